Context: an optimization exercise on an open-source flow, tuned for a short achievable clock period and few clock cycles. The choices shown serve that exercise and are no tape-out recipe.
At most, simulation tests tie the RTL to the original design; equivalence was not proved.
The runs stand in the order in which they began. Some may have run side by side, so a run need not build on the results above it, and the first need not be the original design.
Some runs may be left out. An edit can pass the tests and still lose a function that they never use.
Only the layout flow was run in runs 2 to 4; the RTL was not checked for function there.

**flow/design.v**
```verilog
module mcc_core (
    input  wire        clk,
    input  wire        rst,           
    output wire [31:0] imem_addr,
    input  wire [31:0] imem_rdata,
    output wire        dmem_valid,
    output wire        dmem_we,
    output wire [31:0] dmem_addr,
    output wire [31:0] dmem_wdata,
    input  wire        dmem_ready,
    input  wire [31:0] dmem_rdata,
    output wire        wb_valid,
    output wire [3:0]  wb_reg,
    output wire [31:0] wb_data,
    output wire        halted
);
    localparam [6:0] OP_ADD  = 7'd0,  OP_SUB  = 7'd1,  OP_AND  = 7'd2,
                     OP_OR   = 7'd3,  OP_XOR  = 7'd4,  OP_MUL  = 7'd5,
                     OP_SLL  = 7'd6,  OP_SRL  = 7'd7,  OP_SRA  = 7'd8,
                     OP_BEQ  = 7'd9,  OP_BNE  = 7'd10, OP_BLT  = 7'd11,
                     OP_BGT  = 7'd12, OP_BLE  = 7'd13, OP_BGE  = 7'd14,
                     OP_JAL  = 7'd15, OP_LW   = 7'd16, OP_SW   = 7'd17,
                     OP_LL   = 7'd18, OP_SC   = 7'd19, OP_HALT = 7'd20;
    reg [31:0] pc;
    reg        drained;
    reg [1:0]  hz_count;
    reg [31:0] regs [2:15];           
    reg        d_valid;
    reg [31:0] d_instr;
    reg [31:0] d_pc;
    reg        e_valid;
    reg [6:0]  e_op;
    reg        e_wr;
    reg [3:0]  e_dest;
    reg [31:0] e_a;
    reg [31:0] e_b;
    reg [31:0] e_sdata;
    reg [31:0] e_ret;
    reg        m_valid;
    reg [6:0]  m_op;
    reg        m_wr;
    reg [3:0]  m_dest;
    reg [31:0] m_res;                 
    reg [31:0] m_sdata;
    reg        w_valid;
    reg        w_halt;
    reg        w_wr;
    reg [3:0]  w_dest;
    reg [31:0] w_val;
    function is_regop(input [6:0] op);
        is_regop = (op <= OP_SRA);
    endfunction
    function is_branch(input [6:0] op);
        is_branch = (op >= OP_BEQ) && (op <= OP_BGE);
    endfunction
    function is_mem(input [6:0] op);
        is_mem = (op == OP_LW) || (op == OP_SW) || (op == OP_LL) || (op == OP_SC);
    endfunction
    wire        d_isel = d_instr[31];
    wire [6:0]  d_op   = d_instr[30:24];
    wire [3:0]  d_rd   = d_instr[23:20];
    wire [3:0]  d_rs   = d_instr[19:16];
    wire [3:0]  d_rt   = d_instr[15:12];
    wire [31:0] d_imm  = {{20{d_instr[11]}}, d_instr[11:0]};
    wire [31:0] rs_val = (d_rs < 4'd2) ? 32'd0 : regs[d_rs];
    wire [31:0] rt_val = (d_rt < 4'd2) ? 32'd0 : regs[d_rt];
    wire [31:0] rd_val = (d_rd < 4'd2) ? 32'd0 : regs[d_rd];
    wire [31:0] d_a = rs_val;
    wire [31:0] d_b = d_isel ? d_imm : rt_val;
    wire use_rs = d_valid && (is_regop(d_op) || is_branch(d_op) || is_mem(d_op));
    wire use_rt = d_valid && ((is_regop(d_op) && !d_isel) || is_branch(d_op) || is_mem(d_op));
    wire use_rd = d_valid && ((d_op == OP_SW) || (d_op == OP_SC));
    function reads_reg(input [3:0] r);
        reads_reg = (r >= 4'd2) &&
                    ((use_rs && d_rs == r) || (use_rt && d_rt == r) || (use_rd && d_rd == r));
    endfunction
    wire hz_e = e_valid && e_wr && reads_reg(e_dest);
    wire hz_m = m_valid && m_wr && reads_reg(m_dest);
    wire hz_w = w_valid && w_wr && reads_reg(w_dest);
    wire [1:0] hz_new = hz_e ? 2'd3 : hz_m ? 2'd2 : hz_w ? 2'd1 : 2'd0;
    wire [1:0] hz_cur = (hz_count != 2'd0) ? hz_count : hz_new;
    wire       hz_stall = (hz_cur != 2'd0);
    reg        d_wr;
    reg [3:0]  d_dest;
    always @(*) begin
        d_wr   = 1'b0;
        d_dest = d_rd;
        if (d_valid) begin
            if (d_op == OP_JAL) begin
                d_wr   = 1'b1;
                d_dest = 4'd15;
            end else if (is_regop(d_op) || d_op == OP_LW || d_op == OP_LL || d_op == OP_SC) begin
                d_wr = (d_rd >= 4'd2);
            end
        end
    end
    reg br_cond;
    always @(*) begin
        case (d_op)
            OP_BEQ:  br_cond = (d_a == d_b);
            OP_BNE:  br_cond = (d_a != d_b);
            OP_BLT:  br_cond = ($signed(d_a) <  $signed(d_b));
            OP_BGT:  br_cond = ($signed(d_a) >  $signed(d_b));
            OP_BLE:  br_cond = ($signed(d_a) <= $signed(d_b));
            OP_BGE:  br_cond = ($signed(d_a) >= $signed(d_b));
            default: br_cond = 1'b0;
        endcase
    end
    wire d_taken = d_valid && ((is_branch(d_op) && br_cond) || d_op == OP_JAL);
    reg [31:0] alu;
    always @(*) begin
        case (e_op)
            OP_ADD:  alu = e_a + e_b;
            OP_SUB:  alu = e_a - e_b;
            OP_AND:  alu = e_a & e_b;
            OP_OR:   alu = e_a | e_b;
            OP_XOR:  alu = e_a ^ e_b;
            OP_MUL:  alu = e_a * e_b;
            OP_SLL:  alu = e_a << e_b;
            OP_SRL:  alu = e_a >> e_b;
            OP_SRA:  alu = $signed(e_a) >>> e_b;
            OP_JAL:  alu = e_ret;
            default: alu = e_a + e_b;     
        endcase
    end
    wire m_access  = m_valid && is_mem(m_op);
    wire mem_stall = m_access && !dmem_ready;
    assign dmem_valid = m_access && !drained;
    assign dmem_we    = (m_op == OP_SW) || (m_op == OP_SC);
    assign dmem_addr  = m_res;
    assign dmem_wdata = m_sdata;
    reg [31:0] m_val;
    always @(*) begin
        case (m_op)
            OP_LW, OP_LL: m_val = dmem_rdata;
            OP_SC:        m_val = 32'd1;      
            default:      m_val = m_res;
        endcase
    end
    assign imem_addr = pc;
    assign wb_valid  = w_valid && w_wr && !drained;
    assign wb_reg    = w_dest;
    assign wb_data   = w_val;
    assign halted    = drained;
    wire [6:0] f_op = imem_rdata[30:24];
    integer i;
    always @(posedge clk) begin
        if (rst) begin
            pc       <= 32'd0;
            drained  <= 1'b0;
            hz_count <= 2'd0;
            d_valid  <= 1'b0;
            e_valid  <= 1'b0;
            m_valid  <= 1'b0;
            w_valid  <= 1'b0;
            for (i = 2; i < 16; i = i + 1)
                regs[i] <= 32'd0;
        end else if (!drained) begin
            if (w_valid && w_wr)
                regs[w_dest] <= w_val;
            if (w_valid && w_halt)
                drained <= 1'b1;
            if (mem_stall) begin
                w_valid <= 1'b0;
            end else begin
                w_valid <= m_valid;
                w_halt  <= (m_op == OP_HALT);
                w_wr    <= m_wr;
                w_dest  <= m_dest;
                w_val   <= m_val;
            end
            if (!mem_stall) begin
                m_valid <= e_valid;
                m_op    <= e_op;
                m_wr    <= e_wr;
                m_dest  <= e_dest;
                m_res   <= alu;
                m_sdata <= e_sdata;
                if (hz_stall) begin
                    e_valid  <= 1'b0;
                    hz_count <= hz_cur - 2'd1;
                end else begin
                    e_valid <= d_valid;
                    e_op    <= d_op;
                    e_wr    <= d_wr;
                    e_dest  <= d_dest;
                    e_a     <= d_a;
                    e_b     <= d_b;
                    e_sdata <= rd_val;
                    e_ret   <= d_pc + 32'd1;
                    if (d_taken) begin
                        pc      <= d_imm;
                        d_valid <= 1'b0;
                    end else begin
                        d_valid <= 1'b1;
                        d_instr <= imem_rdata;
                        d_pc    <= pc;
                        if (f_op != OP_HALT)
                            pc <= pc + 32'd1;
                    end
                end
            end
        end
    end
endmodule
```
**flow/run.sh**
```bash
#!/bin/bash
# synth_recipe.tcl (not shown) runs the flow's synth.tcl, then flattens the netlist and writes it again
# the make line also repeats each setting of config.mk as NAME=value (left out here)
make -C /OpenROAD-flow-scripts/flow DESIGN_CONFIG=/design/flow/config.mk WORK_HOME=/design/flow/orfs CLKGATE_MAP_FILE= SYNTH_SCRIPT=/design/flow/synth_recipe.tcl finish
```
**flow/config.mk**
```make
export PLATFORM = sky130hd
export DESIGN_NAME = mcc_core
export DESIGN_NICKNAME = mcc_core
export VERILOG_FILES = /design/flow/design.v
export SDC_FILE = /design/flow/constraint.sdc
export NUM_CORES = 4
export LEC_CHECK = 0
export CAP_MARGIN = 20
export CORE_MARGIN = 2
export CORE_UTILIZATION = 40
export PLACE_DENSITY = 0.6
export SLEW_MARGIN = 20
```
**flow/constraint.sdc**
```tcl
create_clock -name core_clock -period 10.0 [get_ports {clk}]
set_input_delay 2.0000 -clock core_clock [delete_from_list [all_inputs] [get_ports {clk}]]
set_output_delay 2.0000 -clock core_clock [all_outputs]
set_load 0.01 [all_outputs]
```
==> metrics.md, run 1 <==
| Metric | Value |
|---|---|
| Outcome | `complete, no violations` |
| Bufs on Longest Clock Path | `3` |
| Max Slew Vio Count | `0` |
| Mean area per synthesized cell | `about 12 sq um` |
| Post-route clock skew | `roughly 0.040 ns` |
| P&R area growth vs syn | `11.6%` |
| Mean number of vias per cell | `6.19` |
| Most frequent cells after synthesis | `sky130_fd_sc_hd__edfxtp_1, sky130_fd_sc_hd__nor2_1, sky130_fd_sc_hd__inv_1, sky130_fd_sc_hd__and2_1, sky130_fd_sc_hd__mux4_2` |
| Layout cell share with drive strength beyond 1 | `0.150` |
| Setup-failing EPs final | `0` |
| Total area of sequential cells | `about 26000 sq um` |
| Critical register-to-register path endpoint | `m_res[19]$_DFFE_PP_` |
| Overall Global Routing Usage | `0.306` |
| Synth Warn # | `1` |
| Type of the worst setup path | `reg2reg` |
| HP Start | `e_sdata[14]$_SDFFCE_PP0P_` |
| Cell type with the largest total area after synthesis | `sky130_fd_sc_hd__edfxtp_1` |
| Max frequency | `114 MHz` |
| Dominant synthesized flop cell | `sky130_fd_sc_hd__edfxtp_1` |
| Post-CTS Resized | `0` |
| Number of post-CTS setup repair buffers | `0` |
| Critical path arrival | `9.21 ns` |
| EDFF count, synth | `830` |
| Clock latency reported for the late side of the worst-skew pair | `~0.73 ns` |
| Data required time of the worst path | `about 10 ns` |
| Height of the die | `416 microns` |
| DRC violations left | `0` |
| Portion of the post-synthesis area used by sequential elements | `0.380` |
| Number of buffers created by CTS | `99` |
| Number of placement rows | `151` |
| First-pass GRT wire length | `379000 microns` |
| Reg clk slew, reported paths | `roughly 0.060 ns` |
| Gpl congestion | `between 1 and 1.5` |
| Pre-CTS setup slack | `between 1 and 1.5 ns` |
| CTS sink cnt | `877` |
| Period utilization | `0.879` |
| Maximum number of pins on one net before global-route repair | `about 130` |
| Final hold viol count | `0` |
| Post-Syn Instances | `5849` |
| Number of global-route vias before repair | `51497` |
| Capture endpoint of the worst hold path | `m_sdata[14]$_DFFE_PP_` |
| Final period demand of the worst path | `8.79 ns` |
| Total wire length | `about 270000 microns` |
| Startpoint of the worst-slack reg-to-reg timing path | `e_b[2]$_DFFE_PP_` |
| Post-synth net total | `6579` |
| Number of optimization iterations in the first detailed-route pass | `8` |
| Vias post-DR | `50806` |
| Worst-path maximum fanout | `27` |
| Final net count | `6635` |
| Max-cap check violation count | `0` |
| Post-synth ARST share | `0` |
| Yosys cell types | `93` |
| Combined area of the multi-input logic cells | `between 30000 and 40000 sq um` |
| Core area | `between 150000 and 200000 sq um` |
| Area share of the leading cell type in the synthesized netlist | `0.366` |
| Overall die area | `between 150000 and 200000 sq um` |
| Count of routing violations after the opening detailed-route iteration | `6094` |
| Avg WL per Cell | `around 33 microns` |
| TritonCTS clock tree | `done` |
| Total Neg Setup Slack | `0 ns` |
| Kind of end point of the critical path | `register` |
| Hold buffer count at CTS | `0` |
| RSZ-0062 raised after global routing | `no` |
| Overflow left after global routing | `0` |
| Fin util | `0.449` |
| Post-Synthesis Cell Area | `between 60000 and 70000 sq um` |
| Relative max-transition margin | `0.174` |
| Initial antenna violation count | `11` |
| Cell depth of the worst min-delay path | `0` |
| Transition time of the tightest slew-check pin | `approximately 1.2 ns` |
| Clock tree root driver cell | `sky130_fd_sc_hd__clkbuf_16` |
| Synthesized flop and latch total | `~900` |
| Worst reg2reg path depth | `23` |
| Estimated wirelength of the detail-placed design | `188000 microns` |
| Category of the worst setup path launch point | `register` |
| Port Buffer Count | `roughly 200` |
| Boundary Pins | `203` |
| Count of fill cells added during filler insertion | `15521` |
| Path category of the worst min-delay check | `reg2reg` |
| Largest cells by area after synthesis | `sky130_fd_sc_hd__edfxtp_1, sky130_fd_sc_hd__mux4_2, sky130_fd_sc_hd__fa_1, sky130_fd_sc_hd__ha_1, sky130_fd_sc_hd__and2_1` |
| Final setup margin | `roughly 1.2 ns` |
| Hold_ws | `0.418 ns` |
| Flop-to-flop setup slack | `1.21 ns` |
| Most frequently used cell type in the post-synthesis netlist | `sky130_fd_sc_hd__edfxtp_1` |
| H-tree depth reported by CTS | `3` |
| Starting density of the core | `0.402` |
| Die Span X | `416 microns` |
| Count of antenna-violating nets left after detailed routing | `0` |
## layout make-up
type | count | area share
clock buffer | 128 | 0.0353
antenna | 6 | 0.000198
sequential | 877 | 0.341
tap | 2218 | 0.0366
timing repair buffer | 376 | 0.0448
multi-input combinational | 4049 | 0.512
clock inverter | 51 | 0.00554
inverter | 502 | 0.0248
## logic make-up after synthesis
group | Yosys count | share of synthesized area
adder cells (fa/ha/maj) | 663 | 0.167
buffers and inverters | 923 | 0.0518
XOR/XNOR | 204 | 0.0263
flip-flops | 877 | 0.380
AO/OA/AOI/OAI | 786 | 0.0779
multiplexers | 602 | 0.166
AND/OR/NAND/NOR | 1794 | 0.130
## critical path, stage by stage, from the launching register on
cell,delay (ns)
sky130_fd_sc_hd__edfxtp_1,0.40
sky130_fd_sc_hd__inv_2,0.55
sky130_fd_sc_hd__buf_4,0.40
sky130_fd_sc_hd__nor2_1,0.10
sky130_fd_sc_hd__fa_1,0.56
sky130_fd_sc_hd__inv_1,0.05
sky130_fd_sc_hd__fa_1,0.49
sky130_fd_sc_hd__fa_1,0.48
sky130_fd_sc_hd__fa_1,0.55
sky130_fd_sc_hd__inv_1,0.04
sky130_fd_sc_hd__ha_1,0.26
sky130_fd_sc_hd__ha_1,0.30
sky130_fd_sc_hd__fa_1,0.52
sky130_fd_sc_hd__fa_1,0.43
sky130_fd_sc_hd__ha_1,0.37
sky130_fd_sc_hd__a21oi_1,0.16
sky130_fd_sc_hd__nor2b_1,0.08
sky130_fd_sc_hd__o31ai_1,0.48
sky130_fd_sc_hd__a21oi_1,0.25
sky130_fd_sc_hd__a311oi_1,0.39
sky130_fd_sc_hd__xnor2_1,0.30
sky130_fd_sc_hd__a211oi_1,1.02
sky130_fd_sc_hd__buf_4,0.24
sky130_fd_sc_hd__a21oi_1,0.04
## worst max-delay path by stage
| stage | startpoint | to | slack [ns] | depth (start not counted) |
|---|---|---|---|---|
| after CTS | e_a[11]$_DFFE_PP_ | m_res[31]$_DFFE_PP_ | 1.46 | 25 |
| after floorplan | dmem_ready | d_instr[0]$_DFFE_PP_ | 1.10 | 5 |
| final | e_b[2]$_DFFE_PP_ | m_res[19]$_DFFE_PP_ | 1.21 | 23 |
| after detailed placement | e_a[11]$_DFFE_PP_ | m_res[31]$_DFFE_PP_ | 1.48 | 25 |
| after global routing | e_b[2]$_DFFE_PP_ | m_res[19]$_DFFE_PP_ | 1.12 | 23 |
| after global placement | e_a[11]$_DFFE_PP_ | m_res[31]$_DFFE_PP_ | 1.63 | 25 |
## through the flow
step	area [sq um]	std cells
floorplan	68000	5849
global placement	72800	8022
detailed placement	72800	8022
CTS	75900	8201
global route	75900	8201
finish	75900	8207
## registers in the layout, summed over array words and instances, names as in the netlist, 7 cells and up, named ones only
signal	cells
pc	32
e_ret	32
w_val	32
d_pc	32
e_b	32
e_sdata	32
e_a	32
d_instr	32
m_op	7
m_res	32
e_op	7
m_sdata	32
regs	512
## metal layers
metal	up-vias	track usage	share of wire
met3	760	0.0660	0.092
met5	-	0	0.00010
met2	2789	0.487	0.46
met1	26128	0.379	0.37
li1	21125	-	-
met4	4	0.191	0.074
## layout by cell type, fill, tap and decap left out, types with 101 or more instances in the layout
master                            Yosys  final
sky130_fd_sc_hd__a21oi_1            225    225
sky130_fd_sc_hd__and2_1             459    459
sky130_fd_sc_hd__buf_4                0    168
sky130_fd_sc_hd__clkbuf_16            0    101
sky130_fd_sc_hd__clkdlybuf4s50_1      0    201
sky130_fd_sc_hd__edfxtp_1           830    830
sky130_fd_sc_hd__fa_1               409    409
sky130_fd_sc_hd__ha_1               254    254
sky130_fd_sc_hd__inv_1              477    475
sky130_fd_sc_hd__mux2i_1            115    115
sky130_fd_sc_hd__mux4_2             416    416
sky130_fd_sc_hd__nand2_1            395    394
sky130_fd_sc_hd__nor2_1             544    530
sky130_fd_sc_hd__o21ai_0            112    112
sky130_fd_sc_hd__xnor2_1            143    143
Testbench counts, summed over its fixed seeds: cycles 87,673.
Power of run 1 is not shown: default switching activity piles up to over one toggle a cycle in this logic, so the estimate is an artifact.
==> run 2, diff against run 1 <==
==> flow/design.v (replaced) <==
module mcc_core (
    input  wire        clk,
    input  wire        rst,           
    output wire [31:0] imem_addr,
    input  wire [31:0] imem_rdata,
    output wire        dmem_valid,
    output wire        dmem_we,
    output wire [31:0] dmem_addr,
    output wire [31:0] dmem_wdata,
    input  wire        dmem_ready,
    input  wire [31:0] dmem_rdata,
    output wire        wb_valid,
    output wire [3:0]  wb_reg,
    output wire [31:0] wb_data,
    output wire        halted
);
    localparam [6:0] OP_ADD  = 7'd0,  OP_SUB  = 7'd1,  OP_AND  = 7'd2,
                     OP_OR   = 7'd3,  OP_XOR  = 7'd4,  OP_MUL  = 7'd5,
                     OP_SLL  = 7'd6,  OP_SRL  = 7'd7,  OP_SRA  = 7'd8,
                     OP_BEQ  = 7'd9,  OP_BNE  = 7'd10, OP_BLT  = 7'd11,
                     OP_BGT  = 7'd12, OP_BLE  = 7'd13, OP_BGE  = 7'd14,
                     OP_JAL  = 7'd15, OP_LW   = 7'd16, OP_SW   = 7'd17,
                     OP_LL   = 7'd18, OP_SC   = 7'd19, OP_HALT = 7'd20;
    reg [31:0] pc;
    reg        stopped;               
    reg        halted_r;
    reg [31:0] rf [2:15];             
    reg        e_valid;
    reg        e_wr;                  
    reg [3:0]  e_dest;
    reg        e_late;                
    reg        e_isel;
    reg [31:0] e_a, e_b, e_s, e_imm, e_pc1;
    reg        e_fa_m, e_fa_w, e_fb_m, e_fb_w, e_fs_m, e_fs_w;
    reg        e_add, e_sub, e_and, e_or, e_xor, e_sll, e_srl, e_sra;
    reg        e_jal, e_sc, e_mul, e_halt;
    reg        e_load, e_store, e_mem;
    reg        e_branch, e_pred;
    reg        e_beq, e_bne, e_blt, e_bgt, e_ble, e_bge;
    reg        m_valid;
    reg        m_wr;
    reg [3:0]  m_dest;
    reg        m_load, m_we, m_mem, m_mul, m_halt;
    reg [31:0] m_res;                 
    reg [31:0] m_addr;
    reg [31:0] m_sdata;
    reg        w_valid;
    reg [3:0]  w_dest;
    reg [31:0] w_val;
    wire [31:0] ins   = imem_rdata;
    wire        f_isel = ins[31];
    wire [6:0]  f_op  = ins[30:24];
    wire [3:0]  f_rd  = ins[23:20];
    wire [3:0]  f_rs  = ins[19:16];
    wire [3:0]  f_rt  = ins[15:12];
    wire [31:0] f_imm = {{20{ins[11]}}, ins[11:0]};
    wire f_alu    = (f_op <= OP_SRA);
    wire f_branch = (f_op >= OP_BEQ) && (f_op <= OP_BGE);
    wire f_jal    = (f_op == OP_JAL);
    wire f_load   = (f_op == OP_LW) || (f_op == OP_LL);
    wire f_sw     = (f_op == OP_SW);
    wire f_sc     = (f_op == OP_SC);
    wire f_halt   = (f_op == OP_HALT);
    wire f_mul    = (f_op == OP_MUL);
    wire f_mem    = f_load || f_sw || f_sc;
    wire       f_wr   = f_jal || ((f_alu || f_load || f_sc) && (f_rd >= 4'd2));
    wire [3:0] f_dest = f_jal ? 4'd15 : f_rd;
    wire       f_use_rd = f_sw || f_sc;
    function [31:0] rf_read(input [3:0] r);
        rf_read = (r < 4'd2) ? 32'd0 : rf[r];
    endfunction
    wire [31:0] f_a = rf_read(f_rs);
    wire [31:0] f_b = rf_read(f_rt);
    wire [31:0] f_s = rf_read(f_rd);
    wire hz_late = e_valid && e_wr && e_late &&
                   ((f_rs == e_dest) || (f_rt == e_dest) || (f_use_rd && f_rd == e_dest));
    wire em = e_valid && e_wr;
    wire mw = m_valid && m_wr;
    wire fa_m = em && (f_rs == e_dest);
    wire fb_m = em && (f_rt == e_dest);
    wire fs_m = em && (f_rd == e_dest);
    wire fa_w = mw && (f_rs == m_dest);
    wire fb_w = mw && (f_rt == m_dest);
    wire fs_w = mw && (f_rd == m_dest);
    wire f_pred = f_jal || (f_branch && (f_imm <= pc));
    wire [31:0] pc1 = pc + 32'd1;
    wire [31:0] x_a  = e_fa_m ? m_res : e_fa_w ? w_val : e_a;
    wire [31:0] x_bt = e_fb_m ? m_res : e_fb_w ? w_val : e_b;
    wire [31:0] x_b  = e_isel ? e_imm : x_bt;
    wire [31:0] x_s  = e_fs_m ? m_res : e_fs_w ? w_val : e_s;
    wire [31:0] x_sum = x_a + x_b;
    wire [31:0] x_dif = x_a - x_b;
    wire        x_big = |x_b[31:5];
    wire [31:0] x_sll = x_big ? 32'd0 : (x_a << x_b[4:0]);
    wire [31:0] x_srl = x_big ? 32'd0 : (x_a >> x_b[4:0]);
    wire [31:0] x_asr = $signed(x_a) >>> x_b[4:0];
    wire [31:0] x_sra = x_big ? {32{x_a[31]}} : x_asr;
    reg [31:0] x_res;
    always @(*) begin
        x_res = 32'd0;
        if (e_add) x_res = x_res | x_sum;
        if (e_sub) x_res = x_res | x_dif;
        if (e_and) x_res = x_res | (x_a & x_b);
        if (e_or)  x_res = x_res | (x_a | x_b);
        if (e_xor) x_res = x_res | (x_a ^ x_b);
        if (e_sll) x_res = x_res | x_sll;
        if (e_srl) x_res = x_res | x_srl;
        if (e_sra) x_res = x_res | x_sra;
        if (e_jal) x_res = x_res | e_pc1;
        if (e_sc)  x_res = x_res | 32'd1;
    end
    wire x_eq = (x_a == x_bt);
    wire x_lt = ($signed(x_a) < $signed(x_bt));
    wire x_taken = (e_beq && x_eq) || (e_bne && !x_eq) || (e_blt && x_lt) ||
                   (e_bgt && !x_lt && !x_eq) || (e_ble && (x_lt || x_eq)) ||
                   (e_bge && !x_lt);
    wire [166:0] x_mulq;
    mcc_mul_a u_mul_a (.a(x_a), .b(x_b), .q(x_mulq));
    reg  [166:0] m_mulq;
    wire [31:0]     m_prod;
    mcc_mul_b u_mul_b (.q(m_mulq), .p(m_prod));
    wire mstall = m_valid && m_mem && !dmem_ready;
    wire [31:0] m_val = m_load ? dmem_rdata : m_mul ? m_prod : m_res;
    assign dmem_valid = m_valid && m_mem;
    assign dmem_we    = m_we;
    assign dmem_addr  = m_addr;
    assign dmem_wdata = m_sdata;
    wire redirect = e_valid && e_branch && (x_taken != e_pred) && !mstall;
    wire issue    = !mstall && !redirect && !hz_late && !stopped;
    assign imem_addr = pc;
    assign wb_valid  = w_valid;
    assign wb_reg    = w_dest;
    assign wb_data   = w_val;
    assign halted    = halted_r;
    integer i;
    always @(posedge clk) begin
        if (rst) begin
            pc       <= 32'd0;
            stopped  <= 1'b0;
            halted_r <= 1'b0;
            e_valid  <= 1'b0;
            m_valid  <= 1'b0;
            w_valid  <= 1'b0;
            for (i = 2; i < 16; i = i + 1)
                rf[i] <= 32'd0;
        end else begin
            if (redirect)
                pc <= x_taken ? e_imm : e_pc1;
            else if (issue && !f_halt)
                pc <= f_pred ? f_imm : pc1;
            if (issue && f_halt)
                stopped <= 1'b1;
            if (!mstall) begin
                e_valid <= issue;
                if (issue) begin
                    e_wr     <= f_wr;
                    e_dest   <= f_dest;
                    e_late   <= f_load || f_mul;
                    e_isel   <= f_isel;
                    e_a      <= f_a;
                    e_b      <= f_b;
                    e_s      <= f_s;
                    e_imm    <= f_imm;
                    e_pc1    <= pc1;
                    e_fa_m   <= fa_m;
                    e_fa_w   <= fa_w && !fa_m;
                    e_fb_m   <= fb_m;
                    e_fb_w   <= fb_w && !fb_m;
                    e_fs_m   <= fs_m;
                    e_fs_w   <= fs_w && !fs_m;
                    e_add    <= (f_op == OP_ADD);
                    e_sub    <= (f_op == OP_SUB);
                    e_and    <= (f_op == OP_AND);
                    e_or     <= (f_op == OP_OR);
                    e_xor    <= (f_op == OP_XOR);
                    e_sll    <= (f_op == OP_SLL);
                    e_srl    <= (f_op == OP_SRL);
                    e_sra    <= (f_op == OP_SRA);
                    e_mul    <= f_mul;
                    e_jal    <= f_jal;
                    e_sc     <= f_sc;
                    e_halt   <= f_halt;
                    e_load   <= f_load;
                    e_store  <= f_sw || f_sc;
                    e_mem    <= f_mem;
                    e_branch <= f_branch;
                    e_pred   <= f_pred;
                    e_beq    <= (f_op == OP_BEQ);
                    e_bne    <= (f_op == OP_BNE);
                    e_blt    <= (f_op == OP_BLT);
                    e_bgt    <= (f_op == OP_BGT);
                    e_ble    <= (f_op == OP_BLE);
                    e_bge    <= (f_op == OP_BGE);
                end
            end
            if (!mstall) begin
                m_valid <= e_valid;
                m_wr    <= e_wr;
                m_dest  <= e_dest;
                m_load  <= e_load;
                m_we    <= e_store;
                m_mem   <= e_mem;
                m_mul   <= e_mul;
                m_halt  <= e_halt;
                m_res   <= x_res;
                m_addr  <= x_sum;
                m_sdata <= x_s;
                m_mulq  <= x_mulq;
            end
            if (!mstall) begin
                w_valid <= m_valid && m_wr;
                if (m_valid && m_wr) begin
                    w_dest <= m_dest;
                    w_val  <= m_val;
                    rf[m_dest] <= m_val;
                end
                if (m_valid && m_halt)
                    halted_r <= 1'b1;
            end else begin
                w_valid <= 1'b0;
            end
        end
    end
endmodule
module mcc_mul_a (input wire [31:0] a, input wire [31:0] b, output wire [166:0] q);
    wire one0 = b[0] ^ 1'b0;
    wire two0 = (b[1] & ~b[0] & ~1'b0) | (~b[1] & b[0] & 1'b0);
    wire neg0 = b[1];
    wire pp0_0 = ((one0 & a[0]) | (two0 & 1'b0)) ^ neg0;
    wire pp0_1 = ((one0 & a[1]) | (two0 & a[0])) ^ neg0;
    wire pp0_2 = ((one0 & a[2]) | (two0 & a[1])) ^ neg0;
    wire pp0_3 = ((one0 & a[3]) | (two0 & a[2])) ^ neg0;
    wire pp0_4 = ((one0 & a[4]) | (two0 & a[3])) ^ neg0;
    wire pp0_5 = ((one0 & a[5]) | (two0 & a[4])) ^ neg0;
    wire pp0_6 = ((one0 & a[6]) | (two0 & a[5])) ^ neg0;
    wire pp0_7 = ((one0 & a[7]) | (two0 & a[6])) ^ neg0;
    wire pp0_8 = ((one0 & a[8]) | (two0 & a[7])) ^ neg0;
    wire pp0_9 = ((one0 & a[9]) | (two0 & a[8])) ^ neg0;
    wire pp0_10 = ((one0 & a[10]) | (two0 & a[9])) ^ neg0;
    wire pp0_11 = ((one0 & a[11]) | (two0 & a[10])) ^ neg0;
    wire pp0_12 = ((one0 & a[12]) | (two0 & a[11])) ^ neg0;
    wire pp0_13 = ((one0 & a[13]) | (two0 & a[12])) ^ neg0;
    wire pp0_14 = ((one0 & a[14]) | (two0 & a[13])) ^ neg0;
    wire pp0_15 = ((one0 & a[15]) | (two0 & a[14])) ^ neg0;
    wire pp0_16 = ((one0 & a[16]) | (two0 & a[15])) ^ neg0;
    wire pp0_17 = ((one0 & a[17]) | (two0 & a[16])) ^ neg0;
    wire pp0_18 = ((one0 & a[18]) | (two0 & a[17])) ^ neg0;
    wire pp0_19 = ((one0 & a[19]) | (two0 & a[18])) ^ neg0;
    wire pp0_20 = ((one0 & a[20]) | (two0 & a[19])) ^ neg0;
    wire pp0_21 = ((one0 & a[21]) | (two0 & a[20])) ^ neg0;
    wire pp0_22 = ((one0 & a[22]) | (two0 & a[21])) ^ neg0;
    wire pp0_23 = ((one0 & a[23]) | (two0 & a[22])) ^ neg0;
    wire pp0_24 = ((one0 & a[24]) | (two0 & a[23])) ^ neg0;
    wire pp0_25 = ((one0 & a[25]) | (two0 & a[24])) ^ neg0;
    wire pp0_26 = ((one0 & a[26]) | (two0 & a[25])) ^ neg0;
    wire pp0_27 = ((one0 & a[27]) | (two0 & a[26])) ^ neg0;
    wire pp0_28 = ((one0 & a[28]) | (two0 & a[27])) ^ neg0;
    wire pp0_29 = ((one0 & a[29]) | (two0 & a[28])) ^ neg0;
    wire pp0_30 = ((one0 & a[30]) | (two0 & a[29])) ^ neg0;
    wire pp0_31 = ((one0 & a[31]) | (two0 & a[30])) ^ neg0;
    wire one1 = b[2] ^ b[1];
    wire two1 = (b[3] & ~b[2] & ~b[1]) | (~b[3] & b[2] & b[1]);
    wire neg1 = b[3];
    wire pp1_0 = ((one1 & a[0]) | (two1 & 1'b0)) ^ neg1;
    wire pp1_1 = ((one1 & a[1]) | (two1 & a[0])) ^ neg1;
    wire pp1_2 = ((one1 & a[2]) | (two1 & a[1])) ^ neg1;
    wire pp1_3 = ((one1 & a[3]) | (two1 & a[2])) ^ neg1;
    wire pp1_4 = ((one1 & a[4]) | (two1 & a[3])) ^ neg1;
    wire pp1_5 = ((one1 & a[5]) | (two1 & a[4])) ^ neg1;
    wire pp1_6 = ((one1 & a[6]) | (two1 & a[5])) ^ neg1;
    wire pp1_7 = ((one1 & a[7]) | (two1 & a[6])) ^ neg1;
    wire pp1_8 = ((one1 & a[8]) | (two1 & a[7])) ^ neg1;
    wire pp1_9 = ((one1 & a[9]) | (two1 & a[8])) ^ neg1;
    wire pp1_10 = ((one1 & a[10]) | (two1 & a[9])) ^ neg1;
    wire pp1_11 = ((one1 & a[11]) | (two1 & a[10])) ^ neg1;
    wire pp1_12 = ((one1 & a[12]) | (two1 & a[11])) ^ neg1;
    wire pp1_13 = ((one1 & a[13]) | (two1 & a[12])) ^ neg1;
    wire pp1_14 = ((one1 & a[14]) | (two1 & a[13])) ^ neg1;
    wire pp1_15 = ((one1 & a[15]) | (two1 & a[14])) ^ neg1;
    wire pp1_16 = ((one1 & a[16]) | (two1 & a[15])) ^ neg1;
    wire pp1_17 = ((one1 & a[17]) | (two1 & a[16])) ^ neg1;
    wire pp1_18 = ((one1 & a[18]) | (two1 & a[17])) ^ neg1;
    wire pp1_19 = ((one1 & a[19]) | (two1 & a[18])) ^ neg1;
    wire pp1_20 = ((one1 & a[20]) | (two1 & a[19])) ^ neg1;
    wire pp1_21 = ((one1 & a[21]) | (two1 & a[20])) ^ neg1;
    wire pp1_22 = ((one1 & a[22]) | (two1 & a[21])) ^ neg1;
    wire pp1_23 = ((one1 & a[23]) | (two1 & a[22])) ^ neg1;
    wire pp1_24 = ((one1 & a[24]) | (two1 & a[23])) ^ neg1;
    wire pp1_25 = ((one1 & a[25]) | (two1 & a[24])) ^ neg1;
    wire pp1_26 = ((one1 & a[26]) | (two1 & a[25])) ^ neg1;
    wire pp1_27 = ((one1 & a[27]) | (two1 & a[26])) ^ neg1;
    wire pp1_28 = ((one1 & a[28]) | (two1 & a[27])) ^ neg1;
    wire pp1_29 = ((one1 & a[29]) | (two1 & a[28])) ^ neg1;
    wire one2 = b[4] ^ b[3];
    wire two2 = (b[5] & ~b[4] & ~b[3]) | (~b[5] & b[4] & b[3]);
    wire neg2 = b[5];
    wire pp2_0 = ((one2 & a[0]) | (two2 & 1'b0)) ^ neg2;
    wire pp2_1 = ((one2 & a[1]) | (two2 & a[0])) ^ neg2;
    wire pp2_2 = ((one2 & a[2]) | (two2 & a[1])) ^ neg2;
    wire pp2_3 = ((one2 & a[3]) | (two2 & a[2])) ^ neg2;
    wire pp2_4 = ((one2 & a[4]) | (two2 & a[3])) ^ neg2;
    wire pp2_5 = ((one2 & a[5]) | (two2 & a[4])) ^ neg2;
    wire pp2_6 = ((one2 & a[6]) | (two2 & a[5])) ^ neg2;
    wire pp2_7 = ((one2 & a[7]) | (two2 & a[6])) ^ neg2;
    wire pp2_8 = ((one2 & a[8]) | (two2 & a[7])) ^ neg2;
    wire pp2_9 = ((one2 & a[9]) | (two2 & a[8])) ^ neg2;
    wire pp2_10 = ((one2 & a[10]) | (two2 & a[9])) ^ neg2;
    wire pp2_11 = ((one2 & a[11]) | (two2 & a[10])) ^ neg2;
    wire pp2_12 = ((one2 & a[12]) | (two2 & a[11])) ^ neg2;
    wire pp2_13 = ((one2 & a[13]) | (two2 & a[12])) ^ neg2;
    wire pp2_14 = ((one2 & a[14]) | (two2 & a[13])) ^ neg2;
    wire pp2_15 = ((one2 & a[15]) | (two2 & a[14])) ^ neg2;
    wire pp2_16 = ((one2 & a[16]) | (two2 & a[15])) ^ neg2;
    wire pp2_17 = ((one2 & a[17]) | (two2 & a[16])) ^ neg2;
    wire pp2_18 = ((one2 & a[18]) | (two2 & a[17])) ^ neg2;
    wire pp2_19 = ((one2 & a[19]) | (two2 & a[18])) ^ neg2;
    wire pp2_20 = ((one2 & a[20]) | (two2 & a[19])) ^ neg2;
    wire pp2_21 = ((one2 & a[21]) | (two2 & a[20])) ^ neg2;
    wire pp2_22 = ((one2 & a[22]) | (two2 & a[21])) ^ neg2;
    wire pp2_23 = ((one2 & a[23]) | (two2 & a[22])) ^ neg2;
    wire pp2_24 = ((one2 & a[24]) | (two2 & a[23])) ^ neg2;
    wire pp2_25 = ((one2 & a[25]) | (two2 & a[24])) ^ neg2;
    wire pp2_26 = ((one2 & a[26]) | (two2 & a[25])) ^ neg2;
    wire pp2_27 = ((one2 & a[27]) | (two2 & a[26])) ^ neg2;
    wire one3 = b[6] ^ b[5];
    wire two3 = (b[7] & ~b[6] & ~b[5]) | (~b[7] & b[6] & b[5]);
    wire neg3 = b[7];
    wire pp3_0 = ((one3 & a[0]) | (two3 & 1'b0)) ^ neg3;
    wire pp3_1 = ((one3 & a[1]) | (two3 & a[0])) ^ neg3;
    wire pp3_2 = ((one3 & a[2]) | (two3 & a[1])) ^ neg3;
    wire pp3_3 = ((one3 & a[3]) | (two3 & a[2])) ^ neg3;
    wire pp3_4 = ((one3 & a[4]) | (two3 & a[3])) ^ neg3;
    wire pp3_5 = ((one3 & a[5]) | (two3 & a[4])) ^ neg3;
    wire pp3_6 = ((one3 & a[6]) | (two3 & a[5])) ^ neg3;
    wire pp3_7 = ((one3 & a[7]) | (two3 & a[6])) ^ neg3;
    wire pp3_8 = ((one3 & a[8]) | (two3 & a[7])) ^ neg3;
    wire pp3_9 = ((one3 & a[9]) | (two3 & a[8])) ^ neg3;
    wire pp3_10 = ((one3 & a[10]) | (two3 & a[9])) ^ neg3;
    wire pp3_11 = ((one3 & a[11]) | (two3 & a[10])) ^ neg3;
    wire pp3_12 = ((one3 & a[12]) | (two3 & a[11])) ^ neg3;
    wire pp3_13 = ((one3 & a[13]) | (two3 & a[12])) ^ neg3;
    wire pp3_14 = ((one3 & a[14]) | (two3 & a[13])) ^ neg3;
    wire pp3_15 = ((one3 & a[15]) | (two3 & a[14])) ^ neg3;
    wire pp3_16 = ((one3 & a[16]) | (two3 & a[15])) ^ neg3;
    wire pp3_17 = ((one3 & a[17]) | (two3 & a[16])) ^ neg3;
    wire pp3_18 = ((one3 & a[18]) | (two3 & a[17])) ^ neg3;
    wire pp3_19 = ((one3 & a[19]) | (two3 & a[18])) ^ neg3;
    wire pp3_20 = ((one3 & a[20]) | (two3 & a[19])) ^ neg3;
    wire pp3_21 = ((one3 & a[21]) | (two3 & a[20])) ^ neg3;
    wire pp3_22 = ((one3 & a[22]) | (two3 & a[21])) ^ neg3;
    wire pp3_23 = ((one3 & a[23]) | (two3 & a[22])) ^ neg3;
    wire pp3_24 = ((one3 & a[24]) | (two3 & a[23])) ^ neg3;
    wire pp3_25 = ((one3 & a[25]) | (two3 & a[24])) ^ neg3;
    wire one4 = b[8] ^ b[7];
    wire two4 = (b[9] & ~b[8] & ~b[7]) | (~b[9] & b[8] & b[7]);
    wire neg4 = b[9];
    wire pp4_0 = ((one4 & a[0]) | (two4 & 1'b0)) ^ neg4;
    wire pp4_1 = ((one4 & a[1]) | (two4 & a[0])) ^ neg4;
    wire pp4_2 = ((one4 & a[2]) | (two4 & a[1])) ^ neg4;
    wire pp4_3 = ((one4 & a[3]) | (two4 & a[2])) ^ neg4;
    wire pp4_4 = ((one4 & a[4]) | (two4 & a[3])) ^ neg4;
    wire pp4_5 = ((one4 & a[5]) | (two4 & a[4])) ^ neg4;
    wire pp4_6 = ((one4 & a[6]) | (two4 & a[5])) ^ neg4;
    wire pp4_7 = ((one4 & a[7]) | (two4 & a[6])) ^ neg4;
    wire pp4_8 = ((one4 & a[8]) | (two4 & a[7])) ^ neg4;
    wire pp4_9 = ((one4 & a[9]) | (two4 & a[8])) ^ neg4;
    wire pp4_10 = ((one4 & a[10]) | (two4 & a[9])) ^ neg4;
    wire pp4_11 = ((one4 & a[11]) | (two4 & a[10])) ^ neg4;
    wire pp4_12 = ((one4 & a[12]) | (two4 & a[11])) ^ neg4;
    wire pp4_13 = ((one4 & a[13]) | (two4 & a[12])) ^ neg4;
    wire pp4_14 = ((one4 & a[14]) | (two4 & a[13])) ^ neg4;
    wire pp4_15 = ((one4 & a[15]) | (two4 & a[14])) ^ neg4;
    wire pp4_16 = ((one4 & a[16]) | (two4 & a[15])) ^ neg4;
    wire pp4_17 = ((one4 & a[17]) | (two4 & a[16])) ^ neg4;
    wire pp4_18 = ((one4 & a[18]) | (two4 & a[17])) ^ neg4;
    wire pp4_19 = ((one4 & a[19]) | (two4 & a[18])) ^ neg4;
    wire pp4_20 = ((one4 & a[20]) | (two4 & a[19])) ^ neg4;
    wire pp4_21 = ((one4 & a[21]) | (two4 & a[20])) ^ neg4;
    wire pp4_22 = ((one4 & a[22]) | (two4 & a[21])) ^ neg4;
    wire pp4_23 = ((one4 & a[23]) | (two4 & a[22])) ^ neg4;
    wire one5 = b[10] ^ b[9];
    wire two5 = (b[11] & ~b[10] & ~b[9]) | (~b[11] & b[10] & b[9]);
    wire neg5 = b[11];
    wire pp5_0 = ((one5 & a[0]) | (two5 & 1'b0)) ^ neg5;
    wire pp5_1 = ((one5 & a[1]) | (two5 & a[0])) ^ neg5;
    wire pp5_2 = ((one5 & a[2]) | (two5 & a[1])) ^ neg5;
    wire pp5_3 = ((one5 & a[3]) | (two5 & a[2])) ^ neg5;
    wire pp5_4 = ((one5 & a[4]) | (two5 & a[3])) ^ neg5;
    wire pp5_5 = ((one5 & a[5]) | (two5 & a[4])) ^ neg5;
    wire pp5_6 = ((one5 & a[6]) | (two5 & a[5])) ^ neg5;
    wire pp5_7 = ((one5 & a[7]) | (two5 & a[6])) ^ neg5;
    wire pp5_8 = ((one5 & a[8]) | (two5 & a[7])) ^ neg5;
    wire pp5_9 = ((one5 & a[9]) | (two5 & a[8])) ^ neg5;
    wire pp5_10 = ((one5 & a[10]) | (two5 & a[9])) ^ neg5;
    wire pp5_11 = ((one5 & a[11]) | (two5 & a[10])) ^ neg5;
    wire pp5_12 = ((one5 & a[12]) | (two5 & a[11])) ^ neg5;
    wire pp5_13 = ((one5 & a[13]) | (two5 & a[12])) ^ neg5;
    wire pp5_14 = ((one5 & a[14]) | (two5 & a[13])) ^ neg5;
    wire pp5_15 = ((one5 & a[15]) | (two5 & a[14])) ^ neg5;
    wire pp5_16 = ((one5 & a[16]) | (two5 & a[15])) ^ neg5;
    wire pp5_17 = ((one5 & a[17]) | (two5 & a[16])) ^ neg5;
    wire pp5_18 = ((one5 & a[18]) | (two5 & a[17])) ^ neg5;
    wire pp5_19 = ((one5 & a[19]) | (two5 & a[18])) ^ neg5;
    wire pp5_20 = ((one5 & a[20]) | (two5 & a[19])) ^ neg5;
    wire pp5_21 = ((one5 & a[21]) | (two5 & a[20])) ^ neg5;
    wire one6 = b[12] ^ b[11];
    wire two6 = (b[13] & ~b[12] & ~b[11]) | (~b[13] & b[12] & b[11]);
    wire neg6 = b[13];
    wire pp6_0 = ((one6 & a[0]) | (two6 & 1'b0)) ^ neg6;
    wire pp6_1 = ((one6 & a[1]) | (two6 & a[0])) ^ neg6;
    wire pp6_2 = ((one6 & a[2]) | (two6 & a[1])) ^ neg6;
    wire pp6_3 = ((one6 & a[3]) | (two6 & a[2])) ^ neg6;
    wire pp6_4 = ((one6 & a[4]) | (two6 & a[3])) ^ neg6;
    wire pp6_5 = ((one6 & a[5]) | (two6 & a[4])) ^ neg6;
    wire pp6_6 = ((one6 & a[6]) | (two6 & a[5])) ^ neg6;
    wire pp6_7 = ((one6 & a[7]) | (two6 & a[6])) ^ neg6;
    wire pp6_8 = ((one6 & a[8]) | (two6 & a[7])) ^ neg6;
    wire pp6_9 = ((one6 & a[9]) | (two6 & a[8])) ^ neg6;
    wire pp6_10 = ((one6 & a[10]) | (two6 & a[9])) ^ neg6;
    wire pp6_11 = ((one6 & a[11]) | (two6 & a[10])) ^ neg6;
    wire pp6_12 = ((one6 & a[12]) | (two6 & a[11])) ^ neg6;
    wire pp6_13 = ((one6 & a[13]) | (two6 & a[12])) ^ neg6;
    wire pp6_14 = ((one6 & a[14]) | (two6 & a[13])) ^ neg6;
    wire pp6_15 = ((one6 & a[15]) | (two6 & a[14])) ^ neg6;
    wire pp6_16 = ((one6 & a[16]) | (two6 & a[15])) ^ neg6;
    wire pp6_17 = ((one6 & a[17]) | (two6 & a[16])) ^ neg6;
    wire pp6_18 = ((one6 & a[18]) | (two6 & a[17])) ^ neg6;
    wire pp6_19 = ((one6 & a[19]) | (two6 & a[18])) ^ neg6;
    wire one7 = b[14] ^ b[13];
    wire two7 = (b[15] & ~b[14] & ~b[13]) | (~b[15] & b[14] & b[13]);
    wire neg7 = b[15];
    wire pp7_0 = ((one7 & a[0]) | (two7 & 1'b0)) ^ neg7;
    wire pp7_1 = ((one7 & a[1]) | (two7 & a[0])) ^ neg7;
    wire pp7_2 = ((one7 & a[2]) | (two7 & a[1])) ^ neg7;
    wire pp7_3 = ((one7 & a[3]) | (two7 & a[2])) ^ neg7;
    wire pp7_4 = ((one7 & a[4]) | (two7 & a[3])) ^ neg7;
    wire pp7_5 = ((one7 & a[5]) | (two7 & a[4])) ^ neg7;
    wire pp7_6 = ((one7 & a[6]) | (two7 & a[5])) ^ neg7;
    wire pp7_7 = ((one7 & a[7]) | (two7 & a[6])) ^ neg7;
    wire pp7_8 = ((one7 & a[8]) | (two7 & a[7])) ^ neg7;
    wire pp7_9 = ((one7 & a[9]) | (two7 & a[8])) ^ neg7;
    wire pp7_10 = ((one7 & a[10]) | (two7 & a[9])) ^ neg7;
    wire pp7_11 = ((one7 & a[11]) | (two7 & a[10])) ^ neg7;
    wire pp7_12 = ((one7 & a[12]) | (two7 & a[11])) ^ neg7;
    wire pp7_13 = ((one7 & a[13]) | (two7 & a[12])) ^ neg7;
    wire pp7_14 = ((one7 & a[14]) | (two7 & a[13])) ^ neg7;
    wire pp7_15 = ((one7 & a[15]) | (two7 & a[14])) ^ neg7;
    wire pp7_16 = ((one7 & a[16]) | (two7 & a[15])) ^ neg7;
    wire pp7_17 = ((one7 & a[17]) | (two7 & a[16])) ^ neg7;
    wire one8 = b[16] ^ b[15];
    wire two8 = (b[17] & ~b[16] & ~b[15]) | (~b[17] & b[16] & b[15]);
    wire neg8 = b[17];
    wire pp8_0 = ((one8 & a[0]) | (two8 & 1'b0)) ^ neg8;
    wire pp8_1 = ((one8 & a[1]) | (two8 & a[0])) ^ neg8;
    wire pp8_2 = ((one8 & a[2]) | (two8 & a[1])) ^ neg8;
    wire pp8_3 = ((one8 & a[3]) | (two8 & a[2])) ^ neg8;
    wire pp8_4 = ((one8 & a[4]) | (two8 & a[3])) ^ neg8;
    wire pp8_5 = ((one8 & a[5]) | (two8 & a[4])) ^ neg8;
    wire pp8_6 = ((one8 & a[6]) | (two8 & a[5])) ^ neg8;
    wire pp8_7 = ((one8 & a[7]) | (two8 & a[6])) ^ neg8;
    wire pp8_8 = ((one8 & a[8]) | (two8 & a[7])) ^ neg8;
    wire pp8_9 = ((one8 & a[9]) | (two8 & a[8])) ^ neg8;
    wire pp8_10 = ((one8 & a[10]) | (two8 & a[9])) ^ neg8;
    wire pp8_11 = ((one8 & a[11]) | (two8 & a[10])) ^ neg8;
    wire pp8_12 = ((one8 & a[12]) | (two8 & a[11])) ^ neg8;
    wire pp8_13 = ((one8 & a[13]) | (two8 & a[12])) ^ neg8;
    wire pp8_14 = ((one8 & a[14]) | (two8 & a[13])) ^ neg8;
    wire pp8_15 = ((one8 & a[15]) | (two8 & a[14])) ^ neg8;
    wire one9 = b[18] ^ b[17];
    wire two9 = (b[19] & ~b[18] & ~b[17]) | (~b[19] & b[18] & b[17]);
    wire neg9 = b[19];
    wire pp9_0 = ((one9 & a[0]) | (two9 & 1'b0)) ^ neg9;
    wire pp9_1 = ((one9 & a[1]) | (two9 & a[0])) ^ neg9;
    wire pp9_2 = ((one9 & a[2]) | (two9 & a[1])) ^ neg9;
    wire pp9_3 = ((one9 & a[3]) | (two9 & a[2])) ^ neg9;
    wire pp9_4 = ((one9 & a[4]) | (two9 & a[3])) ^ neg9;
    wire pp9_5 = ((one9 & a[5]) | (two9 & a[4])) ^ neg9;
    wire pp9_6 = ((one9 & a[6]) | (two9 & a[5])) ^ neg9;
    wire pp9_7 = ((one9 & a[7]) | (two9 & a[6])) ^ neg9;
    wire pp9_8 = ((one9 & a[8]) | (two9 & a[7])) ^ neg9;
    wire pp9_9 = ((one9 & a[9]) | (two9 & a[8])) ^ neg9;
    wire pp9_10 = ((one9 & a[10]) | (two9 & a[9])) ^ neg9;
    wire pp9_11 = ((one9 & a[11]) | (two9 & a[10])) ^ neg9;
    wire pp9_12 = ((one9 & a[12]) | (two9 & a[11])) ^ neg9;
    wire pp9_13 = ((one9 & a[13]) | (two9 & a[12])) ^ neg9;
    wire one10 = b[20] ^ b[19];
    wire two10 = (b[21] & ~b[20] & ~b[19]) | (~b[21] & b[20] & b[19]);
    wire neg10 = b[21];
    wire pp10_0 = ((one10 & a[0]) | (two10 & 1'b0)) ^ neg10;
    wire pp10_1 = ((one10 & a[1]) | (two10 & a[0])) ^ neg10;
    wire pp10_2 = ((one10 & a[2]) | (two10 & a[1])) ^ neg10;
    wire pp10_3 = ((one10 & a[3]) | (two10 & a[2])) ^ neg10;
    wire pp10_4 = ((one10 & a[4]) | (two10 & a[3])) ^ neg10;
    wire pp10_5 = ((one10 & a[5]) | (two10 & a[4])) ^ neg10;
    wire pp10_6 = ((one10 & a[6]) | (two10 & a[5])) ^ neg10;
    wire pp10_7 = ((one10 & a[7]) | (two10 & a[6])) ^ neg10;
    wire pp10_8 = ((one10 & a[8]) | (two10 & a[7])) ^ neg10;
    wire pp10_9 = ((one10 & a[9]) | (two10 & a[8])) ^ neg10;
    wire pp10_10 = ((one10 & a[10]) | (two10 & a[9])) ^ neg10;
    wire pp10_11 = ((one10 & a[11]) | (two10 & a[10])) ^ neg10;
    wire one11 = b[22] ^ b[21];
    wire two11 = (b[23] & ~b[22] & ~b[21]) | (~b[23] & b[22] & b[21]);
    wire neg11 = b[23];
    wire pp11_0 = ((one11 & a[0]) | (two11 & 1'b0)) ^ neg11;
    wire pp11_1 = ((one11 & a[1]) | (two11 & a[0])) ^ neg11;
    wire pp11_2 = ((one11 & a[2]) | (two11 & a[1])) ^ neg11;
    wire pp11_3 = ((one11 & a[3]) | (two11 & a[2])) ^ neg11;
    wire pp11_4 = ((one11 & a[4]) | (two11 & a[3])) ^ neg11;
    wire pp11_5 = ((one11 & a[5]) | (two11 & a[4])) ^ neg11;
    wire pp11_6 = ((one11 & a[6]) | (two11 & a[5])) ^ neg11;
    wire pp11_7 = ((one11 & a[7]) | (two11 & a[6])) ^ neg11;
    wire pp11_8 = ((one11 & a[8]) | (two11 & a[7])) ^ neg11;
    wire pp11_9 = ((one11 & a[9]) | (two11 & a[8])) ^ neg11;
    wire one12 = b[24] ^ b[23];
    wire two12 = (b[25] & ~b[24] & ~b[23]) | (~b[25] & b[24] & b[23]);
    wire neg12 = b[25];
    wire pp12_0 = ((one12 & a[0]) | (two12 & 1'b0)) ^ neg12;
    wire pp12_1 = ((one12 & a[1]) | (two12 & a[0])) ^ neg12;
    wire pp12_2 = ((one12 & a[2]) | (two12 & a[1])) ^ neg12;
    wire pp12_3 = ((one12 & a[3]) | (two12 & a[2])) ^ neg12;
    wire pp12_4 = ((one12 & a[4]) | (two12 & a[3])) ^ neg12;
    wire pp12_5 = ((one12 & a[5]) | (two12 & a[4])) ^ neg12;
    wire pp12_6 = ((one12 & a[6]) | (two12 & a[5])) ^ neg12;
    wire pp12_7 = ((one12 & a[7]) | (two12 & a[6])) ^ neg12;
    wire one13 = b[26] ^ b[25];
    wire two13 = (b[27] & ~b[26] & ~b[25]) | (~b[27] & b[26] & b[25]);
    wire neg13 = b[27];
    wire pp13_0 = ((one13 & a[0]) | (two13 & 1'b0)) ^ neg13;
    wire pp13_1 = ((one13 & a[1]) | (two13 & a[0])) ^ neg13;
    wire pp13_2 = ((one13 & a[2]) | (two13 & a[1])) ^ neg13;
    wire pp13_3 = ((one13 & a[3]) | (two13 & a[2])) ^ neg13;
    wire pp13_4 = ((one13 & a[4]) | (two13 & a[3])) ^ neg13;
    wire pp13_5 = ((one13 & a[5]) | (two13 & a[4])) ^ neg13;
    wire one14 = b[28] ^ b[27];
    wire two14 = (b[29] & ~b[28] & ~b[27]) | (~b[29] & b[28] & b[27]);
    wire neg14 = b[29];
    wire pp14_0 = ((one14 & a[0]) | (two14 & 1'b0)) ^ neg14;
    wire pp14_1 = ((one14 & a[1]) | (two14 & a[0])) ^ neg14;
    wire pp14_2 = ((one14 & a[2]) | (two14 & a[1])) ^ neg14;
    wire pp14_3 = ((one14 & a[3]) | (two14 & a[2])) ^ neg14;
    wire one15 = b[30] ^ b[29];
    wire two15 = (b[31] & ~b[30] & ~b[29]) | (~b[31] & b[30] & b[29]);
    wire neg15 = b[31];
    wire pp15_0 = ((one15 & a[0]) | (two15 & 1'b0)) ^ neg15;
    wire pp15_1 = ((one15 & a[1]) | (two15 & a[0])) ^ neg15;
    wire s1 = pp0_24 ^ pp1_22;
    wire c2 = pp0_24 & pp1_22;
    wire s3 = pp0_25 ^ pp1_23;
    wire c4 = pp0_25 & pp1_23;
    wire s5 = pp0_26 ^ pp1_24 ^ pp2_22;
    wire c6 = (pp0_26 & pp1_24) | (pp0_26 & pp2_22) | (pp1_24 & pp2_22);
    wire s7 = pp3_20 ^ pp4_18;
    wire c8 = pp3_20 & pp4_18;
    wire s9 = pp0_27 ^ pp1_25 ^ pp2_23;
    wire c10 = (pp0_27 & pp1_25) | (pp0_27 & pp2_23) | (pp1_25 & pp2_23);
    wire s11 = pp3_21 ^ pp4_19;
    wire c12 = pp3_21 & pp4_19;
    wire s13 = pp0_28 ^ pp1_26 ^ pp2_24;
    wire c14 = (pp0_28 & pp1_26) | (pp0_28 & pp2_24) | (pp1_26 & pp2_24);
    wire s15 = pp3_22 ^ pp4_20 ^ pp5_18;
    wire c16 = (pp3_22 & pp4_20) | (pp3_22 & pp5_18) | (pp4_20 & pp5_18);
    wire s17 = pp6_16 ^ pp7_14;
    wire c18 = pp6_16 & pp7_14;
    wire s19 = pp0_29 ^ pp1_27 ^ pp2_25;
    wire c20 = (pp0_29 & pp1_27) | (pp0_29 & pp2_25) | (pp1_27 & pp2_25);
    wire s21 = pp3_23 ^ pp4_21 ^ pp5_19;
    wire c22 = (pp3_23 & pp4_21) | (pp3_23 & pp5_19) | (pp4_21 & pp5_19);
    wire s23 = pp6_17 ^ pp7_15;
    wire c24 = pp6_17 & pp7_15;
    wire s25 = pp0_30 ^ pp1_28 ^ pp2_26;
    wire c26 = (pp0_30 & pp1_28) | (pp0_30 & pp2_26) | (pp1_28 & pp2_26);
    wire s27 = pp3_24 ^ pp4_22 ^ pp5_20;
    wire c28 = (pp3_24 & pp4_22) | (pp3_24 & pp5_20) | (pp4_22 & pp5_20);
    wire s29 = pp6_18 ^ pp7_16 ^ pp8_14;
    wire c30 = (pp6_18 & pp7_16) | (pp6_18 & pp8_14) | (pp7_16 & pp8_14);
    wire s31 = pp9_12 ^ pp10_10;
    wire c32 = pp9_12 & pp10_10;
    wire s33 = pp0_31 ^ pp1_29 ^ pp2_27;
    wire c34 = (pp0_31 & pp1_29) | (pp0_31 & pp2_27) | (pp1_29 & pp2_27);
    wire s35 = pp3_25 ^ pp4_23 ^ pp5_21;
    wire c36 = (pp3_25 & pp4_23) | (pp3_25 & pp5_21) | (pp4_23 & pp5_21);
    wire s37 = pp6_19 ^ pp7_17 ^ pp8_15;
    wire c38 = (pp6_19 & pp7_17) | (pp6_19 & pp8_15) | (pp7_17 & pp8_15);
    wire s39 = pp9_13 ^ pp10_11;
    wire c40 = pp9_13 & pp10_11;
    wire s41 = pp0_16 ^ pp1_14;
    wire c42 = pp0_16 & pp1_14;
    wire s43 = pp0_17 ^ pp1_15;
    wire c44 = pp0_17 & pp1_15;
    wire s45 = pp0_18 ^ pp1_16 ^ pp2_14;
    wire c46 = (pp0_18 & pp1_16) | (pp0_18 & pp2_14) | (pp1_16 & pp2_14);
    wire s47 = pp3_12 ^ pp4_10;
    wire c48 = pp3_12 & pp4_10;
    wire s49 = pp0_19 ^ pp1_17 ^ pp2_15;
    wire c50 = (pp0_19 & pp1_17) | (pp0_19 & pp2_15) | (pp1_17 & pp2_15);
    wire s51 = pp3_13 ^ pp4_11;
    wire c52 = pp3_13 & pp4_11;
    wire s53 = pp0_20 ^ pp1_18 ^ pp2_16;
    wire c54 = (pp0_20 & pp1_18) | (pp0_20 & pp2_16) | (pp1_18 & pp2_16);
    wire s55 = pp3_14 ^ pp4_12 ^ pp5_10;
    wire c56 = (pp3_14 & pp4_12) | (pp3_14 & pp5_10) | (pp4_12 & pp5_10);
    wire s57 = pp6_8 ^ pp7_6;
    wire c58 = pp6_8 & pp7_6;
    wire s59 = pp0_21 ^ pp1_19 ^ pp2_17;
    wire c60 = (pp0_21 & pp1_19) | (pp0_21 & pp2_17) | (pp1_19 & pp2_17);
    wire s61 = pp3_15 ^ pp4_13 ^ pp5_11;
    wire c62 = (pp3_15 & pp4_13) | (pp3_15 & pp5_11) | (pp4_13 & pp5_11);
    wire s63 = pp6_9 ^ pp7_7;
    wire c64 = pp6_9 & pp7_7;
    wire s65 = pp0_22 ^ pp1_20 ^ pp2_18;
    wire c66 = (pp0_22 & pp1_20) | (pp0_22 & pp2_18) | (pp1_20 & pp2_18);
    wire s67 = pp3_16 ^ pp4_14 ^ pp5_12;
    wire c68 = (pp3_16 & pp4_14) | (pp3_16 & pp5_12) | (pp4_14 & pp5_12);
    wire s69 = pp6_10 ^ pp7_8 ^ pp8_6;
    wire c70 = (pp6_10 & pp7_8) | (pp6_10 & pp8_6) | (pp7_8 & pp8_6);
    wire s71 = pp9_4 ^ pp10_2;
    wire c72 = pp9_4 & pp10_2;
    wire s73 = pp0_23 ^ pp1_21 ^ pp2_19;
    wire c74 = (pp0_23 & pp1_21) | (pp0_23 & pp2_19) | (pp1_21 & pp2_19);
    wire s75 = pp3_17 ^ pp4_15 ^ pp5_13;
    wire c76 = (pp3_17 & pp4_15) | (pp3_17 & pp5_13) | (pp4_15 & pp5_13);
    wire s77 = pp6_11 ^ pp7_9 ^ pp8_7;
    wire c78 = (pp6_11 & pp7_9) | (pp6_11 & pp8_7) | (pp7_9 & pp8_7);
    wire s79 = pp9_5 ^ pp10_3;
    wire c80 = pp9_5 & pp10_3;
    wire s81 = pp2_20 ^ pp3_18 ^ pp4_16;
    wire c82 = (pp2_20 & pp3_18) | (pp2_20 & pp4_16) | (pp3_18 & pp4_16);
    wire s83 = pp5_14 ^ pp6_12 ^ pp7_10;
    wire c84 = (pp5_14 & pp6_12) | (pp5_14 & pp7_10) | (pp6_12 & pp7_10);
    wire s85 = pp8_8 ^ pp9_6 ^ pp10_4;
    wire c86 = (pp8_8 & pp9_6) | (pp8_8 & pp10_4) | (pp9_6 & pp10_4);
    wire s87 = pp11_2 ^ pp12_0 ^ neg12;
    wire c88 = (pp11_2 & pp12_0) | (pp11_2 & neg12) | (pp12_0 & neg12);
    wire s89 = pp2_21 ^ pp3_19 ^ pp4_17;
    wire c90 = (pp2_21 & pp3_19) | (pp2_21 & pp4_17) | (pp3_19 & pp4_17);
    wire s91 = pp5_15 ^ pp6_13 ^ pp7_11;
    wire c92 = (pp5_15 & pp6_13) | (pp5_15 & pp7_11) | (pp6_13 & pp7_11);
    wire s93 = pp8_9 ^ pp9_7 ^ pp10_5;
    wire c94 = (pp8_9 & pp9_7) | (pp8_9 & pp10_5) | (pp9_7 & pp10_5);
    wire s95 = pp11_3 ^ pp12_1 ^ s3;
    wire c96 = (pp11_3 & pp12_1) | (pp11_3 & s3) | (pp12_1 & s3);
    wire s97 = pp5_16 ^ pp6_14 ^ pp7_12;
    wire c98 = (pp5_16 & pp6_14) | (pp5_16 & pp7_12) | (pp6_14 & pp7_12);
    wire s99 = pp8_10 ^ pp9_8 ^ pp10_6;
    wire c100 = (pp8_10 & pp9_8) | (pp8_10 & pp10_6) | (pp9_8 & pp10_6);
    wire s101 = pp11_4 ^ pp12_2 ^ pp13_0;
    wire c102 = (pp11_4 & pp12_2) | (pp11_4 & pp13_0) | (pp12_2 & pp13_0);
    wire s103 = neg13 ^ s5 ^ s7;
    wire c104 = (neg13 & s5) | (neg13 & s7) | (s5 & s7);
    wire s105 = pp5_17 ^ pp6_15 ^ pp7_13;
    wire c106 = (pp5_17 & pp6_15) | (pp5_17 & pp7_13) | (pp6_15 & pp7_13);
    wire s107 = pp8_11 ^ pp9_9 ^ pp10_7;
    wire c108 = (pp8_11 & pp9_9) | (pp8_11 & pp10_7) | (pp9_9 & pp10_7);
    wire s109 = pp11_5 ^ pp12_3 ^ pp13_1;
    wire c110 = (pp11_5 & pp12_3) | (pp11_5 & pp13_1) | (pp12_3 & pp13_1);
    wire s111 = s9 ^ s11 ^ c6;
    wire c112 = (s9 & s11) | (s9 & c6) | (s11 & c6);
    wire s113 = pp8_12 ^ pp9_10 ^ pp10_8;
    wire c114 = (pp8_12 & pp9_10) | (pp8_12 & pp10_8) | (pp9_10 & pp10_8);
    wire s115 = pp11_6 ^ pp12_4 ^ pp13_2;
    wire c116 = (pp11_6 & pp12_4) | (pp11_6 & pp13_2) | (pp12_4 & pp13_2);
    wire s117 = pp14_0 ^ neg14 ^ s13;
    wire c118 = (pp14_0 & neg14) | (pp14_0 & s13) | (neg14 & s13);
    wire s119 = s15 ^ s17 ^ c10;
    wire c120 = (s15 & s17) | (s15 & c10) | (s17 & c10);
    wire s121 = pp8_13 ^ pp9_11 ^ pp10_9;
    wire c122 = (pp8_13 & pp9_11) | (pp8_13 & pp10_9) | (pp9_11 & pp10_9);
    wire s123 = pp11_7 ^ pp12_5 ^ pp13_3;
    wire c124 = (pp11_7 & pp12_5) | (pp11_7 & pp13_3) | (pp12_5 & pp13_3);
    wire s125 = pp14_1 ^ s19 ^ s21;
    wire c126 = (pp14_1 & s19) | (pp14_1 & s21) | (s19 & s21);
    wire s127 = s23 ^ c14 ^ c16;
    wire c128 = (s23 & c14) | (s23 & c16) | (c14 & c16);
    wire s129 = pp11_8 ^ pp12_6 ^ pp13_4;
    wire c130 = (pp11_8 & pp12_6) | (pp11_8 & pp13_4) | (pp12_6 & pp13_4);
    wire s131 = pp14_2 ^ pp15_0 ^ neg15;
    wire c132 = (pp14_2 & pp15_0) | (pp14_2 & neg15) | (pp15_0 & neg15);
    wire s133 = s25 ^ s27 ^ s29;
    wire c134 = (s25 & s27) | (s25 & s29) | (s27 & s29);
    wire s135 = s31 ^ c20 ^ c22;
    wire c136 = (s31 & c20) | (s31 & c22) | (c20 & c22);
    wire s137 = pp11_9 ^ pp12_7 ^ pp13_5;
    wire c138 = (pp11_9 & pp12_7) | (pp11_9 & pp13_5) | (pp12_7 & pp13_5);
    wire s139 = pp14_3 ^ pp15_1 ^ s33;
    wire c140 = (pp14_3 & pp15_1) | (pp14_3 & s33) | (pp15_1 & s33);
    wire s141 = s35 ^ s37 ^ s39;
    wire c142 = (s35 & s37) | (s35 & s39) | (s37 & s39);
    wire s143 = c26 ^ c28 ^ c30;
    wire c144 = (c26 & c28) | (c26 & c30) | (c28 & c30);
    wire s145 = pp0_10 ^ pp1_8;
    wire c146 = pp0_10 & pp1_8;
    wire s147 = pp0_11 ^ pp1_9;
    wire c148 = pp0_11 & pp1_9;
    wire s149 = pp0_12 ^ pp1_10 ^ pp2_8;
    wire c150 = (pp0_12 & pp1_10) | (pp0_12 & pp2_8) | (pp1_10 & pp2_8);
    wire s151 = pp3_6 ^ pp4_4;
    wire c152 = pp3_6 & pp4_4;
    wire s153 = pp0_13 ^ pp1_11 ^ pp2_9;
    wire c154 = (pp0_13 & pp1_11) | (pp0_13 & pp2_9) | (pp1_11 & pp2_9);
    wire s155 = pp3_7 ^ pp4_5;
    wire c156 = pp3_7 & pp4_5;
    wire s157 = pp0_14 ^ pp1_12 ^ pp2_10;
    wire c158 = (pp0_14 & pp1_12) | (pp0_14 & pp2_10) | (pp1_12 & pp2_10);
    wire s159 = pp3_8 ^ pp4_6 ^ pp5_4;
    wire c160 = (pp3_8 & pp4_6) | (pp3_8 & pp5_4) | (pp4_6 & pp5_4);
    wire s161 = pp6_2 ^ pp7_0;
    wire c162 = pp6_2 & pp7_0;
    wire s163 = pp0_15 ^ pp1_13 ^ pp2_11;
    wire c164 = (pp0_15 & pp1_13) | (pp0_15 & pp2_11) | (pp1_13 & pp2_11);
    wire s165 = pp3_9 ^ pp4_7 ^ pp5_5;
    wire c166 = (pp3_9 & pp4_7) | (pp3_9 & pp5_5) | (pp4_7 & pp5_5);
    wire s167 = pp6_3 ^ pp7_1;
    wire c168 = pp6_3 & pp7_1;
    wire s169 = pp2_12 ^ pp3_10 ^ pp4_8;
    wire c170 = (pp2_12 & pp3_10) | (pp2_12 & pp4_8) | (pp3_10 & pp4_8);
    wire s171 = pp5_6 ^ pp6_4 ^ pp7_2;
    wire c172 = (pp5_6 & pp6_4) | (pp5_6 & pp7_2) | (pp6_4 & pp7_2);
    wire s173 = pp8_0 ^ neg8 ^ s41;
    wire c174 = (pp8_0 & neg8) | (pp8_0 & s41) | (neg8 & s41);
    wire s175 = pp2_13 ^ pp3_11 ^ pp4_9;
    wire c176 = (pp2_13 & pp3_11) | (pp2_13 & pp4_9) | (pp3_11 & pp4_9);
    wire s177 = pp5_7 ^ pp6_5 ^ pp7_3;
    wire c178 = (pp5_7 & pp6_5) | (pp5_7 & pp7_3) | (pp6_5 & pp7_3);
    wire s179 = pp8_1 ^ s43 ^ c42;
    wire c180 = (pp8_1 & s43) | (pp8_1 & c42) | (s43 & c42);
    wire s181 = pp5_8 ^ pp6_6 ^ pp7_4;
    wire c182 = (pp5_8 & pp6_6) | (pp5_8 & pp7_4) | (pp6_6 & pp7_4);
    wire s183 = pp8_2 ^ pp9_0 ^ neg9;
    wire c184 = (pp8_2 & pp9_0) | (pp8_2 & neg9) | (pp9_0 & neg9);
    wire s185 = s45 ^ s47 ^ c44;
    wire c186 = (s45 & s47) | (s45 & c44) | (s47 & c44);
    wire s187 = pp5_9 ^ pp6_7 ^ pp7_5;
    wire c188 = (pp5_9 & pp6_7) | (pp5_9 & pp7_5) | (pp6_7 & pp7_5);
    wire s189 = pp8_3 ^ pp9_1 ^ s49;
    wire c190 = (pp8_3 & pp9_1) | (pp8_3 & s49) | (pp9_1 & s49);
    wire s191 = s51 ^ c46 ^ c48;
    wire c192 = (s51 & c46) | (s51 & c48) | (c46 & c48);
    wire s193 = pp8_4 ^ pp9_2 ^ pp10_0;
    wire c194 = (pp8_4 & pp9_2) | (pp8_4 & pp10_0) | (pp9_2 & pp10_0);
    wire s195 = neg10 ^ s53 ^ s55;
    wire c196 = (neg10 & s53) | (neg10 & s55) | (s53 & s55);
    wire s197 = s57 ^ c50 ^ c52;
    wire c198 = (s57 & c50) | (s57 & c52) | (c50 & c52);
    wire s199 = pp8_5 ^ pp9_3 ^ pp10_1;
    wire c200 = (pp8_5 & pp9_3) | (pp8_5 & pp10_1) | (pp9_3 & pp10_1);
    wire s201 = s59 ^ s61 ^ s63;
    wire c202 = (s59 & s61) | (s59 & s63) | (s61 & s63);
    wire s203 = c54 ^ c56 ^ c58;
    wire c204 = (c54 & c56) | (c54 & c58) | (c56 & c58);
    wire s205 = pp11_0 ^ neg11 ^ s65;
    wire c206 = (pp11_0 & neg11) | (pp11_0 & s65) | (neg11 & s65);
    wire s207 = s67 ^ s69 ^ s71;
    wire c208 = (s67 & s69) | (s67 & s71) | (s69 & s71);
    wire s209 = c60 ^ c62 ^ c64;
    wire c210 = (c60 & c62) | (c60 & c64) | (c62 & c64);
    wire s211 = pp11_1 ^ s73 ^ s75;
    wire c212 = (pp11_1 & s73) | (pp11_1 & s75) | (s73 & s75);
    wire s213 = s77 ^ s79 ^ c66;
    wire c214 = (s77 & s79) | (s77 & c66) | (s79 & c66);
    wire s215 = c68 ^ c70 ^ c72;
    wire c216 = (c68 & c70) | (c68 & c72) | (c70 & c72);
    wire s217 = s1 ^ s81 ^ s83;
    wire c218 = (s1 & s81) | (s1 & s83) | (s81 & s83);
    wire s219 = s85 ^ s87 ^ c74;
    wire c220 = (s85 & s87) | (s85 & c74) | (s87 & c74);
    wire s221 = c76 ^ c78 ^ c80;
    wire c222 = (c76 & c78) | (c76 & c80) | (c78 & c80);
    wire s223 = c2 ^ s89 ^ s91;
    wire c224 = (c2 & s89) | (c2 & s91) | (s89 & s91);
    wire s225 = s93 ^ s95 ^ c82;
    wire c226 = (s93 & s95) | (s93 & c82) | (s95 & c82);
    wire s227 = c84 ^ c86 ^ c88;
    wire c228 = (c84 & c86) | (c84 & c88) | (c86 & c88);
    wire s229 = c4 ^ s97 ^ s99;
    wire c230 = (c4 & s97) | (c4 & s99) | (s97 & s99);
    wire s231 = s101 ^ s103 ^ c90;
    wire c232 = (s101 & s103) | (s101 & c90) | (s103 & c90);
    wire s233 = c92 ^ c94 ^ c96;
    wire c234 = (c92 & c94) | (c92 & c96) | (c94 & c96);
    wire s235 = c8 ^ s105 ^ s107;
    wire c236 = (c8 & s105) | (c8 & s107) | (s105 & s107);
    wire s237 = s109 ^ s111 ^ c98;
    wire c238 = (s109 & s111) | (s109 & c98) | (s111 & c98);
    wire s239 = c100 ^ c102 ^ c104;
    wire c240 = (c100 & c102) | (c100 & c104) | (c102 & c104);
    wire s241 = c12 ^ s113 ^ s115;
    wire c242 = (c12 & s113) | (c12 & s115) | (s113 & s115);
    wire s243 = s117 ^ s119 ^ c106;
    wire c244 = (s117 & s119) | (s117 & c106) | (s119 & c106);
    wire s245 = c108 ^ c110 ^ c112;
    wire c246 = (c108 & c110) | (c108 & c112) | (c110 & c112);
    wire s247 = c18 ^ s121 ^ s123;
    wire c248 = (c18 & s121) | (c18 & s123) | (s121 & s123);
    wire s249 = s125 ^ s127 ^ c114;
    wire c250 = (s125 & s127) | (s125 & c114) | (s127 & c114);
    wire s251 = c116 ^ c118 ^ c120;
    wire c252 = (c116 & c118) | (c116 & c120) | (c118 & c120);
    wire s253 = c24 ^ s129 ^ s131;
    wire c254 = (c24 & s129) | (c24 & s131) | (s129 & s131);
    wire s255 = s133 ^ s135 ^ c122;
    wire c256 = (s133 & s135) | (s133 & c122) | (s135 & c122);
    wire s257 = c124 ^ c126 ^ c128;
    wire c258 = (c124 & c126) | (c124 & c128) | (c126 & c128);
    wire s259 = c32 ^ s137 ^ s139;
    wire c260 = (c32 & s137) | (c32 & s139) | (s137 & s139);
    wire s261 = s141 ^ s143 ^ c130;
    wire c262 = (s141 & s143) | (s141 & c130) | (s143 & c130);
    wire s263 = c132 ^ c134 ^ c136;
    wire c264 = (c132 & c134) | (c132 & c136) | (c134 & c136);
    assign q[0] = pp0_0;
    assign q[1] = neg0;
    assign q[2] = pp0_1;
    assign q[3] = pp0_2;
    assign q[4] = pp1_0;
    assign q[5] = neg1;
    assign q[6] = pp0_3;
    assign q[7] = pp1_1;
    assign q[8] = pp0_4;
    assign q[9] = pp1_2;
    assign q[10] = pp2_0;
    assign q[11] = neg2;
    assign q[12] = pp0_5;
    assign q[13] = pp1_3;
    assign q[14] = pp2_1;
    assign q[15] = pp0_6;
    assign q[16] = pp1_4;
    assign q[17] = pp2_2;
    assign q[18] = pp3_0;
    assign q[19] = neg3;
    assign q[20] = pp0_7;
    assign q[21] = pp1_5;
    assign q[22] = pp2_3;
    assign q[23] = pp3_1;
    assign q[24] = pp0_8;
    assign q[25] = pp1_6;
    assign q[26] = pp2_4;
    assign q[27] = pp3_2;
    assign q[28] = pp4_0;
    assign q[29] = neg4;
    assign q[30] = pp0_9;
    assign q[31] = pp1_7;
    assign q[32] = pp2_5;
    assign q[33] = pp3_3;
    assign q[34] = pp4_1;
    assign q[35] = pp2_6;
    assign q[36] = pp3_4;
    assign q[37] = pp4_2;
    assign q[38] = pp5_0;
    assign q[39] = neg5;
    assign q[40] = s145;
    assign q[41] = pp2_7;
    assign q[42] = pp3_5;
    assign q[43] = pp4_3;
    assign q[44] = pp5_1;
    assign q[45] = s147;
    assign q[46] = c146;
    assign q[47] = pp5_2;
    assign q[48] = pp6_0;
    assign q[49] = neg6;
    assign q[50] = s149;
    assign q[51] = s151;
    assign q[52] = c148;
    assign q[53] = pp5_3;
    assign q[54] = pp6_1;
    assign q[55] = s153;
    assign q[56] = s155;
    assign q[57] = c150;
    assign q[58] = c152;
    assign q[59] = neg7;
    assign q[60] = s157;
    assign q[61] = s159;
    assign q[62] = s161;
    assign q[63] = c154;
    assign q[64] = c156;
    assign q[65] = s163;
    assign q[66] = s165;
    assign q[67] = s167;
    assign q[68] = c158;
    assign q[69] = c160;
    assign q[70] = c162;
    assign q[71] = s169;
    assign q[72] = s171;
    assign q[73] = s173;
    assign q[74] = c164;
    assign q[75] = c166;
    assign q[76] = c168;
    assign q[77] = s175;
    assign q[78] = s177;
    assign q[79] = s179;
    assign q[80] = c170;
    assign q[81] = c172;
    assign q[82] = c174;
    assign q[83] = s181;
    assign q[84] = s183;
    assign q[85] = s185;
    assign q[86] = c176;
    assign q[87] = c178;
    assign q[88] = c180;
    assign q[89] = s187;
    assign q[90] = s189;
    assign q[91] = s191;
    assign q[92] = c182;
    assign q[93] = c184;
    assign q[94] = c186;
    assign q[95] = s193;
    assign q[96] = s195;
    assign q[97] = s197;
    assign q[98] = c188;
    assign q[99] = c190;
    assign q[100] = c192;
    assign q[101] = s199;
    assign q[102] = s201;
    assign q[103] = s203;
    assign q[104] = c194;
    assign q[105] = c196;
    assign q[106] = c198;
    assign q[107] = s205;
    assign q[108] = s207;
    assign q[109] = s209;
    assign q[110] = c200;
    assign q[111] = c202;
    assign q[112] = c204;
    assign q[113] = s211;
    assign q[114] = s213;
    assign q[115] = s215;
    assign q[116] = c206;
    assign q[117] = c208;
    assign q[118] = c210;
    assign q[119] = s217;
    assign q[120] = s219;
    assign q[121] = s221;
    assign q[122] = c212;
    assign q[123] = c214;
    assign q[124] = c216;
    assign q[125] = s223;
    assign q[126] = s225;
    assign q[127] = s227;
    assign q[128] = c218;
    assign q[129] = c220;
    assign q[130] = c222;
    assign q[131] = s229;
    assign q[132] = s231;
    assign q[133] = s233;
    assign q[134] = c224;
    assign q[135] = c226;
    assign q[136] = c228;
    assign q[137] = s235;
    assign q[138] = s237;
    assign q[139] = s239;
    assign q[140] = c230;
    assign q[141] = c232;
    assign q[142] = c234;
    assign q[143] = s241;
    assign q[144] = s243;
    assign q[145] = s245;
    assign q[146] = c236;
    assign q[147] = c238;
    assign q[148] = c240;
    assign q[149] = s247;
    assign q[150] = s249;
    assign q[151] = s251;
    assign q[152] = c242;
    assign q[153] = c244;
    assign q[154] = c246;
    assign q[155] = s253;
    assign q[156] = s255;
    assign q[157] = s257;
    assign q[158] = c248;
    assign q[159] = c250;
    assign q[160] = c252;
    assign q[161] = s259;
    assign q[162] = s261;
    assign q[163] = s263;
    assign q[164] = c254;
    assign q[165] = c256;
    assign q[166] = c258;
endmodule
module mcc_mul_b (input wire [166:0] q, output wire [31:0] p);
    wire pp0_0 = q[0];
    wire neg0 = q[1];
    wire pp0_1 = q[2];
    wire pp0_2 = q[3];
    wire pp1_0 = q[4];
    wire neg1 = q[5];
    wire pp0_3 = q[6];
    wire pp1_1 = q[7];
    wire pp0_4 = q[8];
    wire pp1_2 = q[9];
    wire pp2_0 = q[10];
    wire neg2 = q[11];
    wire pp0_5 = q[12];
    wire pp1_3 = q[13];
    wire pp2_1 = q[14];
    wire pp0_6 = q[15];
    wire pp1_4 = q[16];
    wire pp2_2 = q[17];
    wire pp3_0 = q[18];
    wire neg3 = q[19];
    wire pp0_7 = q[20];
    wire pp1_5 = q[21];
    wire pp2_3 = q[22];
    wire pp3_1 = q[23];
    wire pp0_8 = q[24];
    wire pp1_6 = q[25];
    wire pp2_4 = q[26];
    wire pp3_2 = q[27];
    wire pp4_0 = q[28];
    wire neg4 = q[29];
    wire pp0_9 = q[30];
    wire pp1_7 = q[31];
    wire pp2_5 = q[32];
    wire pp3_3 = q[33];
    wire pp4_1 = q[34];
    wire pp2_6 = q[35];
    wire pp3_4 = q[36];
    wire pp4_2 = q[37];
    wire pp5_0 = q[38];
    wire neg5 = q[39];
    wire s145 = q[40];
    wire pp2_7 = q[41];
    wire pp3_5 = q[42];
    wire pp4_3 = q[43];
    wire pp5_1 = q[44];
    wire s147 = q[45];
    wire c146 = q[46];
    wire pp5_2 = q[47];
    wire pp6_0 = q[48];
    wire neg6 = q[49];
    wire s149 = q[50];
    wire s151 = q[51];
    wire c148 = q[52];
    wire pp5_3 = q[53];
    wire pp6_1 = q[54];
    wire s153 = q[55];
    wire s155 = q[56];
    wire c150 = q[57];
    wire c152 = q[58];
    wire neg7 = q[59];
    wire s157 = q[60];
    wire s159 = q[61];
    wire s161 = q[62];
    wire c154 = q[63];
    wire c156 = q[64];
    wire s163 = q[65];
    wire s165 = q[66];
    wire s167 = q[67];
    wire c158 = q[68];
    wire c160 = q[69];
    wire c162 = q[70];
    wire s169 = q[71];
    wire s171 = q[72];
    wire s173 = q[73];
    wire c164 = q[74];
    wire c166 = q[75];
    wire c168 = q[76];
    wire s175 = q[77];
    wire s177 = q[78];
    wire s179 = q[79];
    wire c170 = q[80];
    wire c172 = q[81];
    wire c174 = q[82];
    wire s181 = q[83];
    wire s183 = q[84];
    wire s185 = q[85];
    wire c176 = q[86];
    wire c178 = q[87];
    wire c180 = q[88];
    wire s187 = q[89];
    wire s189 = q[90];
    wire s191 = q[91];
    wire c182 = q[92];
    wire c184 = q[93];
    wire c186 = q[94];
    wire s193 = q[95];
    wire s195 = q[96];
    wire s197 = q[97];
    wire c188 = q[98];
    wire c190 = q[99];
    wire c192 = q[100];
    wire s199 = q[101];
    wire s201 = q[102];
    wire s203 = q[103];
    wire c194 = q[104];
    wire c196 = q[105];
    wire c198 = q[106];
    wire s205 = q[107];
    wire s207 = q[108];
    wire s209 = q[109];
    wire c200 = q[110];
    wire c202 = q[111];
    wire c204 = q[112];
    wire s211 = q[113];
    wire s213 = q[114];
    wire s215 = q[115];
    wire c206 = q[116];
    wire c208 = q[117];
    wire c210 = q[118];
    wire s217 = q[119];
    wire s219 = q[120];
    wire s221 = q[121];
    wire c212 = q[122];
    wire c214 = q[123];
    wire c216 = q[124];
    wire s223 = q[125];
    wire s225 = q[126];
    wire s227 = q[127];
    wire c218 = q[128];
    wire c220 = q[129];
    wire c222 = q[130];
    wire s229 = q[131];
    wire s231 = q[132];
    wire s233 = q[133];
    wire c224 = q[134];
    wire c226 = q[135];
    wire c228 = q[136];
    wire s235 = q[137];
    wire s237 = q[138];
    wire s239 = q[139];
    wire c230 = q[140];
    wire c232 = q[141];
    wire c234 = q[142];
    wire s241 = q[143];
    wire s243 = q[144];
    wire s245 = q[145];
    wire c236 = q[146];
    wire c238 = q[147];
    wire c240 = q[148];
    wire s247 = q[149];
    wire s249 = q[150];
    wire s251 = q[151];
    wire c242 = q[152];
    wire c244 = q[153];
    wire c246 = q[154];
    wire s253 = q[155];
    wire s255 = q[156];
    wire s257 = q[157];
    wire c248 = q[158];
    wire c250 = q[159];
    wire c252 = q[160];
    wire s259 = q[161];
    wire s261 = q[162];
    wire s263 = q[163];
    wire c254 = q[164];
    wire c256 = q[165];
    wire c258 = q[166];
    wire s265 = pp0_6 ^ pp1_4;
    wire c266 = pp0_6 & pp1_4;
    wire s267 = pp0_7 ^ pp1_5;
    wire c268 = pp0_7 & pp1_5;
    wire s269 = pp0_8 ^ pp1_6 ^ pp2_4;
    wire c270 = (pp0_8 & pp1_6) | (pp0_8 & pp2_4) | (pp1_6 & pp2_4);
    wire s271 = pp3_2 ^ pp4_0;
    wire c272 = pp3_2 & pp4_0;
    wire s273 = pp0_9 ^ pp1_7 ^ pp2_5;
    wire c274 = (pp0_9 & pp1_7) | (pp0_9 & pp2_5) | (pp1_7 & pp2_5);
    wire s275 = pp3_3 ^ pp4_1;
    wire c276 = pp3_3 & pp4_1;
    wire s277 = pp2_6 ^ pp3_4 ^ pp4_2;
    wire c278 = (pp2_6 & pp3_4) | (pp2_6 & pp4_2) | (pp3_4 & pp4_2);
    wire s279 = pp5_0 ^ neg5 ^ s145;
    wire c280 = (pp5_0 & neg5) | (pp5_0 & s145) | (neg5 & s145);
    wire s281 = pp2_7 ^ pp3_5 ^ pp4_3;
    wire c282 = (pp2_7 & pp3_5) | (pp2_7 & pp4_3) | (pp3_5 & pp4_3);
    wire s283 = pp5_1 ^ s147 ^ c146;
    wire c284 = (pp5_1 & s147) | (pp5_1 & c146) | (s147 & c146);
    wire s285 = pp5_2 ^ pp6_0 ^ neg6;
    wire c286 = (pp5_2 & pp6_0) | (pp5_2 & neg6) | (pp6_0 & neg6);
    wire s287 = s149 ^ s151 ^ c148;
    wire c288 = (s149 & s151) | (s149 & c148) | (s151 & c148);
    wire s289 = pp5_3 ^ pp6_1 ^ s153;
    wire c290 = (pp5_3 & pp6_1) | (pp5_3 & s153) | (pp6_1 & s153);
    wire s291 = s155 ^ c150 ^ c152;
    wire c292 = (s155 & c150) | (s155 & c152) | (c150 & c152);
    wire s293 = neg7 ^ s157 ^ s159;
    wire c294 = (neg7 & s157) | (neg7 & s159) | (s157 & s159);
    wire s295 = s161 ^ c154 ^ c156;
    wire c296 = (s161 & c154) | (s161 & c156) | (c154 & c156);
    wire s297 = s163 ^ s165 ^ s167;
    wire c298 = (s163 & s165) | (s163 & s167) | (s165 & s167);
    wire s299 = c158 ^ c160 ^ c162;
    wire c300 = (c158 & c160) | (c158 & c162) | (c160 & c162);
    wire s301 = s169 ^ s171 ^ s173;
    wire c302 = (s169 & s171) | (s169 & s173) | (s171 & s173);
    wire s303 = c164 ^ c166 ^ c168;
    wire c304 = (c164 & c166) | (c164 & c168) | (c166 & c168);
    wire s305 = s175 ^ s177 ^ s179;
    wire c306 = (s175 & s177) | (s175 & s179) | (s177 & s179);
    wire s307 = c170 ^ c172 ^ c174;
    wire c308 = (c170 & c172) | (c170 & c174) | (c172 & c174);
    wire s309 = s181 ^ s183 ^ s185;
    wire c310 = (s181 & s183) | (s181 & s185) | (s183 & s185);
    wire s311 = c176 ^ c178 ^ c180;
    wire c312 = (c176 & c178) | (c176 & c180) | (c178 & c180);
    wire s313 = s187 ^ s189 ^ s191;
    wire c314 = (s187 & s189) | (s187 & s191) | (s189 & s191);
    wire s315 = c182 ^ c184 ^ c186;
    wire c316 = (c182 & c184) | (c182 & c186) | (c184 & c186);
    wire s317 = s193 ^ s195 ^ s197;
    wire c318 = (s193 & s195) | (s193 & s197) | (s195 & s197);
    wire s319 = c188 ^ c190 ^ c192;
    wire c320 = (c188 & c190) | (c188 & c192) | (c190 & c192);
    wire s321 = s199 ^ s201 ^ s203;
    wire c322 = (s199 & s201) | (s199 & s203) | (s201 & s203);
    wire s323 = c194 ^ c196 ^ c198;
    wire c324 = (c194 & c196) | (c194 & c198) | (c196 & c198);
    wire s325 = s205 ^ s207 ^ s209;
    wire c326 = (s205 & s207) | (s205 & s209) | (s207 & s209);
    wire s327 = c200 ^ c202 ^ c204;
    wire c328 = (c200 & c202) | (c200 & c204) | (c202 & c204);
    wire s329 = s211 ^ s213 ^ s215;
    wire c330 = (s211 & s213) | (s211 & s215) | (s213 & s215);
    wire s331 = c206 ^ c208 ^ c210;
    wire c332 = (c206 & c208) | (c206 & c210) | (c208 & c210);
    wire s333 = s217 ^ s219 ^ s221;
    wire c334 = (s217 & s219) | (s217 & s221) | (s219 & s221);
    wire s335 = c212 ^ c214 ^ c216;
    wire c336 = (c212 & c214) | (c212 & c216) | (c214 & c216);
    wire s337 = s223 ^ s225 ^ s227;
    wire c338 = (s223 & s225) | (s223 & s227) | (s225 & s227);
    wire s339 = c218 ^ c220 ^ c222;
    wire c340 = (c218 & c220) | (c218 & c222) | (c220 & c222);
    wire s341 = s229 ^ s231 ^ s233;
    wire c342 = (s229 & s231) | (s229 & s233) | (s231 & s233);
    wire s343 = c224 ^ c226 ^ c228;
    wire c344 = (c224 & c226) | (c224 & c228) | (c226 & c228);
    wire s345 = s235 ^ s237 ^ s239;
    wire c346 = (s235 & s237) | (s235 & s239) | (s237 & s239);
    wire s347 = c230 ^ c232 ^ c234;
    wire c348 = (c230 & c232) | (c230 & c234) | (c232 & c234);
    wire s349 = s241 ^ s243 ^ s245;
    wire c350 = (s241 & s243) | (s241 & s245) | (s243 & s245);
    wire s351 = c236 ^ c238 ^ c240;
    wire c352 = (c236 & c238) | (c236 & c240) | (c238 & c240);
    wire s353 = s247 ^ s249 ^ s251;
    wire c354 = (s247 & s249) | (s247 & s251) | (s249 & s251);
    wire s355 = c242 ^ c244 ^ c246;
    wire c356 = (c242 & c244) | (c242 & c246) | (c244 & c246);
    wire s357 = s253 ^ s255 ^ s257;
    wire c358 = (s253 & s255) | (s253 & s257) | (s255 & s257);
    wire s359 = c248 ^ c250 ^ c252;
    wire c360 = (c248 & c250) | (c248 & c252) | (c250 & c252);
    wire s361 = s259 ^ s261 ^ s263;
    wire c362 = (s259 & s261) | (s259 & s263) | (s261 & s263);
    wire s363 = c254 ^ c256 ^ c258;
    wire c364 = (c254 & c256) | (c254 & c258) | (c256 & c258);
    wire s365 = pp0_4 ^ pp1_2;
    wire c366 = pp0_4 & pp1_2;
    wire s367 = pp0_5 ^ pp1_3;
    wire c368 = pp0_5 & pp1_3;
    wire s369 = pp2_2 ^ pp3_0 ^ neg3;
    wire c370 = (pp2_2 & pp3_0) | (pp2_2 & neg3) | (pp3_0 & neg3);
    wire s371 = pp2_3 ^ pp3_1 ^ s267;
    wire c372 = (pp2_3 & pp3_1) | (pp2_3 & s267) | (pp3_1 & s267);
    wire s373 = neg4 ^ s269 ^ s271;
    wire c374 = (neg4 & s269) | (neg4 & s271) | (s269 & s271);
    wire s375 = s273 ^ s275 ^ c270;
    wire c376 = (s273 & s275) | (s273 & c270) | (s275 & c270);
    wire s377 = s277 ^ s279 ^ c274;
    wire c378 = (s277 & s279) | (s277 & c274) | (s279 & c274);
    wire s379 = s281 ^ s283 ^ c278;
    wire c380 = (s281 & s283) | (s281 & c278) | (s283 & c278);
    wire s381 = s285 ^ s287 ^ c282;
    wire c382 = (s285 & s287) | (s285 & c282) | (s287 & c282);
    wire s383 = s289 ^ s291 ^ c286;
    wire c384 = (s289 & s291) | (s289 & c286) | (s291 & c286);
    wire s385 = s293 ^ s295 ^ c290;
    wire c386 = (s293 & s295) | (s293 & c290) | (s295 & c290);
    wire s387 = s297 ^ s299 ^ c294;
    wire c388 = (s297 & s299) | (s297 & c294) | (s299 & c294);
    wire s389 = s301 ^ s303 ^ c298;
    wire c390 = (s301 & s303) | (s301 & c298) | (s303 & c298);
    wire s391 = s305 ^ s307 ^ c302;
    wire c392 = (s305 & s307) | (s305 & c302) | (s307 & c302);
    wire s393 = s309 ^ s311 ^ c306;
    wire c394 = (s309 & s311) | (s309 & c306) | (s311 & c306);
    wire s395 = s313 ^ s315 ^ c310;
    wire c396 = (s313 & s315) | (s313 & c310) | (s315 & c310);
    wire s397 = s317 ^ s319 ^ c314;
    wire c398 = (s317 & s319) | (s317 & c314) | (s319 & c314);
    wire s399 = s321 ^ s323 ^ c318;
    wire c400 = (s321 & s323) | (s321 & c318) | (s323 & c318);
    wire s401 = s325 ^ s327 ^ c322;
    wire c402 = (s325 & s327) | (s325 & c322) | (s327 & c322);
    wire s403 = s329 ^ s331 ^ c326;
    wire c404 = (s329 & s331) | (s329 & c326) | (s331 & c326);
    wire s405 = s333 ^ s335 ^ c330;
    wire c406 = (s333 & s335) | (s333 & c330) | (s335 & c330);
    wire s407 = s337 ^ s339 ^ c334;
    wire c408 = (s337 & s339) | (s337 & c334) | (s339 & c334);
    wire s409 = s341 ^ s343 ^ c338;
    wire c410 = (s341 & s343) | (s341 & c338) | (s343 & c338);
    wire s411 = s345 ^ s347 ^ c342;
    wire c412 = (s345 & s347) | (s345 & c342) | (s347 & c342);
    wire s413 = s349 ^ s351 ^ c346;
    wire c414 = (s349 & s351) | (s349 & c346) | (s351 & c346);
    wire s415 = s353 ^ s355 ^ c350;
    wire c416 = (s353 & s355) | (s353 & c350) | (s355 & c350);
    wire s417 = s357 ^ s359 ^ c354;
    wire c418 = (s357 & s359) | (s357 & c354) | (s359 & c354);
    wire s419 = s361 ^ s363 ^ c358;
    wire c420 = (s361 & s363) | (s361 & c358) | (s363 & c358);
    wire s421 = pp0_2 ^ pp1_0;
    wire c422 = pp0_2 & pp1_0;
    wire s423 = pp0_3 ^ pp1_1;
    wire c424 = pp0_3 & pp1_1;
    wire s425 = pp2_0 ^ neg2 ^ s365;
    wire c426 = (pp2_0 & neg2) | (pp2_0 & s365) | (neg2 & s365);
    wire s427 = pp2_1 ^ s367 ^ c366;
    wire c428 = (pp2_1 & s367) | (pp2_1 & c366) | (s367 & c366);
    wire s429 = s265 ^ s369 ^ c368;
    wire c430 = (s265 & s369) | (s265 & c368) | (s369 & c368);
    wire s431 = c266 ^ s371 ^ c370;
    wire c432 = (c266 & s371) | (c266 & c370) | (s371 & c370);
    wire s433 = c268 ^ s373 ^ c372;
    wire c434 = (c268 & s373) | (c268 & c372) | (s373 & c372);
    wire s435 = c272 ^ s375 ^ c374;
    wire c436 = (c272 & s375) | (c272 & c374) | (s375 & c374);
    wire s437 = c276 ^ s377 ^ c376;
    wire c438 = (c276 & s377) | (c276 & c376) | (s377 & c376);
    wire s439 = c280 ^ s379 ^ c378;
    wire c440 = (c280 & s379) | (c280 & c378) | (s379 & c378);
    wire s441 = c284 ^ s381 ^ c380;
    wire c442 = (c284 & s381) | (c284 & c380) | (s381 & c380);
    wire s443 = c288 ^ s383 ^ c382;
    wire c444 = (c288 & s383) | (c288 & c382) | (s383 & c382);
    wire s445 = c292 ^ s385 ^ c384;
    wire c446 = (c292 & s385) | (c292 & c384) | (s385 & c384);
    wire s447 = c296 ^ s387 ^ c386;
    wire c448 = (c296 & s387) | (c296 & c386) | (s387 & c386);
    wire s449 = c300 ^ s389 ^ c388;
    wire c450 = (c300 & s389) | (c300 & c388) | (s389 & c388);
    wire s451 = c304 ^ s391 ^ c390;
    wire c452 = (c304 & s391) | (c304 & c390) | (s391 & c390);
    wire s453 = c308 ^ s393 ^ c392;
    wire c454 = (c308 & s393) | (c308 & c392) | (s393 & c392);
    wire s455 = c312 ^ s395 ^ c394;
    wire c456 = (c312 & s395) | (c312 & c394) | (s395 & c394);
    wire s457 = c316 ^ s397 ^ c396;
    wire c458 = (c316 & s397) | (c316 & c396) | (s397 & c396);
    wire s459 = c320 ^ s399 ^ c398;
    wire c460 = (c320 & s399) | (c320 & c398) | (s399 & c398);
    wire s461 = c324 ^ s401 ^ c400;
    wire c462 = (c324 & s401) | (c324 & c400) | (s401 & c400);
    wire s463 = c328 ^ s403 ^ c402;
    wire c464 = (c328 & s403) | (c328 & c402) | (s403 & c402);
    wire s465 = c332 ^ s405 ^ c404;
    wire c466 = (c332 & s405) | (c332 & c404) | (s405 & c404);
    wire s467 = c336 ^ s407 ^ c406;
    wire c468 = (c336 & s407) | (c336 & c406) | (s407 & c406);
    wire s469 = c340 ^ s409 ^ c408;
    wire c470 = (c340 & s409) | (c340 & c408) | (s409 & c408);
    wire s471 = c344 ^ s411 ^ c410;
    wire c472 = (c344 & s411) | (c344 & c410) | (s411 & c410);
    wire s473 = c348 ^ s413 ^ c412;
    wire c474 = (c348 & s413) | (c348 & c412) | (s413 & c412);
    wire s475 = c352 ^ s415 ^ c414;
    wire c476 = (c352 & s415) | (c352 & c414) | (s415 & c414);
    wire s477 = c356 ^ s417 ^ c416;
    wire c478 = (c356 & s417) | (c356 & c416) | (s417 & c416);
    wire s479 = c360 ^ s419 ^ c418;
    wire c480 = (c360 & s419) | (c360 & c418) | (s419 & c418);
    wire [31:0] ra = {s479, s477, s475, s473, s471, s469, s467, s465, s463, s461, s459, s457, s455, s453, s451, s449, s447, s445, s443, s441, s439, s437, s435, s433, s431, s429, s427, s425, s423, neg1, pp0_1, pp0_0};
    wire [31:0] rb = {c478, c476, c474, c472, c470, c468, c466, c464, c462, c460, c458, c456, c454, c452, c450, c448, c446, c444, c442, c440, c438, c436, c434, c432, c430, c428, c426, c424, c422, s421, 1'b0, neg0};
    assign p = ra + rb;
endmodule
==> metrics.md, run 2 <==
| Metric | Value |
|---|---|
| Outcome | `complete, no violations` |
| Xor/xnor share of the synthesized area | `0.0422` |
| Max frequency | `about 150 MHz` |
| Combinational family with the most area after synthesis | `compound AO/OA/AOI/OAI gates` |
| Setup-failing EPs final | `0` |
| Number of global-route vias before repair | `55142` |
| Dominant synthesized flop cell | `sky130_fd_sc_hd__edfxtp_1` |
| Max FFs per register | `448` |
| Synthesized flop and latch total | `970` |
| Layout cell share with drive strength beyond 1 | `0.136` |
| Initial antenna violation count | `13` |
| Bufs on Longest Clock Path | `3` |
| Area share of and/or/nand/nor cells after synthesis | `0.0925` |
| Clock tree root driver cell | `sky130_fd_sc_hd__clkbuf_16` |
| Largest registers in the final layout | `rf: 448 flops, m_mulq: 167 flops` |
| Path category of the worst min-delay check | `reg2reg` |
| Number of placement rows | `roughly 150` |
| Max-cap check violation count | `0` |
| P&R area growth vs syn | `11.5%` |
| Transition time of the tightest slew-check pin | `1.22 ns` |
| Core area | `about 170000 sq um` |
| Max Slew Vio Count | `0` |
| Vias post-DR | `approximately 57000` |
| Number of buffers created by CTS | `roughly 110` |
| Largest cells by area after synthesis | `sky130_fd_sc_hd__edfxtp_1, sky130_fd_sc_hd__mux4_2, sky130_fd_sc_hd__fa_1, sky130_fd_sc_hd__ha_1, sky130_fd_sc_hd__nor2_1` |
| Most flops, register | `rf` |
| Number of optimization iterations in the first detailed-route pass | `14` |
| Height of the die | `423 microns` |
| Post-synthesis compound-gate area fraction | `0.156` |
| Source of the critical timing path | `e_fb_w$_DFFE_PP_` |
| Most common cell after layout, fill and taps aside | `sky130_fd_sc_hd__edfxtp_1` |
| Synth Warn # | `1` |
| Type of the worst setup path | `reg2reg` |
| Overall die area | `about 180000 sq um` |
| Most used cells in the layout excluding fill and tap cells | `sky130_fd_sc_hd__edfxtp_1, sky130_fd_sc_hd__nor2_1, sky130_fd_sc_hd__a21oi_1` |
| Cell depth of the worst min-delay path | `0` |
| Startpoint of the worst-slack reg-to-reg timing path | `e_fb_w$_DFFE_PP_` |
| Final period demand of the worst path | `~6.8 ns` |
| Overall Global Routing Usage | `0.314` |
| Area share of the leading cell type in the synthesized netlist | `0.398` |
| End point of the critical path | `m_res[14]$_DFFE_PP_` |
| Final net count | `~7000` |
| Post-synth net total | `around 7100` |
| Estimated wirelength of the detail-placed design | `just over 200000 microns` |
| Maximum number of pins on one net before global-route repair | `94` |
| Overflow left after global routing | `0` |
| Hold_ws | `about 0.42 ns` |
| Worst-path maximum fanout | `32` |
| Mean area per synthesized cell | `10.7 sq um` |
| Post-Syn Instances | `around 6600` |
| Post-CTS Resized | `0` |
| Hold buffer count at CTS | `0` |
| Data required time of the worst path | `between 10 and 15 ns` |
| Clock latency reported for the late side of the worst-skew pair | `about 0.8 ns` |
| Port Buffer Count | `202` |
| Critical register-to-register path endpoint | `m_res[14]$_DFFE_PP_` |
| Critical path arrival | `between 7 and 8 ns` |
| Relative max-transition margin | `0.189` |
| Cell type with the largest total area after synthesis | `sky130_fd_sc_hd__edfxtp_1` |
| Count of routing violations after the opening detailed-route iteration | `approximately 8600` |
| Number of post-CTS setup repair buffers | `0` |
| Die Span X | `423 microns` |
| Boundary Pins | `203` |
| Count of fill cells added during filler insertion | `approximately 16000` |
| Non-filler instance count after layout | `a little under 9000` |
| Post-synth ARST share | `0` |
| Yosys cell types | `96` |
| Count of antenna-violating nets left after detailed routing | `0` |
| Reg clk slew, reported paths | `~0.060 ns` |
| Avg WL per Cell | `approximately 32 microns` |
| Post-Synthesis Cell Area | `just over 70000 sq um` |
| Mean number of vias per cell | `around 6.5` |
| Total wire length | `288000 microns` |
| CTS sink cnt | `970` |
| Pre-CTS setup slack | `roughly 3.3 ns` |
| EDFF count, synth | `between 900 and 1000` |
| TritonCTS clock tree | `done` |
| Gpl congestion | `about 1.0` |
| Post-route clock skew | `0.0851 ns` |
| Kind of end point of the critical path | `register` |
| RSZ-0062 raised after global routing | `no` |
| Flop-to-flop setup slack | `~3.2 ns` |
| First-pass GRT wire length | `approximately 400000 microns` |
| Period utilization | `0.682` |
| H-tree depth reported by CTS | `3` |
| Category of the worst setup path launch point | `register` |
| Worst reg2reg path depth | `18` |
| Final hold viol count | `0` |
| Final setup margin | `between 3 and 4 ns` |
| Starting density of the core | `0.404` |
| Number of placed instances, taps included | `approximately 8700` |
| Portion of the post-synthesis area used by sequential elements | `0.409` |
| Most frequently used cell type in the post-synthesis netlist | `sky130_fd_sc_hd__edfxtp_1` |
| Most frequent cells after synthesis | `sky130_fd_sc_hd__edfxtp_1, sky130_fd_sc_hd__nor2_1, sky130_fd_sc_hd__a21oi_1, sky130_fd_sc_hd__clkbuf_1, sky130_fd_sc_hd__nand2_1` |
| Mux contribution to synthesized area | `0.152` |
| Adder-cell share of the synthesized area | `0.0961` |
| DRC violations left | `0` |
## run 2: final cells by class
class                           instances  area (sq um)  share of cell area
Inverter                              374          1410              0.0180
Clock buffer                          119          2740              0.0350
Antenna cell                            6          15.0            0.000191
Tap cell                             2325          2910              0.0371
Clock inverter                         82           936              0.0119
Timing Repair Buffer                  373          3340              0.0426
Sequential cell                       970         28800               0.367
Multi-Input combinational cell       4638         38300               0.489
## run 2: through the flow
stage	util	instance area (sq um)	TNS (ns)
3_3_place_gp	0.428	74700	0
4_1_cts	0.449	78400	0
5_1_grt	0.450	78400	0
6_report	0.450	78400	0
3_5_place_dp	0.428	74700	0
2_1_floorplan	-	70400	-13.70
## run 2: metal layers
layer | vias up | global-route usage | wire length (microns)
met5 | - | 0 | 67
met3 | 710 | 0.0737 | 30900
met4 | 12 | 0.178 | 19400
met1 | 28661 | 0.398 | 106000
met2 | 3753 | 0.493 | 132000
li1 | 24276 | - | -
## run 2: how the worst min path moves through the flow
stage | slack [ns] | from | to
floorplan | 0.40 | e_halt$_DFFE_PP_ | m_halt$_DFFE_PP_
global placement | 0.40 | e_load$_DFFE_PP_ | m_load$_DFFE_PP_
detailed placement | 0.40 | e_mul$_DFFE_PP_ | m_mul$_DFFE_PP_
CTS | 0.42 | e_mul$_DFFE_PP_ | m_mul$_DFFE_PP_
global route | 0.45 | e_halt$_DFFE_PP_ | m_halt$_DFFE_PP_
finish | 0.42 | e_mul$_DFFE_PP_ | m_mul$_DFFE_PP_
## run 2: worst max-delay path, stage by stage, from the launching register on
cell                       delay (ns)
sky130_fd_sc_hd__edfxtp_1        0.33
sky130_fd_sc_hd__buf_4           0.46
sky130_fd_sc_hd__mux2i_1         0.33
sky130_fd_sc_hd__a211o_1         0.72
sky130_fd_sc_hd__and2_4          0.57
sky130_fd_sc_hd__inv_2           0.33
sky130_fd_sc_hd__ha_1            0.33
sky130_fd_sc_hd__fa_1            0.44
sky130_fd_sc_hd__o21bai_1        0.27
sky130_fd_sc_hd__a21oi_1         0.18
sky130_fd_sc_hd__nor2_1          0.15
sky130_fd_sc_hd__a221oi_1        0.23
sky130_fd_sc_hd__o31ai_1         0.81
sky130_fd_sc_hd__a21oi_1         0.15
sky130_fd_sc_hd__nor2_1          0.14
sky130_fd_sc_hd__nor2_1          0.05
sky130_fd_sc_hd__a21oi_1         0.15
sky130_fd_sc_hd__a32oi_1         0.13
sky130_fd_sc_hd__or4_1           0.65
## run 2: kinds of logic after synthesis
| group | after synthesis |
|---|---|
| and+or+nand+nor | 1516 |
| AOI/OAI and AO/OA | 1676 |
| xor gates and xnor gates | 337 |
| adders and majority gates | 426 |
| muxes | 683 |
| DFF | 970 |
| buffers and inverters | 962 |
Power of run 2 is not shown: the default activity estimate is doubtful for this run.
==> run 3, diff against run 2 <==
--- a/flow/design.v
+++ b/flow/design.v
@@ -22,20 +22,29 @@
                      OP_JAL  = 7'd15, OP_LW   = 7'd16, OP_SW   = 7'd17,
                      OP_LL   = 7'd18, OP_SC   = 7'd19, OP_HALT = 7'd20;
+    localparam BHT_B = 6;
+    localparam BHT_N = 1 << BHT_B;
     reg [31:0] pc;
     reg        stopped;               
     reg        halted_r;
+    reg        rst_q;                 
     reg [31:0] rf [2:15];             
+    reg [BHT_N-1:0] bht_seen;
+    reg [1:0]       bht_ctr [0:BHT_N-1];
     reg        e_valid;
     reg        e_wr;                  
     reg [3:0]  e_dest;
     reg        e_late;                
-    reg        e_isel;
-    reg [31:0] e_a, e_b, e_s, e_imm, e_pc1;
-    reg        e_fa_m, e_fa_w, e_fb_m, e_fb_w, e_fs_m, e_fs_w;
-    reg        e_add, e_sub, e_and, e_or, e_xor, e_sll, e_srl, e_sra;
-    reg        e_jal, e_sc, e_mul, e_halt;
-    reg        e_load, e_store, e_mem;
     reg        e_branch, e_pred;
+    reg [BHT_B-1:0] e_bidx;
+    reg        e_halt;
+    reg [31:0] e_imm, e_pc1, e_alt;
+    reg        e_add, e_sub, e_and, e_or, e_xor, e_sll, e_srl, e_sra;
+    reg        e_jal, e_sc, e_mul, e_load, e_store, e_mem;
     reg        e_beq, e_bne, e_blt, e_bgt, e_ble, e_bge;
+    reg [31:0] ea_a, ea_b;   reg ea_ar, ea_am, ea_aw, ea_br, ea_bm, ea_bw, ea_bi;    
+    reg [31:0] es_a, es_b;   reg es_ar, es_am, es_aw, es_br, es_bm, es_bw, es_bi;    
+    reg [31:0] ec_a, ec_b;   reg ec_ar, ec_am, ec_aw, ec_br, ec_bm, ec_bw;           
+    reg [31:0] ex_a, ex_b;   reg ex_ar, ex_am, ex_aw, ex_br, ex_bm, ex_bw, ex_bi;    
+    reg [31:0] ed_s;         reg ed_sr, ed_sm, ed_sw;                                
     reg        m_valid;
     reg        m_wr;
@@ -80,20 +89,32 @@
     wire fb_m = em && (f_rt == e_dest);
     wire fs_m = em && (f_rd == e_dest);
-    wire fa_w = mw && (f_rs == m_dest);
-    wire fb_w = mw && (f_rt == m_dest);
-    wire fs_w = mw && (f_rd == m_dest);
-    wire f_pred = f_jal || (f_branch && (f_imm <= pc));
+    wire fa_w = mw && (f_rs == m_dest) && !fa_m;
+    wire fb_w = mw && (f_rt == m_dest) && !fb_m;
+    wire fs_w = mw && (f_rd == m_dest) && !fs_m;
+    wire fa_r = !fa_m && !fa_w;
+    wire fb_r = !fb_m && !fb_w;
+    wire fs_r = !fs_m && !fs_w;
+    wire [BHT_B-1:0] f_bidx = pc[BHT_B-1:0];
+    wire       f_seen   = bht_seen[f_bidx];
+    wire [1:0] f_ctr    = bht_ctr[f_bidx];
+    wire       f_static = (f_imm <= pc) || (f_op == OP_BNE);
+    wire       f_pred   = f_jal || (f_branch && (f_seen ? f_ctr[1] : f_static));
     wire [31:0] pc1 = pc + 32'd1;
-    wire [31:0] x_a  = e_fa_m ? m_res : e_fa_w ? w_val : e_a;
-    wire [31:0] x_bt = e_fb_m ? m_res : e_fb_w ? w_val : e_b;
-    wire [31:0] x_b  = e_isel ? e_imm : x_bt;
-    wire [31:0] x_s  = e_fs_m ? m_res : e_fs_w ? w_val : e_s;
-    wire [31:0] x_sum = x_a + x_b;
-    wire [31:0] x_dif = x_a - x_b;
-    wire        x_big = |x_b[31:5];
-    wire [31:0] x_sll = x_big ? 32'd0 : (x_a << x_b[4:0]);
-    wire [31:0] x_srl = x_big ? 32'd0 : (x_a >> x_b[4:0]);
-    wire [31:0] x_asr = $signed(x_a) >>> x_b[4:0];
-    wire [31:0] x_sra = x_big ? {32{x_a[31]}} : x_asr;
+    function [31:0] fwd3(input r, input [31:0] rv, input m, input w);
+        fwd3 = ({32{r}} & rv) | ({32{m}} & m_res) | ({32{w}} & w_val);
+    endfunction
+    wire [31:0] xa_a = fwd3(ea_ar, ea_a, ea_am, ea_aw);
+    wire [31:0] xa_b = fwd3(ea_br, ea_b, ea_bm, ea_bw) | ({32{ea_bi}} & e_imm);
+    wire [31:0] x_sum = xa_a + xa_b;
+    wire [31:0] x_dif = xa_a - xa_b;
+    wire [31:0] xs_a = fwd3(es_ar, es_a, es_am, es_aw);
+    wire [31:0] xs_b = fwd3(es_br, es_b, es_bm, es_bw) | ({32{es_bi}} & e_imm);
+    wire        x_big = |xs_b[31:5];
+    wire [31:0] x_shl = xs_a << xs_b[4:0];
+    wire [31:0] x_shr = xs_a >> xs_b[4:0];
+    wire [31:0] x_asr = $signed(xs_a) >>> xs_b[4:0];
+    wire [31:0] x_sll = x_big ? 32'd0 : x_shl;
+    wire [31:0] x_srl = x_big ? 32'd0 : x_shr;
+    wire [31:0] x_sra = x_big ? {32{xs_a[31]}} : x_asr;
     reg [31:0] x_res;
     always @(*) begin
@@ -101,7 +122,7 @@
         if (e_add) x_res = x_res | x_sum;
         if (e_sub) x_res = x_res | x_dif;
-        if (e_and) x_res = x_res | (x_a & x_b);
-        if (e_or)  x_res = x_res | (x_a | x_b);
-        if (e_xor) x_res = x_res | (x_a ^ x_b);
+        if (e_and) x_res = x_res | (xa_a & xa_b);
+        if (e_or)  x_res = x_res | (xa_a | xa_b);
+        if (e_xor) x_res = x_res | (xa_a ^ xa_b);
         if (e_sll) x_res = x_res | x_sll;
         if (e_srl) x_res = x_res | x_srl;
@@ -110,11 +131,16 @@
         if (e_sc)  x_res = x_res | 32'd1;
     end
-    wire x_eq = (x_a == x_bt);
-    wire x_lt = ($signed(x_a) < $signed(x_bt));
+    wire [31:0] xc_a = fwd3(ec_ar, ec_a, ec_am, ec_aw);
+    wire [31:0] xc_b = fwd3(ec_br, ec_b, ec_bm, ec_bw);
+    wire x_eq = (xc_a == xc_b);
+    wire x_lt = ($signed(xc_a) < $signed(xc_b));
     wire x_taken = (e_beq && x_eq) || (e_bne && !x_eq) || (e_blt && x_lt) ||
                    (e_bgt && !x_lt && !x_eq) || (e_ble && (x_lt || x_eq)) ||
                    (e_bge && !x_lt);
+    wire [31:0] xx_a = fwd3(ex_ar, ex_a, ex_am, ex_aw);
+    wire [31:0] xx_b = fwd3(ex_br, ex_b, ex_bm, ex_bw) | ({32{ex_bi}} & e_imm);
     wire [166:0] x_mulq;
-    mcc_mul_a u_mul_a (.a(x_a), .b(x_b), .q(x_mulq));
+    mcc_mul_a u_mul_a (.a(xx_a), .b(xx_b), .q(x_mulq));
+    wire [31:0] x_s = fwd3(ed_sr, ed_s, ed_sm, ed_sw);
     reg  [166:0] m_mulq;
     wire [31:0]     m_prod;
@@ -126,5 +152,6 @@
     assign dmem_addr  = m_addr;
     assign dmem_wdata = m_sdata;
-    wire redirect = e_valid && e_branch && (x_taken != e_pred) && !mstall;
+    wire mispred  = e_valid && e_branch && (x_taken != e_pred);
+    wire redirect = mispred && !mstall;
     wire issue    = !mstall && !redirect && !hz_late && !stopped;
     assign imem_addr = pc;
@@ -133,5 +160,4 @@
     assign wb_data   = w_val;
     assign halted    = halted_r;
-    integer i;
     always @(posedge clk) begin
         if (rst) begin
@@ -142,9 +168,7 @@
             m_valid  <= 1'b0;
             w_valid  <= 1'b0;
-            for (i = 2; i < 16; i = i + 1)
-                rf[i] <= 32'd0;
         end else begin
             if (redirect)
-                pc <= x_taken ? e_imm : e_pc1;
+                pc <= e_alt;
             else if (issue && !f_halt)
                 pc <= f_pred ? f_imm : pc1;
@@ -153,66 +177,6 @@
             if (!mstall) begin
                 e_valid <= issue;
-                if (issue) begin
-                    e_wr     <= f_wr;
-                    e_dest   <= f_dest;
-                    e_late   <= f_load || f_mul;
-                    e_isel   <= f_isel;
-                    e_a      <= f_a;
-                    e_b      <= f_b;
-                    e_s      <= f_s;
-                    e_imm    <= f_imm;
-                    e_pc1    <= pc1;
-                    e_fa_m   <= fa_m;
-                    e_fa_w   <= fa_w && !fa_m;
-                    e_fb_m   <= fb_m;
-                    e_fb_w   <= fb_w && !fb_m;
-                    e_fs_m   <= fs_m;
-                    e_fs_w   <= fs_w && !fs_m;
-                    e_add    <= (f_op == OP_ADD);
-                    e_sub    <= (f_op == OP_SUB);
-                    e_and    <= (f_op == OP_AND);
-                    e_or     <= (f_op == OP_OR);
-                    e_xor    <= (f_op == OP_XOR);
-                    e_sll    <= (f_op == OP_SLL);
-                    e_srl    <= (f_op == OP_SRL);
-                    e_sra    <= (f_op == OP_SRA);
-                    e_mul    <= f_mul;
-                    e_jal    <= f_jal;
-                    e_sc     <= f_sc;
-                    e_halt   <= f_halt;
-                    e_load   <= f_load;
-                    e_store  <= f_sw || f_sc;
-                    e_mem    <= f_mem;
-                    e_branch <= f_branch;
-                    e_pred   <= f_pred;
-                    e_beq    <= (f_op == OP_BEQ);
-                    e_bne    <= (f_op == OP_BNE);
-                    e_blt    <= (f_op == OP_BLT);
-                    e_bgt    <= (f_op == OP_BGT);
-                    e_ble    <= (f_op == OP_BLE);
-                    e_bge    <= (f_op == OP_BGE);
-                end
-            end
-            if (!mstall) begin
                 m_valid <= e_valid;
-                m_wr    <= e_wr;
-                m_dest  <= e_dest;
-                m_load  <= e_load;
-                m_we    <= e_store;
-                m_mem   <= e_mem;
-                m_mul   <= e_mul;
-                m_halt  <= e_halt;
-                m_res   <= x_res;
-                m_addr  <= x_sum;
-                m_sdata <= x_s;
-                m_mulq  <= x_mulq;
-            end
-            if (!mstall) begin
                 w_valid <= m_valid && m_wr;
-                if (m_valid && m_wr) begin
-                    w_dest <= m_dest;
-                    w_val  <= m_val;
-                    rf[m_dest] <= m_val;
-                end
                 if (m_valid && m_halt)
                     halted_r <= 1'b1;
@@ -222,4 +186,85 @@
         end
     end
+    integer i;
+    always @(posedge clk) begin
+        rst_q <= rst;
+        if (rst_q) begin
+            for (i = 2; i < 16; i = i + 1)
+                rf[i] <= 32'd0;
+            bht_seen <= {BHT_N{1'b0}};
+            for (i = 0; i < BHT_N; i = i + 1)
+                bht_ctr[i] <= 2'b00;
+        end else begin
+            if (m_valid && m_wr)
+                rf[m_dest] <= m_val;
+            if (e_valid && e_branch && !mstall) begin
+                bht_seen[e_bidx] <= 1'b1;
+                if (!bht_seen[e_bidx])
+                    bht_ctr[e_bidx] <= x_taken ? 2'b10 : 2'b01;
+                else if (x_taken && bht_ctr[e_bidx] != 2'b11)
+                    bht_ctr[e_bidx] <= bht_ctr[e_bidx] + 2'b01;
+                else if (!x_taken && bht_ctr[e_bidx] != 2'b00)
+                    bht_ctr[e_bidx] <= bht_ctr[e_bidx] - 2'b01;
+            end
+        end
+    end
+    always @(posedge clk) begin
+        if (!mstall) begin
+            e_wr     <= f_wr;
+            e_dest   <= f_dest;
+            e_late   <= f_load || f_mul;
+            e_branch <= f_branch;
+            e_pred   <= f_pred;
+            e_bidx   <= f_bidx;
+            e_halt   <= f_halt;
+            e_imm    <= f_imm;
+            e_pc1    <= pc1;
+            e_alt    <= f_pred ? pc1 : f_imm;
+            e_add    <= (f_op == OP_ADD);
+            e_sub    <= (f_op == OP_SUB);
+            e_and    <= (f_op == OP_AND);
+            e_or     <= (f_op == OP_OR);
+            e_xor    <= (f_op == OP_XOR);
+            e_sll    <= (f_op == OP_SLL);
+            e_srl    <= (f_op == OP_SRL);
+            e_sra    <= (f_op == OP_SRA);
+            e_mul    <= f_mul;
+            e_jal    <= f_jal;
+            e_sc     <= f_sc;
+            e_load   <= f_load;
+            e_store  <= f_sw || f_sc;
+            e_mem    <= f_mem;
+            e_beq    <= (f_op == OP_BEQ);
+            e_bne    <= (f_op == OP_BNE);
+            e_blt    <= (f_op == OP_BLT);
+            e_bgt    <= (f_op == OP_BGT);
+            e_ble    <= (f_op == OP_BLE);
+            e_bge    <= (f_op == OP_BGE);
+            ea_a <= f_a; ea_ar <= fa_r; ea_am <= fa_m; ea_aw <= fa_w;
+            ea_b <= f_b; ea_br <= fb_r && !f_isel; ea_bm <= fb_m && !f_isel; ea_bw <= fb_w && !f_isel; ea_bi <= f_isel;
+            es_a <= f_a; es_ar <= fa_r; es_am <= fa_m; es_aw <= fa_w;
+            es_b <= f_b; es_br <= fb_r && !f_isel; es_bm <= fb_m && !f_isel; es_bw <= fb_w && !f_isel; es_bi <= f_isel;
+            ec_a <= f_a; ec_ar <= fa_r; ec_am <= fa_m; ec_aw <= fa_w;
+            ec_b <= f_b; ec_br <= fb_r; ec_bm <= fb_m; ec_bw <= fb_w;
+            ex_a <= f_a; ex_ar <= fa_r; ex_am <= fa_m; ex_aw <= fa_w;
+            ex_b <= f_b; ex_br <= fb_r && !f_isel; ex_bm <= fb_m && !f_isel; ex_bw <= fb_w && !f_isel; ex_bi <= f_isel;
+            ed_s <= f_s; ed_sr <= fs_r; ed_sm <= fs_m; ed_sw <= fs_w;
+            m_wr    <= e_wr;
+            m_dest  <= e_dest;
+            m_load  <= e_load;
+            m_we    <= e_store;
+            m_mem   <= e_mem;
+            m_mul   <= e_mul;
+            m_halt  <= e_halt;
+            m_res   <= x_res;
+            m_addr  <= x_sum;
+            m_sdata <= x_s;
+            if (m_valid && m_wr) begin
+                w_dest <= m_dest;
+                w_val  <= m_val;
+            end
+        end
+        m_mulq <= x_mulq;
+    end
 endmodule
 module mcc_mul_a (input wire [31:0] a, input wire [31:0] b, output wire [166:0] q);
--- a/flow/config.mk
+++ b/flow/config.mk
@@ -6,7 +6,9 @@
 export NUM_CORES = 4
 export LEC_CHECK = 0
-export CAP_MARGIN = 20
+export ABC_CLOCK_PERIOD_IN_PS = 2500
+export CAP_MARGIN = 30
 export CORE_MARGIN = 2
 export CORE_UTILIZATION = 40
 export PLACE_DENSITY = 0.6
+export SETUP_SLACK_MARGIN = 5
 export SLEW_MARGIN = 20
==> metrics.md, run 3 <==
| Metric | Value |
|---|---|
| Clock latency reported for the late side of the worst-skew pair | `approximately 0.85 ns` |
| Kind of end point of the critical path | `register` |
| Final net count | `approximately 8000` |
| Final hold viol count | `0` |
| Data required time of the worst path | `10.61 ns` |
| Reg clk slew, reported paths | `about 0.060 ns` |
| Initial antenna violation count | `16` |
| Yosys cell types | `91` |
| Worst reg2reg path depth | `16` |
| Slowest cell on the critical path | `sky130_fd_sc_hd__clkinv_1` |
| Estimated wirelength of the detail-placed design | `approximately 220000 microns` |
| Worst-path maximum fanout | `34` |
| RSZ-0062 raised after global routing | `yes` |
| HP Start | `e_halt$_DFFE_PN_` |
| Most used cells in the layout excluding fill and tap cells | `sky130_fd_sc_hd__edfxtp_1, sky130_fd_sc_hd__nor2_1, sky130_fd_sc_hd__a21oi_1` |
| First-pass GRT wire length | `466000 microns` |
| Synthesized flop and latch total | `~1200` |
| Bufs on Longest Clock Path | `3` |
| Die Span X | `452 microns` |
| Post-Syn Instances | `7510` |
| Largest cells by area after synthesis | `sky130_fd_sc_hd__edfxtp_1, sky130_fd_sc_hd__mux4_2, sky130_fd_sc_hd__dfxtp_1, sky130_fd_sc_hd__fa_1, sky130_fd_sc_hd__nor2_1` |
| Mean area per synthesized cell | `~11 sq um` |
| Most flops, register | `rf` |
| DRC violations left | `0` |
| Portion of the post-synthesis area used by sequential elements | `0.422` |
| Clock tree root driver cell | `sky130_fd_sc_hd__clkbuf_16` |
| Number of global-route vias before repair | `around 65000` |
| Total wire length | `around 330000 microns` |
| Number of buffer and inverter stages on the critical path | `5` |
| Capture endpoint of the worst hold path | `m_halt$_DFFE_PN_` |
| Relative max-transition margin | `0.254` |
| Synth Warn # | `1` |
| Type of the worst setup path | `reg2reg` |
| Setup-failing EPs final | `0` |
| H-tree depth reported by CTS | `4` |
| Post-route clock skew | `0.0490 ns` |
| Gpl congestion | `between 1 and 1.5` |
| Post-Synthesis Cell Area | `80100 sq um` |
| Number of optimization iterations in the first detailed-route pass | `10` |
| Post-synth ARST share | `0` |
| Cell type with the largest total area after synthesis | `sky130_fd_sc_hd__edfxtp_1` |
| Avg WL per Cell | `between 30 and 40 microns` |
| Source of the critical timing path | `ex_am$_DFFE_PN_` |
| Layout cell share with drive strength beyond 1 | `0.167` |
| EDFF count, synth | `938` |
| Overflow left after global routing | `0` |
| Boundary Pins | `slightly above 200` |
| Most frequent cells after synthesis | `sky130_fd_sc_hd__edfxtp_1, sky130_fd_sc_hd__nor2_1, sky130_fd_sc_hd__clkbuf_1, sky130_fd_sc_hd__a21oi_1, sky130_fd_sc_hd__nand2_1` |
| Max Slew Vio Count | `0` |
| Worst path most repeated cell | `sky130_fd_sc_hd__buf_4` |
| Largest registers in the final layout | `rf: 448 flops, m_mulq: 167 flops, bht_ctr: 128 flops` |
| Startpoint of the worst-slack reg-to-reg timing path | `ex_am$_DFFE_PN_` |
| Final period demand of the worst path | `between 5 and 6 ns` |
| Category of the worst setup path launch point | `register` |
| Post-synth net total | `8001` |
| Count of antenna-violating nets left after detailed routing | `0` |
| Overall die area | `a little over 200000 sq um` |
| Core area | `199000 sq um` |
| Number of placement rows | `164` |
| Hold buffer count at CTS | `0` |
| Height of the die | `between 400 and 500 microns` |
| Transition time of the tightest slew-check pin | `roughly 1.1 ns` |
| Max-cap check violation count | `0` |
| Max frequency | `193 MHz` |
| Number of buffers created by CTS | `between 100 and 150` |
| Mean number of vias per cell | `between 6 and 7` |
| Critical register-to-register path endpoint | `m_res[31]$_DFFE_PN_` |
| Count of routing violations after the opening detailed-route iteration | `approximately 11000` |
| TritonCTS clock tree | `done` |
| CP delay by family, top | `buffers and inverters` |
| Cells along the critical path | `buf_8 -> a22oi_1 -> nand2_1 -> buf_4 -> buf_4 -> clkinv_1 -> buf_4 -> nor2_1 -> a211oi_1 -> a21oi_1 -> mux2i_2 -> mux2i_1 -> and2_1 -> a31oi_1 -> o21ai_0 -> a211o_1` |
| Delay of the slowest cell on the worst path | `a little under 0.5 ns` |
| Path category of the worst min-delay check | `reg2reg` |
| Starting density of the core | `0.402` |
| Maximum number of pins on one net before global-route repair | `~110` |
| Cell depth of the worst min-delay path | `0` |
| Total Neg Setup Slack | `0 ns` |
| Overall Global Routing Usage | `0.313` |
| Dominant synthesized flop cell | `sky130_fd_sc_hd__edfxtp_1` |
| Most common cell after layout, fill and taps aside | `sky130_fd_sc_hd__edfxtp_1` |
| Outcome | `complete, no violations` |
| Critical path arrival | `5.80 ns` |
| Most frequently used cell type in the post-synthesis netlist | `sky130_fd_sc_hd__edfxtp_1` |
| Max FFs per register | `448` |
| Flop-to-flop setup slack | `between 4 and 5 ns` |
| P&R area growth vs syn | `14.3%` |
| Area share of the leading cell type in the synthesized netlist | `0.351` |
| Port Buffer Count | `~200` |
| Period utilization | `0.518` |
| CTS sink cnt | `1219` |
| Vias post-DR | `67627` |
-- run 3: cell types whose count changed after synthesis, moves of 52 or more --
cell                       before  now
sky130_fd_sc_hd__a222oi_1       0   71
sky130_fd_sc_hd__nor2_1       770  850
sky130_fd_sc_hd__nand2_1      375  450
sky130_fd_sc_hd__nor3_1        79  176
sky130_fd_sc_hd__clkbuf_1     442  545
sky130_fd_sc_hd__o21ai_0      273  332
sky130_fd_sc_hd__dfxtp_1       37  281
sky130_fd_sc_hd__inv_1        352  404
sky130_fd_sc_hd__mux4_2       294  378
-- run 3: layout make-up --
type	instances	area (sq um)
inverters	442	1710
well taps	2656	3320
fillers	18417	108000
diodes	9	22.5
multi-input cells	5188	43400
clock buffers	178	3680
repair buffers	503	4830
flip-flops and latches	1219	33800
clock inverters	71	783
-- run 3: metrics by stage --
stage	cell area [sq um]	setup WS, ns	cells	util	hold WS [ns]
detailed placement	85100	2.67	9941	0.427	0.405
finish	91600	4.82	10266	0.459	0.419
global placement	84800	2.66	9926	0.425	0.403
global route	91600	4.90	10257	0.459	0.434
CTS	90400	5.01	10221	0.453	0.420
floorplan	80200	1.64	7510	-	0.400
-- run 3: worst max path at each step --
stage	end	slack [ns]	cells past startpoint
global placement	e_alt[15]$_DFFE_PN_	2.66	14
finish	m_res[31]$_DFFE_PN_	4.82	16
detailed placement	e_alt[15]$_DFFE_PN_	2.67	14
global route	rf[3][29]$_SDFFCE_PN0P_	4.90	20
CTS	m_mulq[132]$_DFF_P_	5.01	13
floorplan	pc[20]$_SDFFE_PP0N_	1.64	11
-- run 3: kinds of logic after synthesis --
family,Yosys count,synth area share
compound gates,1854,0.153
xor+xnor,355,0.0388
simple gates,1823,0.0983
fa+ha+maj,424,0.0842
mux,727,0.152
flops,1219,0.422
buf+inv,1108,0.0523
-- run 3: timing repair --
action	CTS	global route
pin swaps	15	38
setup buffers	29	16
resized for setup	143	164
cloned	2	8
endpoints found under the setup margin	565	496
-- run 3: metal layers --
layer	vias to the layer above	track usage	routed length, microns
met3	1117	0.0720	39800
met2	5049	0.470	144000
met1	33458	0.404	120000
met4	16	0.209	26600
li1	27987	-	-
met5	-	0	97
Power of run 3 is not shown: the default activity estimate is doubtful for this run.
==> run 4, diff against run 3 <==
--- a/flow/design.v
+++ b/flow/design.v
@@ -38,5 +38,5 @@
     reg [BHT_B-1:0] e_bidx;
     reg        e_halt;
-    reg [31:0] e_imm, e_pc1, e_alt;
+    reg [31:0] e_imm, e_pc1;
     reg        e_add, e_sub, e_and, e_or, e_xor, e_sll, e_srl, e_sra;
     reg        e_jal, e_sc, e_mul, e_load, e_store, e_mem;
@@ -54,4 +54,9 @@
     reg [31:0] m_addr;
     reg [31:0] m_sdata;
+    reg        r_valid;
+    reg        r_we;
+    reg [31:0] r_addr;
+    reg [31:0] r_data;
+    reg        m_iss;                 
     reg        w_valid;
     reg [3:0]  w_dest;
@@ -76,6 +81,13 @@
     wire [3:0] f_dest = f_jal ? 4'd15 : f_rd;
     wire       f_use_rd = f_sw || f_sc;
+    wire       f_ua = (f_op <= OP_XOR) || f_mem;           
+    wire       f_us = (f_op >= OP_SLL) && (f_op <= OP_SRA);  
     function [31:0] rf_read(input [3:0] r);
-        rf_read = (r < 4'd2) ? 32'd0 : rf[r];
+        integer k;
+        begin
+            rf_read = 32'd0;
+            for (k = 2; k < 16; k = k + 1)
+                rf_read = rf_read | ({32{r == k}} & rf[k]);
+        end
     endfunction
     wire [31:0] f_a = rf_read(f_rs);
@@ -140,16 +152,23 @@
     wire [31:0] xx_a = fwd3(ex_ar, ex_a, ex_am, ex_aw);
     wire [31:0] xx_b = fwd3(ex_br, ex_b, ex_bm, ex_bw) | ({32{ex_bi}} & e_imm);
-    wire [166:0] x_mulq;
+    wire [118:0] x_mulq;
     mcc_mul_a u_mul_a (.a(xx_a), .b(xx_b), .q(x_mulq));
     wire [31:0] x_s = fwd3(ed_sr, ed_s, ed_sm, ed_sw);
-    reg  [166:0] m_mulq;
+    reg  [118:0] m_mulq;
     wire [31:0]     m_prod;
     mcc_mul_b u_mul_b (.q(m_mulq), .p(m_prod));
-    wire mstall = m_valid && m_mem && !dmem_ready;
+    wire r_free  = !r_valid || dmem_ready;           
+    wire m_wait  = m_valid && m_mem && !m_iss;       
+    wire r_from_m = m_wait && r_free;
+    wire mstall = m_valid && ((m_mem && !m_iss && (m_load || !r_free)) ||
+                              (m_load && m_iss && !dmem_ready) ||
+                              (m_halt && r_valid && !dmem_ready));
+    wire r_from_e = e_valid && e_mem && !mstall && r_free && !m_wait;
     wire [31:0] m_val = m_load ? dmem_rdata : m_mul ? m_prod : m_res;
-    assign dmem_valid = m_valid && m_mem;
-    assign dmem_we    = m_we;
-    assign dmem_addr  = m_addr;
-    assign dmem_wdata = m_sdata;
+    assign dmem_valid = r_valid;
+    assign dmem_we    = r_we;
+    assign dmem_addr  = r_addr;
+    assign dmem_wdata = r_data;
+    wire [31:0] x_alt = e_pred ? e_pc1 : e_imm;
     wire mispred  = e_valid && e_branch && (x_taken != e_pred);
     wire redirect = mispred && !mstall;
@@ -168,7 +187,16 @@
             m_valid  <= 1'b0;
             w_valid  <= 1'b0;
+            r_valid  <= 1'b0;
         end else begin
+            if (r_from_m || r_from_e)
+                r_valid <= 1'b1;
+            else if (dmem_ready)
+                r_valid <= 1'b0;
+            if (!mstall)
+                m_iss <= r_from_e;
+            else if (r_from_m)
+                m_iss <= 1'b1;
             if (redirect)
-                pc <= e_alt;
+                pc <= x_alt;
             else if (issue && !f_halt)
                 pc <= f_pred ? f_imm : pc1;
@@ -220,5 +248,4 @@
             e_imm    <= f_imm;
             e_pc1    <= pc1;
-            e_alt    <= f_pred ? pc1 : f_imm;
             e_add    <= (f_op == OP_ADD);
             e_sub    <= (f_op == OP_SUB);
@@ -241,13 +268,21 @@
             e_ble    <= (f_op == OP_BLE);
             e_bge    <= (f_op == OP_BGE);
-            ea_a <= f_a; ea_ar <= fa_r; ea_am <= fa_m; ea_aw <= fa_w;
-            ea_b <= f_b; ea_br <= fb_r && !f_isel; ea_bm <= fb_m && !f_isel; ea_bw <= fb_w && !f_isel; ea_bi <= f_isel;
-            es_a <= f_a; es_ar <= fa_r; es_am <= fa_m; es_aw <= fa_w;
-            es_b <= f_b; es_br <= fb_r && !f_isel; es_bm <= fb_m && !f_isel; es_bw <= fb_w && !f_isel; es_bi <= f_isel;
-            ec_a <= f_a; ec_ar <= fa_r; ec_am <= fa_m; ec_aw <= fa_w;
-            ec_b <= f_b; ec_br <= fb_r; ec_bm <= fb_m; ec_bw <= fb_w;
-            ex_a <= f_a; ex_ar <= fa_r; ex_am <= fa_m; ex_aw <= fa_w;
-            ex_b <= f_b; ex_br <= fb_r && !f_isel; ex_bm <= fb_m && !f_isel; ex_bw <= fb_w && !f_isel; ex_bi <= f_isel;
-            ed_s <= f_s; ed_sr <= fs_r; ed_sm <= fs_m; ed_sw <= fs_w;
+            ea_ar <= fa_r && f_ua; ea_am <= fa_m && f_ua; ea_aw <= fa_w && f_ua;
+            ea_br <= fb_r && f_ua && !f_isel; ea_bm <= fb_m && f_ua && !f_isel;
+            ea_bw <= fb_w && f_ua && !f_isel; ea_bi <= f_isel && f_ua;
+            es_ar <= fa_r && f_us; es_am <= fa_m && f_us; es_aw <= fa_w && f_us;
+            es_br <= fb_r && f_us && !f_isel; es_bm <= fb_m && f_us && !f_isel;
+            es_bw <= fb_w && f_us && !f_isel; es_bi <= f_isel && f_us;
+            ec_ar <= fa_r && f_branch; ec_am <= fa_m && f_branch; ec_aw <= fa_w && f_branch;
+            ec_br <= fb_r && f_branch; ec_bm <= fb_m && f_branch; ec_bw <= fb_w && f_branch;
+            ex_ar <= fa_r && f_mul; ex_am <= fa_m && f_mul; ex_aw <= fa_w && f_mul;
+            ex_br <= fb_r && f_mul && !f_isel; ex_bm <= fb_m && f_mul && !f_isel;
+            ex_bw <= fb_w && f_mul && !f_isel; ex_bi <= f_isel && f_mul;
+            ed_sr <= fs_r && f_use_rd; ed_sm <= fs_m && f_use_rd; ed_sw <= fs_w && f_use_rd;
+            if (f_ua) begin ea_a <= f_a; ea_b <= f_b; end
+            if (f_us) begin es_a <= f_a; es_b <= f_b; end
+            if (f_branch) begin ec_a <= f_a; ec_b <= f_b; end
+            if (f_mul) begin ex_a <= f_a; ex_b <= f_b; end
+            if (f_use_rd) ed_s <= f_s;
             m_wr    <= e_wr;
             m_dest  <= e_dest;
@@ -265,8 +300,17 @@
             end
         end
+        if (r_from_m) begin
+            r_we   <= m_we;
+            r_addr <= m_addr;
+            r_data <= m_sdata;
+        end else if (r_from_e) begin
+            r_we   <= e_store;
+            r_addr <= x_sum;
+            r_data <= x_s;
+        end
         m_mulq <= x_mulq;
     end
 endmodule
-module mcc_mul_a (input wire [31:0] a, input wire [31:0] b, output wire [166:0] q);
+module mcc_mul_a (input wire [31:0] a, input wire [31:0] b, output wire [118:0] q);
     wire one0 = b[0] ^ 1'b0;
     wire two0 = (b[1] & ~b[0] & ~1'b0) | (~b[1] & b[0] & 1'b0);
@@ -853,340 +897,4 @@
     wire s263 = c132 ^ c134 ^ c136;
     wire c264 = (c132 & c134) | (c132 & c136) | (c134 & c136);
-    assign q[0] = pp0_0;
-    assign q[1] = neg0;
-    assign q[2] = pp0_1;
-    assign q[3] = pp0_2;
-    assign q[4] = pp1_0;
-    assign q[5] = neg1;
-    assign q[6] = pp0_3;
-    assign q[7] = pp1_1;
-    assign q[8] = pp0_4;
-    assign q[9] = pp1_2;
-    assign q[10] = pp2_0;
-    assign q[11] = neg2;
-    assign q[12] = pp0_5;
-    assign q[13] = pp1_3;
-    assign q[14] = pp2_1;
-    assign q[15] = pp0_6;
-    assign q[16] = pp1_4;
-    assign q[17] = pp2_2;
-    assign q[18] = pp3_0;
-    assign q[19] = neg3;
-    assign q[20] = pp0_7;
-    assign q[21] = pp1_5;
-    assign q[22] = pp2_3;
-    assign q[23] = pp3_1;
-    assign q[24] = pp0_8;
-    assign q[25] = pp1_6;
-    assign q[26] = pp2_4;
-    assign q[27] = pp3_2;
-    assign q[28] = pp4_0;
-    assign q[29] = neg4;
-    assign q[30] = pp0_9;
-    assign q[31] = pp1_7;
-    assign q[32] = pp2_5;
-    assign q[33] = pp3_3;
-    assign q[34] = pp4_1;
-    assign q[35] = pp2_6;
-    assign q[36] = pp3_4;
-    assign q[37] = pp4_2;
-    assign q[38] = pp5_0;
-    assign q[39] = neg5;
-    assign q[40] = s145;
-    assign q[41] = pp2_7;
-    assign q[42] = pp3_5;
-    assign q[43] = pp4_3;
-    assign q[44] = pp5_1;
-    assign q[45] = s147;
-    assign q[46] = c146;
-    assign q[47] = pp5_2;
-    assign q[48] = pp6_0;
-    assign q[49] = neg6;
-    assign q[50] = s149;
-    assign q[51] = s151;
-    assign q[52] = c148;
-    assign q[53] = pp5_3;
-    assign q[54] = pp6_1;
-    assign q[55] = s153;
-    assign q[56] = s155;
-    assign q[57] = c150;
-    assign q[58] = c152;
-    assign q[59] = neg7;
-    assign q[60] = s157;
-    assign q[61] = s159;
-    assign q[62] = s161;
-    assign q[63] = c154;
-    assign q[64] = c156;
-    assign q[65] = s163;
-    assign q[66] = s165;
-    assign q[67] = s167;
-    assign q[68] = c158;
-    assign q[69] = c160;
-    assign q[70] = c162;
-    assign q[71] = s169;
-    assign q[72] = s171;
-    assign q[73] = s173;
-    assign q[74] = c164;
-    assign q[75] = c166;
-    assign q[76] = c168;
-    assign q[77] = s175;
-    assign q[78] = s177;
-    assign q[79] = s179;
-    assign q[80] = c170;
-    assign q[81] = c172;
-    assign q[82] = c174;
-    assign q[83] = s181;
-    assign q[84] = s183;
-    assign q[85] = s185;
-    assign q[86] = c176;
-    assign q[87] = c178;
-    assign q[88] = c180;
-    assign q[89] = s187;
-    assign q[90] = s189;
-    assign q[91] = s191;
-    assign q[92] = c182;
-    assign q[93] = c184;
-    assign q[94] = c186;
-    assign q[95] = s193;
-    assign q[96] = s195;
-    assign q[97] = s197;
-    assign q[98] = c188;
-    assign q[99] = c190;
-    assign q[100] = c192;
-    assign q[101] = s199;
-    assign q[102] = s201;
-    assign q[103] = s203;
-    assign q[104] = c194;
-    assign q[105] = c196;
-    assign q[106] = c198;
-    assign q[107] = s205;
-    assign q[108] = s207;
-    assign q[109] = s209;
-    assign q[110] = c200;
-    assign q[111] = c202;
-    assign q[112] = c204;
-    assign q[113] = s211;
-    assign q[114] = s213;
-    assign q[115] = s215;
-    assign q[116] = c206;
-    assign q[117] = c208;
-    assign q[118] = c210;
-    assign q[119] = s217;
-    assign q[120] = s219;
-    assign q[121] = s221;
-    assign q[122] = c212;
-    assign q[123] = c214;
-    assign q[124] = c216;
-    assign q[125] = s223;
-    assign q[126] = s225;
-    assign q[127] = s227;
-    assign q[128] = c218;
-    assign q[129] = c220;
-    assign q[130] = c222;
-    assign q[131] = s229;
-    assign q[132] = s231;
-    assign q[133] = s233;
-    assign q[134] = c224;
-    assign q[135] = c226;
-    assign q[136] = c228;
-    assign q[137] = s235;
-    assign q[138] = s237;
-    assign q[139] = s239;
-    assign q[140] = c230;
-    assign q[141] = c232;
-    assign q[142] = c234;
-    assign q[143] = s241;
-    assign q[144] = s243;
-    assign q[145] = s245;
-    assign q[146] = c236;
-    assign q[147] = c238;
-    assign q[148] = c240;
-    assign q[149] = s247;
-    assign q[150] = s249;
-    assign q[151] = s251;
-    assign q[152] = c242;
-    assign q[153] = c244;
-    assign q[154] = c246;
-    assign q[155] = s253;
-    assign q[156] = s255;
-    assign q[157] = s257;
-    assign q[158] = c248;
-    assign q[159] = c250;
-    assign q[160] = c252;
-    assign q[161] = s259;
-    assign q[162] = s261;
-    assign q[163] = s263;
-    assign q[164] = c254;
-    assign q[165] = c256;
-    assign q[166] = c258;
-endmodule
-module mcc_mul_b (input wire [166:0] q, output wire [31:0] p);
-    wire pp0_0 = q[0];
-    wire neg0 = q[1];
-    wire pp0_1 = q[2];
-    wire pp0_2 = q[3];
-    wire pp1_0 = q[4];
-    wire neg1 = q[5];
-    wire pp0_3 = q[6];
-    wire pp1_1 = q[7];
-    wire pp0_4 = q[8];
-    wire pp1_2 = q[9];
-    wire pp2_0 = q[10];
-    wire neg2 = q[11];
-    wire pp0_5 = q[12];
-    wire pp1_3 = q[13];
-    wire pp2_1 = q[14];
-    wire pp0_6 = q[15];
-    wire pp1_4 = q[16];
-    wire pp2_2 = q[17];
-    wire pp3_0 = q[18];
-    wire neg3 = q[19];
-    wire pp0_7 = q[20];
-    wire pp1_5 = q[21];
-    wire pp2_3 = q[22];
-    wire pp3_1 = q[23];
-    wire pp0_8 = q[24];
-    wire pp1_6 = q[25];
-    wire pp2_4 = q[26];
-    wire pp3_2 = q[27];
-    wire pp4_0 = q[28];
-    wire neg4 = q[29];
-    wire pp0_9 = q[30];
-    wire pp1_7 = q[31];
-    wire pp2_5 = q[32];
-    wire pp3_3 = q[33];
-    wire pp4_1 = q[34];
-    wire pp2_6 = q[35];
-    wire pp3_4 = q[36];
-    wire pp4_2 = q[37];
-    wire pp5_0 = q[38];
-    wire neg5 = q[39];
-    wire s145 = q[40];
-    wire pp2_7 = q[41];
-    wire pp3_5 = q[42];
-    wire pp4_3 = q[43];
-    wire pp5_1 = q[44];
-    wire s147 = q[45];
-    wire c146 = q[46];
-    wire pp5_2 = q[47];
-    wire pp6_0 = q[48];
-    wire neg6 = q[49];
-    wire s149 = q[50];
-    wire s151 = q[51];
-    wire c148 = q[52];
-    wire pp5_3 = q[53];
-    wire pp6_1 = q[54];
-    wire s153 = q[55];
-    wire s155 = q[56];
-    wire c150 = q[57];
-    wire c152 = q[58];
-    wire neg7 = q[59];
-    wire s157 = q[60];
-    wire s159 = q[61];
-    wire s161 = q[62];
-    wire c154 = q[63];
-    wire c156 = q[64];
-    wire s163 = q[65];
-    wire s165 = q[66];
-    wire s167 = q[67];
-    wire c158 = q[68];
-    wire c160 = q[69];
-    wire c162 = q[70];
-    wire s169 = q[71];
-    wire s171 = q[72];
-    wire s173 = q[73];
-    wire c164 = q[74];
-    wire c166 = q[75];
-    wire c168 = q[76];
-    wire s175 = q[77];
-    wire s177 = q[78];
-    wire s179 = q[79];
-    wire c170 = q[80];
-    wire c172 = q[81];
-    wire c174 = q[82];
-    wire s181 = q[83];
-    wire s183 = q[84];
-    wire s185 = q[85];
-    wire c176 = q[86];
-    wire c178 = q[87];
-    wire c180 = q[88];
-    wire s187 = q[89];
-    wire s189 = q[90];
-    wire s191 = q[91];
-    wire c182 = q[92];
-    wire c184 = q[93];
-    wire c186 = q[94];
-    wire s193 = q[95];
-    wire s195 = q[96];
-    wire s197 = q[97];
-    wire c188 = q[98];
-    wire c190 = q[99];
-    wire c192 = q[100];
-    wire s199 = q[101];
-    wire s201 = q[102];
-    wire s203 = q[103];
-    wire c194 = q[104];
-    wire c196 = q[105];
-    wire c198 = q[106];
-    wire s205 = q[107];
-    wire s207 = q[108];
-    wire s209 = q[109];
-    wire c200 = q[110];
-    wire c202 = q[111];
-    wire c204 = q[112];
-    wire s211 = q[113];
-    wire s213 = q[114];
-    wire s215 = q[115];
-    wire c206 = q[116];
-    wire c208 = q[117];
-    wire c210 = q[118];
-    wire s217 = q[119];
-    wire s219 = q[120];
-    wire s221 = q[121];
-    wire c212 = q[122];
-    wire c214 = q[123];
-    wire c216 = q[124];
-    wire s223 = q[125];
-    wire s225 = q[126];
-    wire s227 = q[127];
-    wire c218 = q[128];
-    wire c220 = q[129];
-    wire c222 = q[130];
-    wire s229 = q[131];
-    wire s231 = q[132];
-    wire s233 = q[133];
-    wire c224 = q[134];
-    wire c226 = q[135];
-    wire c228 = q[136];
-    wire s235 = q[137];
-    wire s237 = q[138];
-    wire s239 = q[139];
-    wire c230 = q[140];
-    wire c232 = q[141];
-    wire c234 = q[142];
-    wire s241 = q[143];
-    wire s243 = q[144];
-    wire s245 = q[145];
-    wire c236 = q[146];
-    wire c238 = q[147];
-    wire c240 = q[148];
-    wire s247 = q[149];
-    wire s249 = q[150];
-    wire s251 = q[151];
-    wire c242 = q[152];
-    wire c244 = q[153];
-    wire c246 = q[154];
-    wire s253 = q[155];
-    wire s255 = q[156];
-    wire s257 = q[157];
-    wire c248 = q[158];
-    wire c250 = q[159];
-    wire c252 = q[160];
-    wire s259 = q[161];
-    wire s261 = q[162];
-    wire s263 = q[163];
-    wire c254 = q[164];
-    wire c256 = q[165];
-    wire c258 = q[166];
     wire s265 = pp0_6 ^ pp1_4;
     wire c266 = pp0_6 & pp1_4;
@@ -1289,4 +997,244 @@
     wire s363 = c254 ^ c256 ^ c258;
     wire c364 = (c254 & c256) | (c254 & c258) | (c256 & c258);
+    assign q[0] = pp0_0;
+    assign q[1] = neg0;
+    assign q[2] = pp0_1;
+    assign q[3] = pp0_2;
+    assign q[4] = pp1_0;
+    assign q[5] = neg1;
+    assign q[6] = pp0_3;
+    assign q[7] = pp1_1;
+    assign q[8] = pp0_4;
+    assign q[9] = pp1_2;
+    assign q[10] = pp2_0;
+    assign q[11] = neg2;
+    assign q[12] = pp0_5;
+    assign q[13] = pp1_3;
+    assign q[14] = pp2_1;
+    assign q[15] = pp2_2;
+    assign q[16] = pp3_0;
+    assign q[17] = neg3;
+    assign q[18] = s265;
+    assign q[19] = pp2_3;
+    assign q[20] = pp3_1;
+    assign q[21] = s267;
+    assign q[22] = c266;
+    assign q[23] = neg4;
+    assign q[24] = s269;
+    assign q[25] = s271;
+    assign q[26] = c268;
+    assign q[27] = s273;
+    assign q[28] = s275;
+    assign q[29] = c270;
+    assign q[30] = c272;
+    assign q[31] = s277;
+    assign q[32] = s279;
+    assign q[33] = c274;
+    assign q[34] = c276;
+    assign q[35] = s281;
+    assign q[36] = s283;
+    assign q[37] = c278;
+    assign q[38] = c280;
+    assign q[39] = s285;
+    assign q[40] = s287;
+    assign q[41] = c282;
+    assign q[42] = c284;
+    assign q[43] = s289;
+    assign q[44] = s291;
+    assign q[45] = c286;
+    assign q[46] = c288;
+    assign q[47] = s293;
+    assign q[48] = s295;
+    assign q[49] = c290;
+    assign q[50] = c292;
+    assign q[51] = s297;
+    assign q[52] = s299;
+    assign q[53] = c294;
+    assign q[54] = c296;
+    assign q[55] = s301;
+    assign q[56] = s303;
+    assign q[57] = c298;
+    assign q[58] = c300;
+    assign q[59] = s305;
+    assign q[60] = s307;
+    assign q[61] = c302;
+    assign q[62] = c304;
+    assign q[63] = s309;
+    assign q[64] = s311;
+    assign q[65] = c306;
+    assign q[66] = c308;
+    assign q[67] = s313;
+    assign q[68] = s315;
+    assign q[69] = c310;
+    assign q[70] = c312;
+    assign q[71] = s317;
+    assign q[72] = s319;
+    assign q[73] = c314;
+    assign q[74] = c316;
+    assign q[75] = s321;
+    assign q[76] = s323;
+    assign q[77] = c318;
+    assign q[78] = c320;
+    assign q[79] = s325;
+    assign q[80] = s327;
+    assign q[81] = c322;
+    assign q[82] = c324;
+    assign q[83] = s329;
+    assign q[84] = s331;
+    assign q[85] = c326;
+    assign q[86] = c328;
+    assign q[87] = s333;
+    assign q[88] = s335;
+    assign q[89] = c330;
+    assign q[90] = c332;
+    assign q[91] = s337;
+    assign q[92] = s339;
+    assign q[93] = c334;
+    assign q[94] = c336;
+    assign q[95] = s341;
+    assign q[96] = s343;
+    assign q[97] = c338;
+    assign q[98] = c340;
+    assign q[99] = s345;
+    assign q[100] = s347;
+    assign q[101] = c342;
+    assign q[102] = c344;
+    assign q[103] = s349;
+    assign q[104] = s351;
+    assign q[105] = c346;
+    assign q[106] = c348;
+    assign q[107] = s353;
+    assign q[108] = s355;
+    assign q[109] = c350;
+    assign q[110] = c352;
+    assign q[111] = s357;
+    assign q[112] = s359;
+    assign q[113] = c354;
+    assign q[114] = c356;
+    assign q[115] = s361;
+    assign q[116] = s363;
+    assign q[117] = c358;
+    assign q[118] = c360;
+endmodule
+module mcc_mul_b (input wire [118:0] q, output wire [31:0] p);
+    wire pp0_0 = q[0];
+    wire neg0 = q[1];
+    wire pp0_1 = q[2];
+    wire pp0_2 = q[3];
+    wire pp1_0 = q[4];
+    wire neg1 = q[5];
+    wire pp0_3 = q[6];
+    wire pp1_1 = q[7];
+    wire pp0_4 = q[8];
+    wire pp1_2 = q[9];
+    wire pp2_0 = q[10];
+    wire neg2 = q[11];
+    wire pp0_5 = q[12];
+    wire pp1_3 = q[13];
+    wire pp2_1 = q[14];
+    wire pp2_2 = q[15];
+    wire pp3_0 = q[16];
+    wire neg3 = q[17];
+    wire s265 = q[18];
+    wire pp2_3 = q[19];
+    wire pp3_1 = q[20];
+    wire s267 = q[21];
+    wire c266 = q[22];
+    wire neg4 = q[23];
+    wire s269 = q[24];
+    wire s271 = q[25];
+    wire c268 = q[26];
+    wire s273 = q[27];
+    wire s275 = q[28];
+    wire c270 = q[29];
+    wire c272 = q[30];
+    wire s277 = q[31];
+    wire s279 = q[32];
+    wire c274 = q[33];
+    wire c276 = q[34];
+    wire s281 = q[35];
+    wire s283 = q[36];
+    wire c278 = q[37];
+    wire c280 = q[38];
+    wire s285 = q[39];
+    wire s287 = q[40];
+    wire c282 = q[41];
+    wire c284 = q[42];
+    wire s289 = q[43];
+    wire s291 = q[44];
+    wire c286 = q[45];
+    wire c288 = q[46];
+    wire s293 = q[47];
+    wire s295 = q[48];
+    wire c290 = q[49];
+    wire c292 = q[50];
+    wire s297 = q[51];
+    wire s299 = q[52];
+    wire c294 = q[53];
+    wire c296 = q[54];
+    wire s301 = q[55];
+    wire s303 = q[56];
+    wire c298 = q[57];
+    wire c300 = q[58];
+    wire s305 = q[59];
+    wire s307 = q[60];
+    wire c302 = q[61];
+    wire c304 = q[62];
+    wire s309 = q[63];
+    wire s311 = q[64];
+    wire c306 = q[65];
+    wire c308 = q[66];
+    wire s313 = q[67];
+    wire s315 = q[68];
+    wire c310 = q[69];
+    wire c312 = q[70];
+    wire s317 = q[71];
+    wire s319 = q[72];
+    wire c314 = q[73];
+    wire c316 = q[74];
+    wire s321 = q[75];
+    wire s323 = q[76];
+    wire c318 = q[77];
+    wire c320 = q[78];
+    wire s325 = q[79];
+    wire s327 = q[80];
+    wire c322 = q[81];
+    wire c324 = q[82];
+    wire s329 = q[83];
+    wire s331 = q[84];
+    wire c326 = q[85];
+    wire c328 = q[86];
+    wire s333 = q[87];
+    wire s335 = q[88];
+    wire c330 = q[89];
+    wire c332 = q[90];
+    wire s337 = q[91];
+    wire s339 = q[92];
+    wire c334 = q[93];
+    wire c336 = q[94];
+    wire s341 = q[95];
+    wire s343 = q[96];
+    wire c338 = q[97];
+    wire c340 = q[98];
+    wire s345 = q[99];
+    wire s347 = q[100];
+    wire c342 = q[101];
+    wire c344 = q[102];
+    wire s349 = q[103];
+    wire s351 = q[104];
+    wire c346 = q[105];
+    wire c348 = q[106];
+    wire s353 = q[107];
+    wire s355 = q[108];
+    wire c350 = q[109];
+    wire c352 = q[110];
+    wire s357 = q[111];
+    wire s359 = q[112];
+    wire c354 = q[113];
+    wire c356 = q[114];
+    wire s361 = q[115];
+    wire s363 = q[116];
+    wire c358 = q[117];
+    wire c360 = q[118];
     wire s365 = pp0_4 ^ pp1_2;
     wire c366 = pp0_4 & pp1_2;
==> flow/flow/run.sh (new file) <==
#!/bin/bash
set -euo pipefail
export SETUP_SLACK_MARGIN=$(cat flow/margin.txt)
bash standard.sh > standard_flow.log 2>&1
==> flow/flow/margin.txt (new file) <==
6.5
==> flow/standard.sh (new file) <==
#!/bin/bash
# synth_recipe.tcl (not shown) runs the flow's synth.tcl, then flattens the netlist and writes it again
# the make line also repeats each setting of config.mk as NAME=value (left out here)
make -C /OpenROAD-flow-scripts/flow DESIGN_CONFIG=/design/flow/config.mk WORK_HOME=/design/flow/orfs CLKGATE_MAP_FILE= SYNTH_SCRIPT=/design/flow/synth_recipe.tcl "${@:-finish}"
--- a/flow/config.mk
+++ b/flow/config.mk
@@ -11,4 +11,3 @@
 export CORE_UTILIZATION = 40
 export PLACE_DENSITY = 0.6
-export SETUP_SLACK_MARGIN = 5
 export SLEW_MARGIN = 20
removed: flow/run.sh
==> metrics.md, run 4 <==
| Metric | Value |
|---|---|
| Post-route clock skew | `around 0.065 ns` |
| P&R area growth vs syn | `32.9%` |
| Final hold viol count | `0` |
| First-pass GRT wire length | `between 600000 and 700000 microns` |
| Reg clk slew, reported paths | `roughly 0.060 ns` |
| Cell depth of the worst min-delay path | `0` |
| Max FFs per register | `around 450` |
| Most frequent cells after synthesis | `sky130_fd_sc_hd__edfxtp_1, sky130_fd_sc_hd__nor2_1, sky130_fd_sc_hd__nand2_1, sky130_fd_sc_hd__clkbuf_1, sky130_fd_sc_hd__a21oi_1` |
| Cell type with the largest total area after synthesis | `sky130_fd_sc_hd__edfxtp_1` |
| Total Neg Setup Slack | `0 ns` |
| Overall die area | `around 230000 sq um` |
| Kind of end point of the critical path | `register` |
| Post-synth net total | `between 9000 and 10000` |
| Final net count | `just over 10000` |
| Delay of the slowest cell on the worst path | `roughly 0.43 ns` |
| Max Slew Vio Count | `3` |
| Port Buffer Count | `approximately 200` |
| DRC violations left | `0` |
| Most frequently used cell type in the post-synthesis netlist | `sky130_fd_sc_hd__edfxtp_1` |
| TritonCTS clock tree | `done` |
| Most flops, register | `rf` |
| Bufs on Longest Clock Path | `3` |
| Setup-failing EPs final | `0` |
| Period utilization | `0.479` |
| Number of optimization iterations in the first detailed-route pass | `14` |
| Category of the worst setup path launch point | `register` |
| Starting density of the core | `0.403` |
| Overall Global Routing Usage | `0.406` |
| Worst-path maximum fanout | `11` |
| Number of placement rows | `~170` |
| Worst reg2reg path depth | `18` |
| Dpl cell area | `approximately 94000 sq um` |
| Layout cell share with drive strength beyond 1 | `0.308` |
| Clock tree root driver cell | `sky130_fd_sc_hd__clkbuf_16` |
| Post-Synthesis Cell Area | `around 89000 sq um` |
| Most common cell after layout, fill and taps aside | `sky130_fd_sc_hd__edfxtp_1` |
| Combined area of the multi-input logic cells | `approximately 52000 sq um` |
| Type of the worst setup path | `reg2reg` |
| Estimated wirelength of the detail-placed design | `around 280000 microns` |
| Height of the die | `475 microns` |
| Core area | `around 220000 sq um` |
| Post-synth ARST share | `0` |
| Vias post-DR | `just over 90000` |
| Die Span X | `475 microns` |
| Violated checks | `max-capacitance violations, max-slew violations` |
| Post-Syn Instances | `8980` |
| Data required time of the worst path | `10.58 ns` |
| Synthesized flop and latch total | `1415` |
| Mean area per synthesized cell | `slightly below 10 sq um` |
| Transition time of the tightest slew-check pin | `between 1.5 and 2 ns` |
| Yosys cell types | `97` |
| Max-cap check violation count | `1` |
| RSZ-0062 raised after global routing | `yes` |
| Cells along the critical path | `buf_4 -> a222oi_1 -> inv_1 -> ha_1 -> nand4_1 -> buf_6 -> nor4_4 -> nand2_2 -> mux2_4 -> or2_4 -> mux2_4 -> and3_4 -> o2111ai_4 -> buf_12 -> buf_16 -> nand4_4 -> clkbuf_16 -> o21bai_4` |
| Most used cells in the layout excluding fill and tap cells | `sky130_fd_sc_hd__edfxtp_1, sky130_fd_sc_hd__nor2_1, sky130_fd_sc_hd__buf_4` |
| Number of global-route vias before repair | `83829` |
| Total wire length | `a little under 500000 microns` |
| H-tree depth reported by CTS | `4` |
| Largest cells by area after synthesis | `sky130_fd_sc_hd__edfxtp_1, sky130_fd_sc_hd__dfxtp_1, sky130_fd_sc_hd__a22oi_1, sky130_fd_sc_hd__nor2_1, sky130_fd_sc_hd__fa_1` |
| Count of fill cells added during filler insertion | `18792` |
| Initial antenna violation count | `between 50 and 60` |
| Area share of the leading cell type in the synthesized netlist | `0.400` |
| Relative max-transition margin | `-0.128` |
| Slowest cell on the critical path | `sky130_fd_sc_hd__edfxtp_1` |
| Overflow left after global routing | `0` |
| Number of buffers created by CTS | `around 160` |
| Portion of the post-synthesis area used by sequential elements | `0.453` |
| Path category of the worst min-delay check | `reg2reg` |
| Finished layout cell area | `approximately 120000 sq um` |
| Count of antenna-violating nets left after detailed routing | `0` |
| Outcome | `finished with violations` |
| Avg WL per Cell | `between 30 and 40 microns` |
| Final period demand of the worst path | `4.79 ns` |
| Worst path most repeated cell | `sky130_fd_sc_hd__mux2_4` |
| EDFF count, synth | `about 1200` |
| Max frequency | `between 200 and 250 MHz` |
| Hold buffer count at CTS | `0` |
| Clock latency reported for the late side of the worst-skew pair | `between 0.9 and 1 ns` |
| Boundary Pins | `between 200 and 250` |
| Gpl congestion | `between 1 and 1.5` |
| Synth Warn # | `1` |
| Count of routing violations after the opening detailed-route iteration | `18863` |
| Dominant synthesized flop cell | `sky130_fd_sc_hd__edfxtp_1` |
| CTS sink cnt | `1415` |
| Largest registers in the final layout | `rf: 448 flops, bht_ctr: 128 flops, m_mulq: 119 flops` |
| Fin util | `0.535` |
| Total area of sequential cells | `slightly above 40000 sq um` |
| Maximum number of pins on one net before global-route repair | `73` |
| Critical path arrival | `roughly 5.4 ns` |
| Mean number of vias per cell | `just over 7` |
run 4: cell count changes in the layout (fill, tap and decap cells not counted), sizes merged, moves of 153 or more:
cell	delta
nand2	+316
buf	+908
edfxtp	+243
xnor2	-165
clkdlybuf4s50	-153
a22oi	+379
mux4	-300
nor2	+177
run 4: cell families after synthesis:
logic type | after synthesis | synth area share
AOI/OAI and AO/OA | 2914 | 0.228
xor gates and xnor gates | 206 | 0.0205
adders and majority gates | 417 | 0.0749
buffers and inverters | 1248 | 0.0544
DFF | 1415 | 0.453
muxes | 290 | 0.0444
and+or+nand+nor | 2490 | 0.125
run 4: timing repair:
item,in CTS,in global routing
gates resized for setup,2086,916
gates cloned,79,27
pin swaps,606,444
endpoints found under the setup margin,1835,1809
setup buffers,611,174
run 4: worst max-delay path, delay by kind of cell, from the launching register on:
| family | cells | cell delay [ns] |
|---|---|---|
| buf+inv | 6 | 1.10 |
| compound gates | 3 | 0.77 |
| fa+ha+maj | 1 | 0.31 |
| flops | 1 | 0.43 |
| mux | 2 | 0.64 |
| simple gates | 6 | 1.21 |
run 4: layer usage:
metal	vias up	GRT usage	share of wire
met2	8975	0.577	0.40
met4	46	0.281	0.094
met5	-	0.00735	0.0014
li1	35593	-	-
met3	2661	0.164	0.16
met1	44069	0.499	0.34
run 4: worst paths after layout:
check / endpoint / start / slack [ns]
min reg2reg: m_halt$_DFFE_PN_ / e_halt$_DFFE_PN_ / 0.41
max: bht_ctr[41][1]$_SDFFCE_PN0P_ / m_res[18]$_DFFE_PN_ / 5.21
min: m_halt$_DFFE_PN_ / e_halt$_DFFE_PN_ / 0.41
max reg2reg: bht_ctr[41][1]$_SDFFCE_PN0P_ / m_res[18]$_DFFE_PN_ / 5.21
run 4: final cells by class:
cell class	count	area share
Multi-Input combinational cell	6351	0.442
Sequential cell	1415	0.342
Timing Repair Buffer	1372	0.125
Clock buffer	200	0.0368
Tap cell	2958	0.0314
Inverter	367	0.0124
Clock inverter	93	0.00892
Antenna cell	41	0.000872
Timing Repair inverter	4	0.000457
run 4: per-stage QoR:
stage / setup WS [ns] / hold slack [ns] / cells
floorplan: 5.49 / 0.400 / 8980
global placement: 4.03 / 0.407 / 11550
detailed placement: 4.01 / 0.418 / 11568
CTS: 5.44 / 0.413 / 12551
global route: 5.15 / 0.416 / 12770
finish: 5.21 / 0.409 / 12801
Power of run 4 is not shown: the default activity estimate is doubtful for this run.
==> run 5, diff against run 4 <==
--- a/flow/design.v
+++ b/flow/design.v
@@ -54,9 +54,7 @@
     reg [31:0] m_addr;
     reg [31:0] m_sdata;
-    reg        r_valid;
-    reg        r_we;
-    reg [31:0] r_addr;
-    reg [31:0] r_data;
-    reg        m_iss;                 
+    reg        sb_valid;
+    reg [31:0] sb_addr;
+    reg [31:0] sb_data;
     reg        w_valid;
     reg [3:0]  w_dest;
@@ -152,22 +150,17 @@
     wire [31:0] xx_a = fwd3(ex_ar, ex_a, ex_am, ex_aw);
     wire [31:0] xx_b = fwd3(ex_br, ex_b, ex_bm, ex_bw) | ({32{ex_bi}} & e_imm);
-    wire [118:0] x_mulq;
+    wire [166:0] x_mulq;
     mcc_mul_a u_mul_a (.a(xx_a), .b(xx_b), .q(x_mulq));
     wire [31:0] x_s = fwd3(ed_sr, ed_s, ed_sm, ed_sw);
-    reg  [118:0] m_mulq;
+    reg  [166:0] m_mulq;
     wire [31:0]     m_prod;
     mcc_mul_b u_mul_b (.q(m_mulq), .p(m_prod));
-    wire r_free  = !r_valid || dmem_ready;           
-    wire m_wait  = m_valid && m_mem && !m_iss;       
-    wire r_from_m = m_wait && r_free;
-    wire mstall = m_valid && ((m_mem && !m_iss && (m_load || !r_free)) ||
-                              (m_load && m_iss && !dmem_ready) ||
-                              (m_halt && r_valid && !dmem_ready));
-    wire r_from_e = e_valid && e_mem && !mstall && r_free && !m_wait;
+    wire mstall = m_valid && (((m_mem || m_halt) && sb_valid) || (m_load && !dmem_ready));
+    wire sb_post = m_valid && m_we && !sb_valid && !dmem_ready;
     wire [31:0] m_val = m_load ? dmem_rdata : m_mul ? m_prod : m_res;
-    assign dmem_valid = r_valid;
-    assign dmem_we    = r_we;
-    assign dmem_addr  = r_addr;
-    assign dmem_wdata = r_data;
+    assign dmem_valid = sb_valid || (m_valid && m_mem);
+    assign dmem_we    = sb_valid || m_we;
+    assign dmem_addr  = sb_valid ? sb_addr : m_addr;
+    assign dmem_wdata = sb_valid ? sb_data : m_sdata;
     wire [31:0] x_alt = e_pred ? e_pc1 : e_imm;
     wire mispred  = e_valid && e_branch && (x_taken != e_pred);
@@ -187,14 +180,10 @@
             m_valid  <= 1'b0;
             w_valid  <= 1'b0;
-            r_valid  <= 1'b0;
+            sb_valid <= 1'b0;
         end else begin
-            if (r_from_m || r_from_e)
-                r_valid <= 1'b1;
-            else if (dmem_ready)
-                r_valid <= 1'b0;
-            if (!mstall)
-                m_iss <= r_from_e;
-            else if (r_from_m)
-                m_iss <= 1'b1;
+            if (sb_valid && dmem_ready)
+                sb_valid <= 1'b0;
+            else if (sb_post)
+                sb_valid <= 1'b1;
             if (redirect)
                 pc <= x_alt;
@@ -300,17 +289,12 @@
             end
         end
-        if (r_from_m) begin
-            r_we   <= m_we;
-            r_addr <= m_addr;
-            r_data <= m_sdata;
-        end else if (r_from_e) begin
-            r_we   <= e_store;
-            r_addr <= x_sum;
-            r_data <= x_s;
+        if (!sb_valid) begin
+            sb_addr <= m_addr;
+            sb_data <= m_sdata;
         end
         m_mulq <= x_mulq;
     end
 endmodule
-module mcc_mul_a (input wire [31:0] a, input wire [31:0] b, output wire [118:0] q);
+module mcc_mul_a (input wire [31:0] a, input wire [31:0] b, output wire [166:0] q);
     wire one0 = b[0] ^ 1'b0;
     wire two0 = (b[1] & ~b[0] & ~1'b0) | (~b[1] & b[0] & 1'b0);
@@ -897,4 +881,340 @@
     wire s263 = c132 ^ c134 ^ c136;
     wire c264 = (c132 & c134) | (c132 & c136) | (c134 & c136);
+    assign q[0] = pp0_0;
+    assign q[1] = neg0;
+    assign q[2] = pp0_1;
+    assign q[3] = pp0_2;
+    assign q[4] = pp1_0;
+    assign q[5] = neg1;
+    assign q[6] = pp0_3;
+    assign q[7] = pp1_1;
+    assign q[8] = pp0_4;
+    assign q[9] = pp1_2;
+    assign q[10] = pp2_0;
+    assign q[11] = neg2;
+    assign q[12] = pp0_5;
+    assign q[13] = pp1_3;
+    assign q[14] = pp2_1;
+    assign q[15] = pp0_6;
+    assign q[16] = pp1_4;
+    assign q[17] = pp2_2;
+    assign q[18] = pp3_0;
+    assign q[19] = neg3;
+    assign q[20] = pp0_7;
+    assign q[21] = pp1_5;
+    assign q[22] = pp2_3;
+    assign q[23] = pp3_1;
+    assign q[24] = pp0_8;
+    assign q[25] = pp1_6;
+    assign q[26] = pp2_4;
+    assign q[27] = pp3_2;
+    assign q[28] = pp4_0;
+    assign q[29] = neg4;
+    assign q[30] = pp0_9;
+    assign q[31] = pp1_7;
+    assign q[32] = pp2_5;
+    assign q[33] = pp3_3;
+    assign q[34] = pp4_1;
+    assign q[35] = pp2_6;
+    assign q[36] = pp3_4;
+    assign q[37] = pp4_2;
+    assign q[38] = pp5_0;
+    assign q[39] = neg5;
+    assign q[40] = s145;
+    assign q[41] = pp2_7;
+    assign q[42] = pp3_5;
+    assign q[43] = pp4_3;
+    assign q[44] = pp5_1;
+    assign q[45] = s147;
+    assign q[46] = c146;
+    assign q[47] = pp5_2;
+    assign q[48] = pp6_0;
+    assign q[49] = neg6;
+    assign q[50] = s149;
+    assign q[51] = s151;
+    assign q[52] = c148;
+    assign q[53] = pp5_3;
+    assign q[54] = pp6_1;
+    assign q[55] = s153;
+    assign q[56] = s155;
+    assign q[57] = c150;
+    assign q[58] = c152;
+    assign q[59] = neg7;
+    assign q[60] = s157;
+    assign q[61] = s159;
+    assign q[62] = s161;
+    assign q[63] = c154;
+    assign q[64] = c156;
+    assign q[65] = s163;
+    assign q[66] = s165;
+    assign q[67] = s167;
+    assign q[68] = c158;
+    assign q[69] = c160;
+    assign q[70] = c162;
+    assign q[71] = s169;
+    assign q[72] = s171;
+    assign q[73] = s173;
+    assign q[74] = c164;
+    assign q[75] = c166;
+    assign q[76] = c168;
+    assign q[77] = s175;
+    assign q[78] = s177;
+    assign q[79] = s179;
+    assign q[80] = c170;
+    assign q[81] = c172;
+    assign q[82] = c174;
+    assign q[83] = s181;
+    assign q[84] = s183;
+    assign q[85] = s185;
+    assign q[86] = c176;
+    assign q[87] = c178;
+    assign q[88] = c180;
+    assign q[89] = s187;
+    assign q[90] = s189;
+    assign q[91] = s191;
+    assign q[92] = c182;
+    assign q[93] = c184;
+    assign q[94] = c186;
+    assign q[95] = s193;
+    assign q[96] = s195;
+    assign q[97] = s197;
+    assign q[98] = c188;
+    assign q[99] = c190;
+    assign q[100] = c192;
+    assign q[101] = s199;
+    assign q[102] = s201;
+    assign q[103] = s203;
+    assign q[104] = c194;
+    assign q[105] = c196;
+    assign q[106] = c198;
+    assign q[107] = s205;
+    assign q[108] = s207;
+    assign q[109] = s209;
+    assign q[110] = c200;
+    assign q[111] = c202;
+    assign q[112] = c204;
+    assign q[113] = s211;
+    assign q[114] = s213;
+    assign q[115] = s215;
+    assign q[116] = c206;
+    assign q[117] = c208;
+    assign q[118] = c210;
+    assign q[119] = s217;
+    assign q[120] = s219;
+    assign q[121] = s221;
+    assign q[122] = c212;
+    assign q[123] = c214;
+    assign q[124] = c216;
+    assign q[125] = s223;
+    assign q[126] = s225;
+    assign q[127] = s227;
+    assign q[128] = c218;
+    assign q[129] = c220;
+    assign q[130] = c222;
+    assign q[131] = s229;
+    assign q[132] = s231;
+    assign q[133] = s233;
+    assign q[134] = c224;
+    assign q[135] = c226;
+    assign q[136] = c228;
+    assign q[137] = s235;
+    assign q[138] = s237;
+    assign q[139] = s239;
+    assign q[140] = c230;
+    assign q[141] = c232;
+    assign q[142] = c234;
+    assign q[143] = s241;
+    assign q[144] = s243;
+    assign q[145] = s245;
+    assign q[146] = c236;
+    assign q[147] = c238;
+    assign q[148] = c240;
+    assign q[149] = s247;
+    assign q[150] = s249;
+    assign q[151] = s251;
+    assign q[152] = c242;
+    assign q[153] = c244;
+    assign q[154] = c246;
+    assign q[155] = s253;
+    assign q[156] = s255;
+    assign q[157] = s257;
+    assign q[158] = c248;
+    assign q[159] = c250;
+    assign q[160] = c252;
+    assign q[161] = s259;
+    assign q[162] = s261;
+    assign q[163] = s263;
+    assign q[164] = c254;
+    assign q[165] = c256;
+    assign q[166] = c258;
+endmodule
+module mcc_mul_b (input wire [166:0] q, output wire [31:0] p);
+    wire pp0_0 = q[0];
+    wire neg0 = q[1];
+    wire pp0_1 = q[2];
+    wire pp0_2 = q[3];
+    wire pp1_0 = q[4];
+    wire neg1 = q[5];
+    wire pp0_3 = q[6];
+    wire pp1_1 = q[7];
+    wire pp0_4 = q[8];
+    wire pp1_2 = q[9];
+    wire pp2_0 = q[10];
+    wire neg2 = q[11];
+    wire pp0_5 = q[12];
+    wire pp1_3 = q[13];
+    wire pp2_1 = q[14];
+    wire pp0_6 = q[15];
+    wire pp1_4 = q[16];
+    wire pp2_2 = q[17];
+    wire pp3_0 = q[18];
+    wire neg3 = q[19];
+    wire pp0_7 = q[20];
+    wire pp1_5 = q[21];
+    wire pp2_3 = q[22];
+    wire pp3_1 = q[23];
+    wire pp0_8 = q[24];
+    wire pp1_6 = q[25];
+    wire pp2_4 = q[26];
+    wire pp3_2 = q[27];
+    wire pp4_0 = q[28];
+    wire neg4 = q[29];
+    wire pp0_9 = q[30];
+    wire pp1_7 = q[31];
+    wire pp2_5 = q[32];
+    wire pp3_3 = q[33];
+    wire pp4_1 = q[34];
+    wire pp2_6 = q[35];
+    wire pp3_4 = q[36];
+    wire pp4_2 = q[37];
+    wire pp5_0 = q[38];
+    wire neg5 = q[39];
+    wire s145 = q[40];
+    wire pp2_7 = q[41];
+    wire pp3_5 = q[42];
+    wire pp4_3 = q[43];
+    wire pp5_1 = q[44];
+    wire s147 = q[45];
+    wire c146 = q[46];
+    wire pp5_2 = q[47];
+    wire pp6_0 = q[48];
+    wire neg6 = q[49];
+    wire s149 = q[50];
+    wire s151 = q[51];
+    wire c148 = q[52];
+    wire pp5_3 = q[53];
+    wire pp6_1 = q[54];
+    wire s153 = q[55];
+    wire s155 = q[56];
+    wire c150 = q[57];
+    wire c152 = q[58];
+    wire neg7 = q[59];
+    wire s157 = q[60];
+    wire s159 = q[61];
+    wire s161 = q[62];
+    wire c154 = q[63];
+    wire c156 = q[64];
+    wire s163 = q[65];
+    wire s165 = q[66];
+    wire s167 = q[67];
+    wire c158 = q[68];
+    wire c160 = q[69];
+    wire c162 = q[70];
+    wire s169 = q[71];
+    wire s171 = q[72];
+    wire s173 = q[73];
+    wire c164 = q[74];
+    wire c166 = q[75];
+    wire c168 = q[76];
+    wire s175 = q[77];
+    wire s177 = q[78];
+    wire s179 = q[79];
+    wire c170 = q[80];
+    wire c172 = q[81];
+    wire c174 = q[82];
+    wire s181 = q[83];
+    wire s183 = q[84];
+    wire s185 = q[85];
+    wire c176 = q[86];
+    wire c178 = q[87];
+    wire c180 = q[88];
+    wire s187 = q[89];
+    wire s189 = q[90];
+    wire s191 = q[91];
+    wire c182 = q[92];
+    wire c184 = q[93];
+    wire c186 = q[94];
+    wire s193 = q[95];
+    wire s195 = q[96];
+    wire s197 = q[97];
+    wire c188 = q[98];
+    wire c190 = q[99];
+    wire c192 = q[100];
+    wire s199 = q[101];
+    wire s201 = q[102];
+    wire s203 = q[103];
+    wire c194 = q[104];
+    wire c196 = q[105];
+    wire c198 = q[106];
+    wire s205 = q[107];
+    wire s207 = q[108];
+    wire s209 = q[109];
+    wire c200 = q[110];
+    wire c202 = q[111];
+    wire c204 = q[112];
+    wire s211 = q[113];
+    wire s213 = q[114];
+    wire s215 = q[115];
+    wire c206 = q[116];
+    wire c208 = q[117];
+    wire c210 = q[118];
+    wire s217 = q[119];
+    wire s219 = q[120];
+    wire s221 = q[121];
+    wire c212 = q[122];
+    wire c214 = q[123];
+    wire c216 = q[124];
+    wire s223 = q[125];
+    wire s225 = q[126];
+    wire s227 = q[127];
+    wire c218 = q[128];
+    wire c220 = q[129];
+    wire c222 = q[130];
+    wire s229 = q[131];
+    wire s231 = q[132];
+    wire s233 = q[133];
+    wire c224 = q[134];
+    wire c226 = q[135];
+    wire c228 = q[136];
+    wire s235 = q[137];
+    wire s237 = q[138];
+    wire s239 = q[139];
+    wire c230 = q[140];
+    wire c232 = q[141];
+    wire c234 = q[142];
+    wire s241 = q[143];
+    wire s243 = q[144];
+    wire s245 = q[145];
+    wire c236 = q[146];
+    wire c238 = q[147];
+    wire c240 = q[148];
+    wire s247 = q[149];
+    wire s249 = q[150];
+    wire s251 = q[151];
+    wire c242 = q[152];
+    wire c244 = q[153];
+    wire c246 = q[154];
+    wire s253 = q[155];
+    wire s255 = q[156];
+    wire s257 = q[157];
+    wire c248 = q[158];
+    wire c250 = q[159];
+    wire c252 = q[160];
+    wire s259 = q[161];
+    wire s261 = q[162];
+    wire s263 = q[163];
+    wire c254 = q[164];
+    wire c256 = q[165];
+    wire c258 = q[166];
     wire s265 = pp0_6 ^ pp1_4;
     wire c266 = pp0_6 & pp1_4;
@@ -997,244 +1317,4 @@
     wire s363 = c254 ^ c256 ^ c258;
     wire c364 = (c254 & c256) | (c254 & c258) | (c256 & c258);
-    assign q[0] = pp0_0;
-    assign q[1] = neg0;
-    assign q[2] = pp0_1;
-    assign q[3] = pp0_2;
-    assign q[4] = pp1_0;
-    assign q[5] = neg1;
-    assign q[6] = pp0_3;
-    assign q[7] = pp1_1;
-    assign q[8] = pp0_4;
-    assign q[9] = pp1_2;
-    assign q[10] = pp2_0;
-    assign q[11] = neg2;
-    assign q[12] = pp0_5;
-    assign q[13] = pp1_3;
-    assign q[14] = pp2_1;
-    assign q[15] = pp2_2;
-    assign q[16] = pp3_0;
-    assign q[17] = neg3;
-    assign q[18] = s265;
-    assign q[19] = pp2_3;
-    assign q[20] = pp3_1;
-    assign q[21] = s267;
-    assign q[22] = c266;
-    assign q[23] = neg4;
-    assign q[24] = s269;
-    assign q[25] = s271;
-    assign q[26] = c268;
-    assign q[27] = s273;
-    assign q[28] = s275;
-    assign q[29] = c270;
-    assign q[30] = c272;
-    assign q[31] = s277;
-    assign q[32] = s279;
-    assign q[33] = c274;
-    assign q[34] = c276;
-    assign q[35] = s281;
-    assign q[36] = s283;
-    assign q[37] = c278;
-    assign q[38] = c280;
-    assign q[39] = s285;
-    assign q[40] = s287;
-    assign q[41] = c282;
-    assign q[42] = c284;
-    assign q[43] = s289;
-    assign q[44] = s291;
-    assign q[45] = c286;
-    assign q[46] = c288;
-    assign q[47] = s293;
-    assign q[48] = s295;
-    assign q[49] = c290;
-    assign q[50] = c292;
-    assign q[51] = s297;
-    assign q[52] = s299;
-    assign q[53] = c294;
-    assign q[54] = c296;
-    assign q[55] = s301;
-    assign q[56] = s303;
-    assign q[57] = c298;
-    assign q[58] = c300;
-    assign q[59] = s305;
-    assign q[60] = s307;
-    assign q[61] = c302;
-    assign q[62] = c304;
-    assign q[63] = s309;
-    assign q[64] = s311;
-    assign q[65] = c306;
-    assign q[66] = c308;
-    assign q[67] = s313;
-    assign q[68] = s315;
-    assign q[69] = c310;
-    assign q[70] = c312;
-    assign q[71] = s317;
-    assign q[72] = s319;
-    assign q[73] = c314;
-    assign q[74] = c316;
-    assign q[75] = s321;
-    assign q[76] = s323;
-    assign q[77] = c318;
-    assign q[78] = c320;
-    assign q[79] = s325;
-    assign q[80] = s327;
-    assign q[81] = c322;
-    assign q[82] = c324;
-    assign q[83] = s329;
-    assign q[84] = s331;
-    assign q[85] = c326;
-    assign q[86] = c328;
-    assign q[87] = s333;
-    assign q[88] = s335;
-    assign q[89] = c330;
-    assign q[90] = c332;
-    assign q[91] = s337;
-    assign q[92] = s339;
-    assign q[93] = c334;
-    assign q[94] = c336;
-    assign q[95] = s341;
-    assign q[96] = s343;
-    assign q[97] = c338;
-    assign q[98] = c340;
-    assign q[99] = s345;
-    assign q[100] = s347;
-    assign q[101] = c342;
-    assign q[102] = c344;
-    assign q[103] = s349;
-    assign q[104] = s351;
-    assign q[105] = c346;
-    assign q[106] = c348;
-    assign q[107] = s353;
-    assign q[108] = s355;
-    assign q[109] = c350;
-    assign q[110] = c352;
-    assign q[111] = s357;
-    assign q[112] = s359;
-    assign q[113] = c354;
-    assign q[114] = c356;
-    assign q[115] = s361;
-    assign q[116] = s363;
-    assign q[117] = c358;
-    assign q[118] = c360;
-endmodule
-module mcc_mul_b (input wire [118:0] q, output wire [31:0] p);
-    wire pp0_0 = q[0];
-    wire neg0 = q[1];
-    wire pp0_1 = q[2];
-    wire pp0_2 = q[3];
-    wire pp1_0 = q[4];
-    wire neg1 = q[5];
-    wire pp0_3 = q[6];
-    wire pp1_1 = q[7];
-    wire pp0_4 = q[8];
-    wire pp1_2 = q[9];
-    wire pp2_0 = q[10];
-    wire neg2 = q[11];
-    wire pp0_5 = q[12];
-    wire pp1_3 = q[13];
-    wire pp2_1 = q[14];
-    wire pp2_2 = q[15];
-    wire pp3_0 = q[16];
-    wire neg3 = q[17];
-    wire s265 = q[18];
-    wire pp2_3 = q[19];
-    wire pp3_1 = q[20];
-    wire s267 = q[21];
-    wire c266 = q[22];
-    wire neg4 = q[23];
-    wire s269 = q[24];
-    wire s271 = q[25];
-    wire c268 = q[26];
-    wire s273 = q[27];
-    wire s275 = q[28];
-    wire c270 = q[29];
-    wire c272 = q[30];
-    wire s277 = q[31];
-    wire s279 = q[32];
-    wire c274 = q[33];
-    wire c276 = q[34];
-    wire s281 = q[35];
-    wire s283 = q[36];
-    wire c278 = q[37];
-    wire c280 = q[38];
-    wire s285 = q[39];
-    wire s287 = q[40];
-    wire c282 = q[41];
-    wire c284 = q[42];
-    wire s289 = q[43];
-    wire s291 = q[44];
-    wire c286 = q[45];
-    wire c288 = q[46];
-    wire s293 = q[47];
-    wire s295 = q[48];
-    wire c290 = q[49];
-    wire c292 = q[50];
-    wire s297 = q[51];
-    wire s299 = q[52];
-    wire c294 = q[53];
-    wire c296 = q[54];
-    wire s301 = q[55];
-    wire s303 = q[56];
-    wire c298 = q[57];
-    wire c300 = q[58];
-    wire s305 = q[59];
-    wire s307 = q[60];
-    wire c302 = q[61];
-    wire c304 = q[62];
-    wire s309 = q[63];
-    wire s311 = q[64];
-    wire c306 = q[65];
-    wire c308 = q[66];
-    wire s313 = q[67];
-    wire s315 = q[68];
-    wire c310 = q[69];
-    wire c312 = q[70];
-    wire s317 = q[71];
-    wire s319 = q[72];
-    wire c314 = q[73];
-    wire c316 = q[74];
-    wire s321 = q[75];
-    wire s323 = q[76];
-    wire c318 = q[77];
-    wire c320 = q[78];
-    wire s325 = q[79];
-    wire s327 = q[80];
-    wire c322 = q[81];
-    wire c324 = q[82];
-    wire s329 = q[83];
-    wire s331 = q[84];
-    wire c326 = q[85];
-    wire c328 = q[86];
-    wire s333 = q[87];
-    wire s335 = q[88];
-    wire c330 = q[89];
-    wire c332 = q[90];
-    wire s337 = q[91];
-    wire s339 = q[92];
-    wire c334 = q[93];
-    wire c336 = q[94];
-    wire s341 = q[95];
-    wire s343 = q[96];
-    wire c338 = q[97];
-    wire c340 = q[98];
-    wire s345 = q[99];
-    wire s347 = q[100];
-    wire c342 = q[101];
-    wire c344 = q[102];
-    wire s349 = q[103];
-    wire s351 = q[104];
-    wire c346 = q[105];
-    wire c348 = q[106];
-    wire s353 = q[107];
-    wire s355 = q[108];
-    wire c350 = q[109];
-    wire c352 = q[110];
-    wire s357 = q[111];
-    wire s359 = q[112];
-    wire c354 = q[113];
-    wire c356 = q[114];
-    wire s361 = q[115];
-    wire s363 = q[116];
-    wire c358 = q[117];
-    wire c360 = q[118];
     wire s365 = pp0_4 ^ pp1_2;
     wire c366 = pp0_4 & pp1_2;
==> flow/run.sh (new file) <==
#!/bin/bash
# synth_recipe.tcl (not shown) runs the flow's synth.tcl, then flattens the netlist and writes it again
# the make line also repeats each setting of config.mk as NAME=value (left out here)
make -C /OpenROAD-flow-scripts/flow DESIGN_CONFIG=/design/flow/config.mk WORK_HOME=/design/flow/orfs CLKGATE_MAP_FILE= SYNTH_SCRIPT=/design/flow/synth_recipe.tcl finish
--- a/flow/config.mk
+++ b/flow/config.mk
@@ -11,3 +11,4 @@
 export CORE_UTILIZATION = 40
 export PLACE_DENSITY = 0.6
+export SETUP_SLACK_MARGIN = 5
 export SLEW_MARGIN = 20
removed: flow/flow/run.sh
removed: flow/flow/margin.txt
removed: flow/standard.sh
==> metrics.md, run 5 <==
| Metric | Value |
|---|---|
| Path category of the worst min-delay check | `reg2reg` |
| Fin util | `0.464` |
| Cells along the critical path | `nand2_1 -> buf_4 -> nand4_1 -> ha_1 -> inv_1 -> o21ai_0 -> a21oi_1 -> o22ai_1 -> a211oi_2 -> o311a_1 -> o31ai_1 -> or4_1` |
| Met3 routed wirelength | `63700 microns` |
| Post-Syn Instances | `about 9000` |
| Total Neg Setup Slack | `0 ns` |
| Initial antenna violation count | `30` |
| Setup-failing EPs final | `0` |
| Clock latency reported for the late side of the worst-skew pair | `around 0.87 ns` |
| EDFF count, synth | `1115` |
| Vias post-DR | `84859` |
| Post-synth net total | `between 9000 and 10000` |
| Relative max-transition margin | `0.124` |
| Most used cells in the layout excluding fill and tap cells | `sky130_fd_sc_hd__edfxtp_1, sky130_fd_sc_hd__nor2_1, sky130_fd_sc_hd__nand2_1` |
| Estimated wirelength of the detail-placed design | `270000 microns` |
| Max-cap check violation count | `0` |
| Yosys cell types | `95` |
| Period utilization | `0.511` |
| Mean area per synthesized cell | `between 9 and 10 sq um` |
| Synth Warn # | `1` |
| Data required time of the worst path | `10.51 ns` |
| Overall Global Routing Usage | `0.360` |
| Detailed-routed wire length on met2 | `between 150000 and 200000 microns` |
| Max frequency | `slightly below 200 MHz` |
| RSZ-0062 raised after global routing | `yes` |
| Largest registers in the final layout | `rf: 448 flops, m_mulq: 167 flops, bht_ctr: 128 flops` |
| Kind of end point of the critical path | `register` |
| Outcome | `complete, no violations` |
| Reg clk slew, reported paths | `0.07 ns` |
| Mux contribution to synthesized area | `0.0472` |
| DRC violations left | `0` |
| Final period demand of the worst path | `5.11 ns` |
| Mean number of vias per cell | `6.99` |
| P&R area growth vs syn | `15.4%` |
| TritonCTS clock tree | `done` |
| Cell type with the largest total area after synthesis | `sky130_fd_sc_hd__edfxtp_1` |
| Combinational family with the most area after synthesis | `compound AO/OA/AOI/OAI gates` |
| Core area | `between 200000 and 250000 sq um` |
| Gpl congestion | `around 0.99` |
| Category of the worst setup path launch point | `register` |
| Most frequently used cell type in the post-synthesis netlist | `sky130_fd_sc_hd__edfxtp_1` |
| Hold buffer count at CTS | `0` |
| Delay of the slowest cell on the worst path | `0.70 ns` |
| Overflow left after global routing | `0` |
| Maximum number of pins on one net before global-route repair | `74` |
| Largest cells by area after synthesis | `sky130_fd_sc_hd__edfxtp_1, sky130_fd_sc_hd__dfxtp_1, sky130_fd_sc_hd__a22oi_1, sky130_fd_sc_hd__fa_1, sky130_fd_sc_hd__nor2_1` |
| Avg WL per Cell | `~35 microns` |
| Port Buffer Count | `202` |
| Slowest cell on the critical path | `sky130_fd_sc_hd__ha_1` |
| Boundary Pins | `between 200 and 250` |
| Post-synth ARST share | `0` |
| Post-route clock skew | `0.0639 ns` |
| Die Span X | `477 microns` |
| Detailed-route wire length on metal 1 | `around 150000 microns` |
| Transition time of the tightest slew-check pin | `approximately 1.3 ns` |
| Most frequent cells after synthesis | `sky130_fd_sc_hd__edfxtp_1, sky130_fd_sc_hd__nor2_1, sky130_fd_sc_hd__clkbuf_1, sky130_fd_sc_hd__nand2_1, sky130_fd_sc_hd__a22oi_1` |
| Number of global-route vias before repair | `just under 80000` |
| Height of the die | `between 400 and 500 microns` |
| Worst-path maximum fanout | `20` |
| Synthesized flop and latch total | `between 1000 and 1500` |
| Dominant synthesized flop cell | `sky130_fd_sc_hd__edfxtp_1` |
| Type of the worst setup path | `reg2reg` |
| Clock tree root driver cell | `sky130_fd_sc_hd__clkbuf_16` |
| Starting density of the core | `0.403` |
| Total wire length | `approximately 430000 microns` |
| Layout cell share with drive strength beyond 1 | `0.136` |
| H-tree depth reported by CTS | `4` |
| Area share of and/or/nand/nor cells after synthesis | `0.124` |
| Number of buffers created by CTS | `163` |
| Max Slew Vio Count | `0` |
| Number of placement rows | `about 170` |
| CTS sink cnt | `about 1500` |
| Bufs on Longest Clock Path | `3` |
| Max FFs per register | `between 400 and 500` |
| Portion of the post-synthesis area used by sequential elements | `0.452` |
| Highest routed metal layer | `met5` |
| Most flops, register | `rf` |
| Xor/xnor share of the synthesized area | `0.0184` |
| Area share of the leading cell type in the synthesized netlist | `0.374` |
| Count of routing violations after the opening detailed-route iteration | `roughly 17000` |
| Adder-cell share of the synthesized area | `0.0749` |
| Critical path arrival | `roughly 5.6 ns` |
| Overall die area | `around 230000 sq um` |
| Hold_ws | `between 0.4 and 0.5 ns` |
| Most common cell after layout, fill and taps aside | `sky130_fd_sc_hd__edfxtp_1` |
| Count of antenna-violating nets left after detailed routing | `0` |
| Post-Synthesis Cell Area | `slightly below 90000 sq um` |
| Post-synthesis compound-gate area fraction | `0.226` |
| Number of optimization iterations in the first detailed-route pass | `13` |
| First-pass GRT wire length | `roughly 600000 microns` |
| Final net count | `~9500` |
| Final hold viol count | `0` |
## run 5: cell count changes in the layout (fill, tap and decap cells not counted), sizes merged, moves of 112 or more
cell	change
a21oi	-157
buf	-717
nor2	-131
inv	+112
clkdlybuf4s50	+166
dfxtp	+112
nor3	+147
## run 5: area by class of cell
type,count,area (sq um)
multi-input cells,6225,45500
clock buffers,215,4570
repair inverters,1,8.76
clock inverters,82,977
fillers,20563,119000
inverters,473,1810
repair buffers,698,6240
diodes,17,42.5
well taps,2975,3720
flip-flops and latches,1461,40400
## run 5: worst paths after layout
kind                                       from                   to  slack (ns)  cells past startpoint
worst min register to register  e_mul$_DFFE_PN_      m_mul$_DFFE_PN_        0.42                      0
worst max-delay path            ea_bi$_DFFE_PN_  m_res[31]$_DFFE_PN_        4.89                     12
worst max register to register  ea_bi$_DFFE_PN_  m_res[31]$_DFFE_PN_        4.89                     12
worst min-delay path            e_mul$_DFFE_PN_      m_mul$_DFFE_PN_        0.42                      0
## run 5: cell families (layout without fill, tap and decap cells)
logic type,after synthesis,after routing
adder cells (fa/ha/maj),421,421
other,0,17
flip-flops,1461,1461
AND/OR/NAND/NOR,2444,2454
AO/OA/AOI/OAI,2853,2853
XOR/XNOR,188,188
buffers and inverters,1370,1469
multiplexers,309,309
## run 5: layer usage
layer  GRT usage  up-vias
met5           0        -
met4       0.241       10
met3       0.129     2000
met2       0.534     7576
met1       0.439    40926
li1            -    34347
## run 5: what timing repair did
item / 4_1_cts / 5_1_grt
pin swaps: 30 / 29
endpoints found under the setup margin: 470 / 454
setup buffers: 114 / 83
cloned: 11 / 2
gates resized for setup: 115 / 84
## run 5: critical path: cells and delay by family (launching register included)
| family | cells | cell delay [ns] |
|---|---|---|
| buffers and inverters | 2 | 0.45 |
| DFF | 1 | 0.62 |
| and+or+nand+nor | 3 | 1.51 |
| AOI/OAI and AO/OA | 6 | 1.50 |
| adders and majority gates | 1 | 0.70 |
## run 5: metrics by stage
stage / area, sq um / cells / setup WS (ns)
final: 103000 / 12147 / 4.89
after CTS: 102000 / 12034 / 5.00
after floorplan: 89500 / 9046 / 4.98
after global routing: 103000 / 12132 / 4.82
after detailed placement: 94600 / 11612 / 3.07
after global placement: 94400 / 11598 / 3.19
Testbench counts for the RTL of run 5, summed over its fixed seeds: cycles 50,174.
Power of run 5 is not shown: the default activity estimate is doubtful for this run.
==> run 6, diff against run 5 <==
--- a/flow/design.v
+++ b/flow/design.v
@@ -26,4 +26,6 @@
     reg [31:0] pc;
     reg        stopped;               
+    reg        l_redir;               
+    reg [31:0] l_alt;                 
     reg        halted_r;
     reg        rst_q;                 
@@ -37,4 +39,6 @@
     reg        e_branch, e_pred;
     reg [BHT_B-1:0] e_bidx;
+    reg        u_valid, u_taken;      
+    reg [BHT_B-1:0] u_bidx;
     reg        e_halt;
     reg [31:0] e_imm, e_pc1;
@@ -42,22 +46,32 @@
     reg        e_jal, e_sc, e_mul, e_load, e_store, e_mem;
     reg        e_beq, e_bne, e_blt, e_bgt, e_ble, e_bge;
-    reg [31:0] ea_a, ea_b;   reg ea_ar, ea_am, ea_aw, ea_br, ea_bm, ea_bw, ea_bi;    
-    reg [31:0] es_a, es_b;   reg es_ar, es_am, es_aw, es_br, es_bm, es_bw, es_bi;    
-    reg [31:0] ec_a, ec_b;   reg ec_ar, ec_am, ec_aw, ec_br, ec_bm, ec_bw;           
-    reg [31:0] ex_a, ex_b;   reg ex_ar, ex_am, ex_aw, ex_br, ex_bm, ex_bw, ex_bi;    
-    reg [31:0] ed_s;         reg ed_sr, ed_sm, ed_sw;                                
+    reg [31:0] ea_a, ea_b;   reg ea_ar, ea_aw, ea_br, ea_bw, ea_bi;   reg [4:0] ea_am, ea_bm;   
+    reg [31:0] es_a, es_b;   reg es_ar, es_aw, es_br, es_bw, es_bi;   reg [4:0] es_am, es_bm;   
+    reg [31:0] ec_a, ec_b;   reg ec_ar, ec_aw, ec_br, ec_bw;          reg [4:0] ec_am, ec_bm;   
+    reg [31:0] ex_a, ex_b;   reg ex_ar, ex_aw, ex_br, ex_bw, ex_bi;   reg [4:0] ex_am, ex_bm;   
+    reg [31:0] ed_s;         reg ed_sr, ed_sw;                        reg [4:0] ed_sm;          
+    reg [4:0]  e_u;                   
+    reg        ea_ax, ea_bx, es_ax, es_bx, ec_ax, ec_bx, ex_ax, ex_bx, ed_sx;   
     reg        m_valid;
     reg        m_wr;
     reg [3:0]  m_dest;
     reg        m_load, m_we, m_mem, m_mul, m_halt;
-    reg [31:0] m_res;                 
-    reg [31:0] m_addr;
+    reg [31:0] m_sum, m_dif, m_lg, m_sh, m_k;
+    reg [4:0]  m_u;
     reg [31:0] m_sdata;
-    reg        sb_valid;
-    reg [31:0] sb_addr;
-    reg [31:0] sb_data;
-    reg        w_valid;
+    reg        r_valid;
+    reg        r_we;
+    reg [31:0] r_addr;
+    reg [31:0] r_data;
+    reg        m_iss;                 
+    reg        w_valid;               
+    reg        w_mul;
+    reg        w_halt;
     reg [3:0]  w_dest;
     reg [31:0] w_val;
+    reg [31:0] w_ra, w_rb;
+    reg        x_rep;                 
+    reg [3:0]  x_dest;
+    reg [31:0] x_val;
     wire [31:0] ins   = imem_rdata;
     wire        f_isel = ins[31];
@@ -94,4 +108,6 @@
     wire hz_late = e_valid && e_wr && e_late &&
                    ((f_rs == e_dest) || (f_rt == e_dest) || (f_use_rd && f_rd == e_dest));
+    wire hz_mulm = m_valid && m_wr && m_mul &&
+                   ((f_rs == m_dest) || (f_rt == m_dest) || (f_use_rd && f_rd == m_dest));
     wire em = e_valid && e_wr;
     wire mw = m_valid && m_wr;
@@ -102,7 +118,14 @@
     wire fb_w = mw && (f_rt == m_dest) && !fb_m;
     wire fs_w = mw && (f_rd == m_dest) && !fs_m;
-    wire fa_r = !fa_m && !fa_w;
-    wire fb_r = !fb_m && !fb_w;
-    wire fs_r = !fs_m && !fs_w;
+    wire [4:0] fa_mu = {5{fa_m}} & e_u;
+    wire [4:0] fb_mu = {5{fb_m}} & e_u;
+    wire [4:0] fs_mu = {5{fs_m}} & e_u;
+    wire wx = w_valid && w_mul;
+    wire fa_x = wx && (f_rs == w_dest) && !fa_m && !fa_w;
+    wire fb_x = wx && (f_rt == w_dest) && !fb_m && !fb_w;
+    wire fs_x = wx && (f_rd == w_dest) && !fs_m && !fs_w;
+    wire fa_r = !fa_m && !fa_w && !fa_x;
+    wire fb_r = !fb_m && !fb_w && !fb_x;
+    wire fs_r = !fs_m && !fs_w && !fs_x;
     wire [BHT_B-1:0] f_bidx = pc[BHT_B-1:0];
     wire       f_seen   = bht_seen[f_bidx];
@@ -111,13 +134,15 @@
     wire       f_pred   = f_jal || (f_branch && (f_seen ? f_ctr[1] : f_static));
     wire [31:0] pc1 = pc + 32'd1;
-    function [31:0] fwd3(input r, input [31:0] rv, input m, input w);
-        fwd3 = ({32{r}} & rv) | ({32{m}} & m_res) | ({32{w}} & w_val);
+    function [31:0] fwd3(input r, input [31:0] rv, input [4:0] m, input w, input x);
+        fwd3 = ({32{r}} & rv) | ({32{w}} & w_val) | ({32{x}} & x_val) |
+               ({32{m[0]}} & m_sum) | ({32{m[1]}} & m_dif) | ({32{m[2]}} & m_lg) |
+               ({32{m[3]}} & m_sh) | ({32{m[4]}} & m_k);
     endfunction
-    wire [31:0] xa_a = fwd3(ea_ar, ea_a, ea_am, ea_aw);
-    wire [31:0] xa_b = fwd3(ea_br, ea_b, ea_bm, ea_bw) | ({32{ea_bi}} & e_imm);
+    wire [31:0] xa_a = fwd3(ea_ar, ea_a, ea_am, ea_aw, ea_ax);
+    wire [31:0] xa_b = fwd3(ea_br, ea_b, ea_bm, ea_bw, ea_bx) | ({32{ea_bi}} & e_imm);
     wire [31:0] x_sum = xa_a + xa_b;
     wire [31:0] x_dif = xa_a - xa_b;
-    wire [31:0] xs_a = fwd3(es_ar, es_a, es_am, es_aw);
-    wire [31:0] xs_b = fwd3(es_br, es_b, es_bm, es_bw) | ({32{es_bi}} & e_imm);
+    wire [31:0] xs_a = fwd3(es_ar, es_a, es_am, es_aw, es_ax);
+    wire [31:0] xs_b = fwd3(es_br, es_b, es_bm, es_bw, es_bx) | ({32{es_bi}} & e_imm);
     wire        x_big = |xs_b[31:5];
     wire [31:0] x_shl = xs_a << xs_b[4:0];
@@ -127,20 +152,10 @@
     wire [31:0] x_srl = x_big ? 32'd0 : x_shr;
     wire [31:0] x_sra = x_big ? {32{xs_a[31]}} : x_asr;
-    reg [31:0] x_res;
-    always @(*) begin
-        x_res = 32'd0;
-        if (e_add) x_res = x_res | x_sum;
-        if (e_sub) x_res = x_res | x_dif;
-        if (e_and) x_res = x_res | (xa_a & xa_b);
-        if (e_or)  x_res = x_res | (xa_a | xa_b);
-        if (e_xor) x_res = x_res | (xa_a ^ xa_b);
-        if (e_sll) x_res = x_res | x_sll;
-        if (e_srl) x_res = x_res | x_srl;
-        if (e_sra) x_res = x_res | x_sra;
-        if (e_jal) x_res = x_res | e_pc1;
-        if (e_sc)  x_res = x_res | 32'd1;
-    end
-    wire [31:0] xc_a = fwd3(ec_ar, ec_a, ec_am, ec_aw);
-    wire [31:0] xc_b = fwd3(ec_br, ec_b, ec_bm, ec_bw);
+    wire [31:0] x_lg = ({32{e_and}} & (xa_a & xa_b)) | ({32{e_or}} & (xa_a | xa_b)) |
+                       ({32{e_xor}} & (xa_a ^ xa_b));
+    wire [31:0] x_sh = ({32{e_sll}} & x_sll) | ({32{e_srl}} & x_srl) | ({32{e_sra}} & x_sra);
+    wire [31:0] x_k  = e_jal ? e_pc1 : 32'd1;       
+    wire [31:0] xc_a = fwd3(ec_ar, ec_a, ec_am, ec_aw, ec_ax);
+    wire [31:0] xc_b = fwd3(ec_br, ec_b, ec_bm, ec_bw, ec_bx);
     wire x_eq = (xc_a == xc_b);
     wire x_lt = ($signed(xc_a) < $signed(xc_b));
@@ -148,27 +163,35 @@
                    (e_bgt && !x_lt && !x_eq) || (e_ble && (x_lt || x_eq)) ||
                    (e_bge && !x_lt);
-    wire [31:0] xx_a = fwd3(ex_ar, ex_a, ex_am, ex_aw);
-    wire [31:0] xx_b = fwd3(ex_br, ex_b, ex_bm, ex_bw) | ({32{ex_bi}} & e_imm);
+    wire [31:0] xx_a = fwd3(ex_ar, ex_a, ex_am, ex_aw, ex_ax);
+    wire [31:0] xx_b = fwd3(ex_br, ex_b, ex_bm, ex_bw, ex_bx) | ({32{ex_bi}} & e_imm);
     wire [166:0] x_mulq;
     mcc_mul_a u_mul_a (.a(xx_a), .b(xx_b), .q(x_mulq));
-    wire [31:0] x_s = fwd3(ed_sr, ed_s, ed_sm, ed_sw);
+    wire [31:0] x_s = fwd3(ed_sr, ed_s, ed_sm, ed_sw, ed_sx);
     reg  [166:0] m_mulq;
-    wire [31:0]     m_prod;
-    mcc_mul_b u_mul_b (.q(m_mulq), .p(m_prod));
-    wire mstall = m_valid && (((m_mem || m_halt) && sb_valid) || (m_load && !dmem_ready));
-    wire sb_post = m_valid && m_we && !sb_valid && !dmem_ready;
-    wire [31:0] m_val = m_load ? dmem_rdata : m_mul ? m_prod : m_res;
-    assign dmem_valid = sb_valid || (m_valid && m_mem);
-    assign dmem_we    = sb_valid || m_we;
-    assign dmem_addr  = sb_valid ? sb_addr : m_addr;
-    assign dmem_wdata = sb_valid ? sb_data : m_sdata;
+    wire [31:0]     m_ra, m_rb;
+    mcc_mul_b u_mul_b (.q(m_mulq), .ra(m_ra), .rb(m_rb));
+    wire r_free  = !r_valid || dmem_ready;           
+    wire m_wait  = m_valid && m_mem && !m_iss;       
+    wire r_from_m = m_wait && r_free;
+    wire mstall = m_valid && ((m_mem && !m_iss && (m_load || !r_free)) ||
+                              (m_load && m_iss && !dmem_ready) ||
+                              (m_halt && r_valid && !dmem_ready));
+    wire r_from_e = e_valid && e_mem && !mstall && r_free && !m_wait && !l_redir;
+    wire [31:0] m_res = ({32{m_u[0]}} & m_sum) | ({32{m_u[1]}} & m_dif) | ({32{m_u[2]}} & m_lg) |
+                        ({32{m_u[3]}} & m_sh) | ({32{m_u[4]}} & m_k);
+    wire [31:0] m_val = m_load ? dmem_rdata : m_res;
+    wire [31:0] w_prod  = w_ra + w_rb;
+    wire [31:0] w_final = w_mul ? w_prod : w_val;
+    assign dmem_valid = r_valid;
+    assign dmem_we    = r_we;
+    assign dmem_addr  = r_addr;
+    assign dmem_wdata = r_data;
     wire [31:0] x_alt = e_pred ? e_pc1 : e_imm;
     wire mispred  = e_valid && e_branch && (x_taken != e_pred);
-    wire redirect = mispred && !mstall;
-    wire issue    = !mstall && !redirect && !hz_late && !stopped;
+    wire issue    = !mstall && !l_redir && !hz_late && !hz_mulm && !stopped;
     assign imem_addr = pc;
-    assign wb_valid  = w_valid;
-    assign wb_reg    = w_dest;
-    assign wb_data   = w_val;
+    assign wb_valid  = x_rep;
+    assign wb_reg    = x_dest;
+    assign wb_data   = x_val;
     assign halted    = halted_r;
     always @(posedge clk) begin
@@ -178,26 +201,40 @@
             halted_r <= 1'b0;
             e_valid  <= 1'b0;
+            u_valid  <= 1'b0;
+            l_redir  <= 1'b0;
             m_valid  <= 1'b0;
             w_valid  <= 1'b0;
-            sb_valid <= 1'b0;
+            w_halt   <= 1'b0;
+            x_rep    <= 1'b0;
+            r_valid  <= 1'b0;
         end else begin
-            if (sb_valid && dmem_ready)
-                sb_valid <= 1'b0;
-            else if (sb_post)
-                sb_valid <= 1'b1;
-            if (redirect)
-                pc <= x_alt;
+            if (r_from_m || r_from_e)
+                r_valid <= 1'b1;
+            else if (dmem_ready)
+                r_valid <= 1'b0;
+            if (!mstall)
+                m_iss <= r_from_e;
+            else if (r_from_m)
+                m_iss <= 1'b1;
+            if (l_redir)
+                pc <= l_alt;
             else if (issue && !f_halt)
                 pc <= f_pred ? f_imm : pc1;
-            if (issue && f_halt)
+            if (l_redir)
+                stopped <= 1'b0;
+            else if (issue && f_halt)
                 stopped <= 1'b1;
+            l_redir <= mispred && !mstall && !l_redir;
+            u_valid <= e_valid && e_branch && !mstall && !l_redir;
             if (!mstall) begin
                 e_valid <= issue;
-                m_valid <= e_valid;
+                m_valid <= e_valid && !l_redir;
                 w_valid <= m_valid && m_wr;
-                if (m_valid && m_halt)
+                w_halt  <= m_valid && m_halt;
+                x_rep   <= w_valid;
+                if (w_halt)
                     halted_r <= 1'b1;
             end else begin
-                w_valid <= 1'b0;
+                x_rep   <= 1'b0;
             end
         end
@@ -213,14 +250,16 @@
                 bht_ctr[i] <= 2'b00;
         end else begin
-            if (m_valid && m_wr)
+            if (w_valid && w_mul)
+                rf[w_dest] <= w_prod;
+            if (m_valid && m_wr && !m_mul)
                 rf[m_dest] <= m_val;
-            if (e_valid && e_branch && !mstall) begin
-                bht_seen[e_bidx] <= 1'b1;
-                if (!bht_seen[e_bidx])
-                    bht_ctr[e_bidx] <= x_taken ? 2'b10 : 2'b01;
-                else if (x_taken && bht_ctr[e_bidx] != 2'b11)
-                    bht_ctr[e_bidx] <= bht_ctr[e_bidx] + 2'b01;
-                else if (!x_taken && bht_ctr[e_bidx] != 2'b00)
-                    bht_ctr[e_bidx] <= bht_ctr[e_bidx] - 2'b01;
+            if (u_valid) begin
+                bht_seen[u_bidx] <= 1'b1;
+                if (!bht_seen[u_bidx])
+                    bht_ctr[u_bidx] <= u_taken ? 2'b10 : 2'b01;
+                else if (u_taken && bht_ctr[u_bidx] != 2'b11)
+                    bht_ctr[u_bidx] <= bht_ctr[u_bidx] + 2'b01;
+                else if (!u_taken && bht_ctr[u_bidx] != 2'b00)
+                    bht_ctr[u_bidx] <= bht_ctr[u_bidx] - 2'b01;
             end
         end
@@ -248,4 +287,6 @@
             e_jal    <= f_jal;
             e_sc     <= f_sc;
+            e_u      <= {f_jal || f_sc, f_us, (f_op == OP_AND) || (f_op == OP_OR) || (f_op == OP_XOR),
+                         f_op == OP_SUB, f_op == OP_ADD};
             e_load   <= f_load;
             e_store  <= f_sw || f_sc;
@@ -257,16 +298,21 @@
             e_ble    <= (f_op == OP_BLE);
             e_bge    <= (f_op == OP_BGE);
-            ea_ar <= fa_r && f_ua; ea_am <= fa_m && f_ua; ea_aw <= fa_w && f_ua;
-            ea_br <= fb_r && f_ua && !f_isel; ea_bm <= fb_m && f_ua && !f_isel;
+            ea_ar <= fa_r && f_ua; ea_am <= fa_mu & {5{f_ua}}; ea_aw <= fa_w && f_ua;
+            ea_br <= fb_r && f_ua && !f_isel; ea_bm <= fb_mu & {5{f_ua && !f_isel}};
             ea_bw <= fb_w && f_ua && !f_isel; ea_bi <= f_isel && f_ua;
-            es_ar <= fa_r && f_us; es_am <= fa_m && f_us; es_aw <= fa_w && f_us;
-            es_br <= fb_r && f_us && !f_isel; es_bm <= fb_m && f_us && !f_isel;
+            es_ar <= fa_r && f_us; es_am <= fa_mu & {5{f_us}}; es_aw <= fa_w && f_us;
+            es_br <= fb_r && f_us && !f_isel; es_bm <= fb_mu & {5{f_us && !f_isel}};
             es_bw <= fb_w && f_us && !f_isel; es_bi <= f_isel && f_us;
-            ec_ar <= fa_r && f_branch; ec_am <= fa_m && f_branch; ec_aw <= fa_w && f_branch;
-            ec_br <= fb_r && f_branch; ec_bm <= fb_m && f_branch; ec_bw <= fb_w && f_branch;
-            ex_ar <= fa_r && f_mul; ex_am <= fa_m && f_mul; ex_aw <= fa_w && f_mul;
-            ex_br <= fb_r && f_mul && !f_isel; ex_bm <= fb_m && f_mul && !f_isel;
+            ec_ar <= fa_r && f_branch; ec_am <= fa_mu & {5{f_branch}}; ec_aw <= fa_w && f_branch;
+            ec_br <= fb_r && f_branch; ec_bm <= fb_mu & {5{f_branch}}; ec_bw <= fb_w && f_branch;
+            ex_ar <= fa_r && f_mul; ex_am <= fa_mu & {5{f_mul}}; ex_aw <= fa_w && f_mul;
+            ex_br <= fb_r && f_mul && !f_isel; ex_bm <= fb_mu & {5{f_mul && !f_isel}};
             ex_bw <= fb_w && f_mul && !f_isel; ex_bi <= f_isel && f_mul;
-            ed_sr <= fs_r && f_use_rd; ed_sm <= fs_m && f_use_rd; ed_sw <= fs_w && f_use_rd;
+            ea_ax <= fa_x && f_ua; ea_bx <= fb_x && f_ua && !f_isel;
+            es_ax <= fa_x && f_us; es_bx <= fb_x && f_us && !f_isel;
+            ec_ax <= fa_x && f_branch; ec_bx <= fb_x && f_branch;
+            ex_ax <= fa_x && f_mul; ex_bx <= fb_x && f_mul && !f_isel;
+            ed_sx <= fs_x && f_use_rd;
+            ed_sr <= fs_r && f_use_rd; ed_sm <= fs_mu & {5{f_use_rd}}; ed_sw <= fs_w && f_use_rd;
             if (f_ua) begin ea_a <= f_a; ea_b <= f_b; end
             if (f_us) begin es_a <= f_a; es_b <= f_b; end
@@ -281,16 +327,35 @@
             m_mul   <= e_mul;
             m_halt  <= e_halt;
-            m_res   <= x_res;
-            m_addr  <= x_sum;
+            m_sum   <= x_sum;
+            m_dif   <= x_dif;
+            m_lg    <= x_lg;
+            m_sh    <= x_sh;
+            m_k     <= x_k;
+            m_u     <= e_u;
             m_sdata <= x_s;
+            w_mul <= m_mul;
             if (m_valid && m_wr) begin
                 w_dest <= m_dest;
                 w_val  <= m_val;
             end
+            w_ra <= m_ra;
+            w_rb <= m_rb;
+            if (w_valid) begin
+                x_dest <= w_dest;
+                x_val  <= w_final;
+            end
         end
-        if (!sb_valid) begin
-            sb_addr <= m_addr;
-            sb_data <= m_sdata;
+        if (r_from_m) begin
+            r_we   <= m_we;
+            r_addr <= m_sum;
+            r_data <= m_sdata;
+        end else if (r_from_e) begin
+            r_we   <= e_store;
+            r_addr <= x_sum;
+            r_data <= x_s;
         end
+        u_taken <= x_taken;
+        l_alt   <= x_alt;
+        u_bidx  <= e_bidx;
         m_mulq <= x_mulq;
     end
@@ -1049,5 +1114,5 @@
     assign q[166] = c258;
 endmodule
-module mcc_mul_b (input wire [166:0] q, output wire [31:0] p);
+module mcc_mul_b (input wire [166:0] q, output wire [31:0] ra, output wire [31:0] rb);
     wire pp0_0 = q[0];
     wire neg0 = q[1];
@@ -1433,6 +1498,5 @@
     wire s479 = c360 ^ s419 ^ c418;
     wire c480 = (c360 & s419) | (c360 & c418) | (s419 & c418);
-    wire [31:0] ra = {s479, s477, s475, s473, s471, s469, s467, s465, s463, s461, s459, s457, s455, s453, s451, s449, s447, s445, s443, s441, s439, s437, s435, s433, s431, s429, s427, s425, s423, neg1, pp0_1, pp0_0};
-    wire [31:0] rb = {c478, c476, c474, c472, c470, c468, c466, c464, c462, c460, c458, c456, c454, c452, c450, c448, c446, c444, c442, c440, c438, c436, c434, c432, c430, c428, c426, c424, c422, s421, 1'b0, neg0};
-    assign p = ra + rb;
+    assign ra = {s479, s477, s475, s473, s471, s469, s467, s465, s463, s461, s459, s457, s455, s453, s451, s449, s447, s445, s443, s441, s439, s437, s435, s433, s431, s429, s427, s425, s423, neg1, pp0_1, pp0_0};
+    assign rb = {c478, c476, c474, c472, c470, c468, c466, c464, c462, c460, c458, c456, c454, c452, c450, c448, c446, c444, c442, c440, c438, c436, c434, c432, c430, c428, c426, c424, c422, s421, 1'b0, neg0};
 endmodule
==> flow/flow/run.sh (new file) <==
#!/bin/bash
set -euo pipefail
read -r -a extra < flow/make_args.txt
bash standard.sh "${extra[@]}" finish > standard_flow.log 2>&1
==> flow/flow/make_args.txt (new file) <==
SETUP_SLACK_MARGIN=7.5
==> flow/standard.sh (new file) <==
#!/bin/bash
# synth_recipe.tcl (not shown) runs the flow's synth.tcl, then flattens the netlist and writes it again
# the make line also repeats each setting of config.mk as NAME=value (left out here)
make -C /OpenROAD-flow-scripts/flow DESIGN_CONFIG=/design/flow/config.mk WORK_HOME=/design/flow/orfs CLKGATE_MAP_FILE= SYNTH_SCRIPT=/design/flow/synth_recipe.tcl "${@:-finish}"
--- a/flow/config.mk
+++ b/flow/config.mk
@@ -7,8 +7,7 @@
 export LEC_CHECK = 0
 export ABC_CLOCK_PERIOD_IN_PS = 2500
-export CAP_MARGIN = 30
+export CAP_MARGIN = 40
 export CORE_MARGIN = 2
 export CORE_UTILIZATION = 40
 export PLACE_DENSITY = 0.6
-export SETUP_SLACK_MARGIN = 5
-export SLEW_MARGIN = 20
+export SLEW_MARGIN = 40
removed: flow/run.sh
==> metrics.md, run 6 <==
| Metric | Value |
|---|---|
| Most frequent cells after synthesis | `sky130_fd_sc_hd__a22oi_1, sky130_fd_sc_hd__edfxtp_1, sky130_fd_sc_hd__clkbuf_1, sky130_fd_sc_hd__nor2_1, sky130_fd_sc_hd__o21ai_0` |
| Synthesized flop and latch total | `approximately 1700` |
| Clock tree root driver cell | `sky130_fd_sc_hd__clkbuf_16` |
| Mean area per synthesized cell | `slightly below 10 sq um` |
| Post-Synthesis Cell Area | `109000 sq um` |
| Overflow left after global routing | `4` |
| H-tree depth reported by CTS | `4` |
| Dominant synthesized flop cell | `sky130_fd_sc_hd__edfxtp_1` |
| Die Span X | `roughly 530 microns` |
| Largest cells by area after synthesis | `sky130_fd_sc_hd__edfxtp_1, sky130_fd_sc_hd__a22oi_1, sky130_fd_sc_hd__dfxtp_1, sky130_fd_sc_hd__clkbuf_1, sky130_fd_sc_hd__fa_1` |
| Synth Warn # | `1` |
| Most frequently used cell type in the post-synthesis netlist | `sky130_fd_sc_hd__a22oi_1` |
| Number of buffers created by CTS | `205` |
| Post-Syn Instances | `around 11000` |
| Portion of the post-synthesis area used by sequential elements | `0.453` |
| Bufs on Longest Clock Path | `4` |
| Starting density of the core | `0.402` |
| Yosys cell types | `between 90 and 100` |
| Cell type with the largest total area after synthesis | `sky130_fd_sc_hd__edfxtp_1` |
| Post-synth net total | `between 10000 and 15000` |
| Overall Global Routing Usage | `0.564` |
| Boundary Pins | `203` |
| Run Error | `[ERROR GRT-0232] Routing congestion too high. Check the congestion heatmap in the GUI.` |
| EDFF count, synth | `around 1400` |
| Stage where the flow stopped | `global routing (5_1_grt)` |
| Outcome | `stopped before the end` |
| Estimated wirelength of the detail-placed design | `402000 microns` |
| Maximum number of pins on one net before global-route repair | `68` |
| Height of the die | `roughly 530 microns` |
| CTS sink cnt | `roughly 1700` |
| Number of placement rows | `about 190` |
| Port Buffer Count | `around 200` |
| Gpl congestion | `approximately 1.1` |
| Area share of the leading cell type in the synthesized netlist | `0.394` |
| Post-synth ARST share | `0` |
## run 6: kinds of logic after synthesis
kind of cell | Yosys count | share of synthesized area
flip-flops | 1747 | 0.453
buffers and inverters | 1723 | 0.0609
XOR/XNOR | 235 | 0.0189
AND/OR/NAND/NOR | 2398 | 0.112
adder cells (fa/ha/maj) | 427 | 0.0622
multiplexers | 210 | 0.0233
AO/OA/AOI/OAI | 4191 | 0.269
## run 6: routing by layer
metal,GRT usage,GRT overflow
met1,0.578,0
met2,0.705,0
met3,0.412,1
met4,0.541,3
met5,0.261,0
## run 6: worst max path at each step
stage                          startpoint                  end  slack [ns]  cells past startpoint
after CTS                 ea_bx$_DFFE_PN_  m_dif[30]$_DFFE_PN_        5.65                     17
after detailed placement   imem_rdata[30]  pc[18]$_SDFFE_PP0N_        4.22                     13
after global placement     imem_rdata[11]  pc[18]$_SDFFE_PP0N_        3.55                     13
after floorplan                dmem_ready  x_dest[0]$_DFFE_PP_        0.28                      5
## run 6: through the flow
| step | setup WS (ns) | cell area, sq um | instances |
|---|---|---|---|
| CTS | 5.65 | 157000 | 16017 |
| detailed placement | 4.22 | 116000 | 13954 |
| global placement | 3.55 | 115000 | 13918 |
| floorplan | 0.275 | 109000 | 10931 |
## run 6: what timing repair did
action                                  4_1_cts
pin swaps                                   854
setup buffers                              1417
resized for setup                          4257
hold buffers                                  0
endpoints found under the setup margin     3039
cloned                                      269
Testbench counts for the RTL of run 6, summed over its fixed seeds: cycles 51,925.
==> run 7, diff against run 6 <==
--- a/flow/design.v
+++ b/flow/design.v
@@ -46,10 +46,10 @@
     reg        e_jal, e_sc, e_mul, e_load, e_store, e_mem;
     reg        e_beq, e_bne, e_blt, e_bgt, e_ble, e_bge;
-    reg [31:0] ea_a, ea_b;   reg ea_ar, ea_aw, ea_br, ea_bw, ea_bi;   reg [4:0] ea_am, ea_bm;   
-    reg [31:0] es_a, es_b;   reg es_ar, es_aw, es_br, es_bw, es_bi;   reg [4:0] es_am, es_bm;   
-    reg [31:0] ec_a, ec_b;   reg ec_ar, ec_aw, ec_br, ec_bw;          reg [4:0] ec_am, ec_bm;   
-    reg [31:0] ex_a, ex_b;   reg ex_ar, ex_aw, ex_br, ex_bw, ex_bi;   reg [4:0] ex_am, ex_bm;   
-    reg [31:0] ed_s;         reg ed_sr, ed_sw;                        reg [4:0] ed_sm;          
-    reg [4:0]  e_u;                   
+    reg [31:0] ea_a, ea_b;   reg ea_ar, ea_aw, ea_br, ea_bw, ea_bi;   reg ea_am, ea_bm;      
+    reg [31:0] es_a, es_b;   reg es_ar, es_aw, es_br, es_bw, es_bi;   reg es_am, es_bm;      
+    reg [31:0] ec_a, ec_b;   reg ec_ar, ec_aw, ec_br, ec_bw;          reg ec_am, ec_bm;      
+    reg [31:0] ex_a, ex_b;   reg ex_ar, ex_aw, ex_br, ex_bw, ex_bi;   reg ex_am, ex_bm;      
+    reg [31:0] ed_s;         reg ed_sr, ed_sw;                        reg ed_sm;                
+    reg [3:0]  e_u;                   
     reg        ea_ax, ea_bx, es_ax, es_bx, ec_ax, ec_bx, ex_ax, ex_bx, ed_sx;   
     reg        m_valid;
@@ -57,10 +57,11 @@
     reg [3:0]  m_dest;
     reg        m_load, m_we, m_mem, m_mul, m_halt;
-    reg [31:0] m_sum, m_dif, m_lg, m_sh, m_k;
-    reg [4:0]  m_u;
+    reg [31:0] m_sum, m_dif, m_lg, m_sh;
+    reg [3:0]  m_u;
     reg [31:0] m_sdata;
     reg        r_valid;
     reg        r_we;
-    reg [31:0] r_addr;
+    reg [31:0] r_ae, r_am;            
+    reg        r_sel_m;
     reg [31:0] r_data;
     reg        m_iss;                 
@@ -118,7 +119,4 @@
     wire fb_w = mw && (f_rt == m_dest) && !fb_m;
     wire fs_w = mw && (f_rd == m_dest) && !fs_m;
-    wire [4:0] fa_mu = {5{fa_m}} & e_u;
-    wire [4:0] fb_mu = {5{fb_m}} & e_u;
-    wire [4:0] fs_mu = {5{fs_m}} & e_u;
     wire wx = w_valid && w_mul;
     wire fa_x = wx && (f_rs == w_dest) && !fa_m && !fa_w;
@@ -134,8 +132,8 @@
     wire       f_pred   = f_jal || (f_branch && (f_seen ? f_ctr[1] : f_static));
     wire [31:0] pc1 = pc + 32'd1;
-    function [31:0] fwd3(input r, input [31:0] rv, input [4:0] m, input w, input x);
-        fwd3 = ({32{r}} & rv) | ({32{w}} & w_val) | ({32{x}} & x_val) |
-               ({32{m[0]}} & m_sum) | ({32{m[1]}} & m_dif) | ({32{m[2]}} & m_lg) |
-               ({32{m[3]}} & m_sh) | ({32{m[4]}} & m_k);
+    wire [31:0] m_res = ({32{m_u[0]}} & m_sum) | ({32{m_u[1]}} & m_dif) | ({32{m_u[2]}} & m_lg) |
+                        ({32{m_u[3]}} & m_sh);
+    function [31:0] fwd3(input r, input [31:0] rv, input m, input w, input x);
+        fwd3 = ({32{r}} & rv) | ({32{w}} & w_val) | ({32{x}} & x_val) | ({32{m}} & m_res);
     endfunction
     wire [31:0] xa_a = fwd3(ea_ar, ea_a, ea_am, ea_aw, ea_ax);
@@ -153,7 +151,6 @@
     wire [31:0] x_sra = x_big ? {32{xs_a[31]}} : x_asr;
     wire [31:0] x_lg = ({32{e_and}} & (xa_a & xa_b)) | ({32{e_or}} & (xa_a | xa_b)) |
-                       ({32{e_xor}} & (xa_a ^ xa_b));
+                       ({32{e_xor}} & (xa_a ^ xa_b)) | ({32{e_jal}} & e_pc1) | {31'd0, e_sc};
     wire [31:0] x_sh = ({32{e_sll}} & x_sll) | ({32{e_srl}} & x_srl) | ({32{e_sra}} & x_sra);
-    wire [31:0] x_k  = e_jal ? e_pc1 : 32'd1;       
     wire [31:0] xc_a = fwd3(ec_ar, ec_a, ec_am, ec_aw, ec_ax);
     wire [31:0] xc_b = fwd3(ec_br, ec_b, ec_bm, ec_bw, ec_bx);
@@ -165,8 +162,8 @@
     wire [31:0] xx_a = fwd3(ex_ar, ex_a, ex_am, ex_aw, ex_ax);
     wire [31:0] xx_b = fwd3(ex_br, ex_b, ex_bm, ex_bw, ex_bx) | ({32{ex_bi}} & e_imm);
-    wire [166:0] x_mulq;
+    wire [223:0] x_mulq;
     mcc_mul_a u_mul_a (.a(xx_a), .b(xx_b), .q(x_mulq));
     wire [31:0] x_s = fwd3(ed_sr, ed_s, ed_sm, ed_sw, ed_sx);
-    reg  [166:0] m_mulq;
+    reg  [223:0] m_mulq;
     wire [31:0]     m_ra, m_rb;
     mcc_mul_b u_mul_b (.q(m_mulq), .ra(m_ra), .rb(m_rb));
@@ -178,6 +175,4 @@
                               (m_halt && r_valid && !dmem_ready));
     wire r_from_e = e_valid && e_mem && !mstall && r_free && !m_wait && !l_redir;
-    wire [31:0] m_res = ({32{m_u[0]}} & m_sum) | ({32{m_u[1]}} & m_dif) | ({32{m_u[2]}} & m_lg) |
-                        ({32{m_u[3]}} & m_sh) | ({32{m_u[4]}} & m_k);
     wire [31:0] m_val = m_load ? dmem_rdata : m_res;
     wire [31:0] w_prod  = w_ra + w_rb;
@@ -185,5 +180,5 @@
     assign dmem_valid = r_valid;
     assign dmem_we    = r_we;
-    assign dmem_addr  = r_addr;
+    assign dmem_addr  = r_sel_m ? r_am : r_ae;
     assign dmem_wdata = r_data;
     wire [31:0] x_alt = e_pred ? e_pc1 : e_imm;
@@ -287,5 +282,5 @@
             e_jal    <= f_jal;
             e_sc     <= f_sc;
-            e_u      <= {f_jal || f_sc, f_us, (f_op == OP_AND) || (f_op == OP_OR) || (f_op == OP_XOR),
+            e_u      <= {f_us, (f_op == OP_AND) || (f_op == OP_OR) || (f_op == OP_XOR) || f_jal || f_sc,
                          f_op == OP_SUB, f_op == OP_ADD};
             e_load   <= f_load;
@@ -298,14 +293,14 @@
             e_ble    <= (f_op == OP_BLE);
             e_bge    <= (f_op == OP_BGE);
-            ea_ar <= fa_r && f_ua; ea_am <= fa_mu & {5{f_ua}}; ea_aw <= fa_w && f_ua;
-            ea_br <= fb_r && f_ua && !f_isel; ea_bm <= fb_mu & {5{f_ua && !f_isel}};
+            ea_ar <= fa_r && f_ua; ea_am <= fa_m && f_ua; ea_aw <= fa_w && f_ua;
+            ea_br <= fb_r && f_ua && !f_isel; ea_bm <= fb_m && f_ua && !f_isel;
             ea_bw <= fb_w && f_ua && !f_isel; ea_bi <= f_isel && f_ua;
-            es_ar <= fa_r && f_us; es_am <= fa_mu & {5{f_us}}; es_aw <= fa_w && f_us;
-            es_br <= fb_r && f_us && !f_isel; es_bm <= fb_mu & {5{f_us && !f_isel}};
+            es_ar <= fa_r && f_us; es_am <= fa_m && f_us; es_aw <= fa_w && f_us;
+            es_br <= fb_r && f_us && !f_isel; es_bm <= fb_m && f_us && !f_isel;
             es_bw <= fb_w && f_us && !f_isel; es_bi <= f_isel && f_us;
-            ec_ar <= fa_r && f_branch; ec_am <= fa_mu & {5{f_branch}}; ec_aw <= fa_w && f_branch;
-            ec_br <= fb_r && f_branch; ec_bm <= fb_mu & {5{f_branch}}; ec_bw <= fb_w && f_branch;
-            ex_ar <= fa_r && f_mul; ex_am <= fa_mu & {5{f_mul}}; ex_aw <= fa_w && f_mul;
-            ex_br <= fb_r && f_mul && !f_isel; ex_bm <= fb_mu & {5{f_mul && !f_isel}};
+            ec_ar <= fa_r && f_branch; ec_am <= fa_m && f_branch; ec_aw <= fa_w && f_branch;
+            ec_br <= fb_r && f_branch; ec_bm <= fb_m && f_branch; ec_bw <= fb_w && f_branch;
+            ex_ar <= fa_r && f_mul; ex_am <= fa_m && f_mul; ex_aw <= fa_w && f_mul;
+            ex_br <= fb_r && f_mul && !f_isel; ex_bm <= fb_m && f_mul && !f_isel;
             ex_bw <= fb_w && f_mul && !f_isel; ex_bi <= f_isel && f_mul;
             ea_ax <= fa_x && f_ua; ea_bx <= fb_x && f_ua && !f_isel;
@@ -314,5 +309,5 @@
             ex_ax <= fa_x && f_mul; ex_bx <= fb_x && f_mul && !f_isel;
             ed_sx <= fs_x && f_use_rd;
-            ed_sr <= fs_r && f_use_rd; ed_sm <= fs_mu & {5{f_use_rd}}; ed_sw <= fs_w && f_use_rd;
+            ed_sr <= fs_r && f_use_rd; ed_sm <= fs_m && f_use_rd; ed_sw <= fs_w && f_use_rd;
             if (f_ua) begin ea_a <= f_a; ea_b <= f_b; end
             if (f_us) begin es_a <= f_a; es_b <= f_b; end
@@ -331,5 +326,4 @@
             m_lg    <= x_lg;
             m_sh    <= x_sh;
-            m_k     <= x_k;
             m_u     <= e_u;
             m_sdata <= x_s;
@@ -348,9 +342,11 @@
         if (r_from_m) begin
             r_we   <= m_we;
-            r_addr <= m_sum;
+            r_am   <= m_sum;
+            r_sel_m <= 1'b1;
             r_data <= m_sdata;
         end else if (r_from_e) begin
             r_we   <= e_store;
-            r_addr <= x_sum;
+            r_ae   <= x_sum;
+            r_sel_m <= 1'b0;
             r_data <= x_s;
         end
@@ -361,5 +357,5 @@
     end
 endmodule
-module mcc_mul_a (input wire [31:0] a, input wire [31:0] b, output wire [166:0] q);
+module mcc_mul_a (input wire [31:0] a, input wire [31:0] b, output wire [223:0] q);
     wire one0 = b[0] ^ 1'b0;
     wire two0 = (b[1] & ~b[0] & ~1'b0) | (~b[1] & b[0] & 1'b0);
@@ -826,4 +822,454 @@
     wire s143 = c26 ^ c28 ^ c30;
     wire c144 = (c26 & c28) | (c26 & c30) | (c28 & c30);
+    assign q[0] = pp0_0;
+    assign q[1] = neg0;
+    assign q[2] = pp0_1;
+    assign q[3] = pp0_2;
+    assign q[4] = pp1_0;
+    assign q[5] = neg1;
+    assign q[6] = pp0_3;
+    assign q[7] = pp1_1;
+    assign q[8] = pp0_4;
+    assign q[9] = pp1_2;
+    assign q[10] = pp2_0;
+    assign q[11] = neg2;
+    assign q[12] = pp0_5;
+    assign q[13] = pp1_3;
+    assign q[14] = pp2_1;
+    assign q[15] = pp0_6;
+    assign q[16] = pp1_4;
+    assign q[17] = pp2_2;
+    assign q[18] = pp3_0;
+    assign q[19] = neg3;
+    assign q[20] = pp0_7;
+    assign q[21] = pp1_5;
+    assign q[22] = pp2_3;
+    assign q[23] = pp3_1;
+    assign q[24] = pp0_8;
+    assign q[25] = pp1_6;
+    assign q[26] = pp2_4;
+    assign q[27] = pp3_2;
+    assign q[28] = pp4_0;
+    assign q[29] = neg4;
+    assign q[30] = pp0_9;
+    assign q[31] = pp1_7;
+    assign q[32] = pp2_5;
+    assign q[33] = pp3_3;
+    assign q[34] = pp4_1;
+    assign q[35] = pp0_10;
+    assign q[36] = pp1_8;
+    assign q[37] = pp2_6;
+    assign q[38] = pp3_4;
+    assign q[39] = pp4_2;
+    assign q[40] = pp5_0;
+    assign q[41] = neg5;
+    assign q[42] = pp0_11;
+    assign q[43] = pp1_9;
+    assign q[44] = pp2_7;
+    assign q[45] = pp3_5;
+    assign q[46] = pp4_3;
+    assign q[47] = pp5_1;
+    assign q[48] = pp0_12;
+    assign q[49] = pp1_10;
+    assign q[50] = pp2_8;
+    assign q[51] = pp3_6;
+    assign q[52] = pp4_4;
+    assign q[53] = pp5_2;
+    assign q[54] = pp6_0;
+    assign q[55] = neg6;
+    assign q[56] = pp0_13;
+    assign q[57] = pp1_11;
+    assign q[58] = pp2_9;
+    assign q[59] = pp3_7;
+    assign q[60] = pp4_5;
+    assign q[61] = pp5_3;
+    assign q[62] = pp6_1;
+    assign q[63] = pp0_14;
+    assign q[64] = pp1_12;
+    assign q[65] = pp2_10;
+    assign q[66] = pp3_8;
+    assign q[67] = pp4_6;
+    assign q[68] = pp5_4;
+    assign q[69] = pp6_2;
+    assign q[70] = pp7_0;
+    assign q[71] = neg7;
+    assign q[72] = pp0_15;
+    assign q[73] = pp1_13;
+    assign q[74] = pp2_11;
+    assign q[75] = pp3_9;
+    assign q[76] = pp4_7;
+    assign q[77] = pp5_5;
+    assign q[78] = pp6_3;
+    assign q[79] = pp7_1;
+    assign q[80] = pp2_12;
+    assign q[81] = pp3_10;
+    assign q[82] = pp4_8;
+    assign q[83] = pp5_6;
+    assign q[84] = pp6_4;
+    assign q[85] = pp7_2;
+    assign q[86] = pp8_0;
+    assign q[87] = neg8;
+    assign q[88] = s41;
+    assign q[89] = pp2_13;
+    assign q[90] = pp3_11;
+    assign q[91] = pp4_9;
+    assign q[92] = pp5_7;
+    assign q[93] = pp6_5;
+    assign q[94] = pp7_3;
+    assign q[95] = pp8_1;
+    assign q[96] = s43;
+    assign q[97] = c42;
+    assign q[98] = pp5_8;
+    assign q[99] = pp6_6;
+    assign q[100] = pp7_4;
+    assign q[101] = pp8_2;
+    assign q[102] = pp9_0;
+    assign q[103] = neg9;
+    assign q[104] = s45;
+    assign q[105] = s47;
+    assign q[106] = c44;
+    assign q[107] = pp5_9;
+    assign q[108] = pp6_7;
+    assign q[109] = pp7_5;
+    assign q[110] = pp8_3;
+    assign q[111] = pp9_1;
+    assign q[112] = s49;
+    assign q[113] = s51;
+    assign q[114] = c46;
+    assign q[115] = c48;
+    assign q[116] = pp8_4;
+    assign q[117] = pp9_2;
+    assign q[118] = pp10_0;
+    assign q[119] = neg10;
+    assign q[120] = s53;
+    assign q[121] = s55;
+    assign q[122] = s57;
+    assign q[123] = c50;
+    assign q[124] = c52;
+    assign q[125] = pp8_5;
+    assign q[126] = pp9_3;
+    assign q[127] = pp10_1;
+    assign q[128] = s59;
+    assign q[129] = s61;
+    assign q[130] = s63;
+    assign q[131] = c54;
+    assign q[132] = c56;
+    assign q[133] = c58;
+    assign q[134] = pp11_0;
+    assign q[135] = neg11;
+    assign q[136] = s65;
+    assign q[137] = s67;
+    assign q[138] = s69;
+    assign q[139] = s71;
+    assign q[140] = c60;
+    assign q[141] = c62;
+    assign q[142] = c64;
+    assign q[143] = pp11_1;
+    assign q[144] = s73;
+    assign q[145] = s75;
+    assign q[146] = s77;
+    assign q[147] = s79;
+    assign q[148] = c66;
+    assign q[149] = c68;
+    assign q[150] = c70;
+    assign q[151] = c72;
+    assign q[152] = s1;
+    assign q[153] = s81;
+    assign q[154] = s83;
+    assign q[155] = s85;
+    assign q[156] = s87;
+    assign q[157] = c74;
+    assign q[158] = c76;
+    assign q[159] = c78;
+    assign q[160] = c80;
+    assign q[161] = c2;
+    assign q[162] = s89;
+    assign q[163] = s91;
+    assign q[164] = s93;
+    assign q[165] = s95;
+    assign q[166] = c82;
+    assign q[167] = c84;
+    assign q[168] = c86;
+    assign q[169] = c88;
+    assign q[170] = c4;
+    assign q[171] = s97;
+    assign q[172] = s99;
+    assign q[173] = s101;
+    assign q[174] = s103;
+    assign q[175] = c90;
+    assign q[176] = c92;
+    assign q[177] = c94;
+    assign q[178] = c96;
+    assign q[179] = c8;
+    assign q[180] = s105;
+    assign q[181] = s107;
+    assign q[182] = s109;
+    assign q[183] = s111;
+    assign q[184] = c98;
+    assign q[185] = c100;
+    assign q[186] = c102;
+    assign q[187] = c104;
+    assign q[188] = c12;
+    assign q[189] = s113;
+    assign q[190] = s115;
+    assign q[191] = s117;
+    assign q[192] = s119;
+    assign q[193] = c106;
+    assign q[194] = c108;
+    assign q[195] = c110;
+    assign q[196] = c112;
+    assign q[197] = c18;
+    assign q[198] = s121;
+    assign q[199] = s123;
+    assign q[200] = s125;
+    assign q[201] = s127;
+    assign q[202] = c114;
+    assign q[203] = c116;
+    assign q[204] = c118;
+    assign q[205] = c120;
+    assign q[206] = c24;
+    assign q[207] = s129;
+    assign q[208] = s131;
+    assign q[209] = s133;
+    assign q[210] = s135;
+    assign q[211] = c122;
+    assign q[212] = c124;
+    assign q[213] = c126;
+    assign q[214] = c128;
+    assign q[215] = c32;
+    assign q[216] = s137;
+    assign q[217] = s139;
+    assign q[218] = s141;
+    assign q[219] = s143;
+    assign q[220] = c130;
+    assign q[221] = c132;
+    assign q[222] = c134;
+    assign q[223] = c136;
+endmodule
+module mcc_mul_b (input wire [223:0] q, output wire [31:0] ra, output wire [31:0] rb);
+    wire pp0_0 = q[0];
+    wire neg0 = q[1];
+    wire pp0_1 = q[2];
+    wire pp0_2 = q[3];
+    wire pp1_0 = q[4];
+    wire neg1 = q[5];
+    wire pp0_3 = q[6];
+    wire pp1_1 = q[7];
+    wire pp0_4 = q[8];
+    wire pp1_2 = q[9];
+    wire pp2_0 = q[10];
+    wire neg2 = q[11];
+    wire pp0_5 = q[12];
+    wire pp1_3 = q[13];
+    wire pp2_1 = q[14];
+    wire pp0_6 = q[15];
+    wire pp1_4 = q[16];
+    wire pp2_2 = q[17];
+    wire pp3_0 = q[18];
+    wire neg3 = q[19];
+    wire pp0_7 = q[20];
+    wire pp1_5 = q[21];
+    wire pp2_3 = q[22];
+    wire pp3_1 = q[23];
+    wire pp0_8 = q[24];
+    wire pp1_6 = q[25];
+    wire pp2_4 = q[26];
+    wire pp3_2 = q[27];
+    wire pp4_0 = q[28];
+    wire neg4 = q[29];
+    wire pp0_9 = q[30];
+    wire pp1_7 = q[31];
+    wire pp2_5 = q[32];
+    wire pp3_3 = q[33];
+    wire pp4_1 = q[34];
+    wire pp0_10 = q[35];
+    wire pp1_8 = q[36];
+    wire pp2_6 = q[37];
+    wire pp3_4 = q[38];
+    wire pp4_2 = q[39];
+    wire pp5_0 = q[40];
+    wire neg5 = q[41];
+    wire pp0_11 = q[42];
+    wire pp1_9 = q[43];
+    wire pp2_7 = q[44];
+    wire pp3_5 = q[45];
+    wire pp4_3 = q[46];
+    wire pp5_1 = q[47];
+    wire pp0_12 = q[48];
+    wire pp1_10 = q[49];
+    wire pp2_8 = q[50];
+    wire pp3_6 = q[51];
+    wire pp4_4 = q[52];
+    wire pp5_2 = q[53];
+    wire pp6_0 = q[54];
+    wire neg6 = q[55];
+    wire pp0_13 = q[56];
+    wire pp1_11 = q[57];
+    wire pp2_9 = q[58];
+    wire pp3_7 = q[59];
+    wire pp4_5 = q[60];
+    wire pp5_3 = q[61];
+    wire pp6_1 = q[62];
+    wire pp0_14 = q[63];
+    wire pp1_12 = q[64];
+    wire pp2_10 = q[65];
+    wire pp3_8 = q[66];
+    wire pp4_6 = q[67];
+    wire pp5_4 = q[68];
+    wire pp6_2 = q[69];
+    wire pp7_0 = q[70];
+    wire neg7 = q[71];
+    wire pp0_15 = q[72];
+    wire pp1_13 = q[73];
+    wire pp2_11 = q[74];
+    wire pp3_9 = q[75];
+    wire pp4_7 = q[76];
+    wire pp5_5 = q[77];
+    wire pp6_3 = q[78];
+    wire pp7_1 = q[79];
+    wire pp2_12 = q[80];
+    wire pp3_10 = q[81];
+    wire pp4_8 = q[82];
+    wire pp5_6 = q[83];
+    wire pp6_4 = q[84];
+    wire pp7_2 = q[85];
+    wire pp8_0 = q[86];
+    wire neg8 = q[87];
+    wire s41 = q[88];
+    wire pp2_13 = q[89];
+    wire pp3_11 = q[90];
+    wire pp4_9 = q[91];
+    wire pp5_7 = q[92];
+    wire pp6_5 = q[93];
+    wire pp7_3 = q[94];
+    wire pp8_1 = q[95];
+    wire s43 = q[96];
+    wire c42 = q[97];
+    wire pp5_8 = q[98];
+    wire pp6_6 = q[99];
+    wire pp7_4 = q[100];
+    wire pp8_2 = q[101];
+    wire pp9_0 = q[102];
+    wire neg9 = q[103];
+    wire s45 = q[104];
+    wire s47 = q[105];
+    wire c44 = q[106];
+    wire pp5_9 = q[107];
+    wire pp6_7 = q[108];
+    wire pp7_5 = q[109];
+    wire pp8_3 = q[110];
+    wire pp9_1 = q[111];
+    wire s49 = q[112];
+    wire s51 = q[113];
+    wire c46 = q[114];
+    wire c48 = q[115];
+    wire pp8_4 = q[116];
+    wire pp9_2 = q[117];
+    wire pp10_0 = q[118];
+    wire neg10 = q[119];
+    wire s53 = q[120];
+    wire s55 = q[121];
+    wire s57 = q[122];
+    wire c50 = q[123];
+    wire c52 = q[124];
+    wire pp8_5 = q[125];
+    wire pp9_3 = q[126];
+    wire pp10_1 = q[127];
+    wire s59 = q[128];
+    wire s61 = q[129];
+    wire s63 = q[130];
+    wire c54 = q[131];
+    wire c56 = q[132];
+    wire c58 = q[133];
+    wire pp11_0 = q[134];
+    wire neg11 = q[135];
+    wire s65 = q[136];
+    wire s67 = q[137];
+    wire s69 = q[138];
+    wire s71 = q[139];
+    wire c60 = q[140];
+    wire c62 = q[141];
+    wire c64 = q[142];
+    wire pp11_1 = q[143];
+    wire s73 = q[144];
+    wire s75 = q[145];
+    wire s77 = q[146];
+    wire s79 = q[147];
+    wire c66 = q[148];
+    wire c68 = q[149];
+    wire c70 = q[150];
+    wire c72 = q[151];
+    wire s1 = q[152];
+    wire s81 = q[153];
+    wire s83 = q[154];
+    wire s85 = q[155];
+    wire s87 = q[156];
+    wire c74 = q[157];
+    wire c76 = q[158];
+    wire c78 = q[159];
+    wire c80 = q[160];
+    wire c2 = q[161];
+    wire s89 = q[162];
+    wire s91 = q[163];
+    wire s93 = q[164];
+    wire s95 = q[165];
+    wire c82 = q[166];
+    wire c84 = q[167];
+    wire c86 = q[168];
+    wire c88 = q[169];
+    wire c4 = q[170];
+    wire s97 = q[171];
+    wire s99 = q[172];
+    wire s101 = q[173];
+    wire s103 = q[174];
+    wire c90 = q[175];
+    wire c92 = q[176];
+    wire c94 = q[177];
+    wire c96 = q[178];
+    wire c8 = q[179];
+    wire s105 = q[180];
+    wire s107 = q[181];
+    wire s109 = q[182];
+    wire s111 = q[183];
+    wire c98 = q[184];
+    wire c100 = q[185];
+    wire c102 = q[186];
+    wire c104 = q[187];
+    wire c12 = q[188];
+    wire s113 = q[189];
+    wire s115 = q[190];
+    wire s117 = q[191];
+    wire s119 = q[192];
+    wire c106 = q[193];
+    wire c108 = q[194];
+    wire c110 = q[195];
+    wire c112 = q[196];
+    wire c18 = q[197];
+    wire s121 = q[198];
+    wire s123 = q[199];
+    wire s125 = q[200];
+    wire s127 = q[201];
+    wire c114 = q[202];
+    wire c116 = q[203];
+    wire c118 = q[204];
+    wire c120 = q[205];
+    wire c24 = q[206];
+    wire s129 = q[207];
+    wire s131 = q[208];
+    wire s133 = q[209];
+    wire s135 = q[210];
+    wire c122 = q[211];
+    wire c124 = q[212];
+    wire c126 = q[213];
+    wire c128 = q[214];
+    wire c32 = q[215];
+    wire s137 = q[216];
+    wire s139 = q[217];
+    wire s141 = q[218];
+    wire s143 = q[219];
+    wire c130 = q[220];
+    wire c132 = q[221];
+    wire c134 = q[222];
+    wire c136 = q[223];
     wire s145 = pp0_10 ^ pp1_8;
     wire c146 = pp0_10 & pp1_8;
@@ -946,340 +1392,4 @@
     wire s263 = c132 ^ c134 ^ c136;
     wire c264 = (c132 & c134) | (c132 & c136) | (c134 & c136);
-    assign q[0] = pp0_0;
-    assign q[1] = neg0;
-    assign q[2] = pp0_1;
-    assign q[3] = pp0_2;
-    assign q[4] = pp1_0;
-    assign q[5] = neg1;
-    assign q[6] = pp0_3;
-    assign q[7] = pp1_1;
-    assign q[8] = pp0_4;
-    assign q[9] = pp1_2;
-    assign q[10] = pp2_0;
-    assign q[11] = neg2;
-    assign q[12] = pp0_5;
-    assign q[13] = pp1_3;
-    assign q[14] = pp2_1;
-    assign q[15] = pp0_6;
-    assign q[16] = pp1_4;
-    assign q[17] = pp2_2;
-    assign q[18] = pp3_0;
-    assign q[19] = neg3;
-    assign q[20] = pp0_7;
-    assign q[21] = pp1_5;
-    assign q[22] = pp2_3;
-    assign q[23] = pp3_1;
-    assign q[24] = pp0_8;
-    assign q[25] = pp1_6;
-    assign q[26] = pp2_4;
-    assign q[27] = pp3_2;
-    assign q[28] = pp4_0;
-    assign q[29] = neg4;
-    assign q[30] = pp0_9;
-    assign q[31] = pp1_7;
-    assign q[32] = pp2_5;
-    assign q[33] = pp3_3;
-    assign q[34] = pp4_1;
-    assign q[35] = pp2_6;
-    assign q[36] = pp3_4;
-    assign q[37] = pp4_2;
-    assign q[38] = pp5_0;
-    assign q[39] = neg5;
-    assign q[40] = s145;
-    assign q[41] = pp2_7;
-    assign q[42] = pp3_5;
-    assign q[43] = pp4_3;
-    assign q[44] = pp5_1;
-    assign q[45] = s147;
-    assign q[46] = c146;
-    assign q[47] = pp5_2;
-    assign q[48] = pp6_0;
-    assign q[49] = neg6;
-    assign q[50] = s149;
-    assign q[51] = s151;
-    assign q[52] = c148;
-    assign q[53] = pp5_3;
-    assign q[54] = pp6_1;
-    assign q[55] = s153;
-    assign q[56] = s155;
-    assign q[57] = c150;
-    assign q[58] = c152;
-    assign q[59] = neg7;
-    assign q[60] = s157;
-    assign q[61] = s159;
-    assign q[62] = s161;
-    assign q[63] = c154;
-    assign q[64] = c156;
-    assign q[65] = s163;
-    assign q[66] = s165;
-    assign q[67] = s167;
-    assign q[68] = c158;
-    assign q[69] = c160;
-    assign q[70] = c162;
-    assign q[71] = s169;
-    assign q[72] = s171;
-    assign q[73] = s173;
-    assign q[74] = c164;
-    assign q[75] = c166;
-    assign q[76] = c168;
-    assign q[77] = s175;
-    assign q[78] = s177;
-    assign q[79] = s179;
-    assign q[80] = c170;
-    assign q[81] = c172;
-    assign q[82] = c174;
-    assign q[83] = s181;
-    assign q[84] = s183;
-    assign q[85] = s185;
-    assign q[86] = c176;
-    assign q[87] = c178;
-    assign q[88] = c180;
-    assign q[89] = s187;
-    assign q[90] = s189;
-    assign q[91] = s191;
-    assign q[92] = c182;
-    assign q[93] = c184;
-    assign q[94] = c186;
-    assign q[95] = s193;
-    assign q[96] = s195;
-    assign q[97] = s197;
-    assign q[98] = c188;
-    assign q[99] = c190;
-    assign q[100] = c192;
-    assign q[101] = s199;
-    assign q[102] = s201;
-    assign q[103] = s203;
-    assign q[104] = c194;
-    assign q[105] = c196;
-    assign q[106] = c198;
-    assign q[107] = s205;
-    assign q[108] = s207;
-    assign q[109] = s209;
-    assign q[110] = c200;
-    assign q[111] = c202;
-    assign q[112] = c204;
-    assign q[113] = s211;
-    assign q[114] = s213;
-    assign q[115] = s215;
-    assign q[116] = c206;
-    assign q[117] = c208;
-    assign q[118] = c210;
-    assign q[119] = s217;
-    assign q[120] = s219;
-    assign q[121] = s221;
-    assign q[122] = c212;
-    assign q[123] = c214;
-    assign q[124] = c216;
-    assign q[125] = s223;
-    assign q[126] = s225;
-    assign q[127] = s227;
-    assign q[128] = c218;
-    assign q[129] = c220;
-    assign q[130] = c222;
-    assign q[131] = s229;
-    assign q[132] = s231;
-    assign q[133] = s233;
-    assign q[134] = c224;
-    assign q[135] = c226;
-    assign q[136] = c228;
-    assign q[137] = s235;
-    assign q[138] = s237;
-    assign q[139] = s239;
-    assign q[140] = c230;
-    assign q[141] = c232;
-    assign q[142] = c234;
-    assign q[143] = s241;
-    assign q[144] = s243;
-    assign q[145] = s245;
-    assign q[146] = c236;
-    assign q[147] = c238;
-    assign q[148] = c240;
-    assign q[149] = s247;
-    assign q[150] = s249;
-    assign q[151] = s251;
-    assign q[152] = c242;
-    assign q[153] = c244;
-    assign q[154] = c246;
-    assign q[155] = s253;
-    assign q[156] = s255;
-    assign q[157] = s257;
-    assign q[158] = c248;
-    assign q[159] = c250;
-    assign q[160] = c252;
-    assign q[161] = s259;
-    assign q[162] = s261;
-    assign q[163] = s263;
-    assign q[164] = c254;
-    assign q[165] = c256;
-    assign q[166] = c258;
-endmodule
-module mcc_mul_b (input wire [166:0] q, output wire [31:0] ra, output wire [31:0] rb);
-    wire pp0_0 = q[0];
-    wire neg0 = q[1];
-    wire pp0_1 = q[2];
-    wire pp0_2 = q[3];
-    wire pp1_0 = q[4];
-    wire neg1 = q[5];
-    wire pp0_3 = q[6];
-    wire pp1_1 = q[7];
-    wire pp0_4 = q[8];
-    wire pp1_2 = q[9];
-    wire pp2_0 = q[10];
-    wire neg2 = q[11];
-    wire pp0_5 = q[12];
-    wire pp1_3 = q[13];
-    wire pp2_1 = q[14];
-    wire pp0_6 = q[15];
-    wire pp1_4 = q[16];
-    wire pp2_2 = q[17];
-    wire pp3_0 = q[18];
-    wire neg3 = q[19];
-    wire pp0_7 = q[20];
-    wire pp1_5 = q[21];
-    wire pp2_3 = q[22];
-    wire pp3_1 = q[23];
-    wire pp0_8 = q[24];
-    wire pp1_6 = q[25];
-    wire pp2_4 = q[26];
-    wire pp3_2 = q[27];
-    wire pp4_0 = q[28];
-    wire neg4 = q[29];
-    wire pp0_9 = q[30];
-    wire pp1_7 = q[31];
-    wire pp2_5 = q[32];
-    wire pp3_3 = q[33];
-    wire pp4_1 = q[34];
-    wire pp2_6 = q[35];
-    wire pp3_4 = q[36];
-    wire pp4_2 = q[37];
-    wire pp5_0 = q[38];
-    wire neg5 = q[39];
-    wire s145 = q[40];
-    wire pp2_7 = q[41];
-    wire pp3_5 = q[42];
-    wire pp4_3 = q[43];
-    wire pp5_1 = q[44];
-    wire s147 = q[45];
-    wire c146 = q[46];
-    wire pp5_2 = q[47];
-    wire pp6_0 = q[48];
-    wire neg6 = q[49];
-    wire s149 = q[50];
-    wire s151 = q[51];
-    wire c148 = q[52];
-    wire pp5_3 = q[53];
-    wire pp6_1 = q[54];
-    wire s153 = q[55];
-    wire s155 = q[56];
-    wire c150 = q[57];
-    wire c152 = q[58];
-    wire neg7 = q[59];
-    wire s157 = q[60];
-    wire s159 = q[61];
-    wire s161 = q[62];
-    wire c154 = q[63];
-    wire c156 = q[64];
-    wire s163 = q[65];
-    wire s165 = q[66];
-    wire s167 = q[67];
-    wire c158 = q[68];
-    wire c160 = q[69];
-    wire c162 = q[70];
-    wire s169 = q[71];
-    wire s171 = q[72];
-    wire s173 = q[73];
-    wire c164 = q[74];
-    wire c166 = q[75];
-    wire c168 = q[76];
-    wire s175 = q[77];
-    wire s177 = q[78];
-    wire s179 = q[79];
-    wire c170 = q[80];
-    wire c172 = q[81];
-    wire c174 = q[82];
-    wire s181 = q[83];
-    wire s183 = q[84];
-    wire s185 = q[85];
-    wire c176 = q[86];
-    wire c178 = q[87];
-    wire c180 = q[88];
-    wire s187 = q[89];
-    wire s189 = q[90];
-    wire s191 = q[91];
-    wire c182 = q[92];
-    wire c184 = q[93];
-    wire c186 = q[94];
-    wire s193 = q[95];
-    wire s195 = q[96];
-    wire s197 = q[97];
-    wire c188 = q[98];
-    wire c190 = q[99];
-    wire c192 = q[100];
-    wire s199 = q[101];
-    wire s201 = q[102];
-    wire s203 = q[103];
-    wire c194 = q[104];
-    wire c196 = q[105];
-    wire c198 = q[106];
-    wire s205 = q[107];
-    wire s207 = q[108];
-    wire s209 = q[109];
-    wire c200 = q[110];
-    wire c202 = q[111];
-    wire c204 = q[112];
-    wire s211 = q[113];
-    wire s213 = q[114];
-    wire s215 = q[115];
-    wire c206 = q[116];
-    wire c208 = q[117];
-    wire c210 = q[118];
-    wire s217 = q[119];
-    wire s219 = q[120];
-    wire s221 = q[121];
-    wire c212 = q[122];
-    wire c214 = q[123];
-    wire c216 = q[124];
-    wire s223 = q[125];
-    wire s225 = q[126];
-    wire s227 = q[127];
-    wire c218 = q[128];
-    wire c220 = q[129];
-    wire c222 = q[130];
-    wire s229 = q[131];
-    wire s231 = q[132];
-    wire s233 = q[133];
-    wire c224 = q[134];
-    wire c226 = q[135];
-    wire c228 = q[136];
-    wire s235 = q[137];
-    wire s237 = q[138];
-    wire s239 = q[139];
-    wire c230 = q[140];
-    wire c232 = q[141];
-    wire c234 = q[142];
-    wire s241 = q[143];
-    wire s243 = q[144];
-    wire s245 = q[145];
-    wire c236 = q[146];
-    wire c238 = q[147];
-    wire c240 = q[148];
-    wire s247 = q[149];
-    wire s249 = q[150];
-    wire s251 = q[151];
-    wire c242 = q[152];
-    wire c244 = q[153];
-    wire c246 = q[154];
-    wire s253 = q[155];
-    wire s255 = q[156];
-    wire s257 = q[157];
-    wire c248 = q[158];
-    wire c250 = q[159];
-    wire c252 = q[160];
-    wire s259 = q[161];
-    wire s261 = q[162];
-    wire s263 = q[163];
-    wire c254 = q[164];
-    wire c256 = q[165];
-    wire c258 = q[166];
     wire s265 = pp0_6 ^ pp1_4;
     wire c266 = pp0_6 & pp1_4;
==> flow/flow/make_args.txt (replaced) <==
SETUP_SLACK_MARGIN=6.5
==> metrics.md, run 7 <==
| Metric | Value |
|---|---|
| Largest cells by area after synthesis | `sky130_fd_sc_hd__edfxtp_1, sky130_fd_sc_hd__dfxtp_1, sky130_fd_sc_hd__a22oi_1, sky130_fd_sc_hd__fa_1, sky130_fd_sc_hd__o22ai_1` |
| Core area | `252000 sq um` |
| Avg WL per Cell | `roughly 38 microns` |
| Post-synth net total | `10272` |
| Relative max-transition margin | `0.204` |
| Most frequent cells after synthesis | `sky130_fd_sc_hd__edfxtp_1, sky130_fd_sc_hd__clkbuf_1, sky130_fd_sc_hd__nand2_1, sky130_fd_sc_hd__a22oi_1, sky130_fd_sc_hd__o22ai_1` |
| Outcome | `complete, no violations` |
| P&R area growth vs syn | `33.1%` |
| Total Neg Setup Slack | `0 ns` |
| Overflow left after global routing | `0` |
| Final period demand of the worst path | `4.43 ns` |
| Dominant synthesized flop cell | `sky130_fd_sc_hd__edfxtp_1` |
| Gpl congestion | `0.987` |
| Max Slew Vio Count | `0` |
| Final net count | `roughly 11000` |
| Area share of the leading cell type in the synthesized netlist | `0.412` |
| Critical path arrival | `a little over 5 ns` |
| Bufs on Longest Clock Path | `3` |
| Die Span X | `508 microns` |
| Path category of the worst min-delay check | `reg2reg` |
| Cell type with the largest total area after synthesis | `sky130_fd_sc_hd__edfxtp_1` |
| Initial antenna violation count | `65` |
| Number of global-route vias before repair | `93681` |
| Number of placement rows | `approximately 180` |
| Reg clk slew, reported paths | `0.06 ns` |
| Most frequently used cell type in the post-synthesis netlist | `sky130_fd_sc_hd__edfxtp_1` |
| Port Buffer Count | `202` |
| Post-Syn Instances | `9784` |
| Yosys cell types | `88` |
| CTS sink cnt | `about 1800` |
| Clock tree root driver cell | `sky130_fd_sc_hd__clkbuf_16` |
| Post-route clock skew | `0.0616 ns` |
| Estimated wirelength of the detail-placed design | `314000 microns` |
| Kind of end point of the critical path | `register` |
| Most common cell after layout, fill and taps aside | `sky130_fd_sc_hd__edfxtp_1` |
| EDFF count, synth | `approximately 1400` |
| Total wire length | `between 500000 and 600000 microns` |
| Final setup margin | `approximately 5.6 ns` |
| Setup-failing EPs final | `0` |
| Max-cap check violation count | `0` |
| Final hold viol count | `0` |
| Vias post-DR | `between 100k and 150k` |
| Count of routing violations after the opening detailed-route iteration | `around 21000` |
| Type of the worst setup path | `reg2reg` |
| RSZ-0062 raised after global routing | `yes` |
| Most used cells in the layout excluding fill and tap cells | `sky130_fd_sc_hd__edfxtp_1, sky130_fd_sc_hd__buf_4, sky130_fd_sc_hd__nand2_1` |
| Mean area per synthesized cell | `around 10 sq um` |
| Max FFs per register | `~450` |
| Portion of the post-synthesis area used by sequential elements | `0.486` |
| Layout cell share with drive strength beyond 1 | `0.308` |
| Hold buffer count at CTS | `0` |
| Fin util | `0.536` |
| Number of optimization iterations in the first detailed-route pass | `17` |
| Worst-path maximum fanout | `6` |
| Mean number of vias per cell | `roughly 7.2` |
| Most flops, register | `rf` |
| Max frequency | `about 230 MHz` |
| First-pass GRT wire length | `approximately 720000 microns` |
| Overall die area | `roughly 260000 sq um` |
| Largest registers in the final layout | `rf: 448 flops, m_mulq: 224 flops, bht_ctr: 128 flops` |
| DRC violations left | `0` |
| Category of the worst setup path launch point | `register` |
| Synth Warn # | `1` |
| Maximum number of pins on one net before global-route repair | `between 100 and 150` |
| Period utilization | `0.443` |
| Post-synth ARST share | `0` |
| Overall Global Routing Usage | `0.393` |
| Synthesized flop and latch total | `1768` |
| Transition time of the tightest slew-check pin | `around 1.2 ns` |
| Starting density of the core | `0.403` |
| TritonCTS clock tree | `done` |
| Height of the die | `508 microns` |
| Post-Synthesis Cell Area | `101000 sq um` |
| Data required time of the worst path | `between 10 and 15 ns` |
| Boundary Pins | `about 200` |
| Number of buffers created by CTS | `195` |
| Count of antenna-violating nets left after detailed routing | `0` |
| H-tree depth reported by CTS | `4` |
| Clock latency reported for the late side of the worst-skew pair | `about 0.91 ns` |
| Pre-CTS setup slack | `approximately 4 ns` |
==> run 7: cell count changes after synthesis, moves of 107 or more <==
| cell | previous run | this run |
|---|---|---|
| sky130_fd_sc_hd__clkbuf_1 | 1114 | 836 |
| sky130_fd_sc_hd__nor2_1 | 625 | 435 |
| sky130_fd_sc_hd__a222oi_1 | 61 | 168 |
| sky130_fd_sc_hd__nand4_1 | 319 | 155 |
| sky130_fd_sc_hd__a22oi_1 | 1484 | 660 |
| sky130_fd_sc_hd__nand2_1 | 511 | 825 |
==> run 7: repair_timing <==
item / CTS / global route
endpoints found under the setup margin: 2430 / 1570
setup buffers: 618 / 214
gates cloned: 72 / 32
endpoints found under the hold margin: 0 / 0
resized for setup: 2234 / 1040
pin swaps: 374 / 360
==> run 7: metrics by stage <==
stage / hold WS [ns] / cell area, sq um / std cells
after floorplan: 0.323 / 102000 / 9784
after global placement: 0.329 / 107000 / 12712
after detailed placement: 0.329 / 108000 / 12726
after CTS: 0.346 / 128000 / 13782
after global routing: 0.355 / 135000 / 14042
final: 0.346 / 135000 / 14080
==> run 7: area by class of cell <==
| type | instances | area, sq um |
|---|---|---|
| fillers | 21037 | 117000 |
| multi-input cells | 6589 | 56300 |
| clock buffers | 235 | 5240 |
| inverters | 452 | 1750 |
| repair buffers | 1510 | 16400 |
| flip-flops and latches | 1768 | 49400 |
| well taps | 3348 | 4190 |
| clock inverters | 131 | 1700 |
| diodes | 44 | 110 |
| repair inverters | 3 | 20.0 |
==> run 7: path summary, 6_finish.rpt <==
kind | slack (ns) | end | start | cells after the start
worst max-delay path | 5.57 | m_sum[25]$_DFFE_PN_ | ea_aw$_DFFE_PN_ | 18
worst min-delay path | 0.35 | u_bidx[1]$_DFF_P_ | e_bidx[1]$_DFFE_PN_ | 0
worst max register to register | 5.57 | m_sum[25]$_DFFE_PN_ | ea_aw$_DFFE_PN_ | 18
worst min register to register | 0.35 | u_bidx[1]$_DFF_P_ | e_bidx[1]$_DFFE_PN_ | 0
==> run 7: logic make-up (layout without fill, tap and decap cells) <==
kind of cell    Yosys count  after routing  synth area share
mux                     338            338            0.0394
simple gates           2125           2138            0.0963
buf+inv                1442           2331            0.0548
xor+xnor                232            232            0.0200
flops                  1768           1768             0.486
compound gates         3447           3449             0.236
other cells               0             44                 0
fa+ha+maj               432            432            0.0674
==> run 7: worst max-delay path: stages (launching register included) <==
cell	delay, ns
sky130_fd_sc_hd__edfxtp_1	0.39
sky130_fd_sc_hd__buf_6	0.17
sky130_fd_sc_hd__buf_12	0.15
sky130_fd_sc_hd__a222oi_1	0.88
sky130_fd_sc_hd__nand2_1	0.24
sky130_fd_sc_hd__buf_6	0.18
sky130_fd_sc_hd__ha_4	0.16
sky130_fd_sc_hd__buf_6	0.13
sky130_fd_sc_hd__o21a_1	0.19
sky130_fd_sc_hd__nor3_2	0.29
sky130_fd_sc_hd__a31oi_4	0.07
sky130_fd_sc_hd__a31o_4	0.27
sky130_fd_sc_hd__a21boi_4	0.18
sky130_fd_sc_hd__o41ai_2	0.08
sky130_fd_sc_hd__buf_4	0.15
sky130_fd_sc_hd__buf_4	0.15
sky130_fd_sc_hd__a21o_1	0.19
sky130_fd_sc_hd__a21oi_2	0.15
sky130_fd_sc_hd__xnor2_1	0.13
==> run 7: per-layer routing <==
metal  global-route usage  vias to the layer above  routed length [microns]
met1                0.471                    49023                   180000
met2                0.562                    10270                   221000
met3                0.168                     3132                    86800
met5              0.00444                        -                      251
met4                0.281                       34                    53900
li1                     -                    39512                        -
Testbench counts for the RTL of run 7, summed over its fixed seeds: cycles 51,925.
Power of run 7 is not shown: the default activity estimate is doubtful for this run.
==> run 8, diff against run 7 <==
--- a/flow/config.mk
+++ b/flow/config.mk
@@ -7,7 +7,7 @@
 export LEC_CHECK = 0
 export ABC_CLOCK_PERIOD_IN_PS = 2500
-export CAP_MARGIN = 40
+export CAP_MARGIN = 30
 export CORE_MARGIN = 2
 export CORE_UTILIZATION = 40
 export PLACE_DENSITY = 0.6
-export SLEW_MARGIN = 40
+export SLEW_MARGIN = 30
==> metrics.md, run 8 <==
| Metric | Value |
|---|---|
| Count of routing violations after the opening detailed-route iteration | `between 20000 and 25000` |
| P&R area growth vs syn | `30.8%` |
| Post-synth ARST share | `0` |
| CP delay by family, top | `compound AO/OA/AOI/OAI gates` |
| DRC violations left | `0` |
| Core area | `~250000 sq um` |
| EDFF count, synth | `roughly 1400` |
| Max FFs per register | `between 400 and 500` |
| Critical register-to-register path endpoint | `r_ae[25]$_DFFE_PP_` |
| Mean number of vias per cell | `slightly above 7` |
| Most used cells in the layout excluding fill and tap cells | `sky130_fd_sc_hd__edfxtp_1, sky130_fd_sc_hd__nand2_1, sky130_fd_sc_hd__buf_4` |
| Category of the worst setup path launch point | `register` |
| Max frequency | `215 MHz` |
| Largest registers in the final layout | `rf: 448 flops, m_mulq: 224 flops, bht_ctr: 128 flops` |
| Worst-path maximum fanout | `5` |
| H-tree depth reported by CTS | `4` |
| Gpl congestion | `roughly 1` |
| Most flops, register | `rf` |
| Avg WL per Cell | `38.5 microns` |
| First-pass GRT wire length | `just over 700000 microns` |
| RSZ-0062 raised after global routing | `yes` |
| Count of fill cells added during filler insertion | `around 21000` |
| Transition time of the tightest slew-check pin | `between 1 and 1.5 ns` |
| Type of the worst setup path | `reg2reg` |
| Clock tree root driver cell | `sky130_fd_sc_hd__clkbuf_16` |
| Max-cap check violation count | `0` |
| Most frequently used cell type in the post-synthesis netlist | `sky130_fd_sc_hd__edfxtp_1` |
| Clock latency reported for the late side of the worst-skew pair | `0.93 ns` |
| Number of placement rows | `~180` |
| Number of optimization iterations in the first detailed-route pass | `17` |
| Overflow left after global routing | `0` |
| HP Start | `e_bidx[0]$_DFFE_PN_` |
| Data required time of the worst path | `~11 ns` |
| Setup-failing EPs final | `0` |
| Flop-to-flop setup slack | `roughly 5.3 ns` |
| Synthesized flop and latch total | `~1800` |
| Most frequent cells after synthesis | `sky130_fd_sc_hd__edfxtp_1, sky130_fd_sc_hd__clkbuf_1, sky130_fd_sc_hd__nand2_1, sky130_fd_sc_hd__a22oi_1, sky130_fd_sc_hd__o22ai_1` |
| Post-synth net total | `10272` |
| Startpoint of the worst-slack reg-to-reg timing path | `ea_aw$_DFFE_PN_` |
| Post-route clock skew | `between 0.08 and 0.09 ns` |
| Boundary Pins | `203` |
| Number of global-route vias before repair | `93340` |
| Initial antenna violation count | `53` |
| Critical path arrival | `5.25 ns` |
| Total Neg Setup Slack | `0 ns` |
| Layout cell share with drive strength beyond 1 | `0.292` |
| Capture endpoint of the worst hold path | `u_bidx[0]$_DFF_P_` |
| Final net count | `between 10000 and 15000` |
| Kind of end point of the critical path | `register` |
| Period utilization | `0.466` |
| Hold buffer count at CTS | `0` |
| Overall die area | `around 260000 sq um` |
| Cell depth of the worst min-delay path | `0` |
| Height of the die | `508 microns` |
| Starting density of the core | `0.403` |
| Max Slew Vio Count | `0` |
| Total wire length | `about 540000 microns` |
| Number of buffers created by CTS | `~190` |
| CTS sink cnt | `roughly 1800` |
| Yosys cell types | `about 90` |
| Dominant synthesized flop cell | `sky130_fd_sc_hd__edfxtp_1` |
| Final hold viol count | `0` |
| Reg clk slew, reported paths | `~0.06 ns` |
| Maximum number of pins on one net before global-route repair | `between 100 and 150` |
| Most common cell after layout, fill and taps aside | `sky130_fd_sc_hd__edfxtp_1` |
| Path category of the worst min-delay check | `reg2reg` |
| Mean area per synthesized cell | `roughly 10 sq um` |
| Vias post-DR | `around 100k` |
| Delay of the slowest cell on the worst path | `0.72 ns` |
| Area share of the leading cell type in the synthesized netlist | `0.412` |
| Cell type with the largest total area after synthesis | `sky130_fd_sc_hd__edfxtp_1` |
| Count of antenna-violating nets left after detailed routing | `0` |
| Post-Syn Instances | `slightly below 10000` |
| Relative max-transition margin | `0.260` |
| Portion of the post-synthesis area used by sequential elements | `0.486` |
| Largest cells by area after synthesis | `sky130_fd_sc_hd__edfxtp_1, sky130_fd_sc_hd__dfxtp_1, sky130_fd_sc_hd__a22oi_1, sky130_fd_sc_hd__fa_1, sky130_fd_sc_hd__o22ai_1` |
| Die Span X | `between 500 and 600 microns` |
| Slowest cell on the critical path | `sky130_fd_sc_hd__a222oi_1` |
| Worst reg2reg path depth | `19` |
| Estimated wirelength of the detail-placed design | `around 310000 microns` |
| Bufs on Longest Clock Path | `3` |
| Cells along the critical path | `buf_6 -> buf_16 -> buf_12 -> a222oi_1 -> buf_4 -> nand2_4 -> ha_4 -> a211oi_2 -> nor2_2 -> nor3_2 -> a31oi_4 -> a31o_4 -> a21boi_4 -> o41ai_2 -> buf_4 -> buf_6 -> a21o_1 -> a21oi_2 -> xnor2_2` |
| Synth Warn # | `1` |
| Port Buffer Count | `202` |
| TritonCTS clock tree | `done` |
| Number of buffer and inverter stages on the critical path | `6` |
| Outcome | `complete, no violations` |
| Overall Global Routing Usage | `0.390` |
| Post-Synthesis Cell Area | `~100000 sq um` |
| Final period demand of the worst path | `~4.7 ns` |
==> run 8: how the worst max path moves through the flow <==
stage | start | end | slack, ns | depth (start not counted)
floorplan | dmem_ready | register | 1.00 | 11
global placement | imem_rdata[11] | pc[11]$_SDFFE_PP0N_ | 3.48 | 12
detailed placement | dmem_ready | pc[31]$_SDFFE_PP0N_ | 3.70 | 12
CTS | ea_aw$_DFFE_PN_ | r_ae[31]$_DFFE_PP_ | 5.58 | 17
global route | ea_aw$_DFFE_PN_ | r_ae[30]$_DFFE_PP_ | 5.37 | 18
finish | ea_aw$_DFFE_PN_ | r_ae[25]$_DFFE_PP_ | 5.34 | 19
==> run 8: stage by stage <==
step                utilization  instance area, sq um  std cells  setup slack [ns]  hold WS (ns)
detailed placement        0.426                107000      12720              3.70         0.328
global placement          0.426                107000      12712              3.48         0.329
finish                    0.527                133000      13984              5.34         0.346
global route              0.527                133000      13945              5.37         0.366
floorplan                     -                102000       9784              1.00         0.323
CTS                       0.498                126000      13702              5.58         0.348
==> run 8: metal layers <==
layer,GRT usage,wire (microns)
met2,0.556,220000
met3,0.167,85300
met5,0.0107,642
met1,0.470,180000
met4,0.275,52600
==> run 8: cell families after synthesis <==
family                   share of synthesized area
XOR/XNOR                                    0.0200
multiplexers                                0.0394
AND/OR/NAND/NOR                             0.0963
flip-flops                                   0.486
buffers and inverters                       0.0548
adder cells (fa/ha/maj)                     0.0674
AO/OA/AOI/OAI                                0.236
==> run 8: cell type report <==
cell class	count	area (sq um)	area share
Tap cell	3348	4190	0.0315
Antenna cell	42	105	0.000792
Timing Repair Buffer	1420	15400	0.116
Clock buffer	252	5250	0.0395
Timing Repair inverter	5	27.5	0.000207
Multi-Input combinational cell	6591	55500	0.418
Clock inverter	106	1130	0.00850
Sequential cell	1768	49400	0.372
Inverter	452	1770	0.0134
==> run 8: timing repair <==
item                                    in CTS  in global routing
endpoints found under the setup margin    2444               1633
gates cloned                                65                 38
gates resized for setup                   2126               1002
setup buffers                              559                196
pin swaps                                  395                345
==> run 8: worst reg2reg max path: cells and delay by family (launching register included) <==
family,cells,cell delay [ns]
flip-flops,1,0.47
buffers and inverters,6,1.03
AND/OR/NAND/NOR,3,0.44
AO/OA/AOI/OAI,8,2.06
adder cells (fa/ha/maj),1,0.25
XOR/XNOR,1,0.11
Power of run 8 is not shown: the default activity estimate is doubtful for this run.

-- re-timing with driven ports --
In the flow no input, the clock included, has a driving cell. The finished layouts below were timed again as built, in two steps.
Step 1: set_driving_cell puts a clkbuf_16 on clk and a buf_2 on each other input, an assumption about the parent block.
Step 2, shift: input delay + t, output delay - t, t = (earliest + latest rising clock arrival at the registers) / 2. This alone moves slack from input paths to output paths.
Three values: ideal, step 1, step 2; two values: the first two.
run	t (ns)	setup WS [ns]	worst hold slack (ns)	worst slew at a driven data input, ns
run 1	0.791	1.212 / 1.212 / 1.212	0.418 / 0.418 / 0.418	0.06
run 2	0.848	3.178 / 3.178 / 3.178	0.419 / 0.419 / 0.419	0.06
run 3	0.909	4.818 / 4.818 / 4.301	0.419 / 0.419 / 0.419	0.15
run 4	0.973	5.214 / 5.214 / 5.003	0.409 / 0.409 / 0.409	0.16
run 5	0.932	4.887 / 4.887 / 4.146	0.420 / 0.420 / 0.420	0.16
run 7	0.992	5.569 / 5.569 / 5.198	0.346 / 0.346 / 0.346	0.22
run 8	0.981	5.343 / 5.343 / 5.268	0.346 / 0.346 / 0.346	0.22
For run 5, which loses most, drivers alone change the setup slack by 0.000 ns; drivers and shift together by -0.741 ns.
